Context: an optimization exercise on an open-source flow, tuned for small area, a short achievable clock period and few clock cycles per item. The choices shown serve that exercise and are no tape-out recipe.
RTL that was checked went through simulation tests only; none was proved equivalent to the original.
Order is by start time. A run may have started before the one above it ended, and the first run may already hold edits.
The series may have gaps, and a smaller design here may also do less where the tests do not look.
Only the layout flow was run in runs 1, 2 and 5 to 7; the RTL was not checked for function there.
Power and IR drop assume default switching activity.

==> config.mk <==
export PLATFORM = sky130hd
export DESIGN_NAME = ozec_calc
export DESIGN_NICKNAME = ozec_calc
export VERILOG_FILES = /design/flow/design.v
export SDC_FILE = /design/flow/constraint.sdc
export NUM_CORES = 4
export LEC_CHECK = 0
export CAP_MARGIN = 20
export CORE_MARGIN = 2
export CORE_UTILIZATION = 40
export SLEW_MARGIN = 20
==> run.sh <==
#!/bin/bash
# synth_recipe.tcl (not shown) runs the flow's synth.tcl, then flattens the netlist and writes it again
# the make line also repeats each setting of config.mk as NAME=value (left out here)
make -C /OpenROAD-flow-scripts/flow DESIGN_CONFIG=/design/flow/config.mk WORK_HOME=/design/flow/orfs CLKGATE_MAP_FILE= SYNTH_SCRIPT=/design/flow/synth_recipe.tcl finish
==> constraint.sdc <==
create_clock -name core_clock -period 115.0 [get_ports {clk}]
set_input_delay 23.0000 -clock core_clock [delete_from_list [all_inputs] [get_ports {clk}]]
set_output_delay 23.0000 -clock core_clock [all_outputs]
set_load 0.01 [all_outputs]
==> design.v <==
module ozec_calc (
    input             clk,
    input             rst_n,
    input             in_valid,
    output            in_ready,
    input      [31:0] cmd,
    input             subst,       
    input             nibmode,     
    input             bus_ready,   
    input      [15:0] d_word,      
    input      [7:0]  d_ofs,       
    input      [7:0]  d_rs,        
    input             d_valid,     
    output reg        done,
    output reg [3:0]  err,
    output reg        seq,
    output     [31:0] res0,
    output     [31:0] res1,
    output reg        wr_en,
    output     [6:0]  wr_addr,
    output            wr_two,
    output reg [15:0] wr_data
);
    localparam [7:0] OP_RDREG   = 8'h01, OP_WRREG  = 8'h02, OP_CHIPID = 8'h03,
                     OP_REBOOT  = 8'h04, OP_RDWORD = 8'h10, OP_WRWORD = 8'h11,
                     OP_LOCK    = 8'h12, OP_RDIMG  = 8'h13, OP_REWRITE = 8'h14,
                     OP_LOADIMG = 8'h18, OP_SAVEIMG = 8'h19,
                     OP_CELLV   = 8'h20, OP_CURR   = 8'h21, OP_RSENSE = 8'h22,
                     OP_LIMIT   = 8'h23, OP_THRESH = 8'h24, OP_ADC2MV = 8'h25,
                     OP_V2ADC   = 8'h26, OP_SETRS  = 8'h27, OP_SETVL  = 8'h28,
                     OP_UNPACK  = 8'h30, OP_SEXT4  = 8'h31, OP_DECAUTH = 8'h38;
    localparam [1:0] SUB_NONE = 2'd0, SUB_LIVE = 2'd1, SUB_EITHER = 2'd2;
    localparam [3:0] K_DEF   = 4'd0,    
                     K_DEFX  = 4'd1,    
                     K_CURR  = 4'd2,    
                     K_MV    = 4'd3,    
                     K_V2A   = 4'd4,    
                     K_SETRS = 4'd5,    
                     K_SETVL = 4'd6,    
                     K_LIM1  = 4'd7,    
                     K_LIM2  = 4'd8,    
                     K_SEQ   = 4'd9,    
                     K_E1    = 4'd10,   
                     K_E4    = 4'd11,   
                     K_E8    = 4'd12,   
                     K_E9    = 4'd13,   
                     K_E10   = 4'd14;   
    localparam integer NS = 5;
    function integer B;
        input integer k;
        begin
            case (k)
                0: B = 0;
                1: B = 8;
                2: B = 14;
                3: B = 20;
                4: B = 26;
                default: B = 28;
            endcase
        end
    endfunction
    localparam integer SW = 1 + 4 + 8 + 8 + 28 + 1 + 16;
    reg rdy;
    assign in_ready = rdy;
    always @(posedge clk)
        rdy <= ~(rst_n & in_valid & rdy & (cmd[31:24] == OP_LIMIT));
    reg        i_v;
    reg [31:0] i_cmd;
    reg        i_subst, i_bus, i_dval;
    reg [15:0] i_word;
    reg [3:0]  i_ofs;       
    reg        i_ofs_inc;   
    reg        i_imm_inc;   
    reg [7:0]  i_rs;
    always @(posedge clk) begin
        i_v       <= rst_n & in_valid & rdy;
        i_cmd     <= cmd;
        i_subst   <= subst;
        i_bus     <= bus_ready;
        i_dval    <= d_valid;
        i_word    <= d_word;
        i_ofs     <= d_ofs[7:4];
        i_ofs_inc <= nibmode & d_ofs[7] & (d_ofs[3:0] != 4'd0);
        i_imm_inc <= nibmode & cmd[7] & (cmd[3:0] != 4'd0);
        i_rs      <= d_rs;
    end
    wire [7:0]  op    = i_cmd[31:24];
    wire [7:0]  f_hi  = i_cmd[23:16];
    wire [3:0]  f_lsb = i_cmd[15:12];
    wire [3:0]  f_wm1 = i_cmd[11:8];
    wire        f_sgn = i_cmd[7];
    wire [23:0] imm24 = i_cmd[23:0];
    wire [19:0] v_val = i_cmd[19:0];
    reg        legal;
    reg [1:0]  subcls;
    always @(*) begin
        legal  = 1'b0;
        subcls = SUB_NONE;
        case (op)
            OP_RDREG:   begin legal = (i_cmd[15:0] == 16'd0); subcls = SUB_LIVE;   end
            OP_WRREG:   begin legal = (i_cmd[7:0]  == 8'd0);  subcls = SUB_LIVE;   end
            OP_CHIPID:  begin legal = (i_cmd[23:0] == 24'd0); subcls = SUB_LIVE;   end
            OP_REBOOT:  begin legal = (i_cmd[23:0] == 24'd0); subcls = SUB_LIVE;   end
            OP_RDWORD:  begin legal = (i_cmd[15:0] == 16'd0); subcls = SUB_EITHER; end
            OP_WRWORD:  begin legal = 1'b1;                   subcls = SUB_LIVE;   end
            OP_LOCK:    begin legal = (i_cmd[23:0] == 24'd0); subcls = SUB_LIVE;   end
            OP_RDIMG:   begin legal = (i_cmd[23:0] == 24'd0); subcls = SUB_EITHER; end
            OP_REWRITE: begin legal = (i_cmd[23:0] == 24'd0); subcls = SUB_LIVE;   end
            OP_LOADIMG: begin legal = (i_cmd[23:0] == 24'd0); subcls = SUB_NONE;   end
            OP_SAVEIMG: begin legal = (i_cmd[23:0] == 24'd0); subcls = SUB_NONE;   end
            OP_CELLV:   begin legal = (i_cmd[15:0] == 16'd0); subcls = SUB_LIVE;   end
            OP_CURR:    begin legal = (i_cmd[23:0] == 24'd0); subcls = SUB_LIVE;   end
            OP_RSENSE:  begin legal = (i_cmd[23:0] == 24'd0); subcls = SUB_EITHER; end
            OP_LIMIT:   begin legal = (i_cmd[7:0]  == 8'd0);  subcls = SUB_EITHER; end
            OP_THRESH:  begin legal = (i_cmd[15:0] == 16'd0); subcls = SUB_EITHER; end
            OP_ADC2MV:  begin legal = (i_cmd[23:13] == 11'd0); subcls = SUB_NONE;  end
            OP_V2ADC:   begin legal = 1'b1;                   subcls = SUB_NONE;   end
            OP_SETRS:   begin legal = (i_cmd[23:16] == 8'd0); subcls = SUB_NONE;   end
            OP_SETVL:   begin legal = (i_cmd[21:20] == 2'd0); subcls = SUB_NONE;   end
            OP_UNPACK:  begin legal = (i_cmd[6:0]  == 7'd0);  subcls = SUB_EITHER; end
            OP_SEXT4:   begin legal = (i_cmd[23:8] == 16'd0); subcls = SUB_NONE;   end
            OP_DECAUTH: begin legal = (i_cmd[23:8] == 16'd0); subcls = SUB_NONE;   end
            default:    begin legal = 1'b0;                   subcls = SUB_NONE;   end
        endcase
    end
    wire eaddr_ok = (f_hi[0] == 1'b0) && (f_hi <= 8'd126);
    wire field_ok = ({1'b0, f_lsb} + {1'b0, f_wm1}) <= 5'd15;
    reg domain_ok;
    always @(*) begin
        case (op)
            OP_RDWORD, OP_WRWORD: domain_ok = eaddr_ok;
            OP_UNPACK:            domain_ok = eaddr_ok && field_ok;
            OP_CELLV:             domain_ok = (f_hi <= 8'd12);
            OP_LIMIT:             domain_ok = (f_hi <= 8'd1) && (f_wm1 <= 4'd7) && field_ok;
            OP_THRESH:            domain_ok = (f_hi <= 8'd3);
            OP_V2ADC:             domain_ok = (imm24 < 24'd999424);
            OP_SETRS:             domain_ok = (imm24[15:0] >= 16'd1) && (imm24[15:0] <= 16'd255);
            OP_SETVL:             domain_ok = (v_val < 20'd999424);
            default:              domain_ok = 1'b1;
        endcase
    end
    function [4:0] nib;
        input [3:0] hi;
        input       inc;
        begin
            nib = {hi[3], hi} + {4'd0, inc};
        end
    endfunction
    wire [7:0] rs_eff = (i_rs == 8'd0) ? 8'd25 : i_rs;
    wire        cu_neg = i_word[15];
    wire [15:0] cu_mag = cu_neg ? (16'd0 - i_word) : i_word;
    wire [18:0] cu_x7  = ({3'd0, cu_mag} << 3) - {3'd0, cu_mag};
    wire [27:0] cu_num = ({9'd0, cu_x7} << 10) + ({9'd0, cu_x7} << 6)
                       + ({9'd0, cu_x7} << 1);
    wire [15:0] unp_shift = i_word >> f_lsb;
    wire [15:0] unp_mask  = 16'hFFFF >> (4'd15 - f_wm1);
    wire [15:0] unp_field = unp_shift & unp_mask;
    wire [7:0]  lim_mask  = unp_mask[7:0];
    wire [7:0]  lim_v     = unp_field[7:0];
    wire [4:0]  lim_o     = nib(i_ofs, i_ofs_inc);
    wire [9:0]  lim_m0    = {2'b00, lim_v}    + {{5{lim_o[4]}}, lim_o};
    wire [9:0]  lim_m1    = {2'b00, lim_mask} + {{5{lim_o[4]}}, lim_o};
    wire        l0_neg    = lim_m0[9];
    wire        l1_neg    = lim_m1[9];
    wire [8:0]  l0_mag    = l0_neg ? (9'd0 - lim_m0[8:0]) : lim_m0[8:0];
    wire [8:0]  l1_mag    = l1_neg ? (9'd0 - lim_m1[8:0]) : lim_m1[8:0];
    reg        sv_pend;
    reg [8:0]  sv_mag;
    reg        sv_neg;
    reg [7:0]  sv_t;
    function [19:0] x3125;
        input [8:0] m;
        reg [10:0] m3;
        reg [11:0] m5;
        reg [14:0] m53;
        begin
            m3    = {1'b0, m, 1'b0} + {2'b0, m};
            m5    = {1'b0, m, 2'b0} + {3'b0, m};
            m53   = {m3, 4'b0} + {3'b0, m5};
            x3125 = {m3[9:0], 10'b0} + {5'b0, m53};
        end
    endfunction
    wire [23:0] lim_num = {x3125(sv_pend ? sv_mag : l1_mag), 4'b0};
    wire        unp_neg   = f_sgn && unp_field[f_wm1];
    wire [27:0] unp_res   = unp_neg ? ({12'hFFF, ~unp_mask} | {12'd0, unp_field})
                                    : {12'd0, unp_field};
    wire [4:0] sx_nib = nib(imm24[7:4], i_imm_inc);
    wire [1:0] auth_class = imm24[6] ? 2'd1 : (imm24[5] ? 2'd3 : 2'd2);
    reg        v0;
    reg [3:0]  k0;
    reg [7:0]  t0;
    reg [27:0] n0;
    reg        s0;
    reg [15:0] d0;
    always @(*) begin
        v0 = i_v;
        k0 = K_DEF;
        t0 = 8'd1;
        n0 = 28'd0;
        s0 = 1'b0;
        d0 = 16'd0;
        if (sv_pend) begin
            v0 = 1'b1;
            k0 = K_LIM2;
            t0 = sv_t;
            n0 = {4'd0, lim_num};
            s0 = sv_neg;
        end
        else if (!legal)
            k0 = K_E10;
        else if (!domain_ok)
            k0 = K_E9;
        else if (subcls == SUB_LIVE && i_subst)
            k0 = K_E8;
        else if ((subcls == SUB_LIVE || (subcls == SUB_EITHER && !i_subst)) && !i_bus)
            k0 = K_E1;
        else begin
            case (op)
                OP_CELLV, OP_THRESH: begin
                    k0 = K_MV;
                    n0 = {15'd0, i_word[15:3]};
                    d0 = {3'd0, i_word[15:3]};
                end
                OP_ADC2MV: begin
                    k0 = K_MV;
                    n0 = {15'd0, imm24[12:0]};
                    d0 = {3'd0, imm24[12:0]};
                end
                OP_CURR: begin
                    k0 = K_CURR;
                    t0 = rs_eff;
                    n0 = cu_num;
                    s0 = cu_neg;
                    d0 = i_word;
                end
                OP_RSENSE: begin
                    n0 = {20'd0, rs_eff};
                    d0 = {8'd0, i_rs};
                end
                OP_LIMIT: begin
                    k0 = K_LIM1;
                    t0 = rs_eff;
                    n0 = {4'd0, lim_num};
                    s0 = l1_neg;
                end
                OP_V2ADC: begin
                    k0 = K_V2A;
                    t0 = 8'd122;
                    n0 = {8'd0, v_val};
                end
                OP_SETRS: begin
                    k0 = K_SETRS;
                    n0 = {12'd0, imm24[15:0]};
                end
                OP_SETVL: begin
                    if (!i_dval)
                        k0 = K_E4;
                    else begin
                        k0 = K_SETVL;
                        t0 = 8'd122;
                        n0 = {8'd0, v_val};
                        d0 = {11'd0, i_cmd[23:22], i_word[2:0]};
                    end
                end
                OP_UNPACK: begin
                    k0 = K_DEFX;
                    n0 = unp_res;
                    d0 = i_word;
                end
                OP_SEXT4: begin
                    k0 = K_DEFX;
                    n0 = {{23{sx_nib[4]}}, sx_nib};
                    d0 = {8'd0, imm24[7:0]};
                end
                OP_DECAUTH: begin
                    n0 = {20'd0, imm24[7:0] & 8'hEF};
                    d0 = {14'd0, auth_class};
                end
                default: k0 = K_SEQ;
            endcase
        end
    end
    always @(posedge clk) begin
        sv_pend <= rst_n & i_v & ~sv_pend & (k0 == K_LIM1);
        sv_mag  <= l0_mag;
        sv_neg  <= l0_neg;
        sv_t    <= rs_eff;
    end
    wire [SW-1:0] st0 = {v0, k0, t0, 8'd0, n0, s0, d0};
    function [8:0] drow;
        input [8:0] x;
        input [7:0] t;
        input integer i;
        reg [8:0] b;
        reg [7:0] d, rn;
        reg       q;
        integer   j;
        begin
            b[0] = 1'b0;
            for (j = 0; j < 8; j = j + 1) begin
                d[j]     = x[j] ^ t[j] ^ b[j];
                b[j + 1] = (~x[j] & t[j]) | (~(x[j] ^ t[j]) & b[j]);
            end
            q  = x[8] | ~b[8];
            rn = q ? d : x[7:0];
            if (i < 7) rn = rn & ((8'd1 << (i + 1)) - 8'd1);
            drow = {q, rn};
        end
    endfunction
    wire [SW*(NS+1)-1:0] st_in;     
    wire [SW*NS-1:0]     st_out;    
    assign st_in[0 +: SW] = st0;
    genvar g;
    generate
        for (g = 0; g < NS; g = g + 1) begin : stage
            wire [SW-1:0] si = st_in[g*SW +: SW];
            reg  [SW-1:0] so;
            always @(*) begin : rows
                reg        v;
                reg [3:0]  k;
                reg [7:0]  t;
                reg [7:0]  r;
                reg [27:0] nq;
                reg        sg;
                reg [15:0] sd;
                reg        q;
                reg [7:0]  rn;
                integer    i;
                {v, k, t, r, nq, sg, sd} = si;
                for (i = B(g); i < B(g + 1); i = i + 1) begin
                    {q, rn} = drow({r, nq[27]}, t, i);
                    r  = rn;
                    nq = {nq[26:0], q};
                end
                so = {v, k, t, r, nq, sg, sd};
            end
            assign st_out[g*SW +: SW] = so;
            if (g < NS - 1) begin : rank
                reg [SW-1:0] r;
                always @(posedge clk) begin
                    r[SW-2:0]  <= so[SW-2:0];
                    r[SW-1]    <= rst_n & so[SW-1];
                end
                assign st_in[(g+1)*SW +: SW] = r;
            end
        end
    endgenerate
    wire [SW-1:0] sf = st_out[(NS-1)*SW +: SW];
    wire        f_v;
    wire [3:0]  f_k;
    wire [7:0]  f_t, f_r;
    wire [27:0] f_q;
    wire        f_s;
    wire [15:0] f_d;
    assign {f_v, f_k, f_t, f_r, f_q, f_s, f_d} = sf;
    wire [28:0] qe  = {(f_k == K_DEFX) & f_q[27], f_q};
    wire [28:0] rq  = f_s ? (29'd0 - qe) : qe;       
    wire [19:0] mv  = f_q[12:0] * 8'd122;
    reg [3:0]  n_err;
    always @(*) begin
        case (f_k)
            K_E8:    n_err = 4'd8;
            K_E9:    n_err = 4'd9;
            K_E10:   n_err = 4'd10;
            K_E1:    n_err = 4'd1;
            K_E4:    n_err = 4'd4;
            default: n_err = 4'd0;
        endcase
    end
    reg [28:0] o_res0;
    reg [24:0] o_res1;
    reg [6:1]  o_addr;
    reg [24:0] n_res1;
    always @(*) begin
        case (f_k)
            K_V2A:   n_res1 = {5'd0, mv};
            K_LIM1:  n_res1 = rq[24:0];
            K_LIM2:  n_res1 = o_res1;
            K_CURR:  n_res1 = {{9{f_d[15]}}, f_d};
            K_SETVL: n_res1 = 25'd0;
            default: n_res1 = {9'd0, f_d};
        endcase
    end
    wire [28:0] n_res0 = (f_k == K_MV) ? {9'd0, mv} : rq;
    wire [6:0]  n_addr = (f_k == K_SETVL) ? (7'h4A + {4'd0, f_d[4:3], 1'b0}) : 7'h34;
    always @(posedge clk) begin
        done    <= rst_n & f_v & (f_k != K_LIM1);
        err     <= n_err;
        seq     <= (f_k == K_SEQ);
        o_res0  <= n_res0;
        o_res1  <= n_res1;
        wr_en   <= (f_k == K_SETRS) || (f_k == K_SETVL);
        o_addr  <= n_addr[6:1];
        wr_data <= (f_k == K_SETVL) ? {f_q[12:5], f_q[4:0], f_d[2:0]}
                                    : {8'd0, f_q[7:0]};
    end
    assign res0    = {{3{o_res0[28]}}, o_res0};
    assign res1    = {{7{o_res1[24]}}, o_res1};
    assign wr_addr = {o_addr, 1'b0};
    assign wr_two  = o_addr[6];
endmodule
==> summary.txt, run 1 <==
Post-Route WL slightly below 80 mm; CP Data Required Time between 90,000 and 100,000 ps; proportion of layout cells with a drive suffix above 1 under 10%; Top delay family on crit path buffers and inverters; Worst R2R Setup Slack roughly 92,000 ps; Final nets 3,313; Seq/Total Area, Yosys roughly 33%; cts bufs inserted 47; RSZ-0062 raised after global routing false; Post-synth EDFFs 25; vias per cell around 5.5; # diodes 0; final setup violation count 0; 1st-pass router iterations 9; reg2reg start i_word[15]; Hold Startpoint stage[0].rank.r[9]; CTS tree done; Final min period ~25,000 ps; Port Buffers ~170; Layout Utilization roughly 47%; CTS sink count roughly 430; FF-to-FF path depth 90; worst skew pair latency about 620 ps; Post-Synthesis Cells 2,722; syn_nets between 3,000 and 4,000; Routed wire per std cell 20.6 um; I/O pins between 150 and 200; Final period util a little over a fifth; RD Place Congestion about 0.96; WP depth 1; Max-cap violations 0; vias in the first global route 21,200; die area about 0.070 mm^2; chip height ~270 um; minimum hold slack about 300 ps; CP Buf/Inv Count 1; crit end category output port; largest net degree at the start of global routing slightly below 60; drt initial violations ~1,500; slew margin rel. about a quarter; LEAKAGE 13.0 nW; status complete, no violations; GR Overflow Total 0; Worst Max-Slew Pin Slew around 1100 ps; Synth Flop Type dfxtp_1; Mapped Area ~0.027 mm^2; crit path launch o_res1[24]; setup TNS 0 ps; crit path max fanout 8; startpoint types register; WS Path Type reg -> out; VDD IR max approximately 0.000025 V; fmax approximately 0.041 GHz; DRC Markers 0; P per Cell Area about 22 mW/mm^2; CTS resizes 0; Netlist cell types just under 100; CP Cell Sequence clkdlybuf4s50_1; Initial Util about two fifths; commonest cells after routing, fill and taps aside 407 x dfxtp_1, 236 x inv_1, 215 x fa_1, 180 x nand2_1, 176 x ha_1; Avg Cell Area, Syn 10.0 um^2; total track usage about 22%; Hold Violations, Final 0; commonest non-fill, non-tap cell in the layout dfxtp_1; clk_skew 42.0 ps; hold_buf cts 0; asr flop ratio synth 0%; clk slew on worst S/H paths 60 ps; number of setup buffers added after CTS 0; WHS Path Cells 0; YS warnings 1; Worst EP arrival ~1600 ps; Routed Antenna Nets 0; Core Box Area 0.0673 mm^2; HP Class reg -> reg; Die W 265 um; num rows 95; slowest CP cell clkdlybuf4s50_1; H-tree levels 2; root buffer cell clkbuf_16; vias 20,700; initial antenna violation count 1; Final Max Slew Viols 0; slowest stage delay, CP 590 ps; FF+latch count, synth 433; Synth-to-Final Area Change 14.9%; DP HPWL approximately 62 mm; first-pass GRT wire length 123 mm; clk buf depth 3
final timing paths:
kind | end
worst max register to register | stage[0].rank.r[51]
worst min-delay path | stage[1].rank.r[9]
worst min register to register | stage[1].rank.r[9]
worst max-delay path | res1[26]
sequential cells by signal (all words and copies together), names as in the netlist, 4 cells and up:
signal        count
sv_mag            9
i_rs              8
o_addr            6
o_res0           29
sv_t              8
o_res1           25
i_ofs             4
i_cmd            32
err               4
wr_data          16
i_word           16
stage.rank.r    264
final cells by class:
| type | instances | area, um^2 |
|---|---|---|
| Fill cell | 6286 | 36000 |
| Clock inverter | 23 | 218 |
| Clock buffer | 65 | 1360 |
| Timing Repair Buffer | 196 | 1880 |
| Tap cell | 873 | 1090 |
| Sequential cell | 433 | 8920 |
| Multi-Input combinational cell | 1932 | 17000 |
| Inverter | 241 | 905 |
metal layers:
| metal | part of all wire, % | track usage [%] |
|---|---|---|
| met1 | 42 | 28.6 |
| met5 | 0 | 0 |
| met2 | 47 | 37.4 |
| met4 | 4.3 | 8.90 |
| met3 | 6.3 | 3.69 |
synthesized netlist by cell type, types with 14 or more instances:
cell type | count | area share [%]
nand3_1 | 48 | 0.88
clkbuf_1 | 84 | 1.2
nor2b_1 | 25 | 0.57
and2_1 | 15 | 0.34
ha_1 | 176 | 8.1
fa_1 | 215 | 16
nor2_1 | 174 | 2.4
mux2_2 | 86 | 3.6
o21bai_1 | 18 | 0.50
a21o_1 | 37 | 1.0
mux2i_1 | 77 | 2.8
or3_1 | 23 | 0.53
or2_2 | 16 | 0.37
nand2_1 | 180 | 2.5
inv_1 | 236 | 3.2
nand2b_1 | 26 | 0.60
dfxtp_1 | 408 | 30
a211oi_1 | 18 | 0.50
a22oi_1 | 25 | 0.69
a31oi_1 | 19 | 0.44
and3_1 | 14 | 0.32
o211ai_1 | 15 | 0.41
a221oi_1 | 18 | 0.58
nor3_1 | 33 | 0.61
o31ai_1 | 20 | 0.55
a21oi_1 | 139 | 2.6
xor2_1 | 50 | 1.6
mux4_2 | 17 | 1.4
o21ai_0 | 131 | 2.4
edfxtp_1 | 25 | 2.8
o21a_1 | 30 | 0.83
xnor2_1 | 91 | 2.9
o22ai_1 | 14 | 0.32
report_power, final:
part           internal, mW  total (mW)  switching [mW]
registers             0.161       0.169         0.00836
logic                 0.145       0.355           0.209
clock network        0.0845       0.150          0.0657
stage by stage:
stage	total power, mW	std cells	area (um^2)	setup slack [ps]
final	0.674	3763	31300	90360
after global placement	0.519	3675	29700	90990
after floorplan	0.428	2722	27300	91320
after detailed placement	0.524	3675	29700	90950
after CTS	0.678	3763	31300	90320
after global routing	0.725	3763	31300	90290
logic make-up (layout without fill, tap and decap cells):
logic type / after synthesis / after routing / share of synthesized area, %
simple gates: 628 / 628 / 11.2
compound gates: 587 / 587 / 14.5
flops: 433 / 433 / 32.7
fa+ha+maj: 394 / 394 / 24.0
buf+inv: 357 / 525 / 5.20
mux: 180 / 180 / 7.78
xor+xnor: 142 / 142 / 4.59
other cells: 1 / 1 / 0.0138
==> run 2, diff against run 1 <==
==> flow/run.sh (new file) <==
#!/bin/bash
set -e
export BUFFER_PORTS_ARGS="-buffer_cell sky130_fd_sc_hd__buf_2"
bash standard.sh > standard.log 2>&1
==> standard.sh (new file) <==
#!/bin/bash
# synth_recipe.tcl (not shown) runs the flow's synth.tcl, then flattens the netlist and writes it again
# the make line also repeats each setting of config.mk as NAME=value (left out here)
make -C /OpenROAD-flow-scripts/flow DESIGN_CONFIG=/design/flow/config.mk WORK_HOME=/design/flow/orfs CLKGATE_MAP_FILE= SYNTH_SCRIPT=/design/flow/synth_recipe.tcl "${@:-finish}"
removed: run.sh
==> run 2 against run 1 <==
Still clean on timing, DRC and antenna. Clock skew decreased by 19 ps. Non-clock buffer count increased by 2. Critical path depth stayed put. Maximum frequency is 1.7% higher. Clock power about the same. Via count grew 0.64%. Design area down 2.7%. Routed wire length up 0.21%. Global-route usage hardly changed. Die area is the same. Worst hold slack improved by 3.8 ps. Critical endpoint is now res1[27]. Largest cell class unchanged.
==> summary.txt, run 2 <==
CP Buf/Inv Count 1 (unchanged); hold_buf cts 0 (unchanged); Avg Cell Area, Syn 10.0 um^2 (unchanged); Final Max Slew Viols 0 (unchanged); WHS Path Cells 0 (unchanged); RD Place Congestion 0.946 (-1.8%); switching power 280 uW (-1.3%); Net Sw Frac 41.8% (-0.24 points); final setup violation count 0 (unchanged); asr flop ratio synth 0% (unchanged); PnR Total Power 669 uW (-0.74%); Post-Route WL 77.7 mm (+0.21%); chip height 265 um (unchanged); Final min period 24,220 ps (-423 ps); crit path launch o_res1[24]; most common cell in the netlist dfxtp_1; Reg-to-Reg End stage[0].rank.r[51]; status complete, no violations; Clock power frac 22.3% (about the same); proportion of layout cells with a drive suffix above 1 14.7% (+5.6 points); initial antenna violation count 4 (+3); worst skew pair latency 590 ps (-30 ps); number of flip-flops in the largest register 264 (unchanged); HP Class reg -> reg; cell internal pwr 389 uW (-0.33%); RSZ-0062 raised after global routing false; YS warnings 1 (unchanged); first-pass GRT wire length 123 mm (+0.28%); syn_nets 3,184 (unchanged); commonest non-fill, non-tap cell in the layout dfxtp_1; pre-CTS setup slack 91,340 ps (+389 ps); FF-to-FF path depth 91 (+1.1%); P per Cell Area 21.9 mW/mm^2 (+2.0%); Netlist cell types 99 (unchanged); root buffer cell clkbuf_16; Synth-to-Final Area Change 11.8%; cts bufs inserted 47 (unchanged); Final nets 3,315 (+0.060%); Routed wire per std cell 20.6 um (+0.16%); Final period util 21.1% (-0.37 points); Mapped Area 0.0273 mm^2 (unchanged); FF+latch count, synth 433 (unchanged); startpoint types register; setup TNS 0 ps (unchanged); Port Buffers 165 (unchanged); clk_skew 23.1 ps (-18.9 ps); vias in the first global route 21,500 (+1.1%); Synth area leaders dfxtp_1 30%, fa_1 16%, ha_1 8.1%, mux2_2 3.6%, inv_1 3.2%; Initial Util 40.5% (unchanged); Post-Synthesis Cells 2,722 (unchanged); Regs by FF count stage.rank.r: 264 flops, i_cmd: 32 flops, o_res0: 29 flops; Worst R2R Setup Slack 91,410 ps (-420 ps); Die W 265 um (unchanged); Hold Startpoint stage[2].rank.r[62]; clk buf depth 3 (unchanged); CP Data Required Time 92,000 ps (about the same); Top delay family on crit path flip-flops; Synth area leader dfxtp_1; hold path endpoint stage[3].rank.r[62]; slew margin rel. 26.2% (+2.8 points); setup ws final 90,780 ps (+423 ps); VDD IR max 0.0000289 V (+16%); Core Box Area 0.0673 mm^2 (unchanged); # fillers 6,340 (+0.86%); crit end category output port; largest net degree at the start of global routing 56 (-3.4%); 1st-pass router iterations 6 (-3); die area 0.0703 mm^2 (unchanged); CTS sink count 433 (unchanged); GR Overflow Total 0 (unchanged); DP HPWL 62.8 mm (+0.55%); LEAKAGE 13.0 nW (+0.36%); Hold Violations, Final 0 (unchanged); slowest stage delay, CP 450 ps (-140 ps); Synth Flop Type dfxtp_1; crit path max fanout 8 (unchanged); Max-cap violations 0 (unchanged); DRC Markers 0 (unchanged); Largest Register stage.rank.r; share of power burned in combinational logic 52.4% (-0.2 points); Worst Max-Slew Pin Slew 1110 ps (-32.0 ps); share of the synthesized area in the top cell type 30.0% (unchanged); Placed Area 0.0289 mm^2 (-2.7%); vias 20,800 (+0.64%); total track usage 22.3% (+0.046 points); Post-synth EDFFs 25 (unchanged); Worst EP arrival 1220 ps (-420 ps); WS Path Type reg -> out; synth cell count leaders 408 x dfxtp_1, 236 x inv_1, 215 x fa_1, 180 x nand2_1, 176 x ha_1; I/O pins 167 (unchanged); H-tree levels 2 (unchanged); clk slew on worst S/H paths 60 ps (about the same); reg2reg start i_word[0]; commonest cells after routing, fill and taps aside 407 x dfxtp_1, 236 x inv_1, 215 x fa_1, 180 x nand2_1, 176 x ha_1; CTS resizes 0 (unchanged); Seq/Total Area, Yosys 32.7% (unchanged); slowest CP cell edfxtp_1; number of setup buffers added after CTS 0 (unchanged); fmax 0.0413 GHz (+1.7%); part of the power in registers 25.2% (about the same); Routed Antenna Nets 0 (unchanged); final instance area 0.0305 mm^2 (-2.7%); CTS tree done; num rows 95 (unchanged); CP Cell Sequence buf_2; vias per cell 5.53 (+0.58%); drt initial violations 1,658 (+13%)
## run 2: cell counts after synthesis
No cell type changed its count.
## run 2: final cells by class
type                            count  area, um^2  area share (%)
Clock inverter                     30         305            1.00
Inverter                          241         905            2.97
Clock buffer                       56        1240            4.07
Sequential cell                   433        8920            29.3
Multi-Input combinational cell   1932       16900            55.6
Timing Repair Buffer              198        1070            3.52
Tap cell                          873        1090            3.58
Antenna cell                        2        5.00          0.0164
## run 2: how the worst max path moves through the flow
stage,endpoint,slack (ps),depth (start not counted)
floorplan,res1[25],91320,1
global placement,rdy,91310,3
detailed placement,rdy,91340,3
CTS,res1[28],90750,1
global route,stage[0].rank.r[45],89710,90
finish,res1[27],90780,1
## run 2: power groups by stage
stage	Combinational, mW	Clock (mW)	Sequential (mW)
2_1_floorplan	0.259	0	0.169
3_3_place_gp	0.341	0	0.172
3_5_place_dp	0.346	0	0.172
4_1_cts	0.349	0.153	0.169
5_1_grt	0.390	0.159	0.170
6_report	0.351	0.149	0.169
## run 2: metal layers
| layer | GRT usage, % | share of wire (%) | wire length [um] | vias to the layer above |
|---|---|---|---|---|
| met3 | 2.90 | 6.0 | 4690 | 167 |
| li1 | - | - | - | 9760 |
| met2 | 37.6 | 47 | 36900 | 711 |
| met5 | 0 | 0.027 | 21 | - |
| met4 | 8.25 | 3.7 | 2870 | 4 |
| met1 | 29.3 | 43 | 33300 | 10200 |
## run 2: logic make-up (layout without fill, tap and decap cells)
group                    after synthesis  in the layout  synth area share, %
AO/OA/AOI/OAI                        587            587                 14.5
XOR/XNOR                             142            142                 4.59
adder cells (fa/ha/maj)              394            394                 24.0
buffers and inverters                357            525                 5.20
flip-flops                           433            433                 32.7
multiplexers                         180            180                 7.78
other                                  1              3               0.0138
AND/OR/NAND/NOR                      628            628                 11.2
## run 2: per-stage QoR
step | utilization, % | hold slack, ps | std cells
2_1_floorplan | - | 310 | 2722
3_3_place_gp | 43.0 | 311 | 3677
3_5_place_dp | 43.0 | 312 | 3677
4_1_cts | 45.3 | 293 | 3763
5_1_grt | 45.3 | 313 | 3763
6_report | 45.3 | 309 | 3765
## run 2: worst register-to-register path: cells and delay by family (launching register included)
kind,cells,cell delay (ps)
fa+ha+maj,34,11400
xor+xnor,2,530
flops,1,490
buf+inv,14,1210
mux,4,1020
simple gates,15,3280
compound gates,22,5500
==> run 3, diff against run 2 <==
--- a/design.v
+++ b/design.v
@@ -53,6 +53,6 @@
                 0: B = 0;
-                1: B = 8;
-                2: B = 14;
-                3: B = 20;
-                4: B = 26;
+                1: B = 6;
+                2: B = 12;
+                3: B = 18;
+                4: B = 24;
                 default: B = 28;
@@ -125,4 +125,36 @@
     end
-    wire eaddr_ok = (f_hi[0] == 1'b0) && (f_hi <= 8'd126);
-    wire field_ok = ({1'b0, f_lsb} + {1'b0, f_wm1}) <= 5'd15;
+    function [31:0] radd;
+        input [31:0] a;
+        input [31:0] b;
+        input        ci;
+        reg   [32:0] c;
+        integer      j;
+        begin
+            c[0] = ci;
+            for (j = 0; j < 32; j = j + 1) begin
+                radd[j]  = a[j] ^ b[j] ^ c[j];
+                c[j + 1] = (a[j] & b[j]) | (c[j] & (a[j] ^ b[j]));
+            end
+        end
+    endfunction
+    function [31:0] cneg;
+        input [31:0] x;
+        input        n;
+        reg          any;
+        integer      j;
+        begin
+            any = 1'b0;
+            for (j = 0; j < 32; j = j + 1) begin
+                cneg[j] = x[j] ^ (n & any);
+                any     = any | x[j];
+            end
+        end
+    endfunction
+    wire eaddr_ok = ~f_hi[0] & ~f_hi[7];
+    wire fc1 = f_lsb[0] & f_wm1[0];
+    wire fc2 = (f_lsb[1] & f_wm1[1]) | (fc1 & (f_lsb[1] | f_wm1[1]));
+    wire fc3 = (f_lsb[2] & f_wm1[2]) | (fc2 & (f_lsb[2] | f_wm1[2]));
+    wire fc4 = (f_lsb[3] & f_wm1[3]) | (fc3 & (f_lsb[3] | f_wm1[3]));
+    wire field_ok = ~fc4;
+    wire val_ok = ~(&v_val[19:16] & |v_val[15:14]);
     reg domain_ok;
@@ -132,8 +164,9 @@
             OP_UNPACK:            domain_ok = eaddr_ok && field_ok;
-            OP_CELLV:             domain_ok = (f_hi <= 8'd12);
-            OP_LIMIT:             domain_ok = (f_hi <= 8'd1) && (f_wm1 <= 4'd7) && field_ok;
-            OP_THRESH:            domain_ok = (f_hi <= 8'd3);
-            OP_V2ADC:             domain_ok = (imm24 < 24'd999424);
-            OP_SETRS:             domain_ok = (imm24[15:0] >= 16'd1) && (imm24[15:0] <= 16'd255);
-            OP_SETVL:             domain_ok = (v_val < 20'd999424);
+            OP_CELLV:             domain_ok = (f_hi[7:4] == 4'd0) &&
+                                              (f_hi[3:2] != 2'b11 || f_hi[1:0] == 2'b00);
+            OP_LIMIT:             domain_ok = (f_hi[7:1] == 7'd0) && !f_wm1[3] && field_ok;
+            OP_THRESH:            domain_ok = (f_hi[7:2] == 6'd0);
+            OP_V2ADC:             domain_ok = (imm24[23:20] == 4'd0) && val_ok;
+            OP_SETRS:             domain_ok = (imm24[15:8] == 8'd0) && (imm24[7:0] != 8'd0);
+            OP_SETVL:             domain_ok = val_ok;
             default:              domain_ok = 1'b1;
@@ -145,3 +178,3 @@
         begin
-            nib = {hi[3], hi} + {4'd0, inc};
+            nib = radd({{27{hi[3]}}, hi}, 32'd0, inc);
         end
@@ -150,6 +183,6 @@
     wire        cu_neg = i_word[15];
-    wire [15:0] cu_mag = cu_neg ? (16'd0 - i_word) : i_word;
-    wire [18:0] cu_x7  = ({3'd0, cu_mag} << 3) - {3'd0, cu_mag};
-    wire [27:0] cu_num = ({9'd0, cu_x7} << 10) + ({9'd0, cu_x7} << 6)
-                       + ({9'd0, cu_x7} << 1);
+    wire [15:0] cu_mag = cneg({16'd0, i_word}, cu_neg);
+    wire [18:0] cu_x7  = radd({13'd0, cu_mag, 3'd0}, ~{16'd0, cu_mag}, 1'b1);
+    wire [27:0] cu_x65 = radd({7'd0, cu_x7, 6'd0}, {12'd0, cu_x7, 1'b0}, 1'b0);
+    wire [27:0] cu_num = radd({3'd0, cu_x7, 10'd0}, {4'd0, cu_x65}, 1'b0);
     wire [15:0] unp_shift = i_word >> f_lsb;
@@ -160,8 +193,8 @@
     wire [4:0]  lim_o     = nib(i_ofs, i_ofs_inc);
-    wire [9:0]  lim_m0    = {2'b00, lim_v}    + {{5{lim_o[4]}}, lim_o};
-    wire [9:0]  lim_m1    = {2'b00, lim_mask} + {{5{lim_o[4]}}, lim_o};
+    wire [9:0]  lim_m0    = radd({24'd0, lim_v},    {{27{lim_o[4]}}, lim_o}, 1'b0);
+    wire [9:0]  lim_m1    = radd({24'd0, lim_mask}, {{27{lim_o[4]}}, lim_o}, 1'b0);
     wire        l0_neg    = lim_m0[9];
     wire        l1_neg    = lim_m1[9];
-    wire [8:0]  l0_mag    = l0_neg ? (9'd0 - lim_m0[8:0]) : lim_m0[8:0];
-    wire [8:0]  l1_mag    = l1_neg ? (9'd0 - lim_m1[8:0]) : lim_m1[8:0];
+    wire [8:0]  l0_mag    = cneg({23'd0, lim_m0[8:0]}, l0_neg);
+    wire [8:0]  l1_mag    = cneg({23'd0, lim_m1[8:0]}, l1_neg);
     reg        sv_pend;
@@ -176,6 +209,6 @@
         begin
-            m3    = {1'b0, m, 1'b0} + {2'b0, m};
-            m5    = {1'b0, m, 2'b0} + {3'b0, m};
-            m53   = {m3, 4'b0} + {3'b0, m5};
-            x3125 = {m3[9:0], 10'b0} + {5'b0, m53};
+            m3    = radd({22'd0, m, 1'b0}, {23'd0, m}, 1'b0);
+            m5    = radd({21'd0, m, 2'b0}, {23'd0, m}, 1'b0);
+            m53   = radd({17'd0, m3, 4'b0}, {20'd0, m5}, 1'b0);
+            x3125 = radd({12'd0, m3[9:0], 10'b0}, {17'd0, m53}, 1'b0);
         end
@@ -356,4 +389,6 @@
     wire [28:0] qe  = {(f_k == K_DEFX) & f_q[27], f_q};
-    wire [28:0] rq  = f_s ? (29'd0 - qe) : qe;       
-    wire [19:0] mv  = f_q[12:0] * 8'd122;
+    wire [28:0] rq  = cneg({3'd0, qe}, f_s);         
+    wire [14:0] mv3 = radd({18'd0, f_q[12:0], 1'b0}, {19'd0, f_q[12:0]}, 1'b0);
+    wire [18:0] mv61 = radd({13'd0, f_q[12:0], 6'd0}, ~{17'd0, mv3}, 1'b1);
+    wire [19:0] mv  = {mv61, 1'b0};
     reg [3:0]  n_err;
@@ -384,3 +419,13 @@
     wire [28:0] n_res0 = (f_k == K_MV) ? {9'd0, mv} : rq;
-    wire [6:0]  n_addr = (f_k == K_SETVL) ? (7'h4A + {4'd0, f_d[4:3], 1'b0}) : 7'h34;
+    reg  [6:0]  n_addr;
+    always @(*) begin
+        if (f_k != K_SETVL)
+            n_addr = 7'h34;
+        else case (f_d[4:3])
+            2'd0: n_addr = 7'h4A;
+            2'd1: n_addr = 7'h4C;
+            2'd2: n_addr = 7'h4E;
+            default: n_addr = 7'h50;
+        endcase
+    end
     always @(posedge clk) begin
==> run 3 against run 2 <==
Still clean on timing, DRC and antenna. Utilization hardly changed. Power is 21% lower. Synthesized cell count is 13% lower. Global-route usage is 0.98 points lower. Die area is 8.7% lower. Critical path depth stayed put. Critical endpoint unchanged. Largest cell class unchanged. Largest power group unchanged. Highest routed layer is now met4.
==> summary.txt, run 3 <==
Synth area leader dfxtp_1; status complete, no violations; # fillers 5,734 (-9.6%); Initial Util 40.4% (-0.16 points); clk slew on worst S/H paths 60 ps (about the same); P per Cell Area 18.9 mW/mm^2 (-14%); proportion of layout cells with a drive suffix above 1 16.3% (+1.5 points); startpoint types register; Synth area leaders dfxtp_1 33%, fa_1 21%, ha_1 4.2%, inv_1 3.7%, mux2_2 3.3%; drt initial violations 1,336 (-19%); Die W 253 um (-4.4%); Max-cap violations 0 (unchanged); Core Box Area 0.0616 mm^2 (-8.4%); slowest stage delay, CP 470 ps (+20 ps); clk buf depth 3 (unchanged); final setup violation count 0 (unchanged); WS Path Type reg -> out; share of the synthesized area in the top cell type 32.7% (+2.7 points); vias 18,000 (-14%); CP Data Required Time 92,000 ps (about the same); Synth-to-Final Area Change 12.2%; crit end category output port; Worst Max-Slew Pin Slew 911 ps (-195 ps); Regs by FF count stage.rank.r: 262 flops, i_cmd: 32 flops, o_res0: 29 flops; commonest non-fill, non-tap cell in the layout dfxtp_1; reg2reg start i_word[15]; Hold Violations, Final 0 (unchanged); Placed Area 0.0263 mm^2 (-9.0%); Largest Register stage.rank.r; Final min period 24,230 ps (+12.0 ps); Final Max Slew Viols 0 (unchanged); Seq/Total Area, Yosys 35.7% (+3.0 points); CP Cell Sequence buf_2; final instance area 0.0279 mm^2 (-8.5%); FF+latch count, synth 431 (-0.46%); Reg area 0.00888 mm^2 (-0.46%); DRC Markers 0 (unchanged); root buffer cell clkbuf_16; clk_skew 17.8 ps (-5.29 ps); Final period util 21.1% (about the same); Avg Cell Area, Syn 10.5 um^2 (+4.8%); CTS resizes 0 (unchanged); largest net degree at the start of global routing 50 (-11%); vias in the first global route 18,500 (-14%); VDD IR max 0.0000185 V (-36%); total track usage 21.3% (-0.98 points); Post-Route WL 67.3 mm (-13%); first-pass GRT wire length 106 mm (-14%); YS warnings 1 (unchanged); CTS tree done; HP Class reg -> reg; number of flip-flops in the largest register 262 (-0.76%); post-route insts no fill 3,355 (-11%); Routed wire per std cell 20.1 um (-2.8%); crit path max fanout 8 (unchanged); fmax 0.0413 GHz (about the same); area of the multi-input gates 0.0145 mm^2 (-15%); placed cells 3,271 (-11%); Final nets 2,895 (-13%); syn_nets 2,784 (-13%); Synth Flop Type dfxtp_1; cts bufs inserted 45 (-4.3%); Netlist cell types 108 (+9.1%); H-tree levels 2 (unchanged); RSZ-0062 raised after global routing false; Post-Synthesis Cells 2,370 (-13%); Worst R2R Setup Slack 91,780 ps (+370 ps); RD Place Congestion 0.967 (+2.2%); LEAKAGE 11.8 nW (-9.3%); Hold Startpoint stage[0].rank.r[18]; commonest cells after routing, fill and taps aside 406 x dfxtp_1, 260 x fa_1, 246 x inv_1, 178 x nand2_1, 165 x buf_2; vias per cell 5.37 (-3.0%); crit path launch o_res1[24]; slowest CP cell edfxtp_1; Post-synth EDFFs 25 (unchanged); Top delay family on crit path flip-flops; CTS sink count 431 (-0.46%); asr flop ratio synth 0% (unchanged); slew margin rel. 39.2% (+13 points); GR Overflow Total 0 (unchanged); setup TNS 0 ps (unchanged); Mapped Area 0.0249 mm^2 (-8.8%); die area 0.0642 mm^2 (-8.7%); num rows 91 (-4.2%); CP Buf/Inv Count 1 (unchanged); 1st-pass router iterations 6 (unchanged); initial antenna violation count 0 (-4); Port Buffers 165 (unchanged); DP HPWL 53.6 mm (-15%); chip height 253 um (-4.4%); worst skew pair latency 590 ps (about the same); synth cell count leaders 406 x dfxtp_1, 260 x fa_1, 246 x inv_1, 178 x nand2_1, 137 x nor2_1; Routed Antenna Nets 0 (unchanged); PnR Total Power 527 uW (-21%); I/O pins 167 (unchanged); Worst EP arrival 1230 ps (about the same); hold_buf cts 0 (unchanged); most common cell in the netlist dfxtp_1; number of setup buffers added after CTS 0 (unchanged)
==> run 3: cell count changes after synthesis, sizes merged, moves of 33 or more <==
cell,change
ha,-93
a21oi,-42
fa,+45
xor2,-33
xnor2,-49
==> run 3: cells by family after synthesis <==
| family | Yosys count | synth area share (%) |
|---|---|---|
| XOR/XNOR | 60 | 2.11 |
| adder cells (fa/ha/maj) | 343 | 25.1 |
| AO/OA/AOI/OAI | 461 | 13.0 |
| AND/OR/NAND/NOR | 545 | 10.7 |
| flip-flops | 431 | 35.7 |
| other | 1 | 0.0151 |
| buffers and inverters | 372 | 6.13 |
| multiplexers | 157 | 7.22 |
==> run 3: layout make-up <==
cell class	instances	area share, %
Multi-Input combinational cell	1567	51.9
Sequential cell	431	31.8
Clock buffer	55	4.39
Tap cell	837	3.75
Timing Repair Buffer	185	3.50
Inverter	251	3.38
Clock inverter	28	1.23
Antenna cell	1	0.00897
==> run 3: worst paths after layout <==
check / end / depth (start not counted)
worst min-delay path: stage[1].rank.r[24] / 0
worst max-delay path: res1[27] / 1
worst min register to register: stage[1].rank.r[24] / 0
worst max register to register: stage[0].rank.r[50] / 82
==> run 3: power by group <==
part	switching (mW)	internal, mW	total (mW)
logic	0.121	0.0881	0.209
registers	0.00852	0.159	0.168
clock network	0.0637	0.0867	0.150
==> run 3: layer usage <==
layer  GRT usage (%)  wire length [um]  vias to the layer above  share of wire (%)
met5               0                 0                        -                  0
met4            9.25              3050                        0                4.5
met3            3.28              4090                      158                6.1
met2            35.8             32000                      673                 47
met1            27.2             28200                     8862                 42
li1                -                 -                     8316                  -
==> run 3: per-stage QoR <==
step / hold slack [ps] / util (%) / setup slack, ps
finish: 325 / 45.3 / 90770
global route: 331 / 45.3 / 90550
CTS: 326 / 45.3 / 90730
detailed placement: 312 / 42.7 / 91270
global placement: 312 / 42.7 / 91240
floorplan: 310 / - / 91320
Testbench counts for the RTL of run 3, summed over its fixed seeds: cycles 3,904, items 3,200.
==> run 4, diff against run 3 <==
--- a/config.mk
+++ b/config.mk
@@ -9,3 +9,3 @@
 export CORE_MARGIN = 2
-export CORE_UTILIZATION = 40
+export CORE_UTILIZATION = 70
 export SLEW_MARGIN = 20
==> run 4 against run 3 <==
First-iteration DRC count grew 34%. Register-to-register slack gained 100 ps. Utilization grew 32 points. Die area shrank 42%. Worst setup slack gained 45 ps. Maximum frequency grew 0.18%. Largest power group unchanged.
==> summary.txt, run 4 <==
Largest Register stage.rank.r; most common cell in the netlist dfxtp_1; Routed Antenna Nets 0 (unchanged); slowest CP cell edfxtp_1; CTS resizes 0 (unchanged); hold_buf cts 0 (unchanged); Port Buffers 165 (unchanged); initial antenna violation count 3 (+3); final setup violation count 0 (unchanged); crit path max fanout 8 (unchanged); Synth Flop Type dfxtp_1; chip height 192 um (-24%); number of setup buffers added after CTS 0 (unchanged); number of flip-flops in the largest register 262 (unchanged); Post-Route WL 67.1 mm (-0.31%); slew margin rel. 33.9% (-5.3 points); Max-cap violations 0 (unchanged); FF+latch count, synth 431 (unchanged); drt initial violations 1,784 (+34%); H-tree levels 2 (unchanged); Regs by FF count stage.rank.r: 262 flops, i_cmd: 32 flops, o_res0: 29 flops; first-pass GRT wire length 105 mm (-1.1%); Worst Max-Slew Pin Slew 991 ps (+80.6 ps); asr flop ratio synth 0% (unchanged); commonest non-fill, non-tap cell in the layout dfxtp_1; startpoint types register; CP Data Required Time 92,000 ps (about the same); Die W 192 um (-24%); setup TNS 0 ps (unchanged); I/O pins 167 (unchanged); CTS sink count 431 (unchanged); proportion of layout cells with a drive suffix above 1 15.9% (-0.39 points); RD Place Congestion 1.04 (+7.7%); vias per cell 6.34 (+18%); cell internal pwr 326 uW (-2.4%); cts bufs inserted 43 (-4.4%); crit path launch o_res1[24]; Final period util 21.0% (-0.039 points); Final Max Slew Viols 0 (unchanged); 1st-pass router iterations 7 (+1); CP Cell Sequence buf_2; VDD IR max 0.0000196 V (+5.8%); Routed wire per std cell 22.6 um (+13%); Top delay family on crit path flip-flops; synth cell count leaders 406 x dfxtp_1, 260 x fa_1, 246 x inv_1, 178 x nand2_1, 137 x nor2_1; Synth-to-Final Area Change 9.75%; syn_nets 2,784 (unchanged); clk slew on worst S/H paths 70 ps (about the same); Netlist cell types 108 (unchanged); Net Sw Frac 36.4% (-0.21 points); part of the power in registers 32.8% (+1.0 points); die area 0.0371 mm^2 (-42%); vias 18,800 (+4.6%); commonest cells after routing, fill and taps aside 405 x dfxtp_1, 260 x fa_1, 246 x inv_1, 178 x nand2_1, 165 x buf_2; P per Cell Area 18.8 mW/mm^2 (-0.54%); worst skew pair latency 590 ps (about the same); Hold Startpoint stage[2].rank.r[1]; Seq/Total Area, Yosys 35.7% (unchanged); Final nets 2,889 (-0.21%); DP HPWL 50.7 mm (-5.4%); clk_skew 28.0 ps (+10.2 ps); clk buf depth 3 (unchanged); reg2reg start i_word[15]; root buffer cell clkbuf_16; DRC Markers 0 (unchanged); switching power 187 uW (-3.2%); Initial Util 70.4% (+30 points); CP Buf/Inv Count 1 (unchanged); Placed Area 0.0258 mm^2 (-1.9%); Mapped Area 0.0249 mm^2 (unchanged); YS warnings 1 (unchanged); Synth area leaders dfxtp_1 33%, fa_1 21%, ha_1 4.2%, inv_1 3.7%, mux2_2 3.3%; Final min period 24,180 ps (-44.6 ps); HP Class reg -> reg; slowest stage delay, CP 450 ps (-20 ps); num rows 69 (-24%); Hold Violations, Final 0 (unchanged); Synth area leader dfxtp_1; largest net degree at the start of global routing 50 (unchanged); Worst EP arrival 1180 ps (-50 ps); CTS tree done; crit end category output port; Post-synth EDFFs 25 (unchanged); Layout Utilization 77.3% (+32 points); final instance area 0.0273 mm^2 (-2.2%); fmax 0.0414 GHz (+0.18%); share of the synthesized area in the top cell type 32.7% (unchanged); vias in the first global route 19,000 (+2.7%); share of power burned in combinational logic 39.1% (-0.5 points); total track usage 37.2% (+16 points); Core Box Area 0.0353 mm^2 (-43%); Post-Synthesis Cells 2,370 (unchanged); Avg Cell Area, Syn 10.5 um^2 (unchanged); Clock power frac 28.1% (-0.5 points); LEAKAGE 11.7 nW (-0.53%); status complete, no violations; RSZ-0062 raised after global routing false; WS Path Type reg -> out; PnR Total Power 513 uW (-2.7%); GR Overflow Total 0 (unchanged)
run 4: cell counts after synthesis:
Identical to the previous run, type by type.
run 4: final timing paths:
| path | slack [ps] | to | cells past startpoint |
|---|---|---|---|
| worst max-delay path | 90820 | res1[29] | 1 |
| worst max register to register | 91880 | stage[0].rank.r[48] | 88 |
| worst min-delay path | 310 | stage[3].rank.r[1] | 0 |
| worst min register to register | 310 | stage[3].rank.r[1] | 0 |
run 4: cell families after synthesis:
kind of cell / share of synthesized area (%)
AO/OA/AOI/OAI: 13.0
AND/OR/NAND/NOR: 10.7
XOR/XNOR: 2.11
multiplexers: 7.22
buffers and inverters: 6.13
other: 0.0151
adder cells (fa/ha/maj): 25.1
flip-flops: 35.7
run 4: through the flow:
step	setup slack, ps	std cells	hold slack [ps]
6_report	90820	2972	314
5_1_grt	90730	2970	319
4_1_cts	90780	2970	316
3_5_place_dp	91360	2891	312
3_3_place_gp	91380	2891	310
2_1_floorplan	91320	2370	310
run 4: layout make-up:
| cell class | count | area (um^2) |
|---|---|---|
| Antenna cell | 2 | 5.00 |
| Sequential cell | 431 | 8880 |
| Fill cell | 2286 | 8010 |
| Clock buffer | 54 | 1180 |
| Multi-Input combinational cell | 1567 | 14500 |
| Timing Repair Buffer | 181 | 946 |
| Clock inverter | 25 | 284 |
| Tap cell | 461 | 577 |
| Inverter | 251 | 942 |
run 4: power groups by stage:
stage / combinational (mW) / clock [mW] / sequential, mW
2_1_floorplan: 0.140 / 0 / 0.167
3_5_place_dp: 0.194 / 0 / 0.171
3_3_place_gp: 0.184 / 0 / 0.170
4_1_cts: 0.198 / 0.146 / 0.168
5_1_grt: 0.223 / 0.152 / 0.169
6_report: 0.200 / 0.144 / 0.168
run 4: per-layer routing:
layer | up-vias | GRT usage, % | part of all wire (%)
met4 | 0 | 22.1 | 6.5
li1 | 8296 | - | -
met5 | - | 0 | 0
met2 | 1090 | 60.6 | 47
met3 | 295 | 5.78 | 8.2
met1 | 9148 | 47.1 | 38
==> run 5, diff against run 4 <==
--- a/design.v
+++ b/design.v
@@ -84,3 +84,4 @@
         i_imm_inc <= nibmode & cmd[7] & (cmd[3:0] != 4'd0);
-        i_rs      <= d_rs;
+        if (rdy)                   
+            i_rs  <= d_rs;
     end
@@ -188,3 +189,3 @@
     wire [15:0] unp_shift = i_word >> f_lsb;
-    wire [15:0] unp_mask  = 16'hFFFF >> (4'd15 - f_wm1);
+    wire [15:0] unp_mask  = 16'hFFFF >> (~f_wm1);
     wire [15:0] unp_field = unp_shift & unp_mask;
@@ -202,3 +203,2 @@
     reg        sv_neg;
-    reg [7:0]  sv_t;
     function [19:0] x3125;
@@ -216,5 +216,4 @@
     wire [23:0] lim_num = {x3125(sv_pend ? sv_mag : l1_mag), 4'b0};
-    wire        unp_neg   = f_sgn && unp_field[f_wm1];
-    wire [27:0] unp_res   = unp_neg ? ({12'hFFF, ~unp_mask} | {12'd0, unp_field})
-                                    : {12'd0, unp_field};
+    wire        unp_neg   = f_sgn & unp_shift[f_wm1];
+    wire [27:0] unp_res   = {{12{unp_neg}}, unp_field | ({16{unp_neg}} & ~unp_mask)};
     wire [4:0] sx_nib = nib(imm24[7:4], i_imm_inc);
@@ -237,3 +236,3 @@
             k0 = K_LIM2;
-            t0 = sv_t;
+            t0 = rs_eff;
             n0 = {4'd0, lim_num};
@@ -319,3 +318,2 @@
         sv_neg  <= l0_neg;
-        sv_t    <= rs_eff;
     end
--- a/config.mk
+++ b/config.mk
@@ -10,2 +10,3 @@
 export CORE_UTILIZATION = 70
+export CTS_BUF_LIST = sky130_fd_sc_hd__clkbuf_2 sky130_fd_sc_hd__clkbuf_8
 export SLEW_MARGIN = 20
==> run 5 against run 4 <==
Maximum frequency decreased by 0.95%. Design area is 0.81% lower. Critical path depth did not move. Register-to-register slack better by 1000 ps. Worst setup slack worse by 230 ps. Sequential share of layout area hardly changed. Sequential power is 2% lower. Non-clock buffer count rose by 3. Power is 5.1% lower.
==> summary.txt, run 5 <==
status complete, no violations; H-tree levels 3 (+1); commonest cells after routing, fill and taps aside 390 x dfxtp_1, 260 x fa_1, 255 x inv_1, 165 x buf_2, 153 x nand2_1; CP Cell Sequence buf_2; vias 18,000 (-4.4%); HP Class reg -> reg; hold_buf cts 0 (unchanged); chip height 191 um (-0.69%); area of the multi-input gates 0.0143 mm^2 (-1.5%); CTS resizes 0 (unchanged); YS warnings 1 (unchanged); crit path max fanout 10 (+2); Synth area leaders dfxtp_1 32%, fa_1 21%, ha_1 4.2%, edfxtp_1 4.0%, mux2i_1 4.0%; Avg Cell Area, Syn 10.6 um^2 (+1.3%); most common cell in the netlist dfxtp_1; synth cell count leaders 390 x dfxtp_1, 260 x fa_1, 255 x inv_1, 153 x nand2_1, 119 x nor2_1; I/O pins 167 (unchanged); GR Overflow Total 0 (unchanged); FF+latch count, synth 423 (-1.9%); commonest non-fill, non-tap cell in the layout dfxtp_1; 1st-pass router iterations 8 (+1); Mapped Area 0.0245 mm^2 (-1.4%); Final nets 2,864 (-0.87%); initial antenna violation count 2 (-1); setup ws final 90,580 ps (-233 ps); RD Place Congestion 1.01 (-3.4%); Largest Register stage.rank.r; final setup violation count 0 (unchanged); total track usage 35.3% (-1.9 points); CTS sink count 423 (-1.9%); worst skew pair latency 640 ps (+50 ps); placed cells 2,837 (-1.9%); largest net degree at the start of global routing 45 (-10%); number of flip-flops in the largest register 262 (unchanged); cts bufs inserted 66 (+53%); CP Buf/Inv Count 1 (unchanged); slew margin rel. 23.3% (-11 points); setup TNS 0 ps (unchanged); Synth-to-Final Area Change 10.4%; post-synthesis xor/xnor area fraction 2.25% (+0.14 points); vias in the first global route 18,500 (-2.5%); DRC Markers 0 (unchanged); Worst Max-Slew Pin Slew 1140 ps (+153 ps); post-synthesis adder-cell area fraction 25.5% (+0.36 points); slowest stage delay, CP 570 ps (+120 ps); FF-to-FF path depth 81 (-8.0%); Final min period 24,420 ps (+233 ps); Worst Setup EP in_ready; crit end category output port; Worst R2R Setup Slack 92,910 ps (+1030 ps); Regs by FF count stage.rank.r: 262 flops, i_cmd: 32 flops, o_res0: 29 flops; Final period util 21.2% (+0.20 points); syn_nets 2,721 (-2.3%); Max-cap violations 0 (unchanged); drt initial violations 1,511 (-15%); vias per cell 6.09 (-3.9%); Worst EP arrival 1420 ps (+240 ps); clk slew on worst S/H paths 70 ps (about the same); Initial Util 71.0% (+0.55 points); startpoint types register; Reg area 0.00880 mm^2 (-0.92%); number of setup buffers added after CTS 0 (unchanged); VDD IR max 0.0000145 V (-26%); DP HPWL 46.7 mm (-7.9%); CP Data Required Time 92,000 ps (about the same); root buffer cell clkbuf_8; Routed Antenna Nets 0 (unchanged); Layout Utilization 78.4% (+1.1 points); Core Box Area 0.0345 mm^2 (-2.2%); pre-CTS setup slack 91,240 ps (-116 ps); LEAKAGE 11.8 nW (+0.34%); Synth Flop Type dfxtp_1; Hold Violations, Final 0 (unchanged); first-pass GRT wire length 99.0 mm (-5.4%); Port Buffers 165 (unchanged); asr flop ratio synth 0% (unchanged); clk_skew 34.0 ps (+5.91 ps); reg2reg start i_word[15]; largest family of logic cells by synthesized area adder cells; share of the synthesized area in the top cell type 31.8% (-0.84 points); # fillers 2,207 (-3.5%); post-synthesis mux area share 9.16% (+1.9 points); Routed wire per std cell 21.0 um (-6.9%); P per Cell Area 18.0 mW/mm^2 (-4.4%); slowest CP cell dfxtp_1; die area 0.0365 mm^2 (-1.4%); fmax 0.0410 GHz (-0.95%); num rows 68 (-1.4%); Reg-to-Reg End stage[0].rank.r[50]; Post-Route WL 62.2 mm (-7.4%); crit path launch rdy; WHS Path Cells 0 (unchanged); proportion of layout cells with a drive suffix above 1 17.7% (+1.8 points); Post-synth EDFFs 33 (+32%); Netlist cell types 95 (-12%); post-route insts no fill 2,957 (-0.50%); clk buf depth 3 (unchanged); Seq/Total Area, Yosys 35.9% (+0.18 points); Synth area leader dfxtp_1; RSZ-0062 raised after global routing false; Final Max Slew Viols 0 (unchanged); WP depth 1 (unchanged); post-synthesis simple-gate area fraction 10.0% (-0.72 points); Top delay family on crit path flip-flops; WS Path Type reg -> out; PnR Total Power 486 uW (-5.1%); Post-Synthesis Cells 2,307 (-2.7%); post-synthesis compound-gate area fraction 11.2% (-1.8 points); CTS tree done; Die W 191 um (-0.69%)
## run 5: worst min-delay path by stage
| stage | from | to | slack [ps] |
|---|---|---|---|
| 6_report | stage[0].rank.r[38] | stage[1].rank.r[44] | 310 |
| 5_1_grt | stage[2].rank.r[32] | stage[3].rank.r[38] | 320 |
| 4_1_cts | stage[0].rank.r[38] | stage[1].rank.r[44] | 310 |
| 3_5_place_dp | stage[0].rank.r[24] | stage[1].rank.r[30] | 310 |
| 3_3_place_gp | stage[2].rank.r[37] | stage[3].rank.r[43] | 310 |
| 2_1_floorplan | stage[0].rank.r[0] | stage[1].rank.r[0] | 310 |
## run 5: cell type report
type	instances	share of cell area (%)
multi-input cells	1516	52.7
flip-flops and latches	423	32.5
clock buffers	98	4.53
inverters	259	3.59
repair buffers	184	3.58
well taps	455	2.10
clock inverters	21	1.00
diodes	1	0.00924
## run 5: layer usage
| layer | global-route usage [%] | part of all wire [%] | up-vias |
|---|---|---|---|
| li1 | - | - | 8148 |
| met1 | 43.0 | 38 | 8685 |
| met2 | 59.8 | 49 | 959 |
| met3 | 5.82 | 7.5 | 206 |
| met4 | 19.9 | 5.5 | 0 |
| met5 | 0 | 0 | - |
## run 5: per-stage QoR
step                      hold WS, ps  area, um^2
final                             309       27100
after global routing              322       27100
after CTS                         314       27100
after detailed placement          312       25600
after global placement            310       25600
after floorplan                   310       24500
## run 5: kinds of logic after synthesis
group | after synthesis
AND/OR/NAND/NOR | 498
flip-flops | 423
AO/OA/AOI/OAI | 413
buffers and inverters | 368
adder cells (fa/ha/maj) | 343
multiplexers | 198
XOR/XNOR | 63
other | 1
## run 5: power breakdown
part / internal (mW) / switching [mW]
Clock: 0.0805 / 0.0612
Combinational: 0.0790 / 0.101
Sequential: 0.157 / 0.00758
==> run 6, diff against run 5 <==
--- a/config.mk
+++ b/config.mk
@@ -10,3 +10,3 @@
 export CORE_UTILIZATION = 70
-export CTS_BUF_LIST = sky130_fd_sc_hd__clkbuf_2 sky130_fd_sc_hd__clkbuf_8
+export CTS_BUF_LIST = sky130_fd_sc_hd__clkbuf_4
 export SLEW_MARGIN = 20
==> run 6 against run 5 <==
Worst setup slack worse by 200 ps. Highest routed layer is now met5. Global-route usage is 0.67 points lower. Synthesized cell count stayed put. Worst hold slack worse by 8.1 ps. Critical path depth stayed put. Clock skew is 15 ps higher. Register-to-register slack worse by 80 ps. Combinational power hardly changed. Critical path type unchanged. Sequential share of layout area is 0.17 points higher. Largest power group unchanged. Sequential power hardly changed. Die area stayed put. Clock power is 11% lower.
==> summary.txt, run 6 <==
syn_nets 2,721 (unchanged); slowest CP cell dfxtp_1; Top delay family on crit path flip-flops; post-route insts no fill 3,015 (+2.0%); synth cell count leaders 390 x dfxtp_1, 260 x fa_1, 255 x inv_1, 153 x nand2_1, 119 x nor2_1; RD Place Congestion 1.01 (unchanged); vias in the first global route 18,500 (-0.40%); # fillers 2,294 (+3.9%); number of setup buffers added after CTS 0 (unchanged); die area 0.0365 mm^2 (unchanged); pre-CTS setup slack 91,240 ps (unchanged); DP HPWL 46.7 mm (unchanged); commonest cells after routing, fill and taps aside 390 x dfxtp_1, 260 x fa_1, 255 x inv_1, 165 x buf_2, 153 x nand2_1; num rows 68 (unchanged); Synth Flop Type dfxtp_1; cts bufs inserted 98 (+48%); startpoint types register; Max-cap violations 0 (unchanged); drt initial violations 1,462 (-3.2%); Seq/Total Area, Yosys 35.9% (unchanged); Final period util 21.4% (+0.18 points); Mapped Area 0.0245 mm^2 (unchanged); clk buf depth 3 (unchanged); Layout Utilization 78.0% (-0.41 points); initial antenna violation count 3 (+1); worst skew pair latency 840 ps (+200 ps); Final min period 24,620 ps (+204 ps); YS warnings 1 (unchanged); DRC Markers 0 (unchanged); first-pass GRT wire length 97.4 mm (-1.7%); Largest Register stage.rank.r; placed cells 2,837 (unchanged); Post-Route WL 60.8 mm (-2.3%); Core Box Area 0.0345 mm^2 (unchanged); WS Path Type reg -> out; setup ws final 90,380 ps (-204 ps); Initial Util 71.0% (unchanged); Synth area leader dfxtp_1; vias 18,100 (+0.45%); Hold Violations, Final 0 (unchanged); LEAKAGE 11.8 nW (about the same); I/O pins 167 (unchanged); final setup violation count 0 (unchanged); Final nets 2,896 (+1.1%); H-tree levels 3 (unchanged); VDD IR max 0.0000204 V (+41%); CTS resizes 0 (unchanged); Reg area 0.00880 mm^2 (unchanged); CTS sink count 423 (unchanged); proportion of layout cells with a drive suffix above 1 18.9% (+1.2 points); P per Cell Area 17.4 mW/mm^2 (-2.9%); status complete, no violations; Netlist cell types 95 (unchanged); clk_skew 48.7 ps (+14.8 ps); largest net degree at the start of global routing 45 (unchanged); vias per cell 6.00 (-1.5%); 1st-pass router iterations 7 (-1); Routed wire per std cell 20.2 um (-4.1%); most common cell in the netlist dfxtp_1; chip height 191 um (unchanged); share of the synthesized area in the top cell type 31.8% (unchanged); Port Buffers 165 (unchanged); Die W 191 um (unchanged); Post-synth EDFFs 33 (unchanged); Synth area leaders dfxtp_1 32%, fa_1 21%, ha_1 4.2%, edfxtp_1 4.0%, mux2i_1 4.0%; crit end category output port; area of the multi-input gates 0.0143 mm^2 (unchanged); RSZ-0062 raised after global routing false; Routed Antenna Nets 0 (unchanged); crit path max fanout 10 (unchanged); Post-Synthesis Cells 2,307 (unchanged); CP Cell Sequence buf_2; number of flip-flops in the largest register 262 (unchanged); Worst EP arrival 1620 ps (+200 ps); CP Buf/Inv Count 1 (unchanged); GR Overflow Total 0 (unchanged); CP Data Required Time 92,000 ps (about the same); Avg Cell Area, Syn 10.6 um^2 (unchanged); clk slew on worst S/H paths 80 ps (about the same); slew margin rel. 21.3% (-2.0 points); Final Max Slew Viols 0 (unchanged); setup TNS 0 ps (unchanged); slowest stage delay, CP 570 ps (about the same); fmax 0.0406 GHz (-0.83%); commonest non-fill, non-tap cell in the layout dfxtp_1; FF+latch count, synth 423 (unchanged); total track usage 34.6% (-0.67 points); CTS tree done; Synth-to-Final Area Change 9.83%; root buffer cell clkbuf_4; hold_buf cts 0 (unchanged); Worst Max-Slew Pin Slew 1170 ps (+29.2 ps); asr flop ratio synth 0% (unchanged); HP Class reg -> reg; Regs by FF count stage.rank.r: 262 flops, i_cmd: 32 flops, o_res0: 29 flops
run 6: cell counts after synthesis:
No cell type changed its count.
run 6: cells by family after synthesis:
kind of cell | after synthesis | synth area share [%]
other | 1 | 0.0153
AOI/OAI and AO/OA | 413 | 11.2
xor gates and xnor gates | 63 | 2.25
buffers and inverters | 368 | 6.03
and+or+nand+nor | 498 | 10.0
adders and majority gates | 343 | 25.5
DFF | 423 | 35.9
muxes | 198 | 9.16
run 6: report_power, final:
group	switching, mW	internal (mW)
Sequential	0.00756	0.156
Clock	0.0587	0.0675
Combinational	0.101	0.0788
Total	0.167	0.303
run 6: layout make-up:
class,instances,share of cell area (%)
tap,455,2.11
multi-input combinational,1516,53.0
clock inverter,32,0.990
timing repair buffer,184,3.60
inverter,259,3.61
sequential,423,32.7
antenna,1,0.00929
clock buffer,145,4.04
run 6: metal layers:
layer	up-vias	share of wire [%]	wire (um)	GRT usage, %
met2	857	49	30000	58.5
met1	8759	38	23300	42.5
met5	-	0.021	13	0
met4	2	5.3	3230	18.9
li1	8254	-	-	-
met3	207	7.0	4240	5.87
run 6: worst paths after layout:
check                      startpoint                  end  slack [ps]  cells past startpoint
setup reg to reg           i_word[15]  stage[0].rank.r[50]       92830                     82
hold reg to reg   stage[2].rank.r[29]  stage[3].rank.r[35]         300                      0
hold / removal    stage[2].rank.r[29]  stage[3].rank.r[35]         300                      0
setup / recovery                  rdy             in_ready       90380                      1
run 6: per-stage QoR:
step	power, mW	cell area (um^2)	hold WS [ps]
after floorplan	0.293	24500	310
after global placement	0.336	25600	310
after detailed placement	0.342	25600	312
after CTS	0.471	26900	311
after global routing	0.505	26900	311
final	0.470	26900	300
==> run 7, diff against run 6 <==
--- a/design.v
+++ b/design.v
@@ -62,6 +62,8 @@
     localparam integer SW = 1 + 4 + 8 + 8 + 28 + 1 + 16;
-    reg rdy;
-    assign in_ready = rdy;
-    always @(posedge clk)
-        rdy <= ~(rst_n & in_valid & rdy & (cmd[31:24] == OP_LIMIT));
+    reg rdy, rdy_o;
+    assign in_ready = rdy_o;
+    always @(posedge clk) begin
+        rdy   <= ~(rst_n & in_valid & rdy   & (cmd[31:24] == OP_LIMIT));
+        rdy_o <= ~(rst_n & in_valid & rdy_o & (cmd[31:24] == OP_LIMIT));
+    end
     reg        i_v;
@@ -220,95 +222,60 @@
     wire [1:0] auth_class = imm24[6] ? 2'd1 : (imm24[5] ? 2'd3 : 2'd2);
-    reg        v0;
-    reg [3:0]  k0;
-    reg [7:0]  t0;
-    reg [27:0] n0;
-    reg        s0;
-    reg [15:0] d0;
+    wire e10  = ~legal;
+    wire e9   = ~domain_ok;
+    wire e8   = (subcls == SUB_LIVE) & i_subst;
+    wire e1   = ((subcls == SUB_LIVE) | ((subcls == SUB_EITHER) & ~i_subst)) & ~i_bus;
+    wire pass = ~sv_pend & ~e10 & ~e9 & ~e8 & ~e1;
+    wire is_cv  = (op == OP_CELLV) | (op == OP_THRESH);
+    wire is_adc = (op == OP_ADC2MV);
+    wire is_cu  = (op == OP_CURR);
+    wire is_rs  = (op == OP_RSENSE);
+    wire is_lim = (op == OP_LIMIT);
+    wire is_v2a = (op == OP_V2ADC);
+    wire is_srs = (op == OP_SETRS);
+    wire is_svl = (op == OP_SETVL);
+    wire is_unp = (op == OP_UNPACK);
+    wire is_sx  = (op == OP_SEXT4);
+    wire is_au  = (op == OP_DECAUTH);
+    wire p_cv   = pass & is_cv;
+    wire p_cmd  = pass & (is_adc | is_v2a | is_srs | (is_svl & i_dval) | is_au);
+    wire p_cu   = pass & is_cu;
+    wire p_lim  = pass & is_lim;
+    wire p_rs   = pass & is_rs;
+    wire p_unp  = pass & is_unp;
+    wire p_sx   = pass & is_sx;
+    wire p_svl  = pass & is_svl & i_dval;
+    wire p_au   = pass & is_au;
+    wire use_t  = p_cu | p_lim | sv_pend;
+    wire [27:0] n_cmd = {8'd0, i_cmd[19:5], i_cmd[4] & ~is_au, i_cmd[3:0]};
+    wire [27:0] n0 = (n_cmd                    & {28{p_cmd}})
+                   | ({15'd0, i_word[15:3]}    & {28{p_cv}})
+                   | (cu_num                   & {28{p_cu}})
+                   | ({4'd0, lim_num}          & {28{p_lim | sv_pend}})
+                   | ({20'd0, rs_eff}          & {28{p_rs}})
+                   | (unp_res                  & {28{p_unp}})
+                   | ({{23{sx_nib[4]}}, sx_nib} & {28{p_sx}});
+    wire [15:0] d0 = (i_word                   & {16{p_cu | p_unp}})
+                   | ({8'd0, i_rs}             & {16{p_rs}})
+                   | ({11'd0, i_cmd[23:22], i_word[2:0]} & {16{p_svl}})
+                   | ({8'd0, imm24[7:0]}       & {16{p_sx}})
+                   | ({14'd0, auth_class}      & {16{p_au}});
+    wire [7:0]  t0 = use_t ? rs_eff : ((is_v2a | is_svl) & pass) ? 8'd122 : 8'd1;
+    wire        s0 = (p_cu & cu_neg) | (p_lim & l1_neg) | (sv_pend & sv_neg);
+    wire        v0 = i_v | sv_pend;
+    reg [3:0] k0;
     always @(*) begin
-        v0 = i_v;
-        k0 = K_DEF;
-        t0 = 8'd1;
-        n0 = 28'd0;
-        s0 = 1'b0;
-        d0 = 16'd0;
-        if (sv_pend) begin
-            v0 = 1'b1;
-            k0 = K_LIM2;
-            t0 = rs_eff;
-            n0 = {4'd0, lim_num};
-            s0 = sv_neg;
-        end
-        else if (!legal)
-            k0 = K_E10;
-        else if (!domain_ok)
-            k0 = K_E9;
-        else if (subcls == SUB_LIVE && i_subst)
-            k0 = K_E8;
-        else if ((subcls == SUB_LIVE || (subcls == SUB_EITHER && !i_subst)) && !i_bus)
-            k0 = K_E1;
-        else begin
-            case (op)
-                OP_CELLV, OP_THRESH: begin
-                    k0 = K_MV;
-                    n0 = {15'd0, i_word[15:3]};
-                    d0 = {3'd0, i_word[15:3]};
-                end
-                OP_ADC2MV: begin
-                    k0 = K_MV;
-                    n0 = {15'd0, imm24[12:0]};
-                    d0 = {3'd0, imm24[12:0]};
-                end
-                OP_CURR: begin
-                    k0 = K_CURR;
-                    t0 = rs_eff;
-                    n0 = cu_num;
-                    s0 = cu_neg;
-                    d0 = i_word;
-                end
-                OP_RSENSE: begin
-                    n0 = {20'd0, rs_eff};
-                    d0 = {8'd0, i_rs};
-                end
-                OP_LIMIT: begin
-                    k0 = K_LIM1;
-                    t0 = rs_eff;
-                    n0 = {4'd0, lim_num};
-                    s0 = l1_neg;
-                end
-                OP_V2ADC: begin
-                    k0 = K_V2A;
-                    t0 = 8'd122;
-                    n0 = {8'd0, v_val};
-                end
-                OP_SETRS: begin
-                    k0 = K_SETRS;
-                    n0 = {12'd0, imm24[15:0]};
-                end
-                OP_SETVL: begin
-                    if (!i_dval)
-                        k0 = K_E4;
-                    else begin
-                        k0 = K_SETVL;
-                        t0 = 8'd122;
-                        n0 = {8'd0, v_val};
-                        d0 = {11'd0, i_cmd[23:22], i_word[2:0]};
-                    end
-                end
-                OP_UNPACK: begin
-                    k0 = K_DEFX;
-                    n0 = unp_res;
-                    d0 = i_word;
-                end
-                OP_SEXT4: begin
-                    k0 = K_DEFX;
-                    n0 = {{23{sx_nib[4]}}, sx_nib};
-                    d0 = {8'd0, imm24[7:0]};
-                end
-                OP_DECAUTH: begin
-                    n0 = {20'd0, imm24[7:0] & 8'hEF};
-                    d0 = {14'd0, auth_class};
-                end
-                default: k0 = K_SEQ;
-            endcase
-        end
+        if (sv_pend)                 k0 = K_LIM2;
+        else if (e10)                k0 = K_E10;
+        else if (e9)                 k0 = K_E9;
+        else if (e8)                 k0 = K_E8;
+        else if (e1)                 k0 = K_E1;
+        else if (is_cv | is_adc)     k0 = K_MV;
+        else if (is_cu)              k0 = K_CURR;
+        else if (is_lim)             k0 = K_LIM1;
+        else if (is_v2a)             k0 = K_V2A;
+        else if (is_srs)             k0 = K_SETRS;
+        else if (is_svl)             k0 = i_dval ? K_SETVL : K_E4;
+        else if (is_unp | is_sx)     k0 = K_DEFX;
+        else if (is_rs | is_au)      k0 = K_DEF;
+        else                         k0 = K_SEQ;
     end
@@ -412,2 +379,3 @@
             K_CURR:  n_res1 = {{9{f_d[15]}}, f_d};
+            K_MV:    n_res1 = {12'd0, f_q[12:0]};
             K_SETVL: n_res1 = 25'd0;
--- a/config.mk
+++ b/config.mk
@@ -7,2 +7,3 @@
 export LEC_CHECK = 0
+export ABC_AREA = 1
 export CAP_MARGIN = 20
@@ -10,3 +11,4 @@
 export CORE_UTILIZATION = 70
-export CTS_BUF_LIST = sky130_fd_sc_hd__clkbuf_4
+export CTS_CLUSTER_DIAMETER = 100
+export CTS_CLUSTER_SIZE = 30
 export SLEW_MARGIN = 20
==> run 7 against run 6 <==
Still clean on timing, DRC and antenna. Design area shrank 5.7%. Flip-flop and latch count rose by 1. Worst setup slack improved by 420 ps. Synthesized area down 3.6%. Worst hold slack improved by 28 ps. Cell count increased by 4.6%. Clock skew down 17 ps. Die area decreased by 3.5%. Power down 19%. Critical path depth unchanged. Clock-buffer cell count is 121 lower. Maximum frequency is 1.7% higher. Highest routed layer is now met4.
==> summary.txt, run 7 <==
vias 18,200 (+0.39%); WS Path Type reg -> out; chip height 188 um (-1.8%); status complete, no violations; total track usage 35.9% (+1.3 points); Worst Max-Slew Pin Slew 902 ps (-271 ps); CP Data Required Time 92,000 ps (about the same); Regs by FF count stage.rank.r: 262 flops, i_cmd: 32 flops, o_res0: 29 flops; 1st-pass router iterations 6 (-1); Top delay family on crit path flip-flops; vias in the first global route 18,600 (+1.0%); die area 0.0353 mm^2 (-3.5%); asr flop ratio synth 0% (unchanged); most common cell in the netlist nand2_1; clk_skew 31.8 ps (-16.9 ps); Initial Util 70.8% (-0.14 points); # diodes 0 (-1); syn_nets 2,972 (+9.2%); Port Buffers 165 (unchanged); proportion of layout cells with a drive suffix above 1 11.7% (-7.2 points); synth cell count leaders 551 x nand2_1, 391 x dfxtp_1, 377 x inv_1, 260 x fa_1, 160 x nor2_1; fmax 0.0413 GHz (+1.7%); Reg area 0.00882 mm^2 (+0.23%); Mapped Area 0.0236 mm^2 (-3.6%); Final Max Slew Viols 0 (unchanged); Routed wire per std cell 19.4 um (-3.9%); VDD IR max 0.0000311 V (+52%); Netlist cell types 64 (-33%); initial antenna violation count 0 (-3); commonest non-fill, non-tap cell in the layout nand2_1; Post-Route WL 61.1 mm (+0.54%); commonest cells after routing, fill and taps aside 550 x nand2_1, 391 x dfxtp_1, 377 x inv_1, 260 x fa_1, 165 x buf_2; Worst EP arrival 1200 ps (-420 ps); Hold Startpoint stage[1].rank.r[1]; Die W 188 um (-1.8%); Hold Violations, Final 0 (unchanged); # fillers 2,306 (+0.52%); FF+latch count, synth 424 (+0.24%); number of setup buffers added after CTS 0 (unchanged); crit path launch o_res1[24]; Core Box Area 0.0334 mm^2 (-3.4%); H-tree levels 1 (-2); CTS tree done; crit end category output port; P per Cell Area 15.0 mW/mm^2 (-14%); cts bufs inserted 19 (-81%); slowest CP cell edfxtp_1; clk buf depth 3 (unchanged); Max-cap violations 0 (unchanged); root buffer cell clkbuf_16; share of the synthesized area in the top cell type 33.1% (+1.3 points); num rows 67 (-1.5%); reg2reg start stage[1].rank.r[53]; Post-synth EDFFs 33 (unchanged); HP Class reg -> reg; clk slew on worst S/H paths 120 ps (+40 ps); RD Place Congestion 1.01 (+0.48%); I/O pins 167 (unchanged); DRC Markers 0 (unchanged); Synth area leaders dfxtp_1 33%, fa_1 22%, nand2_1 8.7%, inv_1 6.0%, ha_1 4.3%; startpoint types register; slowest stage delay, CP 470 ps (-100 ps); Post-Synthesis Cells 2,559 (+11%); Routed Antenna Nets 0 (unchanged); hold_buf cts 0 (unchanged); DP HPWL 50.0 mm (+7.1%); number of flip-flops in the largest register 262 (unchanged); Synth Flop Type dfxtp_1; CTS sink count 424 (+0.24%); Largest Register stage.rank.r; RSZ-0062 raised after global routing false; worst skew pair latency 550 ps (-290 ps); crit path max fanout 8 (-2); Final min period 24,200 ps (-421 ps); largest net degree at the start of global routing 47 (+4.4%); Synth area leader dfxtp_1; Synth-to-Final Area Change 7.43%; final setup violation count 0 (unchanged); first-pass GRT wire length 98.6 mm (+1.2%); GR Overflow Total 0 (unchanged); CP Buf/Inv Count 1 (unchanged); slew margin rel. 39.7% (+18 points); Avg Cell Area, Syn 9.24 um^2 (-13%); YS warnings 1 (unchanged); CP Cell Sequence buf_2; setup TNS 0 ps (unchanged); Layout Utilization 76.1% (-1.9 points); Final nets 3,111 (+7.4%); vias per cell 5.75 (-4.1%); Seq/Total Area, Yosys 37.3% (+1.4 points); area of the multi-input gates 0.0130 mm^2 (-9.0%); drt initial violations 1,561 (+6.8%); LEAKAGE 12.0 nW (+1.9%); CTS resizes 0 (unchanged); Final period util 21.0% (-0.37 points)
==> run 7: cell count changes in the layout (fill, tap and decap cells not counted), sizes merged, moves of 19 or more <==
| cell | delta |
|---|---|
| o22ai | +19 |
| xnor2 | -28 |
| o21ai | +49 |
| mux2i | -61 |
| a22oi | -27 |
| nor2 | +59 |
| nand2 | +412 |
| clkbuf | -121 |
| nand3 | +26 |
| clkinv | -25 |
| nand2b | -21 |
| mux2 | -88 |
| inv | +161 |
| a21oi | -48 |
==> run 7: final timing paths <==
kind | endpoint | slack (ps) | depth (start not counted)
hold / removal | stage[2].rank.r[1] | 330 | 0
hold reg to reg | stage[2].rank.r[1] | 330 | 0
setup reg to reg | stage[2].rank.r[49] | 93780 | 69
setup / recovery | res1[26] | 90800 | 1
==> run 7: kinds of logic (layout without fill, tap and decap cells) <==
| logic type | Yosys count | in the layout | share of synthesized area, % |
|---|---|---|---|
| AND/OR/NAND/NOR | 895 | 895 | 16.4 |
| adder cells (fa/ha/maj) | 342 | 342 | 26.4 |
| buffers and inverters | 473 | 621 | 7.79 |
| XOR/XNOR | 53 | 53 | 1.96 |
| AO/OA/AOI/OAI | 331 | 331 | 8.43 |
| other | 1 | 1 | 0.0159 |
| flip-flops | 424 | 424 | 37.3 |
| multiplexers | 40 | 40 | 1.69 |
==> run 7: power breakdown <==
group	switching, mW	leakage, nW	internal [mW]
registers	0.00426	3.58	0.155
clock network	0.0468	0.278	0.0323
logic	0.0846	8.15	0.0596
==> run 7: metrics by stage <==
stage                     hold WS [ps]  power [mW]  cells  instance area [um^2]  setup WS [ps]
after floorplan                    310       0.264   2559                 23600          91260
after global placement             310       0.294   3125                 24800          91050
after detailed placement           312       0.302   3125                 24800          91080
after CTS                          329       0.382   3155                 25400          90780
after global routing               330       0.410   3155                 25400          90730
final                              328       0.382   3155                 25400          90800
==> run 7: layer usage <==
layer,vias up,wire (um),global-route usage (%)
met5,-,0,0
met4,0,2820,14.4
met3,215,5460,6.83
met2,936,29100,60.4
met1,8653,23800,46.2
li1,8346,-,-
==> run 7: final cells by class <==
class | count | area share (%)
Multi-Input combinational cell | 1662 | 51.1
Sequential cell | 424 | 34.7
Inverter | 417 | 6.18
Timing Repair Buffer | 174 | 3.52
Tap cell | 448 | 2.21
Clock buffer | 24 | 1.95
Clock inverter | 6 | 0.301
==> run 8, diff against run 7 <==
--- a/design.v
+++ b/design.v
@@ -21,3 +21,3 @@
     output            wr_two,
-    output reg [15:0] wr_data
+    output     [15:0] wr_data
 );
@@ -372,2 +372,3 @@
     reg [6:1]  o_addr;
+    reg [10:0] o_wdat;
     reg [24:0] n_res1;
@@ -404,4 +405,4 @@
         o_addr  <= n_addr[6:1];
-        wr_data <= (f_k == K_SETVL) ? {f_q[12:5], f_q[4:0], f_d[2:0]}
-                                    : {8'd0, f_q[7:0]};
+        o_wdat  <= (f_k == K_SETVL) ? {f_q[7:5], f_q[4:0], f_d[2:0]}
+                                    : {3'd0, f_q[7:0]};
     end
@@ -411,2 +412,3 @@
     assign wr_two  = o_addr[6];
+    assign wr_data = {o_res0[12:8], o_wdat};
 endmodule
==> run 8 against run 7 <==
Still clean. Die area is 0.33% higher. Design area is 0.14% higher. Combinational power is 3% higher. Via count is 2.3% higher. Synthesized area is 0.33% higher. Synthesized cell count hardly changed. Power hardly changed. Routed wire length is 4.3% higher. Maximum frequency hardly changed. Flip-flop and latch count is 5 lower. Worst setup slack worse by 1.7 ps. Critical endpoint is now res1[29]. Largest cell class unchanged. Highest routed layer is now met5.
==> summary.txt, run 8 <==
status complete, no violations; worst skew pair latency 560 ps (about the same); root buffer cell clkbuf_16; FF-to-FF path depth 69 (unchanged); CP Buf/Inv Count 1 (unchanged); Final period util 21.0% (about the same); syn_nets 2,974 (+0.067%); Final min period 24,200 ps (+1.70 ps); P per Cell Area 15.0 mW/mm^2 (-0.15%); crit path launch o_res1[24]; proportion of layout cells with a drive suffix above 1 11.9% (+0.20 points); Synth area leaders dfxtp_1 33%, fa_1 22%, nand2_1 9.0%, inv_1 6.0%, ha_1 4.3%; Hold Violations, Final 0 (unchanged); number of setup buffers added after CTS 0 (unchanged); final setup violation count 0 (unchanged); Final nets 3,117 (+0.19%); CP Cell Sequence buf_2; Core Box Area 0.0334 mm^2 (+0.25%); Port Buffers 165 (unchanged); Worst EP arrival 1200 ps (about the same); clk slew on worst S/H paths 110 ps (about the same); Post-synth EDFFs 33 (unchanged); num rows 67 (unchanged); first-pass GRT wire length 101 mm (+2.0%); HP Class reg -> reg; WP depth 1 (unchanged); Die W 188 um (+0.16%); asr flop ratio synth 0% (unchanged); slowest CP cell edfxtp_1; cts bufs inserted 18 (-1); startpoint types register; slowest stage delay, CP 470 ps (about the same); initial antenna violation count 1 (+1); Regs by FF count stage.rank.r: 262 flops, i_cmd: 32 flops, o_res0: 29 flops; RD Place Congestion 1.04 (+2.9%); total track usage 36.8% (+0.90 points); Routed Antenna Nets 0 (unchanged); crit path max fanout 8 (unchanged); vias per cell 5.88 (+2.2%); CTS tree done; Post-Route WL 63.7 mm (+4.3%); clk buf depth 3 (unchanged); CTS resizes 0 (unchanged); # fillers 2,264 (-1.8%); Worst Setup EP res1[29]; # diodes 0 (unchanged); reg2reg start stage[1].rank.r[53]; Max-cap violations 0 (unchanged); Reg-to-Reg End stage[2].rank.r[50]; YS warnings 1 (unchanged); I/O pins 167 (unchanged); CP Data Required Time 92,000 ps (about the same); Reg area 0.00872 mm^2 (-1.1%); Synth Flop Type dfxtp_1; largest net degree at the start of global routing 41 (-13%); commonest non-fill, non-tap cell in the layout nand2_1; LEAKAGE 12.0 nW (about the same); Post-Synthesis Cells 2,561 (+0.078%); VDD IR max 0.0000169 V (-45%); Top delay family on crit path flip-flops; H-tree levels 1 (unchanged); Final Max Slew Viols 0 (unchanged); PnR Total Power 382 uW (about the same); DRC Markers 0 (unchanged); drt initial violations 1,587 (+1.7%); vias in the first global route 19,200 (+2.7%); number of flip-flops in the largest register 262 (unchanged); crit end category output port; Avg Cell Area, Syn 9.26 um^2 (+0.26%); commonest cells after routing, fill and taps aside 566 x nand2_1, 386 x dfxtp_1, 382 x inv_1, 260 x fa_1, 165 x buf_2; share of the synthesized area in the top cell type 32.6% (-0.53 points); Synth area leader dfxtp_1; Mapped Area 0.0237 mm^2 (+0.33%); chip height 188 um (+0.16%); setup TNS 0 ps (unchanged); RSZ-0062 raised after global routing false; Initial Util 70.9% (about the same); vias 18,600 (+2.3%); WS Path Type reg -> out; synth cell count leaders 567 x nand2_1, 386 x dfxtp_1, 382 x inv_1, 260 x fa_1, 160 x nor2_1; 1st-pass router iterations 6 (unchanged); Routed wire per std cell 20.2 um (+4.1%); DP HPWL 52.1 mm (+4.1%); CTS sink count 419 (-1.2%); FF+latch count, synth 419 (-1.2%); Largest Register stage.rank.r; Netlist cell types 68 (+6.3%); Worst Max-Slew Pin Slew 1060 ps (+155 ps); area of the multi-input gates 0.0131 mm^2 (+1.2%); Synth-to-Final Area Change 7.23%; die area 0.0354 mm^2 (+0.33%); Seq/Total Area, Yosys 36.8% (-0.55 points); clk_skew 22.5 ps (-9.30 ps); GR Overflow Total 0 (unchanged); most common cell in the netlist nand2_1; slew margin rel. 29.6% (-10 points); hold_buf cts 0 (unchanged); fmax 0.0413 GHz (about the same); Worst R2R Setup Slack 93,610 ps (-170 ps)
## run 8: cell types whose count changed after synthesis, moves of 6 or more
cell,change
buf_4,+6
clkbuf_1,-12
or2_1,+6
o21ai_1,+7
o21ai_0,-16
nand2_1,+16
a31oi_1,-10
nand3_1,-15
nand2_2,+6
a221o_1,+9
## run 8: power by group
group | switching [mW] | leakage, nW | internal [mW]
logic | 0.0871 | 8.21 | 0.0609
registers | 0.00474 | 3.54 | 0.153
clock network | 0.0459 | 0.254 | 0.0302
## run 8: final cells by class
class / instances / area share [%]
Clock inverter: 4 / 0.197
Inverter: 420 / 6.21
Timing Repair Buffer: 177 / 3.60
Sequential cell: 419 / 34.3
Tap cell: 448 / 2.20
Multi-Input combinational cell: 1668 / 51.6
Clock buffer: 24 / 1.86
## run 8: per-stage QoR
stage	setup slack (ps)	cell area, um^2	instances	util (%)	hold WS [ps]
2_1_floorplan	91260	23700	2561	-	310
3_3_place_gp	91060	24900	3132	74.5	310
3_5_place_dp	91040	24900	3132	74.5	312
4_1_cts	90770	25400	3160	76.0	327
5_1_grt	90730	25400	3160	76.0	333
6_report	90800	25400	3160	76.0	326
## run 8: worst register-to-register path: cells and delay by family (launching register included)
kind | cells | cell delay, ps
adder cells (fa/ha/maj) | 43 | 16180
AO/OA/AOI/OAI | 7 | 1820
AND/OR/NAND/NOR | 9 | 1700
buffers and inverters | 10 | 1090
flip-flops | 1 | 490
## run 8: how the worst min path moves through the flow
stage                   startpoint                  end  slack, ps  cells after the start
6_report       stage[2].rank.r[34]  stage[3].rank.r[40]        330                      0
5_1_grt        stage[2].rank.r[21]  stage[3].rank.r[27]        330                      0
4_1_cts        stage[2].rank.r[34]  stage[3].rank.r[40]        330                      0
3_5_place_dp    stage[0].rank.r[7]   stage[1].rank.r[7]        310                      0
3_3_place_gp   stage[0].rank.r[61]  stage[1].rank.r[61]        310                      0
2_1_floorplan   stage[0].rank.r[0]   stage[1].rank.r[0]        310                      0
## run 8: kinds of logic after synthesis
| family | share of synthesized area [%] |
|---|---|
| compound gates | 8.68 |
| xor+xnor | 1.92 |
| fa+ha+maj | 26.3 |
| buf+inv | 7.88 |
| flops | 36.8 |
| mux | 1.81 |
| other cells | 0.0158 |
| simple gates | 16.7 |
## run 8: layer usage
layer	track usage, %	wire length (um)	share of wire, %
met5	0	10	0.016
met4	19.9	3920	6.2
met3	5.50	4820	7.6
met2	64.2	31500	49
met1	44.1	23500	37
Testbench counts for the RTL of run 8, summed over its fixed seeds: cycles 3,904, items 3,200.
==> run 9, diff against run 8 <==
--- a/config.mk
+++ b/config.mk
@@ -11,4 +11,4 @@
 export CORE_UTILIZATION = 70
-export CTS_CLUSTER_DIAMETER = 100
-export CTS_CLUSTER_SIZE = 30
+export CTS_CLUSTER_DIAMETER = 80
+export CTS_CLUSTER_SIZE = 24
 export SLEW_MARGIN = 20
==> run 9 against run 8 <==
Clock skew is 3.6 ps lower. Synthesized cell count stayed put. Global-route usage is 0.96 points higher. Combinational power hardly changed. Utilization is 0.74 points higher. Routed wire length is 2.8% higher. Largest power group unchanged.
==> summary.txt, run 9 <==
drt initial violations 1,754 (+11%); crit end category output port; CTS sink count 419 (unchanged); Final Max Slew Viols 0 (unchanged); first-pass GRT wire length 103 mm (+2.4%); Layout Utilization 76.8% (+0.74 points); minimum hold slack 320 ps (-6.66 ps); Placed Area 0.0249 mm^2 (unchanged); # diodes 0 (unchanged); YS warnings 1 (unchanged); Hold Startpoint stage[0].rank.r[9]; CP Data Required Time 92,000 ps (about the same); CTS resizes 0 (unchanged); slowest CP cell edfxtp_1; Mapped Area 0.0237 mm^2 (unchanged); reg2reg start stage[2].rank.r[53]; post-route insts no fill 3,171 (+0.35%); syn_nets 2,974 (unchanged); largest net degree at the start of global routing 41 (unchanged); Die W 188 um (unchanged); Port Buffers 165 (unchanged); vias 18,800 (+1.2%); cts bufs inserted 23 (+5); PnR Total Power 400 uW (+4.6%); Hold Violations, Final 0 (unchanged); slew margin rel. 27.5% (-2.1 points); number of flip-flops in the largest register 262 (unchanged); final setup violation count 0 (unchanged); Post-synth EDFFs 33 (unchanged); Post-Route WL 65.5 mm (+2.8%); startpoint types register; WS Path Type reg -> out; total track usage 37.8% (+0.96 points); initial antenna violation count 4 (+3); Routed Antenna Nets 0 (unchanged); status complete, no violations; clk_skew 18.9 ps (-3.61 ps); FF-to-FF path depth 69 (unchanged); commonest cells after routing, fill and taps aside 567 x nand2_1, 386 x dfxtp_1, 382 x inv_1, 260 x fa_1, 165 x buf_2; clk slew on worst S/H paths 90 ps (-20 ps); Top delay family on crit path flip-flops; num rows 67 (unchanged); setup ws final 90,780 ps (-17.8 ps); H-tree levels 1 (unchanged); pre-CTS setup slack 91,040 ps (unchanged); Final period util 21.1% (about the same); I/O pins 167 (unchanged); Max-cap violations 0 (unchanged); WP depth 1 (unchanged); Worst Setup EP res1[29]; Regs by FF count stage.rank.r: 262 flops, i_cmd: 32 flops, o_res0: 29 flops; slowest stage delay, CP 460 ps (about the same); vias per cell 5.93 (+0.89%); CP Cell Sequence buf_2; vias in the first global route 19,400 (+1.3%); Synth area leaders dfxtp_1 33%, fa_1 22%, nand2_1 9.0%, inv_1 6.0%, ha_1 4.3%; GR Overflow Total 0 (unchanged); Avg Cell Area, Syn 9.26 um^2 (unchanged); Core Box Area 0.0334 mm^2 (unchanged); Worst R2R Setup Slack 93,540 ps (-70 ps); Final min period 24,220 ps (+17.8 ps); synth cell count leaders 567 x nand2_1, 386 x dfxtp_1, 382 x inv_1, 260 x fa_1, 160 x nor2_1; Reg-to-Reg End stage[3].rank.r[48]; setup TNS 0 ps (unchanged); most common cell in the netlist nand2_1; Synth area leader dfxtp_1; Worst Max-Slew Pin Slew 1090 ps (+31.6 ps); root buffer cell clkbuf_16; DRC Markers 0 (unchanged); Routed wire per std cell 20.7 um (+2.4%); asr flop ratio synth 0% (unchanged); number of setup buffers added after CTS 0 (unchanged); Initial Util 70.9% (unchanged); Worst EP arrival 1220 ps (+20 ps); Post-Synthesis Cells 2,561 (unchanged); Synth-to-Final Area Change 8.27%; CTS tree done; Final nets 3,123 (+0.19%); fmax 0.0413 GHz (about the same); RSZ-0062 raised after global routing false; worst skew pair latency 590 ps (+30 ps); chip height 188 um (unchanged); final instance area 0.0257 mm^2 (+0.97%); VDD IR max 0.0000187 V (+11%); placed cells 3,132 (unchanged); proportion of layout cells with a drive suffix above 1 12.2% (+0.28 points); CP Buf/Inv Count 1 (unchanged); share of the synthesized area in the top cell type 32.6% (unchanged); die area 0.0354 mm^2 (unchanged); DP HPWL 52.1 mm (unchanged); hold_buf cts 0 (unchanged); # fillers 2,176 (-3.9%); LEAKAGE 12.1 nW (+1.0%); Largest Register stage.rank.r; crit path launch o_res1[24]; Netlist cell types 68 (unchanged); FF+latch count, synth 419 (unchanged); RD Place Congestion 1.04 (unchanged); Seq/Total Area, Yosys 36.8% (unchanged); clk buf depth 3 (unchanged); 1st-pass router iterations 5 (-1); Synth Flop Type dfxtp_1; P per Cell Area 15.6 mW/mm^2 (+3.6%); HP Class reg -> reg; crit path max fanout 8 (unchanged); commonest non-fill, non-tap cell in the layout nand2_1
-- run 9: layout make-up --
class                   instances  area [um^2]  share of cell area, %
well taps                     448          561                   2.18
clock buffers                  32          652                   2.54
repair buffers                178          931                   3.63
inverters                     420         1580                   6.15
clock inverters                 6          106                  0.414
flip-flops and latches        419         8720                   34.0
multi-input cells            1668        13100                   51.1
-- run 9: cell families (layout without fill, tap and decap cells) --
logic type,Yosys count,after routing,synth area share [%]
other cells,1,1,0.0158
flops,419,419,36.8
xor+xnor,52,52,1.92
simple gates,903,903,16.7
mux,43,43,1.81
compound gates,327,327,8.68
fa+ha+maj,342,342,26.3
buf+inv,474,636,7.88
-- run 9: power by group --
part           internal [mW]  leakage, nW  switching [mW]
registers              0.153         3.54         0.00483
logic                 0.0607         8.21          0.0869
clock network         0.0436        0.368          0.0505
-- run 9: worst min-delay path by stage --
stage / end / slack (ps) / depth (start not counted)
2_1_floorplan: stage[1].rank.r[0] / 310 / 0
3_3_place_gp: stage[1].rank.r[61] / 310 / 0
3_5_place_dp: stage[1].rank.r[7] / 310 / 0
4_1_cts: stage[1].rank.r[10] / 320 / 0
5_1_grt: stage[1].rank.r[10] / 320 / 0
6_report: stage[1].rank.r[9] / 320 / 0
-- run 9: routing by layer --
layer / GRT usage (%) / vias up / part of all wire (%)
li1: - / 8384 / -
met2: 66.0 / 1126 / 49
met1: 45.0 / 9002 / 36
met3: 5.33 / 286 / 8.3
met4: 21.0 / 4 / 6.3
met5: 0.687 / - / 0.058
-- run 9: worst register-to-register path, delay by kind of cell, from the launching register on --
kind            cells  cell delay [ps]
compound gates      7             1790
flops               1              560
buf+inv            10             1100
simple gates        9             1640
fa+ha+maj          43            16230
==> run 10, diff against run 9 <==
--- a/design.v
+++ b/design.v
@@ -86,4 +86,3 @@
         i_imm_inc <= nibmode & cmd[7] & (cmd[3:0] != 4'd0);
-        if (rdy)                   
-            i_rs  <= d_rs;
+        i_rs      <= (d_rs & {8{rdy}}) | (i_rs & {8{~rdy}});   
     end
@@ -373,14 +372,18 @@
     reg [10:0] o_wdat;
-    reg [24:0] n_res1;
+    reg  [24:0] n_res1v;
     always @(*) begin
         case (f_k)
-            K_V2A:   n_res1 = {5'd0, mv};
-            K_LIM1:  n_res1 = rq[24:0];
-            K_LIM2:  n_res1 = o_res1;
-            K_CURR:  n_res1 = {{9{f_d[15]}}, f_d};
-            K_MV:    n_res1 = {12'd0, f_q[12:0]};
-            K_SETVL: n_res1 = 25'd0;
-            default: n_res1 = {9'd0, f_d};
+            K_V2A:   n_res1v = {5'd0, mv};
+            K_LIM1:  n_res1v = rq[24:0];
+            K_CURR:  n_res1v = {{9{f_d[15]}}, f_d};
+            K_MV:    n_res1v = {12'd0, f_q[12:0]};
+            K_SETVL: n_res1v = 25'd0;
+            K_LIM2:  n_res1v = 25'd0;
+            default: n_res1v = {9'd0, f_d};
         endcase
     end
+    wire        keep1  = (f_k == K_LIM2);
+    wire [24:0] n_res1 = n_res1v | (o_res1 & {25{keep1}});
+    wire        n_sgn1 = n_res1v[24] | (o_sgn1 & keep1);
+    reg         o_sgn1;
     wire [28:0] n_res0 = (f_k == K_MV) ? {9'd0, mv} : rq;
@@ -403,2 +406,3 @@
         o_res1  <= n_res1;
+        o_sgn1  <= n_sgn1;
         wr_en   <= (f_k == K_SETRS) || (f_k == K_SETVL);
@@ -409,3 +413,3 @@
     assign res0    = {{3{o_res0[28]}}, o_res0};
-    assign res1    = {{7{o_res1[24]}}, o_res1};
+    assign res1    = {{4{o_sgn1}}, {3{o_res1[24]}}, o_res1};
     assign wr_addr = {o_addr, 1'b0};
--- a/config.mk
+++ b/config.mk
@@ -11,4 +11,4 @@
 export CORE_UTILIZATION = 70
-export CTS_CLUSTER_DIAMETER = 80
-export CTS_CLUSTER_SIZE = 24
+export CTS_CLUSTER_DIAMETER = 100
+export CTS_CLUSTER_SIZE = 30
 export SLEW_MARGIN = 20
==> run 10 against run 9 <==
Still clean. Routed wire length down 6.4%. Maximum frequency rose by 0.54%. Sequential share of layout area decreased by 0.34 points. First-iteration DRC count rose by 2.7%. Non-clock buffer count down 1. Global-route usage shrank 2.0 points. Highest routed layer unchanged.
==> summary.txt, run 10 <==
minimum hold slack 317 ps (-2.71 ps); root buffer cell clkbuf_16; largest net degree at the start of global routing 36 (-12%); Avg Cell Area, Syn 9.06 um^2 (-2.1%); Worst EP arrival 1090 ps (-130 ps); GR Overflow Total 0 (unchanged); Die W 187 um (-0.44%); most common cell in the netlist nand2_1; CTS sink count 420 (+0.24%); Post-Route WL 61.3 mm (-6.4%); RSZ-0062 raised after global routing false; WS Path Type reg -> out; status complete, no violations; worst skew pair latency 560 ps (-30 ps); share of power burned in combinational logic 40.7% (+3.8 points); first-pass GRT wire length 98.0 mm (-4.8%); Routed wire per std cell 19.3 um (-6.7%); Max-cap violations 0 (unchanged); Largest Register stage.rank.r; final setup violation count 0 (unchanged); Synth area leader dfxtp_1; synth cell count leaders 602 x nand2_1, 412 x dfxtp_1, 380 x inv_1, 260 x fa_1, 154 x nor2_1; routed wl met3 5.02 mm (-7.4%); clk slew on worst S/H paths 110 ps (+20 ps); share of the synthesized area in the top cell type 35.1% (+2.5 points); drt initial violations 1,802 (+2.7%); Layout Utilization 75.9% (-0.89 points); Final nets 3,142 (+0.61%); number of flip-flops in the largest register 262 (unchanged); slowest CP cell dfxtp_1; Netlist cell types 70 (+2.9%); Synth area leaders dfxtp_1 35%, fa_1 22%, nand2_1 9.6%, inv_1 6.1%, ha_1 4.4%; commonest cells after routing, fill and taps aside 602 x nand2_1, 412 x dfxtp_1, 380 x inv_1, 260 x fa_1, 165 x buf_2; RD Place Congestion 0.991 (-4.7%); 1st-pass router iterations 6 (+1); chip height 187 um (-0.44%); Routed Antenna Nets 0 (unchanged); Hold Violations, Final 0 (unchanged); H-tree levels 1 (unchanged); clk buf depth 3 (unchanged); vias 18,300 (-2.5%); asr flop ratio synth 0% (unchanged); # diodes 0 (unchanged); Regs by FF count stage.rank.r: 262 flops, i_cmd: 32 flops, o_res0: 29 flops; Clock power frac 19.8% (-3.7 points); Post-Synthesis Cells 2,593 (+1.2%); hold_buf cts 0 (unchanged); CP Cell Sequence buf_2; metal2 WL 29.5 mm (-8.9%); cell internal pwr 257 uW (-0.27%); Synth Flop Type dfxtp_1; M1 WL 23.9 mm (+1.4%); I/O pins 167 (unchanged); DRC Markers 0 (unchanged); # fillers 2,291 (+5.3%); vias in the first global route 18,600 (-4.1%); Mapped Area 0.0235 mm^2 (-0.90%); clk_skew 36.8 ps (+17.9 ps); crit path max fanout 5 (-3); CTS resizes 0 (unchanged); DP HPWL 50.1 mm (-3.8%); Post-synth EDFFs 8 (-76%); Port Buffers 165 (unchanged); Final Max Slew Viols 0 (unchanged); Net Sw Frac 37.3% (+1.7 points); CP Buf/Inv Count 1 (unchanged); CTS tree done; cts bufs inserted 19 (-17%); crit end category output port; YS warnings 1 (unchanged); FF+latch count, synth 420 (+0.24%); proportion of layout cells with a drive suffix above 1 11.6% (-0.60 points); part of the power in registers 39.5% (about the same); initial antenna violation count 1 (-3); startpoint types register; VDD IR max 0.0000306 V (+63%); Core Box Area 0.0333 mm^2 (-0.50%); CP Data Required Time 92,000 ps (about the same); Reg area 0.00849 mm^2 (-2.6%); Final period util 20.9% (-0.11 points); area of the multi-input gates 0.0131 mm^2 (-0.30%); num rows 67 (unchanged); Worst Max-Slew Pin Slew 1120 ps (+29.4 ps); Initial Util 70.6% (-0.29 points); HP Class reg -> reg; vias per cell 5.76 (-2.8%); P per Cell Area 16.2 mW/mm^2 (+4.2%); slowest stage delay, CP 390 ps (-70 ps); Top delay family on crit path flip-flops; commonest non-fill, non-tap cell in the layout nand2_1; fmax 0.0415 GHz (+0.54%); total track usage 35.8% (-2.0 points); syn_nets 3,006 (+1.1%); Seq/Total Area, Yosys 36.1% (-0.64 points); DR top layer met5; slew margin rel. 25.2% (-2.2 points); LEAKAGE 11.9 nW (-1.4%); number of setup buffers added after CTS 0 (unchanged); Synth-to-Final Area Change 7.45%; setup TNS 0 ps (unchanged); switching power 153 uW (+7.3%); Final min period 24,090 ps (-130 ps); die area 0.0351 mm^2 (-0.88%)
## run 10: cell types whose count changed after synthesis, sizes merged, moves of 5 or more
cell,before,now
nor3,22,15
clkbuf,22,30
edfxtp,33,8
nand4,20,25
nor2,183,173
a21oi,52,44
dfxtp,386,412
inv,416,422
nand2,591,618
a221oi,16,25
o22ai,21,14
a31oi,7,13
## run 10: path summary, 6_finish.rpt
| path | start | to | slack, ps | cells after the start |
|---|---|---|---|---|
| max | o_res1[24] | res1[24] | 90910 | 1 |
| max reg2reg | i_word[15] | stage[0].rank.r[50] | 93720 | 81 |
| min reg2reg | stage[1].rank.r[25] | stage[2].rank.r[31] | 320 | 0 |
| min | stage[1].rank.r[25] | stage[2].rank.r[31] | 320 | 0 |
## run 10: cells by family (layout without fill, tap and decap cells)
logic type      after synthesis  count (layout)  share of synthesized area, %
simple gates                920             920                          16.7
buf+inv                     492             633                          8.22
flops                       420             420                          36.1
fa+ha+maj                   342             342                          26.5
compound gates              327             327                          8.85
xor+xnor                     52              52                          1.94
mux                          39              39                          1.66
other cells                   1               1                        0.0160
## run 10: cell type report
class	instances	share of cell area, %
repair buffers	177	3.63
clock inverters	6	0.411
multi-input cells	1681	51.8
flip-flops and latches	420	33.6
well taps	448	2.22
inverters	430	6.40
clock buffers	20	1.90
## run 10: through the flow
| step | power, mW | cells | setup slack [ps] | instance area [um^2] |
|---|---|---|---|---|
| floorplan | 0.282 | 2593 | 91260 | 23500 |
| global placement | 0.320 | 3156 | 91080 | 24700 |
| global route | 0.441 | 3182 | 90860 | 25300 |
| detailed placement | 0.329 | 3156 | 91050 | 24700 |
| finish | 0.409 | 3182 | 90910 | 25300 |
| CTS | 0.409 | 3182 | 90900 | 25300 |
## run 10: worst register-to-register path, delay by kind of cell (launching register included)
family          cells  cell delay [ps]
compound gates      4              600
xor+xnor            1              330
fa+ha+maj          41            14980
buf+inv            14             1250
flops               1              800
mux                 1              310
simple gates       20             2960
## run 10: per-layer routing
layer | up-vias | track usage (%)
met5 | - | 0
met4 | 2 | 15.0
met3 | 203 | 5.25
met2 | 944 | 61.0
met1 | 8774 | 45.9
li1 | 8410 | -
## run 10: power by group through the flow
stage | clock network [mW] | logic [mW] | registers (mW)
floorplan | 0 | 0.119 | 0.163
global placement | 0 | 0.155 | 0.165
detailed placement | 0 | 0.164 | 0.165
CTS | 0.0819 | 0.166 | 0.161
global route | 0.0872 | 0.192 | 0.163
finish | 0.0811 | 0.167 | 0.162
Testbench counts for the RTL of run 10, summed over its fixed seeds: cycles 3,904, items 3,200.
==> run 11, diff against run 10 <==
==> flow/run.sh (replaced) <==
#!/bin/bash
set -e
export BUFFER_PORTS_ARGS="-buffer_cell sky130_fd_sc_hd__buf_1"
bash standard.sh > standard.log 2>&1
--- a/config.mk
+++ b/config.mk
@@ -10,3 +10,3 @@
 export CORE_MARGIN = 2
-export CORE_UTILIZATION = 70
+export CORE_UTILIZATION = 80
 export CTS_CLUSTER_DIAMETER = 100
==> run 11 against run 10 <==
Still clean on timing, DRC and antenna. Register-to-register slack got worse by 480 ps. Synthesized area stayed put. Power up 2.9%. Routed wire length up 12%. Non-clock buffer count fell by 3. Largest cell class unchanged. Largest power group unchanged.
==> summary.txt, run 11 <==
Worst EP arrival 1140 ps (+50 ps); Synth Flop Type dfxtp_1; pre-CTS setup slack 91,050 ps (-5.30 ps); status complete, no violations; FF+latch count, synth 420 (unchanged); Routed Antenna Nets 0 (unchanged); Synth area leader dfxtp_1; Hold Startpoint stage[0].rank.r[29]; clk_skew 38.6 ps (+1.76 ps); Seq/Total Area, Yosys 36.1% (unchanged); Reg area 0.00849 mm^2 (unchanged); drt initial violations 2,750 (+53%); syn_nets 3,006 (unchanged); Final Max Slew Viols 0 (unchanged); final instance area 0.0249 mm^2 (-1.3%); startpoint types register; Mapped Area 0.0235 mm^2 (unchanged); Core Box Area 0.0288 mm^2 (-14%); die area 0.0308 mm^2 (-12%); Routed wire per std cell 22.1 um (+15%); setup ws final 90,860 ps (-52.7 ps); fmax 0.0414 GHz (-0.22%); vias 19,800 (+8.1%); Hold Violations, Final 0 (unchanged); Final min period 24,140 ps (+52.7 ps); P per Cell Area 16.9 mW/mm^2 (+4.3%); share of the synthesized area in the top cell type 35.1% (unchanged); Reg-to-Reg End stage[2].rank.r[50]; Worst Max-Slew Pin Slew 1140 ps (+23.8 ps); setup TNS 0 ps (unchanged); 1st-pass router iterations 10 (+4); crit path max fanout 5 (unchanged); Netlist cell types 70 (unchanged); Die W 175 um (-6.3%); LEAKAGE 11.4 nW (-4.2%); CTS sink count 420 (unchanged); DP HPWL 53.1 mm (+6.0%); hold path endpoint stage[1].rank.r[35]; total track usage 45.9% (+10 points); first-pass GRT wire length 109 mm (+11%); CTS resizes 0 (unchanged); YS warnings 1 (unchanged); HP Class reg -> reg; Post-Route WL 68.8 mm (+12%); DRC Markers 0 (unchanged); WHS Path Cells 0 (unchanged); post-synthesis adder-cell area fraction 26.5% (unchanged); Port Buffers 165 (unchanged); Regs by FF count stage.rank.r: 262 flops, i_cmd: 32 flops, o_res0: 29 flops; Post-Synthesis Cells 2,593 (unchanged); synth cell count leaders 602 x nand2_1, 412 x dfxtp_1, 380 x inv_1, 260 x fa_1, 154 x nor2_1; RD Place Congestion 1.03 (+3.7%); post-synthesis mux area share 1.66% (unchanged); WS Path Type reg -> out; root buffer cell clkbuf_16; Synth area leaders dfxtp_1 35%, fa_1 22%, nand2_1 9.6%, inv_1 6.1%, ha_1 4.4%; Avg Cell Area, Syn 9.06 um^2 (unchanged); vias in the first global route 20,300 (+9.3%); vias per cell 6.36 (+10%); GR Overflow Total 0 (unchanged); clk buf depth 3 (unchanged); cts bufs inserted 18 (-1); CP Buf/Inv Count 1 (unchanged); Top delay family on crit path flip-flops; Final period util 21.0% (+0.046 points); most common cell in the netlist nand2_1; number of setup buffers added after CTS 0 (unchanged); Final nets 3,138 (-0.13%); Synth-to-Final Area Change 6.04%; FF-to-FF path depth 69 (-15%); # fillers 1,403 (-39%); Worst R2R Setup Slack 93,240 ps (-480 ps); chip height 175 um (-6.3%); Post-synth EDFFs 8 (unchanged); commonest cells after routing, fill and taps aside 602 x nand2_1, 412 x dfxtp_1, 380 x inv_1, 260 x fa_1, 165 x buf_1; CTS tree done; Max-cap violations 0 (unchanged); Largest Register stage.rank.r; num rows 62 (-7.5%); CP Cell Sequence buf_1; reg2reg start stage[1].rank.r[53]; proportion of layout cells with a drive suffix above 1 5.38% (-6.2 points); final setup violation count 0 (unchanged); area of the multi-input gates 0.0131 mm^2 (unchanged); minimum hold slack 326 ps (+8.89 ps); slew margin rel. 23.6% (-1.6 points); largest family of logic cells by synthesized area adder cells; post-synthesis xor/xnor area fraction 1.94% (unchanged); Placed Area 0.0244 mm^2 (-1.3%); I/O pins 167 (unchanged); worst skew pair latency 560 ps (about the same); Initial Util 81.7% (+11 points); CP Data Required Time 92,000 ps (about the same); commonest non-fill, non-tap cell in the layout nand2_1; VDD IR max 0.0000258 V (-16%); slowest stage delay, CP 390 ps (about the same); post-synthesis compound-gate area fraction 8.85% (unchanged); asr flop ratio synth 0% (unchanged); post-synthesis simple-gate area fraction 16.7% (unchanged); initial antenna violation count 3 (+2); largest net degree at the start of global routing 35 (-2.8%); slowest CP cell dfxtp_1; hold_buf cts 0 (unchanged); RSZ-0062 raised after global routing false; H-tree levels 1 (unchanged); clk slew on worst S/H paths 110 ps (about the same); crit end category output port; number of flip-flops in the largest register 262 (unchanged)
run 11: cell types whose count changed in the layout (fill, tap and decap cells not counted), sizes merged:
cell	before	now
clkinv	9	10
diode	0	1
inv	426	423
buf	177	174
bufinv	1	2
run 11: worst max-delay path by stage:
stage          depth (start not counted)  slack [ps]       start        to
2_1_floorplan                          3       91260     cmd[28]     rdy_o
3_3_place_gp                           5       91100     cmd[29]     rdy_o
3_5_place_dp                           4       91050     cmd[28]     rdy_o
4_1_cts                                1       90850  o_res1[24]  res1[24]
5_1_grt                                1       90820  o_res1[24]  res1[24]
6_report                               1       90860  o_res1[24]  res1[24]
run 11: area by class of cell:
type,count,share of cell area (%)
diodes,1,0.0100
clock buffers,20,1.84
clock inverters,5,0.407
inverters,430,6.48
multi-input cells,1681,52.5
flip-flops and latches,420,34.1
well taps,384,1.93
repair buffers,174,2.76
run 11: cells by family (layout without fill, tap and decap cells):
kind of cell	after synthesis	after routing
flops	420	420
mux	39	39
buf+inv	492	629
simple gates	920	920
xor+xnor	52	52
other cells	1	2
fa+ha+maj	342	342
compound gates	327	327
run 11: per-layer routing:
metal | vias to the layer above | GRT usage, % | wire (um)
li1 | 8400 | - | -
met1 | 9286 | 54.6 | 23200
met2 | 1596 | 75.6 | 32200
met3 | 535 | 11.6 | 8030
met4 | 4 | 27.4 | 5350
met5 | - | 0 | 19
run 11: metrics by stage:
step	power (mW)	utilization, %	instances
6_report	0.421	86.6	3115
5_1_grt	0.447	86.6	3114
4_1_cts	0.416	86.6	3114
3_5_place_dp	0.335	84.6	3089
3_3_place_gp	0.319	84.6	3089
2_1_floorplan	0.282	-	2593
run 11: power by group:
group / total (mW) / switching, mW / leakage [nW] / internal, mW
clock network: 0.0803 / 0.0462 / 0.271 / 0.0341
logic: 0.179 / 0.108 / 7.73 / 0.0706
registers: 0.162 / 0.00734 / 3.44 / 0.155
total: 0.421 / 0.162 / 11.4 / 0.260
==> run 12, diff against run 11 <==
--- a/config.mk
+++ b/config.mk
@@ -11,4 +11,4 @@
 export CORE_UTILIZATION = 80
-export CTS_CLUSTER_DIAMETER = 100
-export CTS_CLUSTER_SIZE = 30
+export CTS_CLUSTER_DIAMETER = 90
+export CTS_CLUSTER_SIZE = 26
 export SLEW_MARGIN = 20
==> run 12 against run 11 <==
Register-to-register slack worse by 190 ps. Power down 0.75%. Clock-buffer cell count up 2.
==> summary.txt, run 12 <==
status complete, no violations; Initial Util 81.7% (unchanged); proportion of layout cells with a drive suffix above 1 5.42% (+0.035 points); Regs by FF count stage.rank.r: 262 flops, i_cmd: 32 flops, o_res0: 29 flops; I/O pins 167 (unchanged); Port Buffers 165 (unchanged); Mapped Area 0.0235 mm^2 (unchanged); share of the synthesized area in the top cell type 35.1% (unchanged); Largest Register stage.rank.r; Hold Violations, Final 0 (unchanged); num rows 62 (unchanged); Post-Synthesis Cells 2,593 (unchanged); worst skew pair latency 560 ps (about the same); setup ws final 90,860 ps (+1.20 ps); Top delay family on crit path flip-flops; Post-synth EDFFs 8 (unchanged); crit end category output port; total track usage 45.1% (-0.73 points); crit path max fanout 5 (unchanged); hold path endpoint stage[2].rank.r[23]; WHS Path Cells 0 (unchanged); CTS tree done; Netlist cell types 70 (unchanged); die area 0.0308 mm^2 (unchanged); reg2reg start stage[1].rank.r[53]; number of flip-flops in the largest register 262 (unchanged); Seq/Total Area, Yosys 36.1% (unchanged); HP Class reg -> reg; first-pass GRT wire length 107 mm (-1.5%); Final min period 24,140 ps (-1.20 ps); slew margin rel. 20.5% (-3.2 points); clk_skew 30.0 ps (-8.57 ps); Hold Startpoint stage[1].rank.r[17]; Worst EP arrival 1140 ps (about the same); Max-cap violations 0 (unchanged); CP Data Required Time 92,000 ps (about the same); Final Max Slew Viols 0 (unchanged); Die W 175 um (unchanged); syn_nets 3,006 (unchanged); 1st-pass router iterations 14 (+4); drt initial violations 2,646 (-3.8%); Synth area leaders dfxtp_1 35%, fa_1 22%, nand2_1 9.6%, inv_1 6.1%, ha_1 4.4%; Core Box Area 0.0288 mm^2 (unchanged); Routed Antenna Nets 0 (unchanged); Reg-to-Reg End stage[2].rank.r[51]; RSZ-0062 raised after global routing false; WS Path Type reg -> out; Clock power frac 18.8% (-0.3 points); pre-CTS setup slack 91,050 ps (unchanged); share of power burned in combinational logic 42.4% (about the same); root buffer cell clkbuf_16; vias per cell 6.30 (-0.94%); LEAKAGE 11.4 nW (about the same); number of setup buffers added after CTS 0 (unchanged); part of the power in registers 38.8% (+0.3 points); GR Overflow Total 0 (unchanged); Synth-to-Final Area Change 6.02% (about the same); initial antenna violation count 3 (unchanged); P per Cell Area 16.8 mW/mm^2 (-0.73%); setup TNS 0 ps (unchanged); Synth Flop Type dfxtp_1; fmax 0.0414 GHz (about the same); most common cell in the netlist nand2_1; Routed wire per std cell 21.8 um (-1.4%); Worst R2R Setup Slack 93,050 ps (-190 ps); vias 19,600 (-0.91%); Final nets 3,140 (+0.064%); Net Sw Frac 38.4% (+0.047 points); DRC Markers 0 (unchanged); commonest cells after routing, fill and taps aside 602 x nand2_1, 412 x dfxtp_1, 380 x inv_1, 260 x fa_1, 165 x buf_1; YS warnings 1 (unchanged); CP Cell Sequence buf_1; CP Buf/Inv Count 1 (unchanged); vias in the first global route 20,300 (+0.015%); Synth area leader dfxtp_1; asr flop ratio synth 0% (unchanged); CTS resizes 0 (unchanged); Avg Cell Area, Syn 9.06 um^2 (unchanged); clk buf depth 3 (unchanged); commonest non-fill, non-tap cell in the layout nand2_1; slowest stage delay, CP 390 ps (about the same); synth cell count leaders 602 x nand2_1, 412 x dfxtp_1, 380 x inv_1, 260 x fa_1, 154 x nor2_1; PnR Total Power 418 uW (-0.75%); Final period util 21.0% (about the same); cts bufs inserted 20 (+2); final setup violation count 0 (unchanged); RD Place Congestion 1.03 (unchanged); startpoint types register; Worst Max-Slew Pin Slew 1190 ps (+47.3 ps); Post-Route WL 67.8 mm (-1.4%); largest net degree at the start of global routing 35 (unchanged); slowest CP cell dfxtp_1; chip height 175 um (unchanged); clk slew on worst S/H paths 100 ps (about the same); DP HPWL 53.1 mm (unchanged); FF-to-FF path depth 69 (unchanged); switching power 161 uW (-0.63%); CTS sink count 420 (unchanged); H-tree levels 1 (unchanged); hold_buf cts 0 (unchanged); VDD IR max 0.0000254 V (-1.7%); FF+latch count, synth 420 (unchanged); cell internal pwr 258 uW (-0.82%); minimum hold slack 327 ps (+0.673 ps)
## run 12: how the worst max path moves through the flow
stage | start | to | cells after the start
4_1_cts | o_res1[24] | res1[24] | 1
5_1_grt | o_res1[24] | res1[24] | 1
2_1_floorplan | cmd[28] | rdy_o | 3
3_5_place_dp | cmd[28] | rdy_o | 4
6_report | o_res1[24] | res1[24] | 1
3_3_place_gp | cmd[29] | rdy_o | 5
## run 12: cells by family after synthesis
| family | synth area share (%) |
|---|---|
| other cells | 0.0160 |
| xor+xnor | 1.94 |
| fa+ha+maj | 26.5 |
| simple gates | 16.7 |
| flops | 36.1 |
| mux | 1.66 |
| buf+inv | 8.22 |
| compound gates | 8.85 |
## run 12: power groups by stage
stage                     clock [mW]  sequential [mW]  combinational (mW)
after floorplan                    0            0.163               0.119
after global placement             0            0.165               0.154
after detailed placement           0            0.165               0.170
after CTS                     0.0784            0.162               0.173
after global routing          0.0833            0.163               0.198
final                         0.0785            0.162               0.177
## run 12: stage by stage
| step | utilization, % | std cells | instance area, um^2 |
|---|---|---|---|
| after detailed placement | 84.6 | 3089 | 24400 |
| after global routing | 86.6 | 3115 | 24900 |
| after global placement | 84.6 | 3089 | 24400 |
| after CTS | 86.6 | 3115 | 24900 |
| after floorplan | - | 2593 | 23500 |
| final | 86.6 | 3116 | 24900 |
## run 12: per-layer routing
layer / routed length (um) / share of wire, % / up-vias / track usage (%)
li1: - / - / 8400 / -
met1: 23100 / 34 / 9166 / 53.8
met2: 31800 / 47 / 1581 / 74.0
met3: 7930 / 12 / 491 / 11.8
met4: 5030 / 7.4 / 2 / 26.9
met5: 15 / 0.022 / - / 0
## run 12: cell type report
cell class	instances	area (um^2)
antenna	1	2.50
clock buffer	22	508
clock inverter	4	46.3
fill	1394	3860
inverter	430	1620
multi-input combinational	1681	13100
sequential	420	8490
tap	384	480
timing repair buffer	174	687
==> run 13, diff against run 12 <==
--- a/design.v
+++ b/design.v
@@ -185,6 +185,10 @@
     wire        cu_neg = i_word[15];
-    wire [15:0] cu_mag = cneg({16'd0, i_word}, cu_neg);
-    wire [18:0] cu_x7  = radd({13'd0, cu_mag, 3'd0}, ~{16'd0, cu_mag}, 1'b1);
-    wire [27:0] cu_x65 = radd({7'd0, cu_x7, 6'd0}, {12'd0, cu_x7, 1'b0}, 1'b0);
-    wire [27:0] cu_num = radd({3'd0, cu_x7, 10'd0}, {4'd0, cu_x65}, 1'b0);
+    wire [15:0] cu_w   = i_word ^ {16{cu_neg}};
+    wire [18:0] cu_x7  = radd({13'd0, cu_w, {3{cu_neg}}}, ~{16'd0, cu_w}, 1'b1);
+    wire [27:0] cu_a0  = {cu_x7, 10'd0};
+    wire [27:0] cu_a1  = {3'd0, cu_x7, 6'd0};
+    wire [27:0] cu_a2  = {8'd0, cu_x7, 1'b0};
+    wire [27:0] cu_cs  = cu_a0 ^ cu_a1 ^ cu_a2;
+    wire [27:0] cu_cc  = (cu_a0 & cu_a1) | (cu_a2 & (cu_a0 ^ cu_a1));
+    wire [27:0] cu_num = radd({4'd0, cu_cs}, {4'd0, cu_cc[26:0], 1'b0}, 1'b0);
     wire [15:0] unp_shift = i_word >> f_lsb;
@@ -199,4 +203,4 @@
     wire        l1_neg    = lim_m1[9];
-    wire [8:0]  l0_mag    = cneg({23'd0, lim_m0[8:0]}, l0_neg);
-    wire [8:0]  l1_mag    = cneg({23'd0, lim_m1[8:0]}, l1_neg);
+    wire [8:0]  l0_mp     = lim_m0[8:0] ^ {9{l0_neg}};
+    wire [8:0]  l1_mp     = lim_m1[8:0] ^ {9{l1_neg}};
     reg        sv_pend;
@@ -205,3 +209,4 @@
     function [19:0] x3125;
-        input [8:0] m;
+        input [8:0] mp;
+        input       n;
         reg [10:0] m3;
@@ -210,4 +215,4 @@
         begin
-            m3    = radd({22'd0, m, 1'b0}, {23'd0, m}, 1'b0);
-            m5    = radd({21'd0, m, 2'b0}, {23'd0, m}, 1'b0);
+            m3    = radd({21'd0, mp, n, n}, ~{23'd0, mp}, 1'b1);
+            m5    = radd({21'd0, m3}, {22'd0, mp, n}, n);
             m53   = radd({17'd0, m3, 4'b0}, {20'd0, m5}, 1'b0);
@@ -216,3 +221,3 @@
     endfunction
-    wire [23:0] lim_num = {x3125(sv_pend ? sv_mag : l1_mag), 4'b0};
+    wire [23:0] lim_num = {x3125(sv_pend ? sv_mag : l1_mp, sv_pend ? sv_neg : l1_neg), 4'b0};
     wire        unp_neg   = f_sgn & unp_shift[f_wm1];
@@ -282,3 +287,3 @@
         sv_pend <= rst_n & i_v & ~sv_pend & (k0 == K_LIM1);
-        sv_mag  <= l0_mag;
+        sv_mag  <= l0_mp;
         sv_neg  <= l0_neg;
@@ -376,5 +381,5 @@
             K_V2A:   n_res1v = {5'd0, mv};
-            K_LIM1:  n_res1v = rq[24:0];
+            K_LIM1,
+            K_MV:    n_res1v = rq[24:0];
             K_CURR:  n_res1v = {{9{f_d[15]}}, f_d};
-            K_MV:    n_res1v = {12'd0, f_q[12:0]};
             K_SETVL: n_res1v = 25'd0;
==> run 13 against run 12 <==
Routed wire length grew 11%. Worst hold slack lost 4.8 ps. Flip-flop and latch count is the same. Design area shrank 0.94%. Maximum frequency is essentially flat. Cell count shrank 1.6%. Still clean. Worst setup slack gained 16 ps. Clock-buffer cell count shrank 2. Synthesized area shrank 0.81%. Combinational power grew 19%. Die area shrank 0.79%. Synthesized cell count shrank 1.6%.
==> summary.txt, run 13 <==
Synth-to-Final Area Change 5.88%; P per Cell Area 18.3 mW/mm^2 (+9.2%); Hold Violations, Final 0 (unchanged); LEAKAGE 11.4 nW (-0.46%); DRC Markers 0 (unchanged); chip height 175 um (-0.40%); commonest cells after routing, fill and taps aside 582 x nand2_1, 412 x dfxtp_1, 350 x inv_1, 239 x fa_1, 165 x buf_1; Routed Antenna Nets 0 (unchanged); FF-to-FF path depth 69 (unchanged); proportion of layout cells with a drive suffix above 1 4.40% (-1.0 points); CP Cell Sequence buf_1; final instance area 0.0247 mm^2 (-0.94%); RD Place Congestion 1.01 (-2.0%); root buffer cell clkbuf_16; pre-CTS setup slack 91,040 ps (-7.00 ps); WS Path Type reg -> out; Max-cap violations 0 (unchanged); Top delay family on crit path flip-flops; setup ws final 90,880 ps (+15.6 ps); Seq/Total Area, Yosys 36.4% (+0.29 points); initial antenna violation count 6 (+3); Avg Cell Area, Syn 9.13 um^2 (+0.78%); Port Buffers 165 (unchanged); clk buf depth 3 (unchanged); Worst Max-Slew Pin Slew 1060 ps (-128 ps); Initial Util 81.2% (-0.44 points); vias 20,500 (+4.6%); worst skew pair latency 560 ps (about the same); post-route insts no fill 3,066 (-1.6%); clk slew on worst S/H paths 100 ps (about the same); Final nets 3,091 (-1.6%); Final min period 24,120 ps (-15.6 ps); Worst EP arrival 1120 ps (-20 ps); I/O pins 167 (unchanged); Final Max Slew Viols 0 (unchanged); CTS resizes 0 (unchanged); DP HPWL 53.3 mm (+0.38%); fmax 0.0415 GHz (about the same); slew margin rel. 28.7% (+8.2 points); crit end category output port; Worst Setup EP res1[29]; CP Data Required Time 92,000 ps (about the same); Die W 175 um (-0.40%); 1st-pass router iterations 22 (+8); Core Box Area 0.0287 mm^2 (-0.27%); Post-synth EDFFs 8 (unchanged); crit path max fanout 5 (unchanged); cts bufs inserted 20 (unchanged); Layout Utilization 86.0% (-0.58 points); clk_skew 23.4 ps (-6.60 ps); minimum hold slack 322 ps (-4.83 ps); Post-Synthesis Cells 2,552 (-1.6%); Routed wire per std cell 24.6 um (+13%); reg2reg start stage[1].rank.r[53]; Placed Area 0.0241 mm^2 (-0.97%); Regs by FF count stage.rank.r: 262 flops, i_cmd: 32 flops, o_res0: 29 flops; CTS sink count 420 (unchanged); Post-Route WL 75.6 mm (+11%); number of setup buffers added after CTS 0 (unchanged); startpoint types register; setup TNS 0 ps (unchanged); share of the synthesized area in the top cell type 35.4% (+0.29 points); Synth area leaders dfxtp_1 35%, fa_1 21%, nand2_1 9.4%, inv_1 5.7%, ha_1 5.5%; synth cell count leaders 582 x nand2_1, 412 x dfxtp_1, 351 x inv_1, 239 x fa_1, 149 x nor2_1; num rows 62 (unchanged); Largest Register stage.rank.r; largest net degree at the start of global routing 41 (+17%); slowest CP cell dfxtp_1; Reg-to-Reg End stage[2].rank.r[47]; hold_buf cts 0 (unchanged); status complete, no violations; H-tree levels 1 (unchanged); PnR Total Power 452 uW (+8.2%); final setup violation count 0 (unchanged); CP Buf/Inv Count 1 (unchanged); commonest non-fill, non-tap cell in the layout nand2_1; FF+latch count, synth 420 (unchanged); asr flop ratio synth 0% (unchanged); HP Class reg -> reg; drt initial violations 3,372 (+27%); Final period util 21.0% (about the same); die area 0.0305 mm^2 (-0.79%); Synth area leader dfxtp_1; VDD IR max 0.0000188 V (-26%); Worst R2R Setup Slack 92,560 ps (-490 ps); crit path launch o_sgn1; most common cell in the netlist nand2_1; Netlist cell types 65 (-7.1%); YS warnings 1 (unchanged); number of flip-flops in the largest register 262 (unchanged); slowest stage delay, CP 400 ps (about the same); Mapped Area 0.0233 mm^2 (-0.81%); WP depth 1 (unchanged); RSZ-0062 raised after global routing false; total track usage 50.8% (+5.7 points); syn_nets 2,964 (-1.4%); GR Overflow Total 0 (unchanged); Hold Startpoint stage[2].rank.r[2]; Synth Flop Type dfxtp_1; placed cells 3,040 (-1.6%); first-pass GRT wire length 118 mm (+9.7%); CTS tree done; vias in the first global route 21,200 (+4.1%); vias per cell 6.70 (+6.3%)
run 13: cell count changes in the layout (fill, tap and decap cells not counted), moves of 7 or more:
cell       previous run  this run
xnor2_1               4        27
inv_1               380       350
fa_1                260       239
o2111ai_1            14        25
nand2_1             602       582
nand4_1              24        16
nand3b_1              0         8
a21o_1                0        11
o211ai_1             21        14
a221oi_1             25        14
ha_1                 82       102
inv_2                42        20
run 13: logic make-up after synthesis:
kind of cell | after synthesis | share of synthesized area, %
AOI/OAI and AO/OA | 329 | 8.83
xor gates and xnor gates | 76 | 2.86
adders and majority gates | 341 | 26.0
buffers and inverters | 447 | 7.56
DFF | 420 | 36.4
muxes | 40 | 1.77
other | 1 | 0.0161
and+or+nand+nor | 898 | 16.6
run 13: where the power goes:
part / total (mW) / switching [mW] / internal [mW] / leakage, nW
registers: 0.162 / 0.00771 / 0.154 / 3.44
logic: 0.211 / 0.128 / 0.0830 / 7.68
clock network: 0.0790 / 0.0469 / 0.0322 / 0.269
total: 0.452 / 0.183 / 0.270 / 11.4
run 13: cell type report:
class                      count  area [um^2]
multi-input combinational   1685        13100
inverter                     379         1420
clock inverter                 4         47.5
tap                          384          480
sequential                   420         8490
clock buffer                  20          500
fill                        1326         4020
antenna                        1         2.50
timing repair buffer         173          677
run 13: routing by layer:
layer | GRT usage, % | vias to the layer above | routed length (um)
li1 | - | 8289 | -
met1 | 58.0 | 9325 | 24200
met2 | 79.2 | 2112 | 33500
met3 | 17.6 | 804 | 9920
met4 | 38.3 | 8 | 7840
met5 | 0 | - | 46
run 13: worst min path at each step:
stage / to / slack, ps / cells after the start
after floorplan: stage[1].rank.r[0] / 310 / 0
after global placement: stage[1].rank.r[32] / 310 / 0
after detailed placement: stage[1].rank.r[16] / 310 / 0
after CTS: stage[3].rank.r[41] / 330 / 0
after global routing: stage[3].rank.r[5] / 330 / 0
final: stage[3].rank.r[2] / 320 / 0
Testbench counts for the RTL of run 13, summed over its fixed seeds: cycles 3,904, items 3,200.
==> run 14, diff against run 13 <==
--- a/design.v
+++ b/design.v
@@ -86,3 +86,3 @@
         i_imm_inc <= nibmode & cmd[7] & (cmd[3:0] != 4'd0);
-        i_rs      <= (d_rs & {8{rdy}}) | (i_rs & {8{~rdy}});   
+        i_rs      <= d_rs;
     end
@@ -205,5 +205,8 @@
     wire [8:0]  l1_mp     = lim_m1[8:0] ^ {9{l1_neg}};
-    reg        sv_pend;
-    reg [8:0]  sv_mag;
-    reg        sv_neg;
+    wire [SW*(NS+1)-1:0] st_in;     
+    wire [SW-1:0] r1      = st_in[SW +: SW];
+    wire          sv_pend = r1[SW-1] & (r1[SW-2 -: 4] == K_LIM1);
+    wire [7:0]    sv_t    = r1[SW-6 -: 8];
+    wire [8:0]    sv_mag  = r1[8:0];
+    wire          sv_neg  = r1[9];
     function [19:0] x3125;
@@ -251,3 +254,3 @@
     wire p_au   = pass & is_au;
-    wire use_t  = p_cu | p_lim | sv_pend;
+    wire use_t  = p_cu | p_lim;
     wire [27:0] n_cmd = {8'd0, i_cmd[19:5], i_cmd[4] & ~is_au, i_cmd[3:0]};
@@ -261,2 +264,3 @@
     wire [15:0] d0 = (i_word                   & {16{p_cu | p_unp}})
+                   | ({6'd0, l0_neg, l0_mp}    & {16{p_lim}})
                    | ({8'd0, i_rs}             & {16{p_rs}})
@@ -265,3 +269,3 @@
                    | ({14'd0, auth_class}      & {16{p_au}});
-    wire [7:0]  t0 = use_t ? rs_eff : ((is_v2a | is_svl) & pass) ? 8'd122 : 8'd1;
+    wire [7:0]  t0 = sv_pend ? sv_t : use_t ? rs_eff : ((is_v2a | is_svl) & pass) ? 8'd122 : 8'd1;
     wire        s0 = (p_cu & cu_neg) | (p_lim & l1_neg) | (sv_pend & sv_neg);
@@ -285,7 +289,2 @@
     end
-    always @(posedge clk) begin
-        sv_pend <= rst_n & i_v & ~sv_pend & (k0 == K_LIM1);
-        sv_mag  <= l0_mp;
-        sv_neg  <= l0_neg;
-    end
     wire [SW-1:0] st0 = {v0, k0, t0, 8'd0, n0, s0, d0};
@@ -311,3 +310,2 @@
     endfunction
-    wire [SW*(NS+1)-1:0] st_in;     
     wire [SW*NS-1:0]     st_out;    
==> run 14 against run 13 <==
Clock-buffer cell count increased by 1. Maximum frequency shrank 0.15%. First-iteration DRC count is 23% lower. Via count down 4.8%. Flip-flop and latch count decreased by 11. Register-to-register slack better by 410 ps. Die area down 1.2%. Routed wire length shrank 11%. Utilization fell by 0.30 points. Synthesized area is 1.2% lower. Cell count grew 0.49%. Critical path depth unchanged. Highest routed layer is now met4.
==> summary.txt, run 14 <==
Seq/Total Area, Yosys 35.5% (-0.87 points); VDD IR max 0.0000224 V (+19%); number of setup buffers added after CTS 0 (unchanged); CP Data Required Time 92,000 ps (about the same); HP Class reg -> reg; die area 0.0302 mm^2 (-1.2%); YS warnings 1 (unchanged); Hold Startpoint stage[0].rank.r[16]; cts bufs inserted 20 (unchanged); Final Max Slew Viols 0 (unchanged); commonest cells after routing, fill and taps aside 603 x nand2_1, 409 x dfxtp_1, 360 x inv_1, 239 x fa_1, 165 x buf_1; Post-Synthesis Cells 2,561 (+0.35%); slew margin rel. 29.3% (+0.62 points); Post-Route WL 67.3 mm (-11%); startpoint types register; total track usage 45.4% (-5.4 points); Worst R2R Setup Slack 92,970 ps (+410 ps); fmax 0.0414 GHz (-0.15%); crit end category output port; Final min period 24,160 ps (+35.4 ps); Hold Violations, Final 0 (unchanged); clk buf depth 3 (unchanged); proportion of layout cells with a drive suffix above 1 3.97% (-0.43 points); num rows 62 (unchanged); FF+latch count, synth 409 (-2.6%); crit path max fanout 5 (unchanged); final setup violation count 0 (unchanged); Die W 174 um (-0.58%); setup TNS 0 ps (unchanged); CTS tree done; Max-cap violations 0 (unchanged); clk_skew 24.2 ps (+0.762 ps); Post-synth EDFFs 0 (-8); CP Buf/Inv Count 1 (unchanged); Synth area leader dfxtp_1; WS Path Type reg -> out; vias in the first global route 20,500 (-3.0%); WHS Path Cells 0 (unchanged); first-pass GRT wire length 107 mm (-9.2%); P per Cell Area 16.5 mW/mm^2 (-9.8%); I/O pins 167 (unchanged); root buffer cell clkbuf_16; RD Place Congestion 1.06 (+5.3%); synth cell count leaders 603 x nand2_1, 409 x dfxtp_1, 361 x inv_1, 239 x fa_1, 161 x nor2_1; DP HPWL 52.3 mm (-1.9%); Avg Cell Area, Syn 9.00 um^2 (-1.5%); LEAKAGE 11.3 nW (-0.47%); Regs by FF count stage.rank.r: 262 flops, i_cmd: 32 flops, o_res0: 29 flops; Top delay family on crit path flip-flops; share of the synthesized area in the top cell type 35.5% (+0.16 points); Port Buffers 165 (unchanged); Worst Max-Slew Pin Slew 1060 ps (-1.21 ps); minimum hold slack 316 ps (-6.09 ps); H-tree levels 1 (unchanged); initial antenna violation count 2 (-4); hold_buf cts 0 (unchanged); Mapped Area 0.0230 mm^2 (-1.2%); GR Overflow Total 0 (unchanged); commonest non-fill, non-tap cell in the layout nand2_1; CP Cell Sequence buf_1; RSZ-0062 raised after global routing false; vias 19,600 (-4.8%); reg2reg start i_word[15]; Synth area leaders dfxtp_1 36%, fa_1 21%, nand2_1 9.8%, inv_1 5.9%, ha_1 5.5%; CTS sink count 409 (-2.6%); drt initial violations 2,600 (-23%); slowest CP cell dfxtp_1; Routed wire per std cell 21.9 um (-11%); # fillers 1,414 (+6.6%); number of flip-flops in the largest register 262 (unchanged); Reg-to-Reg End stage[0].rank.r[50]; hold path endpoint stage[1].rank.r[16]; status complete, no violations; largest net degree at the start of global routing 42 (+2.4%); slowest stage delay, CP 410 ps (about the same); Final nets 3,103 (+0.39%); Synth Flop Type dfxtp_1; CTS resizes 0 (unchanged); Largest Register stage.rank.r; Routed Antenna Nets 0 (unchanged); Final period util 21.0% (+0.031 points); Initial Util 80.7% (-0.52 points); Core Box Area 0.0285 mm^2 (-0.54%); DRC Markers 0 (unchanged); Synth-to-Final Area Change 6.19%; FF-to-FF path depth 88 (+28%); syn_nets 2,973 (+0.30%); asr flop ratio synth 0% (unchanged); 1st-pass router iterations 9 (-59%); most common cell in the netlist nand2_1; vias per cell 6.35 (-5.2%); Worst EP arrival 1160 ps (+40 ps); worst skew pair latency 560 ps (about the same); Netlist cell types 66 (+1.5%); clk slew on worst S/H paths 110 ps (about the same); chip height 174 um (-0.58%)
run 14: cells by family after synthesis:
family	share of synthesized area, %
AND/OR/NAND/NOR	16.7
buffers and inverters	7.70
flip-flops	35.5
adder cells (fa/ha/maj)	26.3
AO/OA/AOI/OAI	9.30
XOR/XNOR	2.70
multiplexers	1.75
other	0.0163
run 14: worst max-delay path by stage:
stage / startpoint / end / slack [ps] / cells after the start
6_report: o_sgn1 / res1[30] / 90840 / 1
4_1_cts: o_sgn1 / res1[30] / 90840 / 1
2_1_floorplan: cmd[28] / rdy_o / 91260 / 3
3_5_place_dp: cmd[29] / rdy_o / 91020 / 5
5_1_grt: o_sgn1 / res1[30] / 90790 / 1
3_3_place_gp: cmd[29] / rdy_o / 91090 / 5
run 14: per-layer routing:
metal | vias to the layer above | share of wire, % | GRT usage [%]
met3 | 445 | 10 | 8.95
met5 | - | 0 | 0
met2 | 1494 | 48 | 77.8
li1 | 8347 | - | -
met1 | 9275 | 34 | 52.4
met4 | 0 | 7.6 | 29.3
run 14: metrics by stage:
step	setup WS, ps	area (um^2)	cells	util (%)	total power [mW]
after floorplan	91260	23000	2561	-	0.267
after global placement	91090	23900	3053	83.6	0.301
after detailed placement	91020	23900	3053	83.6	0.315
after CTS	90840	24500	3079	85.7	0.397
after global routing	90790	24500	3079	85.7	0.427
final	90840	24500	3081	85.7	0.405
run 14: layout make-up:
class	instances	area, um^2	area share (%)
Multi-Input combinational cell	1701	13100	53.4
Sequential cell	409	8190	33.5
Inverter	385	1450	5.91
Timing Repair Buffer	174	687	2.81
Clock buffer	21	504	2.06
Tap cell	384	480	1.96
Clock inverter	5	78.8	0.322
Antenna cell	2	5.00	0.0205
run 14: power breakdown:
group / switching, mW / internal [mW]
combinational: 0.103 / 0.0698
sequential: 0.00446 / 0.146
clock: 0.0461 / 0.0347
Testbench counts for the RTL of run 14, summed over its fixed seeds: cycles 3,904, items 3,200.
==> run 15, diff against run 14 <==
--- a/config.mk
+++ b/config.mk
@@ -11,4 +11,4 @@
 export CORE_UTILIZATION = 80
-export CTS_CLUSTER_DIAMETER = 90
-export CTS_CLUSTER_SIZE = 26
+export CTS_CLUSTER_DIAMETER = 50
+export CTS_CLUSTER_SIZE = 16
 export SLEW_MARGIN = 20
==> run 15 against run 14 <==
Utilization increased by 2.1 points. Cell count increased by 0.94%. Synthesized cell count did not move. Die area did not move. Sequential power about the same. Maximum frequency is essentially flat. First-iteration DRC count is 29% higher. Worst hold slack improved by 8.8 ps. Combinational power grew 7%. Highest routed layer unchanged. Worst setup slack worse by 16 ps. Largest power group unchanged.
==> summary.txt, run 15 <==
GR Overflow Total 0 (unchanged); most common cell in the netlist nand2_1; root buffer cell clkbuf_16; CP Cell Sequence buf_1; DRC Markers 0 (unchanged); first-pass GRT wire length 117 mm (+9.8%); crit end category output port; 1st-pass router iterations 8 (-1); RD Place Congestion 1.06 (unchanged); Post-Synthesis Cells 2,561 (unchanged); Reg area 0.00819 mm^2 (unchanged); Hold Violations, Final 0 (unchanged); clk buf depth 3 (unchanged); H-tree levels 2 (+1); Netlist cell types 66 (unchanged); Layout Utilization 87.8% (+2.1 points); proportion of layout cells with a drive suffix above 1 4.99% (+1.0 points); Synth-to-Final Area Change 8.81%; Avg Cell Area, Syn 9.00 um^2 (unchanged); commonest cells after routing, fill and taps aside 603 x nand2_1, 409 x dfxtp_1, 360 x inv_1, 239 x fa_1, 165 x buf_1; I/O pins 167 (unchanged); reg2reg start stage[2].rank.r[53]; Die W 174 um (unchanged); hold_buf cts 0 (unchanged); worst skew pair latency 570 ps (about the same); CTS sink count 409 (unchanged); slowest CP cell dfxtp_1; Core Box Area 0.0285 mm^2 (unchanged); Worst R2R Setup Slack 92,420 ps (-550 ps); num rows 62 (unchanged); Final Max Slew Viols 0 (unchanged); Max-cap violations 0 (unchanged); setup ws final 90,820 ps (-15.8 ps); Worst Max-Slew Pin Slew 1150 ps (+94.7 ps); Seq/Total Area, Yosys 35.5% (unchanged); Worst EP arrival 1180 ps (+20 ps); area of the multi-input gates 0.0131 mm^2 (unchanged); YS warnings 1 (unchanged); crit path max fanout 5 (unchanged); slowest stage delay, CP 410 ps (about the same); final instance area 0.0251 mm^2 (+2.5%); chip height 174 um (unchanged); clk_skew 19.7 ps (-4.50 ps); vias 20,800 (+6.2%); Final period util 21.0% (about the same); Mapped Area 0.0230 mm^2 (unchanged); total track usage 50.7% (+5.3 points); clk slew on worst S/H paths 70 ps (-40 ps); fmax 0.0414 GHz (about the same); LEAKAGE 11.6 nW (+2.5%); CP Buf/Inv Count 1 (unchanged); pre-CTS setup slack 91,020 ps (unchanged); Routed Antenna Nets 0 (unchanged); Synth area leader dfxtp_1; Post-synth EDFFs 0 (unchanged); WP depth 1 (unchanged); Hold Startpoint stage[1].rank.r[62]; syn_nets 2,973 (unchanged); PnR Total Power 459 uW (+13%); number of flip-flops in the largest register 262 (unchanged); FF+latch count, synth 409 (unchanged); final setup violation count 0 (unchanged); CTS tree done; number of setup buffers added after CTS 0 (unchanged); Port Buffers 165 (unchanged); WHS Path Cells 0 (unchanged); Largest Register stage.rank.r; FF-to-FF path depth 69 (-22%); initial antenna violation count 1 (-1); die area 0.0302 mm^2 (unchanged); RSZ-0062 raised after global routing false; share of the synthesized area in the top cell type 35.5% (unchanged); Final min period 24,180 ps (+15.8 ps); crit path launch o_sgn1; Regs by FF count stage.rank.r: 262 flops, i_cmd: 32 flops, o_res0: 29 flops; setup TNS 0 ps (unchanged); VDD IR max 0.0000219 V (-2.3%); asr flop ratio synth 0% (unchanged); # fillers 1,238 (-12%); largest net degree at the start of global routing 42 (unchanged); Final nets 3,120 (+0.55%); DP HPWL 52.3 mm (unchanged); vias in the first global route 21,600 (+5.3%); Initial Util 80.7% (unchanged); Synth area leaders dfxtp_1 36%, fa_1 21%, nand2_1 9.8%, inv_1 5.9%, ha_1 5.5%; P per Cell Area 18.3 mW/mm^2 (+11%); status complete, no violations; HP Class reg -> reg; vias per cell 6.68 (+5.2%); Routed wire per std cell 24.3 um (+11%); Synth Flop Type dfxtp_1; slew margin rel. 22.8% (-6.5 points); cts bufs inserted 37 (+85%); CTS resizes 0 (unchanged); startpoint types register; Top delay family on crit path flip-flops; commonest non-fill, non-tap cell in the layout nand2_1; Post-Route WL 75.5 mm (+12%); WS Path Type reg -> out; Placed Area 0.0239 mm^2 (unchanged); CP Data Required Time 92,000 ps (about the same); synth cell count leaders 603 x nand2_1, 409 x dfxtp_1, 361 x inv_1, 239 x fa_1, 161 x nor2_1; drt initial violations 3,352 (+29%)
-- run 15: cell count changes in the layout (fill, tap and decap cells not counted), sizes merged --
cell,change
inv,+4
clkinvlp,+2
clkinv,+5
clkbuf,+18
-- run 15: layout make-up --
cell class | instances | area share [%]
flip-flops and latches | 409 | 32.7
well taps | 384 | 1.92
multi-input cells | 1701 | 52.2
diodes | 2 | 0.0200
clock inverters | 16 | 0.973
clock buffers | 39 | 3.76
repair buffers | 174 | 2.74
inverters | 385 | 5.76
-- run 15: kinds of logic (layout without fill, tap and decap cells) --
kind of cell / count (synthesis) / after routing / share of synthesized area, %
muxes: 39 / 39 / 1.75
DFF: 409 / 409 / 35.5
and+or+nand+nor: 912 / 912 / 16.7
other: 1 / 3 / 0.0163
xor gates and xnor gates: 71 / 71 / 2.70
adders and majority gates: 341 / 341 / 26.3
AOI/OAI and AO/OA: 337 / 337 / 9.30
buffers and inverters: 451 / 614 / 7.70
-- run 15: worst paths after layout --
check,endpoint
worst min register to register,stage[2].rank.r[62]
worst max register to register,stage[3].rank.r[49]
worst min-delay path,stage[2].rank.r[62]
worst max-delay path,res1[30]
-- run 15: metrics by stage --
stage | hold slack (ps) | instances
finish | 324 | 3110
CTS | 323 | 3108
floorplan | 310 | 2561
global placement | 310 | 3053
detailed placement | 312 | 3053
global route | 329 | 3108
-- run 15: metal layers --
layer  global-route usage (%)  wire (um)
met1                     55.7      23500
met5                    0.321          0
met4                     42.3       8030
met3                     15.2       9630
met2                     81.5      34300
-- run 15: where the power goes --
part | internal [mW] | switching [mW] | leakage (nW)
Combinational | 0.0724 | 0.113 | 7.72
Sequential | 0.146 | 0.00469 | 3.33
Clock | 0.0638 | 0.0587 | 0.566
Total | 0.282 | 0.176 | 11.6
==> run 16, diff against run 15 <==
--- a/config.mk
+++ b/config.mk
@@ -10,5 +10,5 @@
 export CORE_MARGIN = 2
-export CORE_UTILIZATION = 80
-export CTS_CLUSTER_DIAMETER = 50
-export CTS_CLUSTER_SIZE = 16
+export CORE_UTILIZATION = 90
+export CTS_CLUSTER_DIAMETER = 90
+export CTS_CLUSTER_SIZE = 26
 export SLEW_MARGIN = 20
==> run 16 against run 15 <==
The flow now stops in global routing (5_1_grt). Synthesized area did not move. Synthesized cell count unchanged.
==> summary.txt, run 16 <==
DP HPWL 54.4 mm (+4.1%); YS warnings 1 (unchanged); root buffer cell clkbuf_16; GR Overflow Total between 50 and 60; Synth area leader dfxtp_1; I/O pins 167 (unchanged); vias in the first global route between 20,000 and 30,000; Placed Area 0.0238 mm^2 (-0.35%); Mapped Area 0.0230 mm^2 (unchanged); CTS resizes 0 (unchanged); clk buf depth 3 (unchanged); Post-synth EDFFs 0 (unchanged); largest net degree at the start of global routing 42; syn_nets 2,973 (unchanged); Post-Synthesis Cells 2,561 (unchanged); chip height 164 um (-5.6%); most common cell in the netlist nand2_1; Die W 164 um (-5.6%); H-tree levels 1 (-1); synth cell count leaders 603 x nand2_1, 409 x dfxtp_1, 361 x inv_1, 239 x fa_1, 161 x nor2_1; Seq/Total Area, Yosys 35.5% (unchanged); RD Place Congestion 1.25 (+18%); share of the synthesized area in the top cell type 35.5% (unchanged); CTS sink count 409 (unchanged); total track usage between 70 and 80%; Port Buffers 165 (unchanged); cts bufs inserted 20 (-46%); hold_buf cts 0 (unchanged); first-pass GRT wire length roughly 150 mm; Initial Util 91.5% (+11 points); Synth area leaders dfxtp_1 36%, fa_1 21%, nand2_1 9.8%, inv_1 5.9%, ha_1 5.5%; Synth Flop Type dfxtp_1; status stopped before the end; last stage reached global routing (5_1_grt); First Error [ERROR GRT-0116] Global routing finished with congestion. Check the congestion regions in the DRC Viewer.; num rows 58 (-6.5%); number of setup buffers added after CTS 0 (unchanged); Avg Cell Area, Syn 9.00 um^2 (unchanged); FF+latch count, synth 409 (unchanged); asr flop ratio synth 0% (unchanged); Netlist cell types 66 (unchanged)
## run 16: cell counts after synthesis
No cell type changed its count.
## run 16: per-stage QoR
stage          worst slack (ps)  total power [mW]  cells  hold WS (ps)
2_1_floorplan             91260             0.267   2561           310
3_3_place_gp              91120             0.296   2997           310
3_5_place_dp              91040             0.315   2997           312
4_1_cts                   90830             0.403   3021           326
## run 16: per-layer routing
metal / track usage (%) / overflow
met4: 75.1 / 28
met1: 75.1 / 0
met2: 93.4 / 27
met3: 57.0 / 3
met5: 24.2 / 1
## run 16: cell families after synthesis
kind of cell,after synthesis,share of synthesized area (%)
DFF,409,35.5
muxes,39,1.75
AOI/OAI and AO/OA,337,9.30
xor gates and xnor gates,71,2.70
adders and majority gates,341,26.3
buffers and inverters,451,7.70
and+or+nand+nor,912,16.7
other,1,0.0163
## run 16: worst max path at each step
stage               cells after the start  startpoint  slack [ps]       end
global placement                        5     cmd[29]       91120     rdy_o
detailed placement                      5     cmd[29]       91040     rdy_o
floorplan                               3     cmd[28]       91260     rdy_o
CTS                                     1  o_res1[24]       90830  res1[24]
## run 16: power groups by stage
| stage | clock (mW) | combinational, mW | sequential (mW) |
|---|---|---|---|
| after floorplan | 0 | 0.115 | 0.152 |
| after global placement | 0 | 0.143 | 0.153 |
| after detailed placement | 0 | 0.162 | 0.154 |
| after CTS | 0.0774 | 0.175 | 0.150 |
==> run 17, diff against run 16 <==
--- a/config.mk
+++ b/config.mk
@@ -10,5 +10,6 @@
 export CORE_MARGIN = 2
-export CORE_UTILIZATION = 90
+export CORE_UTILIZATION = 80
 export CTS_CLUSTER_DIAMETER = 90
 export CTS_CLUSTER_SIZE = 26
+export GPL_TIMING_DRIVEN = 0
 export SLEW_MARGIN = 20
==> run 17 against run 16 <==
Now clean on timing, DRC and antenna. Synthesized cell count unchanged. Synthesized area unchanged.
==> summary.txt, run 17 <==
Final min period between 20,000 and 25,000 ps; commonest non-fill, non-tap cell in the layout nand2_1; GR Overflow Total 0; Final period util around a fifth; Core Box Area between 0.02 and 0.03 mm^2; root buffer cell clkbuf_16; slew margin rel. around 29%; LEAKAGE between 10 and 15 nW; Synth-to-Final Area Change 7.27%; synth cell count leaders 603 x nand2_1, 409 x dfxtp_1, 361 x inv_1, 239 x fa_1, 161 x nor2_1; CP Buf/Inv Count 2; largest net degree at the start of global routing 27; worst skew pair latency around 560 ps; proportion of layout cells with a drive suffix above 1 4.51%; Synth Flop Type dfxtp_1; P per Cell Area 16.2 mW/mm^2; Mapped Area 0.0230 mm^2 (unchanged); minimum hold slack between 300 and 400 ps; Worst EP arrival about 1300 ps; Post-Route WL approximately 70 mm; Routed wire per std cell approximately 22 um; DR top layer met5; Post-synth EDFFs 0 (unchanged); Regs by FF count stage.rank.r: 262 flops, i_cmd: 32 flops, o_res0: 29 flops; Hold Violations, Final 0; vias 20,100; number of setup buffers added after CTS 0 (unchanged); asr flop ratio synth 0% (unchanged); 1st-pass router iterations 18; clk_skew roughly 24 ps; Initial Util 80.7% (-11 points); Post-Synthesis Cells 2,561 (unchanged); number of flip-flops in the largest register between 200 and 300; CP Data Required Time slightly above 90,000 ps; Largest Register stage.rank.r; num rows 62 (+6.9%); clk slew on worst S/H paths 100 ps; syn_nets 2,973 (unchanged); post-route insts no fill 3,137; setup TNS 0 ps; routed wl met3 7.98 mm; FF+latch count, synth 409 (unchanged); startpoint types register; CTS tree done; clk buf depth 3 (unchanged); DP HPWL 53.1 mm (-2.3%); YS warnings 1 (unchanged); placed cells 3,110 (+3.8%); vias per cell about 6.4; first-pass GRT wire length about 110 mm; CTS resizes 0 (unchanged); Final nets approximately 3,200; share of the synthesized area in the top cell type 35.5% (unchanged); WS Path Type reg -> out; drt initial violations 2,670; Top delay family on crit path flip-flops; cts bufs inserted 20 (unchanged); Synth area leader dfxtp_1; hold_buf cts 0 (unchanged); most common cell in the netlist nand2_1; die area 0.0302 mm^2; commonest cells after routing, fill and taps aside 603 x nand2_1, 409 x dfxtp_1, 361 x inv_1, 239 x fa_1, 173 x buf_1; RSZ-0062 raised after global routing false; HP Class reg -> reg; M1 WL around 23 mm; Max-cap violations 0; CP Cell Sequence buf_4 > buf_1; slowest CP cell dfxtp_1; Seq/Total Area, Yosys 35.5% (unchanged); Die W 174 um (+5.9%); fmax approximately 0.041 GHz; Netlist cell types 66 (unchanged); Synth area leaders dfxtp_1 36%, fa_1 21%, nand2_1 9.8%, inv_1 5.9%, ha_1 5.5%; status complete, no violations; Avg Cell Area, Syn 9.00 um^2 (unchanged); total track usage 46.9%; metal2 WL 33.0 mm; crit end category output port; VDD IR max between 0.00002 and 0.000025 V; Final Max Slew Viols 0; Worst Max-Slew Pin Slew 1060 ps; vias in the first global route about 21,000; I/O pins 167 (unchanged); Routed Antenna Nets 0; chip height 174 um (+5.9%); crit path max fanout 5; CTS sink count 409 (unchanged); final setup violation count 0; Port Buffers 165 (unchanged); DRC Markers 0; slowest stage delay, CP approximately 430 ps; initial antenna violation count 4; RD Place Congestion 1.11 (-11%); H-tree levels 1 (unchanged)
-- run 17: cell counts after synthesis --
Identical to the previous run, type by type.
-- run 17: final cells by class --
cell class	count	area (um^2)
antenna	2	5.00
buffer	66	329
clock buffer	21	514
clock inverter	4	56.3
fill	1403	3830
inverter	385	1450
multi-input combinational	1701	13100
sequential	409	8190
tap	384	480
timing repair buffer	165	619
-- run 17: per-stage QoR --
step	setup slack, ps	power [mW]	util (%)	cell area, um^2
after detailed placement	90840	0.317	84.6	24100
after CTS	90730	0.396	86.5	24700
after global placement	91110	0.304	84.6	24100
final	90740	0.401	86.6	24700
after global routing	90700	0.424	86.5	24700
after floorplan	91260	0.267	-	23000
-- run 17: cells by family after synthesis --
logic type	count (synthesis)	synth area share (%)
DFF	409	35.5
xor gates and xnor gates	71	2.70
AOI/OAI and AO/OA	337	9.30
buffers and inverters	451	7.70
muxes	39	1.75
other	1	0.0163
and+or+nand+nor	912	16.7
adders and majority gates	341	26.3
-- run 17: path summary, 6_finish.rpt --
path                            cells past startpoint                 from                   to  slack (ps)
worst max-delay path                                2               o_sgn1             res1[30]       90740
worst min-delay path                                0  stage[2].rank.r[14]  stage[3].rank.r[14]         330
worst max register to register                     68  stage[2].rank.r[53]  stage[3].rank.r[50]       92670
worst min register to register                      0  stage[2].rank.r[14]  stage[3].rank.r[14]         330
-- run 17: where the power goes --
part | total [mW] | leakage [nW] | switching (mW) | internal (mW)
clock | 0.0787 | 0.275 | 0.0457 | 0.0330
sequential | 0.150 | 3.33 | 0.00384 | 0.146
combinational | 0.173 | 7.85 | 0.103 | 0.0700
total | 0.401 | 11.4 | 0.152 | 0.249
-- run 17: routing by layer --
metal | track usage (%) | vias up
met5 | 0 | -
met3 | 11.4 | 503
met2 | 78.5 | 1666
met4 | 31.2 | 2
met1 | 53.9 | 9404
li1 | - | 8479
==> run 18, diff against run 17 <==
--- a/config.mk
+++ b/config.mk
@@ -10,6 +10,6 @@
 export CORE_MARGIN = 2
-export CORE_UTILIZATION = 80
+export CORE_UTILIZATION = 75
 export CTS_CLUSTER_DIAMETER = 90
-export CTS_CLUSTER_SIZE = 26
-export GPL_TIMING_DRIVEN = 0
+export CTS_CLUSTER_SIZE = 28
+export PLACE_DENSITY = 0.75
 export SLEW_MARGIN = 20
==> run 18 against run 17 <==
Non-clock buffer count fell by 56. Register-to-register slack better by 460 ps. Synthesized area unchanged. Utilization down 6.2 points. Sequential power hardly changed. Highest routed layer unchanged.
==> summary.txt, run 18 <==
YS warnings 1 (unchanged); status complete, no violations; Worst Max-Slew Pin Slew 1070 ps (+11.0 ps); Final min period 24,180 ps (-75.1 ps); Worst EP arrival 1180 ps (-80 ps); largest family of logic cells by synthesized area adder cells; Mapped Area 0.0230 mm^2 (unchanged); syn_nets 2,973 (unchanged); cts bufs inserted 19 (-5.0%); Final period util 21.0% (-0.065 points); I/O pins 167 (unchanged); Largest Register stage.rank.r; startpoint types register; post-synthesis mux area share 1.75% (unchanged); DP HPWL 51.6 mm (-3.0%); H-tree levels 1 (unchanged); slowest stage delay, CP 440 ps (about the same); clk buf depth 3 (unchanged); Max-cap violations 0 (unchanged); drt initial violations 2,392 (-10%); Die W 179 um (+3.2%); 1st-pass router iterations 7 (-11); PnR Total Power 394 uW (-1.9%); RSZ-0062 raised after global routing false; Core Box Area 0.0304 mm^2 (+6.6%); Reg area 0.00819 mm^2 (unchanged); largest net degree at the start of global routing 42 (+56%); post-synthesis compound-gate area fraction 9.30% (unchanged); VDD IR max 0.0000192 V (-21%); vias per cell 6.05 (-5.3%); asr flop ratio synth 0% (unchanged); LEAKAGE 11.3 nW (-1.1%); WS Path Type reg -> out; CTS sink count 409 (unchanged); final setup violation count 0 (unchanged); total track usage 40.9% (-6.0 points); Regs by FF count stage.rank.r: 262 flops, i_cmd: 32 flops, o_res0: 29 flops; Routed wire per std cell 20.8 um (-6.1%); Port Buffers 165 (unchanged); Routed Antenna Nets 0 (unchanged); CP Cell Sequence buf_1; GR Overflow Total 0 (unchanged); commonest non-fill, non-tap cell in the layout nand2_1; Final nets 3,103 (-1.8%); commonest cells after routing, fill and taps aside 603 x nand2_1, 409 x dfxtp_1, 360 x inv_1, 239 x fa_1, 165 x buf_1; area of the multi-input gates 0.0131 mm^2 (unchanged); minimum hold slack 330 ps (+4.18 ps); most common cell in the netlist nand2_1; Netlist cell types 66 (unchanged); Synth Flop Type dfxtp_1; root buffer cell clkbuf_16; Seq/Total Area, Yosys 35.5% (unchanged); HP Class reg -> reg; Post-synth EDFFs 0 (unchanged); crit end category output port; CTS tree done; crit path max fanout 4 (-1); Synth area leaders dfxtp_1 36%, fa_1 21%, nand2_1 9.8%, inv_1 5.9%, ha_1 5.5%; post-synthesis xor/xnor area fraction 2.70% (unchanged); Synth area leader dfxtp_1; post-synthesis simple-gate area fraction 16.7% (unchanged); Final Max Slew Viols 0 (unchanged); chip height 179 um (+3.2%); number of setup buffers added after CTS 0 (unchanged); first-pass GRT wire length 100 mm (-8.7%); worst skew pair latency 550 ps (about the same); WHS Path Cells 0 (unchanged); Top delay family on crit path flip-flops; Initial Util 75.7% (-5.0 points); CP Data Required Time 92,000 ps (about the same); vias 18,700 (-6.6%); slowest CP cell dfxtp_1; proportion of layout cells with a drive suffix above 1 3.93% (-0.57 points); num rows 64 (+3.2%); hold_buf cts 0 (unchanged); CTS resizes 0 (unchanged); placed cells 3,066 (-1.4%); RD Place Congestion 1.03 (-7.6%); Synth-to-Final Area Change 6.09%; CP Buf/Inv Count 1 (-1); post-route insts no fill 3,092 (-1.4%); P per Cell Area 16.1 mW/mm^2 (-0.79%); DRC Markers 0 (unchanged); share of the synthesized area in the top cell type 35.5% (unchanged); setup TNS 0 ps (unchanged); initial antenna violation count 1 (-3); Hold Violations, Final 0 (unchanged); slew margin rel. 28.2% (-0.39 points); number of flip-flops in the largest register 262 (unchanged); # fillers 1,797 (+28%); fmax 0.0414 GHz (+0.31%); Post-Route WL 64.2 mm (-7.5%); post-synthesis adder-cell area fraction 26.3% (unchanged); synth cell count leaders 603 x nand2_1, 409 x dfxtp_1, 361 x inv_1, 239 x fa_1, 161 x nor2_1; FF-to-FF path depth 88 (+29%); clk slew on worst S/H paths 100 ps (about the same); clk_skew 21.6 ps (-2.28 ps); vias in the first global route 19,000 (-9.5%); die area 0.0321 mm^2 (+6.5%); Post-Synthesis Cells 2,561 (unchanged); FF+latch count, synth 409 (unchanged); WP depth 1 (-1); Avg Cell Area, Syn 9.00 um^2 (unchanged)
-- run 18: worst paths after layout --
path                               to                start  slack, ps
setup / recovery             res0[28]           o_res0[28]      90820
hold / removal    stage[2].rank.r[39]  stage[1].rank.r[33]        330
setup reg to reg  stage[0].rank.r[50]           i_word[15]      93130
hold reg to reg   stage[2].rank.r[39]  stage[1].rank.r[33]        330
-- run 18: cell type report --
class / instances / area share (%)
tap: 396 / 2.03
clock buffer: 21 / 1.98
inverter: 385 / 5.91
multi-input combinational: 1701 / 53.5
antenna: 1 / 0.0102
clock inverter: 4 / 0.235
sequential: 409 / 33.5
timing repair buffer: 175 / 2.84
-- run 18: metrics by stage --
step                setup WS (ps)  util [%]  area, um^2
floorplan                   91260         -       23000
global placement            91080      78.5       23900
detailed placement          90940      78.5       23900
CTS                         90810      80.3       24400
global route                90790      80.3       24400
finish                      90820      80.3       24400
-- run 18: metal layers --
layer	wire length (um)	up-vias	share of wire, %	GRT usage (%)
met5	13	-	0.020	0
li1	-	8362	-	-
met2	31400	1194	49	70.1
met4	3680	2	5.7	20.8
met3	5840	303	9.1	7.15
met1	23300	8860	36	49.5
-- run 18: logic make-up after synthesis --
| logic type | count (synthesis) |
|---|---|
| adder cells (fa/ha/maj) | 341 |
| flip-flops | 409 |
| XOR/XNOR | 71 |
| multiplexers | 39 |
| other | 1 |
| AO/OA/AOI/OAI | 337 |
| AND/OR/NAND/NOR | 912 |
| buffers and inverters | 451 |
-- run 18: power breakdown --
group	switching [mW]	internal [mW]	total [mW]
registers	0.00428	0.146	0.150
logic	0.0997	0.0678	0.168
clock network	0.0448	0.0311	0.0759

-- afterwards: timing with drivers on the ports --
The flow's constraints put no driver on any port. The routed layouts listed below were extracted and timed again, unchanged, in two steps. Step 1: set_driving_cell puts a clkbuf_16 on clk and a buf_2 on each other input, an assumption about the parent block. Step 2, shift: input delay + t, output delay - t, t = (earliest + latest rising clock arrival at the registers) / 2. This alone moves slack from input paths to output paths. a / b / c = no drivers / after step 1 / after step 2; a / b = the first two.
| run | t (ns) | slack for setup (ns) | worst register clock-pin slew, ns |
|---|---|---|---|
| run 1 | 0.654 | 90.361 / 90.303 / 90.957 | 0.07 / 0.07 |
| run 2 | 0.639 | 90.785 / 90.725 / 91.313 | 0.07 / 0.07 |
| run 3 | 0.637 | 90.773 / 90.713 / 91.282 | 0.07 / 0.07 |
| run 4 | 0.633 | 90.817 / 90.759 / 91.335 | 0.07 / 0.07 |
| run 5 | 0.678 | 90.584 / 90.535 / 91.213 | 0.07 / 0.07 |
| run 6 | 0.861 | 90.380 / 90.332 / 91.193 | 0.08 / 0.08 |
| run 7 | 0.593 | 90.801 / 90.747 / 91.110 | 0.12 / 0.12 |
| run 8 | 0.609 | 90.800 / 90.742 / 91.055 | 0.11 / 0.11 |
| run 9 | 0.637 | 90.782 / 90.725 / 91.042 | 0.10 / 0.10 |
| run 10 | 0.597 | 90.912 / 90.856 / 91.062 | 0.12 / 0.12 |
| run 11 | 0.595 | 90.859 / 90.803 / 91.072 | 0.12 / 0.12 |
| run 12 | 0.604 | 90.860 / 90.804 / 91.069 | 0.11 / 0.11 |
| run 13 | 0.605 | 90.876 / 90.817 / 91.060 | 0.10 / 0.10 |
| run 14 | 0.603 | 90.841 / 90.783 / 90.889 | 0.11 / 0.11 |
| run 15 | 0.617 | 90.825 / 90.770 / 90.886 | 0.07 / 0.07 |
| run 17 | 0.603 | 90.743 / 90.686 / 90.860 | 0.10 / 0.10 |
| run 18 | 0.601 | 90.819 / 90.761 / 90.940 | 0.11 / 0.11 |
After both steps setup and hold are still met in every run listed.
